Source: an optimization exercise on an open RTL-to-GDS flow (aim: small area, a short achievable clock period and few clock cycles per item). Production flows keep margins and buffers that such runs may drop. Where RTL was checked, it was by simulation tests only, not by an equivalence proof against the original. Order is by start time. A run may have started before the one above it ended, and the first run may already hold edits. The series may have gaps, and a smaller design here may also do less where the tests do not look. No functional check of the RTL was part of runs 4 to 9, 12 to 16, 26 and 31. Power and IR drop assume default switching activity.

<file path="flow/run.sh">
#!/bin/bash
# synth_recipe.tcl (not shown) runs the flow's synth.tcl, then flattens the netlist and writes it again
# the make line also repeats each setting of config.mk as NAME=value (left out here)
make -C /OpenROAD-flow-scripts/flow DESIGN_CONFIG=/design/flow/config.mk WORK_HOME=/design/flow/orfs CLKGATE_MAP_FILE= SYNTH_SCRIPT=/design/flow/synth_recipe.tcl finish
</file>
<file path="flow/config.mk">
export PLATFORM = sky130hd
export DESIGN_NAME = bdgr_enc
export DESIGN_NICKNAME = bdgr_enc
export VERILOG_FILES = /design/flow/design.v
export SDC_FILE = /design/flow/constraint.sdc
export NUM_CORES = 4
export LEC_CHECK = 0
export CAP_MARGIN = 20
export CORE_MARGIN = 2
export CORE_UTILIZATION = 40
export SLEW_MARGIN = 20
</file>
<file path="flow/constraint.sdc">
create_clock -name core_clock -period 11.0 [get_ports {clk}]
set_input_delay 2.2000 -clock core_clock [delete_from_list [all_inputs] [get_ports {clk}]]
set_output_delay 2.2000 -clock core_clock [all_outputs]
set_load 0.01 [all_outputs]
</file>
<file path="flow/design.v">
module bdgr_enc (
    input  wire        clk,
    input  wire        rst,
    input  wire        start,
    input  wire [15:0] width,
    input  wire [15:0] height,
    input  wire        pred_med,
    output wire        busy,
    input  wire        in_valid,
    input  wire [7:0]  in_pix,
    input  wire [7:0]  in_up,
    output wire        in_ready,
    output wire        out_valid,
    output wire [63:0] out_word,
    output wire        out_last,
    input  wire        out_ready
);
    localparam integer ACW    = 104;           
    localparam [6:0]   HOLD_T = ACW - 20;      
    reg        busy_r, in_ready_r, out_valid_r, out_last_r;
    reg        med_r;
    reg [15:0] w_r;
    reg [15:0] xc;            
    reg [15:0] yc;            
    reg        first_col, first_row;
    reg        pix_done;      
    reg [7:0]  pa;            
    reg [7:0]  pc;            
    reg        v1;            
    reg [7:0]  d1;
    reg [2:0]  k_r;           
    reg [6:0]  spos;          
    reg        v2;            
    reg [6:0]  pos2;          
    reg [7:0]  data2;         
    reg [ACW-1:0] acc;
    assign busy      = busy_r;
    assign in_ready  = in_ready_r;
    assign out_valid = out_valid_r;
    assign out_last  = out_last_r;
    assign out_word  = acc[63:0];
    wire accept = in_valid & in_ready_r;
    wire fire   = out_valid_r & out_ready;
    wire [7:0] na = first_col ? 8'd0 : pa;
    wire [7:0] nb = first_row ? 8'd0 : in_up;
    wire [7:0] nc = (first_col | first_row) ? 8'd0 : pc;
    wire [7:0] pmin = (first_col & (med_r | first_row)) ? 8'd0 : pa;   
    wire [7:0] delta = na - nc;
    wire [7:0] dA = in_pix - (med_r ? na : pmin);
    wire [7:0] dB = in_pix - nb;
    wire [7:0] dC = in_pix - nb - delta;                   
    wire c_ge = (nc >= na);
    wire b_le_c = (nb <= nc);
    wire b_le_a = (nb <= na);
    wire b_ge_c = (nb >= nc);
    wire b_ge_a = (nb >= na);
    reg [7:0] dnew;
    always @(*) begin
        if (!med_r)
            dnew = dA;
        else if (c_ge)
            dnew = b_le_c ? (b_le_a ? dB : dA) : dC;
        else
            dnew = b_ge_c ? (b_ge_a ? dB : dA) : dC;
    end
    wire [7:0] r    = {d1[6:0], 1'b0} ^ {8{d1[7]}};
    wire [7:0] q    = r >> k_r;
    wire       esc  = (q >= 8'd11);
    wire [7:0] mask = ~(8'hff << k_r);
    wire [3:0] qoff = esc ? 4'd11 : q[3:0];
    wire [4:0] len  = esc ? 5'd20 : ({1'b0, q[3:0]} + 5'd1 + {2'd0, k_r});
    wire [7:0] data = esc ? r : (r & mask);
    reg [2:0] k_next;
    always @(*) begin
        if      (r <= 8'd1)   k_next = 3'd0;
        else if (r <= 8'd4)   k_next = 3'd1;
        else if (r <= 8'd8)   k_next = 3'd2;
        else if (r <= 8'd16)  k_next = 3'd3;
        else if (r <= 8'd32)  k_next = 3'd4;
        else if (r <= 8'd64)  k_next = 3'd5;
        else if (r <= 8'd128) k_next = 3'd6;
        else                  k_next = 3'd7;
    end
    wire hold = v1 & (spos > HOLD_T);
    wire adv1 = v1 & ~hold;
    wire [6:0] spos_add = spos + (adv1 ? {2'd0, len} : 7'd0);
    wire [6:0] spos_next = {spos_add[6] & ~fire, spos_add[5:0]};
    wire [6:0] pos_add   = spos + {3'd0, qoff};
    wire [6:0] pos_next  = {pos_add[6] & ~fire, pos_add[5:0]};
    wire [ACW-1:0] ins = {{(ACW-9){1'b0}}, data2 & {8{v2}}, v2} << pos2;
    wire [ACW-1:0] acc_or = acc | ins;
    wire [ACW-1:0] acc_next = fire ? {64'd0, acc_or[ACW-1:64]} : acc_or;
    wire last_col = (xc == 16'd1);
    wire last_row = (yc == 16'd1);
    wire busy_next     = busy_r & ~(fire & out_last_r);
    wire pix_done_next = pix_done | (accept & last_col & last_row);
    wire alldone_next  = pix_done & ~v1;
    wire [6:0] epos_next = {spos[6] & ~fire, spos[5:0]};
    wire load = ~busy_r & start;
    always @(posedge clk) begin
        if (rst) begin
            busy_r      <= 1'b0;
            in_ready_r  <= 1'b0;
            out_valid_r <= 1'b0;
            out_last_r  <= 1'b0;
        end else if (!busy_r) begin
            busy_r      <= start;
            in_ready_r  <= start;
            out_valid_r <= 1'b0;
        end else begin
            busy_r      <= busy_next;
            in_ready_r  <= busy_next & ~pix_done_next & (spos_next <= HOLD_T);
            out_valid_r <= busy_next & (epos_next[6] | (alldone_next & (epos_next != 7'd0)));
            out_last_r  <= alldone_next & (epos_next <= 7'd64);
        end
    end
    always @(posedge clk) begin
        if (load) begin
            med_r     <= pred_med;
            w_r       <= width;
            xc        <= width;
            yc        <= height;
            first_col <= 1'b1;
            first_row <= 1'b1;
            pix_done  <= 1'b0;
        end else if (accept) begin
            first_col <= last_col;
            pix_done  <= last_col & last_row;
            if (last_col) begin
                xc <= w_r;
                yc <= yc - 16'd1;
                first_row <= 1'b0;
            end else begin
                xc <= xc - 16'd1;
            end
        end
    end
    always @(posedge clk) begin
        if (accept) begin
            pa <= in_pix;
            pc <= in_up;
        end
    end
    always @(posedge clk) begin
        v1 <= ~rst & (hold ? v1 : accept);
        if (!hold)
            d1 <= dnew;
        if (load)
            k_r <= 3'd7;
        else if (adv1)
            k_r <= k_next;
        v2    <= ~rst & adv1;
        pos2  <= pos_next;
        data2 <= data;
        spos  <= load ? 7'd32 : spos_next;
        acc   <= load ? {{(ACW-32){1'b0}}, height, width} : acc_next;
    end
endmodule
</file>
==> results of run 1 <==
## layout make-up
class                   count  area (µm²)
inverters                  60       225.2
clock buffers              37       772.0
fillers                  3005       16840
multi-input cells        1041        6668
repair buffers            130        1279
well taps                 402       503.0
flip-flops and latches    211        4955
clock inverters             9       66.31
## registers in the layout, indices dropped and copies added, names as in the netlist, 8 cells and up
name,cells
yc,16
pa,8
pc,8
acc,104
d1,8
w_r,16
data2,8
xc,16
## through the flow
stage	worst slack (ns)	area, µm²	cells
after floorplan	5.690	12630	1447
after global placement	4.823	13620	1844
after detailed placement	4.824	13620	1844
after CTS	5.364	14460	1890
after global routing	5.061	14470	1890
final	5.359	14470	1890
## cell families after synthesis
group                    count (synthesis)  share of synthesized area
AND/OR/NAND/NOR                        488                     0.1807
multiplexers                            33                    0.03260
flip-flops                             211                     0.3924
buffers and inverters                  195                    0.08037
AO/OA/AOI/OAI                          385                     0.1909
XOR/XNOR                                60                    0.04162
adder cells (fa/ha/maj)                 75                    0.08146
## per-layer routing
metal | vias up | track usage | share of wire
met5 | - | 0 | 0
met4 | 0 | 0.05528 | 0.026
met3 | 56 | 0.02708 | 0.050
met2 | 299 | 0.3333 | 0.45
met1 | 4936 | 0.2993 | 0.47
li1 | 5133 | - | -
## report_power, final
group / internal (mW) / switching, mW
clock network: 0.489 / 0.346
registers: 0.895 / 0.112
logic: 0.291 / 0.340
## critical path: cells and delay by family
kind | cells | cell delay (ns)
buffers and inverters | 3 | 0.62
XOR/XNOR | 3 | 0.56
AO/OA/AOI/OAI | 4 | 0.85
AND/OR/NAND/NOR | 3 | 0.34
adder cells (fa/ha/maj) | 4 | 1.45
## placed cells by master, fill, tap and decap left out, types with 21 or more instances in the layout
cell type and instances:
nand2_1 165, ha_1 63, clkbuf_16 26, a211oi_1 34
mux2i_1 22, nand3_1 22, o21ai_0 49, edfxtp_1 73
dfxtp_1 138, inv_1 59, nand2b_1 25, clkdlybuf4s50_1 121
nor3_1 24, a21o_1 21, xnor2_1 40, nor2b_1 24
o21ai_1 23, a21oi_1 132, nor2_1 142
## worst max-delay path by stage
stage	to	cells after the start	startpoint	slack [ns]
6_report	d1[7]	17	in_up[0]	5.36
5_1_grt	d1[7]	17	in_up[0]	5.06
4_1_cts	d1[7]	17	in_up[0]	5.36
3_5_place_dp	d1[7]	17	in_up[0]	4.82
3_3_place_gp	d1[7]	17	in_up[0]	4.82
2_1_floorplan	d1[5]	16	in_up[0]	5.69
==> results.toml, run 1 <==
[run_status]
outcome = "finished clean"

[power]
irDropWorstVdd_uv = 116.8
total_leakage_power_nw = 5.665
finalPower_mw = 2.473
p_per_area_nw_per_um2 = 170.9

[sta]
slew_violations = 0
finalHoldViolCount = 0
worstMarginPinSlew_ns = 1.106
setup_viol = 0
slew_headroom = 0.2550
fmax_mhz = 177.3
setup_tns_ns = 0
rsz0062_at_grt = "false"
post-route-period-util = 0.5128
fin_crit_ns = 5.641
fin_worst_skew_ns = 0.01155
fin_hold_ws_ns = 0.4515

[cts]
path_clk_slew_ns = 0.06
numClockSinks = 211
htree_num_levels = 1
clockBufferDepth = 3
cts_inserted_buffers = 25
root_buffer = "clkbuf_16"
cts_tree = "built"
postCtsHoldBufs = 0
cts_setup_buffers = 0
worstSkewPairLatency_ns = 0.54
cts_resized = 0

[critical_path]
slowest_delay_ns = 0.48
critPathLaunchType = "input port"
r2r_cells = 19
arrival_ns = 6.02
crit_slowest_cell = "clkdlybuf4s50_1"
cp_max_fo = 4
r2r-start = "d1[7]"
crit_chain = "clkdlybuf4s50_1 > nand2b_1 > inv_1 > ha_1 > inv_1 > fa_1 > a21o_1 > a21oi_1 > xnor2_1 > fa_1 > ha_1 > nand4b_1 > a32oi_1 > xnor2_1 > xnor2_1 > nand3_1 > a32oi_1"
crit_path_frequent_cell = "xnor2_1"
required_ns = 11.38
rrSetupSlack_ns = 6.03
r2r_end = "in_ready_r"
endpoint_kind = "flop"
crit_type = "in -> reg"

[final_layout]
fin_util = 0.4621
final_nets = 1598
layout-area-overhead-vs-synth_pct = 14.59
antenna_cells = 0
drive_above_1_share = 0.05847

[synthesis]
yosysTopAreaCell = "dfxtp_1"
yosys_warnings = 1
synth_area_leaders = "dfxtp_1, edfxtp_1, ha_1"
ys_seq_area_frac = 0.3924
synth_common_cells = "nand2_1, nor2_1, dfxtp_1"
synth_area_um2 = 12630
synth_edf_count = 73
async_reset_ff_frac = 0
yosysMostFrequentCell = "nand2_1"
syn-instance-count = 1447
syn_nets = 1576
synth-seq-cells = 211
yosysUniqueCellTypes = 72
synth_top_area_frac = 0.2188
synth_ff_type = "dfxtp_1"
postSynthAreaPerCell_um2 = 8.726

[floorplanning]
floorplan.core_area_um2 = 31310
die-area_um2 = 33000
rows = 65
die_w_um = 181.7
die_height_um = 181.7
io_pins = 122
start_util = 0.4032

[min_path]
hp-start = "acc[75]"
holdPathEnd = "acc[75]"
hold_depth = 2
min_path_type = "reg -> reg"

[global_routing]
globalRouteOverflowTotal = 0
antenna_found_initial = 0
grt_pass1_wl_um = 55450
grt_pass1_vias = 9782
grt_max_degree = 75
grtUsageTotal = 0.2092

[place]
post-dp-hpwl_um = 26230
port_buffers = 121
routabilityCongestion = 0.9250

[detailed_routing]
ant_nets = 0
drt_first_pass_iters = 5
drt_iter0_drc = 907
drt_wl_total_um = 35190
drc = 0
viasPerCell = 5.515
wl_per_cell_um = 18.62
vias = 10420

[job]
drv_cap = 0
Testbench counts, summed over its fixed seeds: cycles 34,377, items 34,030.
==> run 2, diff against run 1 <==
--- a/flow/design.v
+++ b/flow/design.v
@@ -24,6 +24,9 @@
     reg [15:0] yc;            
     reg        first_col, first_row;
     reg        pix_done;      
+    reg        v0;            
+    reg [7:0]  pix0, up0;
+    reg        fc0, fr0;      
     reg [7:0]  pa;            
     reg [7:0]  pc;            
     reg        v1;            
@@ -41,14 +44,14 @@
     assign out_word  = acc[63:0];
     wire accept = in_valid & in_ready_r;
     wire fire   = out_valid_r & out_ready;
-    wire [7:0] na = first_col ? 8'd0 : pa;
-    wire [7:0] nb = first_row ? 8'd0 : in_up;
-    wire [7:0] nc = (first_col | first_row) ? 8'd0 : pc;
-    wire [7:0] pmin = (first_col & (med_r | first_row)) ? 8'd0 : pa;   
+    wire [7:0] na = fc0 ? 8'd0 : pa;
+    wire [7:0] nb = fr0 ? 8'd0 : up0;
+    wire [7:0] nc = (fc0 | fr0) ? 8'd0 : pc;
+    wire [7:0] pmin = (fc0 & (med_r | fr0)) ? 8'd0 : pa;   
     wire [7:0] delta = na - nc;
-    wire [7:0] dA = in_pix - (med_r ? na : pmin);
-    wire [7:0] dB = in_pix - nb;
-    wire [7:0] dC = in_pix - nb - delta;                   
+    wire [7:0] dA = pix0 - (med_r ? na : pmin);
+    wire [7:0] dB = pix0 - nb;
+    wire [7:0] dC = pix0 - nb - delta;                   
     wire c_ge = (nc >= na);
     wire b_le_c = (nb <= nc);
     wire b_le_a = (nb <= na);
@@ -94,7 +97,7 @@
     wire last_row = (yc == 16'd1);
     wire busy_next     = busy_r & ~(fire & out_last_r);
     wire pix_done_next = pix_done | (accept & last_col & last_row);
-    wire alldone_next  = pix_done & ~v1;
+    wire alldone_next  = pix_done & ~v0 & ~v1;
     wire [6:0] epos_next = {spos[6] & ~fire, spos[5:0]};
     wire load = ~busy_r & start;
     always @(posedge clk) begin
@@ -136,13 +139,20 @@
         end
     end
     always @(posedge clk) begin
-        if (accept) begin
-            pa <= in_pix;
-            pc <= in_up;
+        v0 <= ~rst & (hold ? v0 : accept);
+        if (!hold) begin
+            pix0 <= in_pix;
+            up0  <= in_up;
+            fc0  <= first_col;
+            fr0  <= first_row;
+            if (v0) begin
+                pa <= pix0;
+                pc <= up0;
+            end
         end
     end
     always @(posedge clk) begin
-        v1 <= ~rst & (hold ? v1 : accept);
+        v1 <= ~rst & (hold ? v1 : v0);
         if (!hold)
             d1 <= dnew;
         if (load)
==> run 2 against run 1 <==
Effect of this change:
- synthesized area rose by 5.8%
- register-to-register slack improved by 0.29 ns
- flip-flop and latch count rose by 19
- cell count rose by 3.6%
- routed wire length fell by 2.7%
- worst setup slack improved by 0.96 ns
- first-iteration DRC count fell by 27%
- non-clock buffer count rose by 1
- clock skew rose by 0.0087 ns
==> results.toml, run 2 <==
[run_status]
outcome = "finished clean"

[cts]
htree_num_levels = 1
path_clk_slew_ns = 0.06
clockBufferDepth = 3
cts_setup_buffers = 0
cts_tree = "built"
cts_inserted_buffers = 26
postCtsHoldBufs = 0
cts_resized = 0
root_buffer = "clkbuf_16"
worstSkewPairLatency_ns = 0.56
numClockSinks = 230

[critical_path]
r2r_cells = 19
crit_slowest_cell = "edfxtp_1"
cp_max_fo = 20
crit_type = "reg -> reg"
critical_path_cell_count = 19
critPathLaunchType = "flop"
path_buf_inv = 2
rrSetupSlack_ns = 6.32
required_ns = 11.43
arrival_ns = 5.11
crit_chain = "inv_2 > ha_1 > nor2_1 > a211oi_1 > a211oi_1 > a21oi_1 > a21boi_0 > o21a_1 > nor3b_1 > ha_1 > inv_1 > fa_1 > nor2b_1 > o21ai_0 > a21boi_0 > o21ai_0 > xor2_1 > nor2_1 > a21oi_1"
path_delay_family = "compound AO/OA/AOI/OAI gates"
slowest_delay_ns = 0.84
endpoint_kind = "flop"

[synthesis]
synth_area_um2 = 13350
synth-compound-area-share = 0.1843
yosysTopAreaCell = "dfxtp_1"
syn-instance-count = 1470
yosysMostFrequentCell = "nand2_1"
syn_nets = 1599
synth_edf_count = 91
async_reset_ff_frac = 0
synth_xor_area_frac = 0.04038
ys_seq_area_frac = 0.4130
yosysUniqueCellTypes = 89
synth_common_cells = "nand2_1, nor2_1, dfxtp_1"
muxShareOfSynthArea = 0.03907
synth_top_area_frac = 0.2084
synth_ff_type = "dfxtp_1"
synth-seq-cells = 230
postSynthAreaPerCell_um2 = 9.084
synth_area_leaders = "dfxtp_1, edfxtp_1, ha_1"
synth_comb_area_leader = "compound AO/OA/AOI/OAI gates"
yosys_warnings = 1
synth-simple-area-share = 0.1686
synthAdderAreaFrac = 0.07702

[place]
dp_cells = 1910
port_buffers = 121
post-dp-hpwl_um = 25080
routabilityCongestion = 0.8792
dpl_cell_area_um2 = 14380

[final_layout]
largest_reg_flops = 104
regMostFlops = "acc"
stdcell_area_um2 = 15380
fillers = 3148
final_nets = 1625
layout-area-overhead-vs-synth_pct = 15.14
layoutNonFillerInstCount = 1958
final_common_cell = "nand2_1"
antenna_cells = 0
drive_above_1_share = 0.07388
layout_common_cells = "nand2_1, nor2_1, dfxtp_1, a21oi_1, clkdlybuf4s50_1"

[sta]
setup_viol = 0
fmax_mhz = 213.9
worstMarginPinSlew_ns = 1.001
post-route-period-util = 0.4251
slew_violations = 0
fin_worst_skew_ns = 0.02030
finalHoldViolCount = 0
fin_crit_ns = 4.676
setup_tns_ns = 0
slew_headroom = 0.3299
rsz0062_at_grt = "false"

[power]
irDropWorstVdd_uv = 132.3
p_per_area_nw_per_um2 = 168.0
total_leakage_power_nw = 5.884

[min_path]
hold_depth = 0
min_path_type = "reg -> reg"

[floorplanning]
io_pins = 122
die-area_um2 = 34860
start_util = 0.4084
die_height_um = 186.7
die_w_um = 186.7
rows = 66
floorplan.core_area_um2 = 32700

[detailed_routing]
wl_per_cell_um = 17.48
drt_iter0_drc = 666
ant_nets = 0
drt_first_pass_iters = 5
drt_wl_total_um = 34230
drc = 0
viasPerCell = 5.363
vias = 10500

[global_routing]
grt_pass1_wl_um = 54390
globalRouteOverflowTotal = 0
antenna_found_initial = 0
grtUsageTotal = 0.1922
grt_pass1_vias = 10080
grt_max_degree = 72

[job]
drv_cap = 0
-- run 2: cell count changes in the layout (fill, tap and decap cells not counted), sizes merged, moves of 9 or more --
cell    delta
nand2     +20
o21a       +9
a21o      -13
o21ai      +9
edfxtp    +18
-- run 2: final cells by class --
type | instances | area (µm²) | area share
Clock buffer | 33 | 792.0 | 0.05151
Clock inverter | 15 | 201.4 | 0.01310
Inverter | 59 | 221.5 | 0.01440
Multi-Input combinational cell | 1048 | 6807 | 0.4427
Sequential cell | 230 | 5515 | 0.3587
Tap cell | 442 | 553.0 | 0.03597
Timing Repair Buffer | 131 | 1286 | 0.08365
-- run 2: where the power goes --
part | total [mW] | internal (mW) | leakage, nW | switching [mW]
combinational | 0.536 | 0.262 | 3.37 | 0.274
clock | 0.979 | 0.606 | 0.488 | 0.373
sequential | 1.07 | 0.968 | 2.02 | 0.101
-- run 2: through the flow --
stage | power (mW) | worst slack, ns | hold WS [ns] | utilization
global route | 2.702 | 5.795 | 0.4429 | 0.4702
global placement | 1.610 | 6.352 | 0.4122 | 0.4398
finish | 2.584 | 6.324 | 0.4312 | 0.4702
floorplan | 1.488 | 6.841 | 0.4048 | -
detailed placement | 1.619 | 6.314 | 0.4213 | 0.4398
CTS | 2.603 | 6.342 | 0.4353 | 0.4702
-- run 2: cell families after synthesis --
family / Yosys count
and+or+nand+nor: 495
AOI/OAI and AO/OA: 380
DFF: 230
buffers and inverters: 192
adders and majority gates: 75
xor gates and xnor gates: 60
muxes: 38
-- run 2: final timing paths --
path,endpoint,start
worst max-delay path,in_ready_r,d1[7]
worst min-delay path,fc0,first_col
worst max register to register,in_ready_r,d1[7]
worst min register to register,fc0,first_col
-- run 2: per-layer routing --
layer | track usage | up-vias | wire length [µm]
li1 | - | 5217 | -
met1 | 0.2480 | 4951 | 15100
met2 | 0.3281 | 265 | 16260
met3 | 0.02990 | 68 | 1763
met4 | 0.06471 | 0 | 1101
met5 | 0 | - | 0
Testbench counts for the RTL of run 2, summed over its fixed seeds: cycles 34,425, items 34,030.
==> run 3, diff against run 2 <==
--- a/flow/design.v
+++ b/flow/design.v
@@ -48,24 +48,22 @@
     wire [7:0] nb = fr0 ? 8'd0 : up0;
     wire [7:0] nc = (fc0 | fr0) ? 8'd0 : pc;
     wire [7:0] pmin = (fc0 & (med_r | fr0)) ? 8'd0 : pa;   
-    wire [7:0] delta = na - nc;
-    wire [7:0] dA = pix0 - (med_r ? na : pmin);
-    wire [7:0] dB = pix0 - nb;
-    wire [7:0] dC = pix0 - nb - delta;                   
-    wire c_ge = (nc >= na);
+    wire c_ge   = (nc >= na);
     wire b_le_c = (nb <= nc);
     wire b_le_a = (nb <= na);
-    wire b_ge_c = (nb >= nc);
-    wire b_ge_a = (nb >= na);
-    reg [7:0] dnew;
+    wire use_ab = c_ge ~^ b_le_c;        
+    wire use_b  = c_ge ~^ b_le_a;        
+    wire [7:0] pc3 = na + nb - nc;
+    reg [7:0] pred;
     always @(*) begin
         if (!med_r)
-            dnew = dA;
-        else if (c_ge)
-            dnew = b_le_c ? (b_le_a ? dB : dA) : dC;
+            pred = pmin;
+        else if (!use_ab)
+            pred = pc3;
         else
-            dnew = b_ge_c ? (b_ge_a ? dB : dA) : dC;
+            pred = use_b ? nb : na;
     end
+    wire [7:0] dnew = pix0 - pred;
     wire [7:0] r    = {d1[6:0], 1'b0} ^ {8{d1[7]}};
     wire [7:0] q    = r >> k_r;
     wire       esc  = (q >= 8'd11);
==> run 3 against run 2 <==
Effect of this change:
- fmax fell by 8.5%
- core utilization is 0.44 points lower
- total power decreased by 0.14%
- synthesized area is 5.3% lower
- hold slack better by 0.019 ns
- flip-flop and latch count unchanged
- largest cell class unchanged
- synthesized cell count down 6.5%
- still clean on timing, DRC and antenna
==> results.toml, run 3 <==
[synthesis]
postSynthAreaPerCell_um2 = 9.203
yosys_warnings = 1
synth_edf_count = 91
yosysUniqueCellTypes = 82
synth_area_leaders = "dfxtp_1, edfxtp_1, ha_1"
async_reset_ff_frac = 0
synth_common_cells = "dfxtp_1, a21oi_1, nor2_1"
synth_top_area_frac = 0.2201
yosysTopAreaCell = "dfxtp_1"
ys_seq_area_frac = 0.4362
syn-instance-count = 1374
synth-seq-cells = 230
yosysMostFrequentCell = "dfxtp_1"
synth_area_um2 = 12640
syn_nets = 1502
synth_ff_type = "dfxtp_1"

[cts]
numClockSinks = 230
cts_tree = "built"
cts_setup_buffers = 0
postCtsHoldBufs = 0
cts_resized = 0
clockBufferDepth = 3
worstSkewPairLatency_ns = 0.54
htree_num_levels = 1
cts_inserted_buffers = 26
root_buffer = "clkbuf_16"
path_clk_slew_ns = 0.06

[power]
irDropWorstVdd_uv = 100.9
p_per_area_nw_per_um2 = 176.9
total_leakage_power_nw = 5.676

[floorplanning]
floorplan.core_area_um2 = 31310
die_height_um = 181.8
io_pins = 122
die_w_um = 181.8
die-area_um2 = 33050
rows = 65
start_util = 0.4038

[min_path]
holdPathEnd = "acc[90]"
min_path_type = "reg -> reg"
hold_depth = 2
hp-start = "acc[90]"

[sta]
slew_violations = 0
finalHoldViolCount = 0
rsz0062_at_grt = "false"
fin_worst_skew_ns = 0.01223
setup_slack_ns = 5.887
fin_hold_ws_ns = 0.4507
slew_headroom = 0.1729
setup_tns_ns = 0
fin_crit_ns = 5.113
fmax_mhz = 195.6
worstMarginPinSlew_ns = 1.228
setup_viol = 0
post-route-period-util = 0.4648

[global_routing]
grt_pass1_vias = 9716
globalRouteOverflowTotal = 0
grt_pass1_wl_um = 52370
grt_max_degree = 85
grtUsageTotal = 0.1967
antenna_found_initial = 0

[detailed_routing]
drc = 0
viasPerCell = 5.450
vias = 9951
drt_wl_total_um = 32720
drt_first_pass_iters = 5
wl_per_cell_um = 17.92
drt_iter0_drc = 685
ant_nets = 0

[critical_path]
rrSetupSlack_ns = 5.89
crit_path_frequent_cell = "o21a_1"
r2r_cells = 18
critPathLaunchType = "flop"
path_delay_family = "compound AO/OA/AOI/OAI gates"
slowest_delay_ns = 0.52
r2r_end = "d1[7]"
arrival_ns = 5.39
crit_chain = "nor2_1 > nand2_1 > ha_1 > nand2b_1 > a2111o_1 > a31o_2 > a211oi_1 > or2_1 > a221oi_1 > a21oi_1 > ha_1 > nor2b_1 > o21a_1 > o21a_1 > o21a_1 > o41a_1 > xnor2_1 > xnor2_1"
cp_max_fo = 10
path_buf_inv = 0
crit_type = "reg -> reg"
crit_slowest_cell = "edfxtp_1"
r2r-start = "fr0"
crit_start = "fr0"
endpoint_kind = "flop"
required_ns = 11.28

[final_layout]
final_nets = 1532
layout-area-overhead-vs-synth_pct = 15.34
antenna_cells = 0
drive_above_1_share = 0.06039
largest_reg_flops = 104
final_common_cell = "dfxtp_1"
regMostFlops = "acc"
layout_common_cells = "dfxtp_1, a21oi_1, nor2_1, nand2_1, clkdlybuf4s50_1"

[place]
routabilityCongestion = 0.8527
post-dp-hpwl_um = 23790
port_buffers = 121
dpl_worst_slack_ns = 5.967

[run_status]
outcome = "finished clean"

[job]
drv_cap = 0
[run 3: cell count changes in the layout (fill, tap and decap cells not counted), sizes merged, moves of 8 or more]
cell    delta
nor2      -10
nand2     -64
o22ai     +13
a41oi      -8
a222oi    +11
a21oi     +10
mux2       -8
o21a      -10
a211oi     -9
nand3      -8
[run 3: kinds of logic (layout without fill, tap and decap cells)]
kind of cell,count (synthesis),count (layout),synth area share
buffers and inverters,196,246,0.07985
AO/OA/AOI/OAI,378,378,0.1861
flip-flops,230,230,0.4362
adder cells (fa/ha/maj),74,74,0.07975
XOR/XNOR,63,63,0.04364
multiplexers,28,28,0.02474
AND/OR/NAND/NOR,405,405,0.1497
[run 3: worst max path at each step]
| stage | cells past startpoint | to |
|---|---|---|
| 2_1_floorplan | 20 | d1[7] |
| 6_report | 18 | d1[7] |
| 5_1_grt | 18 | d1[7] |
| 3_3_place_gp | 7 | acc[13] |
| 4_1_cts | 18 | d1[7] |
| 3_5_place_dp | 18 | d1[7] |
[run 3: report_power, final]
group / switching (mW) / leakage (nW) / total, mW / internal (mW)
clock network: 0.353 / 0.442 / 0.885 / 0.532
registers: 0.111 / 2.03 / 1.09 / 0.983
logic: 0.316 / 3.21 / 0.601 / 0.285
total: 0.780 / 5.68 / 2.58 / 1.80
[run 3: metrics by stage]
step           instances  power, mW  instance area [µm²]  utilization
2_1_floorplan       1374      1.560                12640            -
3_3_place_gp        1778      1.700                13690       0.4371
3_5_place_dp        1778      1.708                13690       0.4371
4_1_cts             1826      2.602                14580       0.4656
5_1_grt             1826      2.721                14580       0.4658
6_report            1826      2.580                14580       0.4658
[run 3: layout make-up]
type / instances / area, µm²
Fill cell: 2996 / 16730
Multi-Input combinational cell: 948 / 6128
Tap cell: 402 / 503.0
Inverter: 65 / 245.2
Clock inverter: 9 / 86.33
Sequential cell: 230 / 5515
Timing Repair Buffer: 133 / 1301
Clock buffer: 39 / 804.5
[run 3: per-layer routing]
metal / global-route usage / vias to the layer above / routed length (µm)
met4: 0.05333 / 0 / 680
met1: 0.2769 / 4734 / 15460
met3: 0.03149 / 46 / 2064
li1: - / 4900 / -
met2: 0.3140 / 271 / 14510
met5: 0 / - / 0
[run 3: tightest hold or removal path, cell delays in order, from the launching register on]
cell     delay [ns]
dfxtp_1        0.30
a21oi_1        0.04
nor2_1         0.07
Testbench counts for the RTL of run 3, summed over its fixed seeds: cycles 34,425, items 34,030.
==> run 4, diff against run 3 <==
--- a/flow/design.v
+++ b/flow/design.v
@@ -27,6 +27,7 @@
     reg        v0;            
     reg [7:0]  pix0, up0;
     reg        fc0, fr0;      
+    reg        use_c0, use_b0;  
     reg [7:0]  pa;            
     reg [7:0]  pc;            
     reg        v1;            
@@ -44,26 +45,20 @@
     assign out_word  = acc[63:0];
     wire accept = in_valid & in_ready_r;
     wire fire   = out_valid_r & out_ready;
+    wire [7:0] na_in = first_col ? 8'd0 : pix0;
+    wire [7:0] nb_in = first_row ? 8'd0 : in_up;
+    wire [7:0] nc_in = (first_col | first_row) ? 8'd0 : up0;
+    wire c_ge_in  = (nc_in >= na_in);
+    wire use_c_in = c_ge_in ^ (nb_in <= nc_in);    
+    wire use_b_in = c_ge_in ~^ (nb_in <= na_in);   
     wire [7:0] na = fc0 ? 8'd0 : pa;
     wire [7:0] nb = fr0 ? 8'd0 : up0;
     wire [7:0] nc = (fc0 | fr0) ? 8'd0 : pc;
     wire [7:0] pmin = (fc0 & (med_r | fr0)) ? 8'd0 : pa;   
-    wire c_ge   = (nc >= na);
-    wire b_le_c = (nb <= nc);
-    wire b_le_a = (nb <= na);
-    wire use_ab = c_ge ~^ b_le_c;        
-    wire use_b  = c_ge ~^ b_le_a;        
-    wire [7:0] pc3 = na + nb - nc;
-    reg [7:0] pred;
-    always @(*) begin
-        if (!med_r)
-            pred = pmin;
-        else if (!use_ab)
-            pred = pc3;
-        else
-            pred = use_b ? nb : na;
-    end
-    wire [7:0] dnew = pix0 - pred;
+    wire [7:0] dA = pix0 - pmin;
+    wire [7:0] dB = pix0 - nb;
+    wire [7:0] dC = pix0 - nb - na + nc;
+    wire [7:0] dnew = (med_r & use_c0) ? dC : (med_r & use_b0) ? dB : dA;
     wire [7:0] r    = {d1[6:0], 1'b0} ^ {8{d1[7]}};
     wire [7:0] q    = r >> k_r;
     wire       esc  = (q >= 8'd11);
@@ -138,15 +133,15 @@
     end
     always @(posedge clk) begin
         v0 <= ~rst & (hold ? v0 : accept);
-        if (!hold) begin
-            pix0 <= in_pix;
-            up0  <= in_up;
-            fc0  <= first_col;
-            fr0  <= first_row;
-            if (v0) begin
-                pa <= pix0;
-                pc <= up0;
-            end
+        if (accept) begin
+            pix0  <= in_pix;
+            up0   <= in_up;
+            fc0   <= first_col;
+            fr0   <= first_row;
+            use_c0 <= use_c_in;
+            use_b0 <= use_b_in;
+            pa    <= pix0;
+            pc    <= up0;
         end
     end
     always @(posedge clk) begin
==> flow/flow/run.sh (new file) <==
#!/bin/bash
# Standard layout, with plain buffers on the ports.
set -euo pipefail
export BUFFER_PORTS_ARGS="-buffer_cell sky130_fd_sc_hd__buf_1"
bash standard.sh > standard_make.log 2>&1
==> flow/standard.sh (new file) <==
#!/bin/bash
# synth_recipe.tcl (not shown) runs the flow's synth.tcl, then flattens the netlist and writes it again
# the make line also repeats each setting of config.mk as NAME=value (left out here)
make -C /OpenROAD-flow-scripts/flow DESIGN_CONFIG=/design/flow/config.mk WORK_HOME=/design/flow/orfs CLKGATE_MAP_FILE= SYNTH_SCRIPT=/design/flow/synth_recipe.tcl "${@:-finish}"
removed: flow/run.sh
==> run 4 against run 3 <==
Effect of this change:
- first-iteration DRC count grew 29%
- critical path type unchanged
- critical endpoint is now in_ready_r
- highest routed layer unchanged
- largest cell class unchanged
- non-clock buffer count decreased by 4
- register-to-register slack got worse by 0.03 ns
- sequential power is essentially flat
==> results.toml, run 4 <==
[critical_path]
crit_type = "reg -> reg"
critPathLaunchType = "flop"
required_ns = 11.41
arrival_ns = 5.56
endpoint_kind = "flop"
cp_max_fo = 25

[global_routing]
grt_pass1_wl_um = 52660
grt_pass1_vias = 9807
globalRouteOverflowTotal = 0
antenna_found_initial = 0
grt_max_degree = 80
grtUsageTotal = 0.1938

[synthesis]
yosysUniqueCellTypes = 70
ys_seq_area_frac = 0.4265
synth_area_leaders = "edfxtp_1, dfxtp_1, ha_1"
synth_common_cells = "nand2_1, nor2_1, dfxtp_1"
syn_nets = 1594
yosysTopAreaCell = "edfxtp_1"
synth_top_area_frac = 0.2136
synth_edf_count = 93
yosys_warnings = 1
syn-instance-count = 1465
yosysMostFrequentCell = "nand2_1"
synth_area_um2 = 13070
async_reset_ff_frac = 0
synth-seq-cells = 232
synth_ff_type = "dfxtp_1"
postSynthAreaPerCell_um2 = 8.922

[cts]
numClockSinks = 232
cts_tree = "built"
cts_inserted_buffers = 27
postCtsHoldBufs = 0
root_buffer = "clkbuf_16"
worstSkewPairLatency_ns = 0.54
path_clk_slew_ns = 0.06
cts_resized = 0
cts_setup_buffers = 0
clockBufferDepth = 3
htree_num_levels = 1

[detailed_routing]
drt_first_pass_iters = 5
drt_iter0_drc = 886
drt_wl_total_um = 33850
viasPerCell = 5.326
drc = 0
ant_nets = 0
wl_per_cell_um = 17.38
vias = 10380

[floorplanning]
die_w_um = 184.8
rows = 66
floorplan.core_area_um2 = 32370
io_pins = 122
die_height_um = 184.8
die-area_um2 = 34140
start_util = 0.4038

[job]
drv_cap = 0

[sta]
fin_worst_skew_ns = 0.02447
finalHoldViolCount = 0
slew_headroom = 0.2697
fin_hold_ws_ns = 0.4509
rsz0062_at_grt = "false"
setup_viol = 0
worstMarginPinSlew_ns = 1.084
fin_crit_ns = 5.145
setup_tns_ns = 0
slew_violations = 0
post-route-period-util = 0.4677
fmax_mhz = 194.4

[final_layout]
final_nets = 1614
regMostFlops = "acc"
drive_above_1_share = 0.05246
final_common_cell = "nand2_1"
antenna_cells = 0
largest_reg_flops = 104
layout_common_cells = "nand2_1, nor2_1, dfxtp_1, a21oi_1, buf_1"
layout-area-overhead-vs-synth_pct = 9.208
layoutNonFillerInstCount = 1948

[run_status]
outcome = "finished clean"

[place]
port_buffers = 121
routabilityCongestion = 0.8893
post-dp-hpwl_um = 24850
dp_cells = 1898

[power]
irDropWorstVdd_uv = 110.7
p_per_area_nw_per_um2 = 167.9
total_leakage_power_nw = 5.371

[min_path]
min_path_type = "reg -> reg"
[run 4: cell types whose count changed after synthesis, moves of 12 or more]
cell | previous run | this run
a222oi_1 | 12 | 0
and2_1 | 9 | 22
clkbuf_1 | 37 | 57
nand2_1 | 124 | 167
nor2_1 | 135 | 152
nor2b_1 | 15 | 33
o21ai_1 | 15 | 3
[run 4: critical path: stages (launching register included)]
cell and delay [ns]:
edfxtp_1 0.96, inv_1 0.31, ha_1 0.41, nor2_1 0.10, a211oi_1 0.06, a211oi_1 0.24, a21oi_1 0.15, a311oi_2 0.86
nand2_4 0.08, nor2_2 0.12, ha_1 0.17, inv_1 0.06, fa_1 0.40, nor2b_1 0.14, o21ai_0 0.13, a21boi_0 0.33
o21ai_0 0.15, xor2_1 0.16, nor2_1 0.13, a211oi_1 0.08
[run 4: logic make-up (layout without fill, tap and decap cells)]
logic type	Yosys count	count (layout)	share of synthesized area
and+or+nand+nor	507	507	0.1787
DFF	232	232	0.4265
AOI/OAI and AO/OA	356	356	0.1668
muxes	37	37	0.03063
xor gates and xnor gates	61	61	0.04087
buffers and inverters	197	238	0.07773
adders and majority gates	75	75	0.07868
[run 4: worst paths after layout]
| check | depth (start not counted) | slack [ns] | end | startpoint |
|---|---|---|---|---|
| max | 19 | 5.86 | in_ready_r | d1[7] |
| max reg2reg | 19 | 5.86 | in_ready_r | d1[7] |
| min reg2reg | 0 | 0.45 | pa[0] | pix0[0] |
| min | 0 | 0.45 | pa[0] | pix0[0] |
[run 4: where the power goes]
group	total, mW	switching (mW)	internal, mW	leakage (nW)
registers	1.08	0.0993	0.977	2.02
clock network	0.915	0.360	0.555	0.462
logic	0.406	0.228	0.178	2.89
[run 4: per-layer routing]
metal,share of wire,up-vias,GRT usage
met3,0.072,37,0.03991
met4,0.013,0,0.03397
met2,0.44,306,0.2999
met5,0,-,0
li1,-,5141,-
met1,0.48,4892,0.2817
[run 4: metrics by stage]
step	cell area [µm²]	setup slack [ns]	util	power [mW]
after detailed placement	13350	5.926	0.4124	1.495
after CTS	14270	5.909	0.4410	2.413
after global placement	13350	6.163	0.4124	1.487
final	14270	5.855	0.4410	2.397
after floorplan	13070	7.004	-	1.415
after global routing	14270	5.357	0.4410	2.510
[run 4: layout make-up]
class / instances / area (µm²)
Clock buffer: 36 / 793.3
Clock inverter: 14 / 131.4
Fill cell: 3200 / 18100
Inverter: 59 / 221.5
Multi-Input combinational cell: 1036 / 6486
Sequential cell: 232 / 5575
Tap cell: 442 / 553.0
Timing Repair Buffer: 129 / 514.2
==> run 5, diff against run 4 <==
==> flow/flow/run.sh (replaced) <==
#!/bin/bash
set -euo pipefail
export BUFFER_PORTS_ARGS="-buffer_cell sky130_fd_sc_hd__buf_1"
export SETUP_SLACK_MARGIN=7.0
bash standard.sh > standard_make.log 2>&1
==> run 5 against run 4 <==
Effect of this change:
- core utilization rose by 0.92 points
- critical endpoint unchanged
- sequential power barely moved
- highest routed layer unchanged
- largest cell class unchanged
- combinational power rose by 13%
==> results.toml, run 5 <==
[min_path]
min_path_type = "reg -> reg"
hold_depth = 0

[cts]
cts_inserted_buffers = 27
numClockSinks = 232
htree_num_levels = 1
root_buffer = "clkbuf_16"
path_clk_slew_ns = 0.06
postCtsHoldBufs = 0
worstSkewPairLatency_ns = 0.54
clockBufferDepth = 3
cts_tree = "built"

[critical_path]
path_delay_family = "compound AO/OA/AOI/OAI gates"
required_ns = 11.41
crit_chain = "buf_6 > or4_4 > o22ai_4 > a21oi_1 > o211a_1 > a311oi_4 > nand2_4 > nor2_2 > ha_1 > inv_1 > fa_1 > nor2b_1 > o21ai_2 > a21boi_2 > o21ai_0 > xor2_1 > nor2_1 > a211oi_1"
critPathLaunchType = "flop"
endpoint_kind = "flop"
crit_type = "reg -> reg"
arrival_ns = 4.33
path_buf_inv = 2
r2r_cells = 18
slowest_delay_ns = 0.56
crit_slowest_cell = "or4_4"
critical_path_cell_count = 18
cp_max_fo = 7

[detailed_routing]
vias = 10490
ant_nets = 0
drc = 0
drt_wl_total_um = 34280
wl_per_cell_um = 17.39
drt_iter0_drc = 885
viasPerCell = 5.319
drt_first_pass_iters = 7

[global_routing]
grt_pass1_vias = 9848
grtUsageTotal = 0.1949
grt_pass1_wl_um = 52960
grt_max_degree = 80
globalRouteOverflowTotal = 0
antenna_found_initial = 0

[synthesis]
synth_area_um2 = 13070
muxShareOfSynthArea = 0.03063
synthAdderAreaFrac = 0.07868
yosysTopAreaCell = "edfxtp_1"
synth-compound-area-share = 0.1668
synth_xor_area_frac = 0.04087
ys_seq_area_frac = 0.4265
synth_comb_area_leader = "simple AND/OR/NAND/NOR gates"
synth_area_leaders = "edfxtp_1, dfxtp_1, ha_1"
synth-seq-cells = 232
syn_nets = 1594
yosysUniqueCellTypes = 70
synth_edf_count = 93
async_reset_ff_frac = 0
synth_top_area_frac = 0.2136
synth_ff_type = "dfxtp_1"
synth_common_cells = "nand2_1, nor2_1, dfxtp_1"
syn-instance-count = 1465
yosys_warnings = 1
synth-simple-area-share = 0.1787
postSynthAreaPerCell_um2 = 8.922
yosysMostFrequentCell = "nand2_1"

[sta]
finalHoldViolCount = 0
slew_violations = 0
rsz0062_at_grt = "true"
setup_tns_ns = 0
post-route-period-util = 0.3566
fin_hold_ws_ns = 0.4509
fin_crit_ns = 3.922
setup_viol = 0
slew_headroom = 0.2829
fin_worst_skew_ns = 0.02256
fmax_mhz = 254.9
worstMarginPinSlew_ns = 1.064

[power]
comb_power_share = 0.188
power.net_switching_uw = 703.5
total_leakage_power_nw = 5.512
p_per_area_nw_per_um2 = 167.4
switching_share = 0.2884
seqPwrFrac = 0.435
irDropWorstVdd_uv = 111.5
p_int_mw = 1.736
clockPowerShare = 0.376

[final_layout]
fillers = 3165
layout_common_cells = "nand2_1, nor2_1, dfxtp_1, a21oi_1, buf_1"
final_nets = 1638
antenna_cells = 0
multi_input_area_um2 = 6589
drive_above_1_share = 0.08039
largest_reg_flops = 104
layout-area-overhead-vs-synth_pct = 11.48
final_common_cell = "nand2_1"
ff_latch_area_um2 = 5582
regMostFlops = "acc"

[place]
routabilityCongestion = 0.8893
port_buffers = 121
post-dp-hpwl_um = 24850

[run_status]
outcome = "finished clean"

[floorplanning]
die-area_um2 = 34140
rows = 66
floorplan.core_area_um2 = 32370
die_height_um = 184.8
start_util = 0.4038
die_w_um = 184.8
io_pins = 122

[job]
drv_cap = 0
-- run 5: cell counts after synthesis --
No cell type changed its count.
-- run 5: power by group through the flow --
| stage | Clock [mW] | Sequential (mW) | Combinational, mW |
|---|---|---|---|
| global route | 0.967 | 1.07 | 0.511 |
| detailed placement | 0 | 1.09 | 0.404 |
| global placement | 0 | 1.09 | 0.398 |
| CTS | 0.932 | 1.07 | 0.427 |
| finish | 0.918 | 1.06 | 0.459 |
| floorplan | 0 | 1.03 | 0.388 |
-- run 5: routing by layer --
metal | vias up | routed length (µm) | GRT usage
met5 | - | 0 | 0
met4 | 0 | 496 | 0.03397
met3 | 37 | 2410 | 0.03932
met2 | 324 | 15040 | 0.3031
met1 | 4930 | 16330 | 0.2829
li1 | 5199 | - | -
-- run 5: worst paths after layout --
kind	startpoint	end	slack (ns)
min	pix0[0]	pa[0]	0.45
max reg2reg	d1[7]	in_ready_r	7.08
min reg2reg	pix0[0]	pa[0]	0.45
max	d1[7]	in_ready_r	7.08
-- run 5: area by class of cell --
cell class / instances / area share
clock buffer: 36 / 0.05444
clock inverter: 14 / 0.009016
sequential: 232 / 0.3830
tap: 442 / 0.03795
timing repair buffer: 153 / 0.04791
multi-input combinational: 1036 / 0.4522
inverter: 59 / 0.01546
-- run 5: what timing repair did --
item,in CTS,in global routing
endpoints found under the setup margin,29,14
pin swaps,1,6
hold endpoints to repair,0,0
resized for setup,7,20
setup buffers,6,18
-- run 5: kinds of logic after synthesis --
group                      after synthesis
and+or+nand+nor                        507
DFF                                    232
AOI/OAI and AO/OA                      356
adders and majority gates               75
buffers and inverters                  197
xor gates and xnor gates                61
muxes                                   37
-- run 5: worst register-to-register path, cell delays in order, from the launching register on --
cell and delay [ns]:
edfxtp_1 0.46, buf_6 0.18, or4_4 0.56, o22ai_4 0.16, a21oi_1 0.07, o211a_1 0.29
a311oi_4 0.32, nand2_4 0.08, nor2_2 0.09, ha_1 0.17, inv_1 0.06, fa_1 0.40
nor2b_1 0.18, o21ai_2 0.09, a21boi_2 0.18, o21ai_0 0.11, xor2_1 0.16, nor2_1 0.14
a211oi_1 0.08
-- run 5: stage by stage --
| stage | instance area [µm²] | setup WS (ns) | std cells | util | power [mW] |
|---|---|---|---|---|---|
| floorplan | 13070 | 7.004 | 1465 | - | 1.415 |
| global placement | 13350 | 6.163 | 1898 | 0.4124 | 1.487 |
| detailed placement | 13350 | 5.926 | 1898 | 0.4124 | 1.495 |
| CTS | 14360 | 6.954 | 1954 | 0.4435 | 2.425 |
| global route | 14570 | 6.891 | 1972 | 0.4501 | 2.550 |
| finish | 14570 | 7.078 | 1972 | 0.4501 | 2.440 |
==> run 6, diff against run 5 <==
==> flow/flow/run.sh (replaced) <==
#!/bin/bash
set -euo pipefail
export BUFFER_PORTS_ARGS="-buffer_cell sky130_fd_sc_hd__buf_1"
export SETUP_SLACK_MARGIN=7.6
bash standard.sh > standard_make.log 2>&1
==> run 6 against run 5 <==
Effect of this change:
- still clean on timing, DRC and antenna
- combinational power grew 22%
- first-iteration DRC count grew 17%
- sequential share of layout area shrank 2.0 points
- core utilization grew 2.5 points
- critical path type unchanged
- largest power group unchanged
==> results.toml, run 6 <==
[global_routing]
grtUsageTotal = 0.2028
grt_pass1_vias = 10090
grt_max_degree = 71
globalRouteOverflowTotal = 0
antenna_found_initial = 0
grt_pass1_wl_um = 54830

[power]
comb_power_share = 0.221
total_leakage_power_nw = 5.768
irDropWorstVdd_uv = 131.1
seqPwrFrac = 0.419
finalPower_mw = 2.531
clockPowerShare = 0.360
switching_share = 0.2935
power.net_switching_uw = 743.0
p_per_area_nw_per_um2 = 164.6
p_int_mw = 1.788

[cts]
numClockSinks = 232
path_clk_slew_ns = 0.06
postCtsHoldBufs = 0
htree_num_levels = 1
worstSkewPairLatency_ns = 0.54
cts_inserted_buffers = 27
clockBufferDepth = 3
root_buffer = "clkbuf_16"
cts_tree = "built"

[critical_path]
crit_path_frequent_cell = "xnor2_1"
r2r_cells = 17
rrSetupSlack_ns = 7.18
crit_type = "reg -> reg"
endpoint_kind = "flop"
crit_slowest_cell = "fa_1"
r2r_end = "d1[7]"
slowest_delay_ns = 0.50
r2r-start = "fr0"
path_buf_inv = 1
crit_chain = "nor2b_1 > ha_2 > inv_2 > fa_2 > a21o_1 > a21oi_4 > o21bai_1 > a21oi_2 > xnor2_2 > fa_1 > ha_4 > nor3_1 > nor2_1 > o41ai_2 > xnor2_1 > xnor2_1 > mux2i_1"
cp_max_fo = 3
path_delay_family = "adder cells"
required_ns = 11.25
critPathLaunchType = "flop"
arrival_ns = 4.07

[detailed_routing]
drt_wl_total_um = 36160
drc = 0
drt_iter0_drc = 1039
drt_first_pass_iters = 5
viasPerCell = 5.405
ant_nets = 0
wl_per_cell_um = 18.01
vias = 10850

[final_layout]
largest_reg_flops = 104
antenna_cells = 0
drive_above_1_share = 0.1418
regMostFlops = "acc"
final_nets = 1674
layout-area-overhead-vs-synth_pct = 17.64
layout_common_cells = "nand2_1, nor2_1, dfxtp_1, buf_1, a21oi_1"
final_common_cell = "nand2_1"

[synthesis]
yosysMostFrequentCell = "nand2_1"
postSynthAreaPerCell_um2 = 8.922
synth_top_area_frac = 0.2136
synth_area_leaders = "edfxtp_1, dfxtp_1, ha_1"
yosysTopAreaCell = "edfxtp_1"
synth_ff_type = "dfxtp_1"
yosysUniqueCellTypes = 70
synth_area_um2 = 13070
synth-seq-cells = 232
ys_seq_area_frac = 0.4265
syn_nets = 1594
async_reset_ff_frac = 0
synth_common_cells = "nand2_1, nor2_1, dfxtp_1"
yosys_warnings = 1
synth_edf_count = 93
syn-instance-count = 1465

[sta]
slew_headroom = 0.3291
fmax_mhz = 261.7
fin_worst_skew_ns = 0.01956
post-route-period-util = 0.3474
fin_hold_ws_ns = 0.4561
rsz0062_at_grt = "true"
setup_tns_ns = 0
finalHoldViolCount = 0
fin_crit_ns = 3.822
slew_violations = 0
worstMarginPinSlew_ns = 0.9959
setup_viol = 0

[floorplanning]
io_pins = 122
die_w_um = 184.8
die-area_um2 = 34140
rows = 66
die_height_um = 184.8
start_util = 0.4038
floorplan.core_area_um2 = 32370

[place]
post-dp-hpwl_um = 25050
port_buffers = 121
routabilityCongestion = 0.8747

[min_path]
hp-start = "acc[67]"
hold_depth = 2
min_path_type = "reg -> reg"
holdPathEnd = "acc[67]"

[job]
drv_cap = 0

[run_status]
outcome = "finished clean"
-- run 6: power by group through the flow --
| stage | clock network [mW] | logic (mW) | registers, mW |
|---|---|---|---|
| 6_report | 0.912 | 0.559 | 1.06 |
| 5_1_grt | 0.957 | 0.612 | 1.07 |
| 4_1_cts | 0.928 | 0.492 | 1.06 |
| 3_5_place_dp | 0 | 0.413 | 1.09 |
| 3_3_place_gp | 0 | 0.410 | 1.09 |
| 2_1_floorplan | 0 | 0.399 | 1.03 |
-- run 6: how the worst max path moves through the flow --
stage                            end  depth (start not counted)       from
final                          d1[7]                         17        fr0
after global routing           d1[7]                         17        fr0
after CTS                      d1[6]                         15        fr0
after detailed placement  in_ready_r                         19      d1[7]
after global placement        acc[9]                          6  out_ready
after floorplan               use_c0                          9   in_up[1]
-- run 6: cell type report --
type / count / area [µm²]
fill: 3143 / 16990
multi-input combinational: 1038 / 7097
sequential: 232 / 5583
timing repair buffer: 186 / 982.2
clock buffer: 41 / 842.1
tap: 442 / 553.0
inverter: 59 / 235.2
clock inverter: 9 / 77.57
timing repair inverter: 1 / 7.507
-- run 6: tightest hold or removal path: cells and delay by family, from the launching register on --
family / cells / cell delay [ns]
AOI/OAI and AO/OA: 1 / 0.05
DFF: 1 / 0.31
and+or+nand+nor: 1 / 0.07
-- run 6: timing repair --
action                     CTS  global route
cloned                       3             0
gates resized for setup     33            71
setup endpoints to repair  114            89
setup buffers               35            23
pin swaps                   14            29
-- run 6: cells by family (layout without fill, tap and decap cells) --
kind of cell	Yosys count	in the layout	share of synthesized area
fa+ha+maj	75	75	0.07868
mux	37	37	0.03063
xor+xnor	61	61	0.04087
buf+inv	197	296	0.07773
flops	232	232	0.4265
simple gates	507	509	0.1787
compound gates	356	356	0.1668
-- run 6: per-layer routing --
metal / vias to the layer above / track usage / routed length (µm)
met3: 44 / 0.04621 / 2868
met4: 0 / 0.03841 / 546
met5: - / 0 / 0
met1: 5174 / 0.2892 / 16740
met2: 370 / 0.3158 / 16010
li1: 5266 / - / -
-- run 6: metrics by stage --
step | instance area, µm² | cells | util | setup WS, ns
after CTS | 14830 | 1985 | 0.4580 | 7.283
final | 15380 | 2008 | 0.4750 | 7.178
after global routing | 15380 | 2008 | 0.4750 | 7.063
after detailed placement | 13450 | 1897 | 0.4155 | 6.355
after global placement | 13450 | 1897 | 0.4155 | 6.496
after floorplan | 13210 | 1465 | - | 7.355
==> run 7, diff against run 6 <==
--- a/flow/config.mk
+++ b/flow/config.mk
@@ -8,4 +8,5 @@
 export CAP_MARGIN = 20
 export CORE_MARGIN = 2
 export CORE_UTILIZATION = 40
+export CTS_BUF_LIST = sky130_fd_sc_hd__clkbuf_8
 export SLEW_MARGIN = 20
==> run 7 against run 6 <==
Effect of this change:
- still clean
- synthesized cell count stayed put
- synthesized area unchanged
- cell count rose by 1.6%
==> results.toml, run 7 <==
[run_status]
outcome = "finished clean"

[synthesis]
ys_seq_area_frac = 0.4265
synth_top_area_frac = 0.2136
synth_edf_count = 93
synth_area_um2 = 13070
syn-instance-count = 1465
yosysUniqueCellTypes = 70
async_reset_ff_frac = 0
yosysMostFrequentCell = "nand2_1"
yosysTopAreaCell = "edfxtp_1"
syn_nets = 1594
synth_common_cells = "nand2_1, nor2_1, dfxtp_1"
yosys_warnings = 1
postSynthAreaPerCell_um2 = 8.922
synth_ff_type = "dfxtp_1"
synth-seq-cells = 232
synth_area_leaders = "edfxtp_1, dfxtp_1, ha_1"

[min_path]
min_path_type = "reg -> reg"
hp-start = "pix0[0]"

[cts]
numClockSinks = 232
root_buffer = "clkbuf_8"
cts_inserted_buffers = 42
cts_tree = "built"
clockBufferDepth = 3
worstSkewPairLatency_ns = 0.55
path_clk_slew_ns = 0.05
htree_num_levels = 2
postCtsHoldBufs = 0

[final_layout]
final_common_cell = "nand2_1"
stdcell_area_um2 = 15420
antenna_cells = 0
layout_common_cells = "nand2_1, nor2_1, dfxtp_1, buf_1, a21oi_1"
largest_reg_flops = 104
layout-area-overhead-vs-synth_pct = 17.96
drive_above_1_share = 0.1595
regMostFlops = "acc"
final_nets = 1697

[power]
total_leakage_power_nw = 5.843
irDropWorstVdd_uv = 86.20
p_per_area_nw_per_um2 = 159.8
finalPower_mw = 2.464

[detailed_routing]
vias = 11040
viasPerCell = 5.411
drt_first_pass_iters = 6
wl_per_cell_um = 17.97
drt_wl_total_um = 36680
ant_nets = 0
drc = 0
drt_iter0_drc = 1041

[sta]
rsz0062_at_grt = "true"
worstMarginPinSlew_ns = 0.9521
fin_crit_ns = 3.709
finalHoldViolCount = 0
post-route-period-util = 0.3371
fmax_mhz = 269.6
setup_viol = 0
slew_violations = 0
fin_worst_skew_ns = 0.03401
setup_tns_ns = 0
slew_headroom = 0.3640

[critical_path]
crit_path_frequent_cell = "xnor2_1"
cp_max_fo = 3
r2r-start = "fr0"
path_buf_inv = 1
crit_type = "reg -> reg"
slowest_delay_ns = 0.50
required_ns = 11.27
endpoint_kind = "flop"
crit_start = "fr0"
crit_slowest_cell = "fa_1"
arrival_ns = 3.98
crit_chain = "nor2b_1 > ha_2 > inv_2 > fa_2 > a21o_1 > a21oi_4 > o21bai_1 > a21oi_2 > xnor2_2 > fa_1 > ha_4 > nor2_2 > nor2_1 > o41ai_2 > xnor2_1 > xnor2_1 > mux2i_1"
path_delay_family = "adder cells"
critPathLaunchType = "flop"

[place]
post-dp-hpwl_um = 25050
routabilityCongestion = 0.8747
dpl_cell_area_um2 = 13450
port_buffers = 121

[floorplanning]
die_height_um = 184.8
die-area_um2 = 34140
rows = 66
io_pins = 122
floorplan.core_area_um2 = 32370
die_w_um = 184.8
start_util = 0.4038

[job]
drv_cap = 0

[global_routing]
grt_pass1_wl_um = 55700
globalRouteOverflowTotal = 0
grt_pass1_vias = 10380
grtUsageTotal = 0.2074
antenna_found_initial = 0
grt_max_degree = 71
run 7: cell counts after synthesis:
Identical to the previous run, type by type.
run 7: worst paths after layout:
path         slack, ns     to  depth (start not counted)
min               0.46  pa[0]                          0
min reg2reg       0.46  pa[0]                          0
max reg2reg       7.29  d1[7]                         17
max               7.29  d1[7]                         17
run 7: repair_timing:
item | in CTS | in global routing
cloned | 3 | 0
resized for setup | 45 | 86
setup buffers | 46 | 20
endpoints found under the setup margin | 114 | 104
pin swaps | 23 | 32
run 7: cell families after synthesis:
kind of cell,count (synthesis),synth area share
simple gates,507,0.1787
buf+inv,197,0.07773
mux,37,0.03063
flops,232,0.4265
fa+ha+maj,75,0.07868
xor+xnor,61,0.04087
compound gates,356,0.1668
run 7: routing by layer:
| metal | vias to the layer above | wire (µm) | track usage |
|---|---|---|---|
| met4 | 0 | 832 | 0.05651 |
| li1 | 5330 | - | - |
| met3 | 61 | 3161 | 0.05368 |
| met5 | - | 0 | 0 |
| met1 | 5224 | 16610 | 0.2890 |
| met2 | 428 | 16080 | 0.3182 |
run 7: cell type report:
cell class / instances / area [µm²]
clock buffers: 51 / 701.9
clock inverters: 24 / 110.1
fillers: 3124 / 16950
inverters: 59 / 235.2
multi-input cells: 1038 / 7127
flip-flops and latches: 232 / 5585
well taps: 442 / 553.0
repair buffers: 194 / 1099
repair inverters: 1 / 7.507
run 7: metrics by stage:
step / util / instances / setup WS, ns / hold slack [ns]
final: 0.4763 / 2041 / 7.291 / 0.4592
after CTS: 0.4593 / 2021 / 7.272 / 0.4592
after floorplan: - / 1465 / 7.355 / 0.4064
after detailed placement: 0.4155 / 1897 / 6.355 / 0.4446
after global placement: 0.4155 / 1897 / 6.496 / 0.4373
after global routing: 0.4763 / 2041 / 7.095 / 0.4627
run 7: power breakdown:
group | internal (mW) | switching [mW] | leakage [nW] | total [mW]
clock network | 0.420 | 0.366 | 0.475 | 0.786
logic | 0.302 | 0.315 | 3.35 | 0.617
registers | 0.977 | 0.0839 | 2.02 | 1.06
==> run 8, diff against run 7 <==
--- a/flow/design.v
+++ b/flow/design.v
@@ -25,14 +25,14 @@
     reg        first_col, first_row;
     reg        pix_done;      
     reg        v0;            
-    reg [7:0]  pix0, up0;
-    reg        fc0, fr0;      
+    reg [7:0]  pix0, up0;     
+    reg [7:0]  dA0, dB0, e0;  
     reg        use_c0, use_b0;  
-    reg [7:0]  pa;            
-    reg [7:0]  pc;            
-    reg        v1;            
-    reg [7:0]  d1;
     reg [2:0]  k_r;           
+    reg        vR;            
+    reg [3:0]  qoffR;         
+    reg [3:0]  keffR;         
+    reg [7:0]  dataR;         
     reg [6:0]  spos;          
     reg        v2;            
     reg [6:0]  pos2;          
@@ -48,23 +48,21 @@
     wire [7:0] na_in = first_col ? 8'd0 : pix0;
     wire [7:0] nb_in = first_row ? 8'd0 : in_up;
     wire [7:0] nc_in = (first_col | first_row) ? 8'd0 : up0;
+    wire [7:0] pmin_in = (first_col & (med_r | first_row)) ? 8'd0 : pix0;   
     wire c_ge_in  = (nc_in >= na_in);
     wire use_c_in = c_ge_in ^ (nb_in <= nc_in);    
     wire use_b_in = c_ge_in ~^ (nb_in <= na_in);   
-    wire [7:0] na = fc0 ? 8'd0 : pa;
-    wire [7:0] nb = fr0 ? 8'd0 : up0;
-    wire [7:0] nc = (fc0 | fr0) ? 8'd0 : pc;
-    wire [7:0] pmin = (fc0 & (med_r | fr0)) ? 8'd0 : pa;   
-    wire [7:0] dA = pix0 - pmin;
-    wire [7:0] dB = pix0 - nb;
-    wire [7:0] dC = pix0 - nb - na + nc;
-    wire [7:0] dnew = (med_r & use_c0) ? dC : (med_r & use_b0) ? dB : dA;
-    wire [7:0] r    = {d1[6:0], 1'b0} ^ {8{d1[7]}};
+    wire [7:0] dA_in = in_pix - pmin_in;            
+    wire [7:0] dB_in = in_pix - nb_in;              
+    wire [7:0] e_in  = nc_in - na_in;
+    wire [7:0] dC = dB0 + e0;                       
+    wire [7:0] d0 = (med_r & use_c0) ? dC : (med_r & use_b0) ? dB0 : dA0;
+    wire [7:0] r    = {d0[6:0], 1'b0} ^ {8{d0[7]}};
     wire [7:0] q    = r >> k_r;
     wire       esc  = (q >= 8'd11);
     wire [7:0] mask = ~(8'hff << k_r);
     wire [3:0] qoff = esc ? 4'd11 : q[3:0];
-    wire [4:0] len  = esc ? 5'd20 : ({1'b0, q[3:0]} + 5'd1 + {2'd0, k_r});
+    wire [3:0] keff = esc ? 4'd8 : {1'b0, k_r};
     wire [7:0] data = esc ? r : (r & mask);
     reg [2:0] k_next;
     always @(*) begin
@@ -77,11 +75,11 @@
         else if (r <= 8'd128) k_next = 3'd6;
         else                  k_next = 3'd7;
     end
-    wire hold = v1 & (spos > HOLD_T);
-    wire adv1 = v1 & ~hold;
-    wire [6:0] spos_add = spos + (adv1 ? {2'd0, len} : 7'd0);
+    wire hold = vR & (spos > HOLD_T);
+    wire advR = vR & ~hold;
+    wire [6:0] spos_add = advR ? spos + {3'd0, qoffR} + {3'd0, keffR} + 7'd1 : spos;
     wire [6:0] spos_next = {spos_add[6] & ~fire, spos_add[5:0]};
-    wire [6:0] pos_add   = spos + {3'd0, qoff};
+    wire [6:0] pos_add   = spos + {3'd0, qoffR};
     wire [6:0] pos_next  = {pos_add[6] & ~fire, pos_add[5:0]};
     wire [ACW-1:0] ins = {{(ACW-9){1'b0}}, data2 & {8{v2}}, v2} << pos2;
     wire [ACW-1:0] acc_or = acc | ins;
@@ -90,7 +88,7 @@
     wire last_row = (yc == 16'd1);
     wire busy_next     = busy_r & ~(fire & out_last_r);
     wire pix_done_next = pix_done | (accept & last_col & last_row);
-    wire alldone_next  = pix_done & ~v0 & ~v1;
+    wire alldone_next  = pix_done & ~v0 & ~vR;
     wire [6:0] epos_next = {spos[6] & ~fire, spos[5:0]};
     wire load = ~busy_r & start;
     always @(posedge clk) begin
@@ -134,27 +132,29 @@
     always @(posedge clk) begin
         v0 <= ~rst & (hold ? v0 : accept);
         if (accept) begin
-            pix0  <= in_pix;
-            up0   <= in_up;
-            fc0   <= first_col;
-            fr0   <= first_row;
+            pix0   <= in_pix;
+            up0    <= in_up;
+            dA0    <= dA_in;
+            dB0    <= dB_in;
+            e0     <= e_in;
             use_c0 <= use_c_in;
             use_b0 <= use_b_in;
-            pa    <= pix0;
-            pc    <= up0;
         end
     end
     always @(posedge clk) begin
-        v1 <= ~rst & (hold ? v1 : v0);
-        if (!hold)
-            d1 <= dnew;
         if (load)
             k_r <= 3'd7;
-        else if (adv1)
+        else if (v0 & ~hold)
             k_r <= k_next;
-        v2    <= ~rst & adv1;
+        vR <= ~rst & (hold ? vR : v0);
+        if (!hold) begin
+            keffR <= keff;
+            qoffR <= qoff;
+            dataR <= data;
+        end
+        v2    <= ~rst & advR;
         pos2  <= pos_next;
-        data2 <= data;
+        data2 <= dataR;
         spos  <= load ? 7'd32 : spos_next;
         acc   <= load ? {{(ACW-32){1'b0}}, height, width} : acc_next;
     end
==> flow/flow/run.sh (replaced) <==
#!/bin/bash
set -euo pipefail
export BUFFER_PORTS_ARGS="-buffer_cell sky130_fd_sc_hd__buf_1"
export SETUP_SLACK_MARGIN=7.4
bash standard.sh > standard_make.log 2>&1
--- a/flow/config.mk
+++ b/flow/config.mk
@@ -8,5 +8,4 @@
 export CAP_MARGIN = 20
 export CORE_MARGIN = 2
 export CORE_UTILIZATION = 40
-export CTS_BUF_LIST = sky130_fd_sc_hd__clkbuf_8
 export SLEW_MARGIN = 20
==> run 8 against run 7 <==
Effect of this change:
- synthesized cell count is 1.0% higher
- clock skew is 0.026 ns lower
- hold slack worse by 0.12 ns
- count of clock-buffer cells in the layout is 17 lower
==> results.toml, run 8 <==
[detailed_routing]
drt_first_pass_iters = 4
routed.top_layer = "met4"
ant_nets = 0
drt_iter0_drc = 532
drt_wl_total_um = 33380
viasPerCell = 5.263
met3WireLength_um = 1585
drc = 0
met2_length_um = 16070
wl_per_cell_um = 16.75
met1Wirelength_um = 14720
vias = 10480

[final_layout]
largest_reg_flops = 104
layout-area-overhead-vs-synth_pct = 11.43
regMostFlops = "acc"
stdcell_area_um2 = 15040
drive_above_1_share = 0.08679
fillers = 3313
layoutNonFillerInstCount = 1992
fin_util = 0.4509
antenna_cells = 0
final_common_cell = "nand2_1"
layout_common_cells = "nand2_1, nor2_1, dfxtp_1, a21oi_1, buf_1"
final_nets = 1644

[synthesis]
syn_nets = 1601
synth_ff_type = "dfxtp_1"
syn-instance-count = 1480
ys_seq_area_frac = 0.4441
synth_edf_count = 107
synth-seq-cells = 246
postSynthAreaPerCell_um2 = 9.122
yosysUniqueCellTypes = 78
synth_area_um2 = 13500
yosysMostFrequentCell = "nand2_1"
synth_area_leaders = "edfxtp_1, dfxtp_1, ha_1"
synth_common_cells = "nand2_1, nor2_1, dfxtp_1"
yosys_warnings = 1
async_reset_ff_frac = 0
yosysTopAreaCell = "edfxtp_1"
synth_top_area_frac = 0.2380

[min_path]
hp-start = "dataR[3]"
min_path_type = "reg -> reg"

[sta]
rsz0062_at_grt = "false"
fmax_mhz = 286.3
slew_violations = 0
worstMarginPinSlew_ns = 1.006
post-route-period-util = 0.3176
setup_viol = 0
fin_worst_skew_ns = 0.008130
setup_slack_ns = 7.507
fin_crit_ns = 3.493
finalHoldViolCount = 0
slew_headroom = 0.3277
setup_tns_ns = 0

[cts]
path_clk_slew_ns = 0.06
root_buffer = "clkbuf_16"
cts_tree = "built"
numClockSinks = 246
clockBufferDepth = 3
htree_num_levels = 1
worstSkewPairLatency_ns = 0.55
cts_inserted_buffers = 27
postCtsHoldBufs = 0

[critical_path]
critPathLaunchType = "input port"
endpoint_kind = "flop"
crit_chain = "buf_1 > nand2b_2 > buf_6 > inv_2 > buf_4 > o21ai_0"
r2r-start = "dB0[4]"
crit_slowest_cell = "buf_4"
required_ns = 11.26
rrSetupSlack_ns = 7.56
r2r_cells = 12
crit_type = "in -> reg"
cp_max_fo = 62
worstSetupEndpoint = "xc[8]"
r2r_end = "dataR[5]"
arrival_ns = 3.75
slowest_delay_ns = 0.57
critical_path_cell_count = 6
path_delay_family = "buffers and inverters"
crit_start = "start"
path_buf_inv = 4

[floorplanning]
floorplan.core_area_um2 = 33360
die_height_um = 187.7
die_w_um = 187.7
start_util = 0.4046
die-area_um2 = 35240
rows = 67
io_pins = 122

[place]
post-dp-hpwl_um = 24600
dp_cells = 1926
port_buffers = 121
routabilityCongestion = 0.8624
dpl_worst_slack_ns = 6.812
dpl_cell_area_um2 = 13910

[global_routing]
grtUsageTotal = 0.1860
antenna_found_initial = 0
grt_pass1_wl_um = 53050
globalRouteOverflowTotal = 0
grt_pass1_vias = 9997
grt_max_degree = 73

[power]
total_leakage_power_nw = 5.858
irDropWorstVdd_uv = 104.3
p_per_area_nw_per_um2 = 160.8

[job]
drv_cap = 0

[run_status]
outcome = "finished clean"
-- run 8: cell count changes in the layout (fill, tap and decap cells not counted), sizes merged, moves of 10 or more --
cell / previous run / this run
a21o: 8 / 22
inv: 72 / 58
and2: 24 / 9
o22a: 0 / 10
o22ai: 32 / 18
nand2: 168 / 188
edfxtp: 93 / 107
xor2: 20 / 33
buf: 192 / 144
nand3: 30 / 20
clkbuf: 53 / 35
-- run 8: stage by stage --
stage | power (mW) | hold WS, ns
CTS | 2.429 | 0.3400
detailed placement | 1.501 | 0.3294
global route | 2.531 | 0.3481
global placement | 1.495 | 0.3274
floorplan | 1.415 | 0.3233
finish | 2.419 | 0.3380
-- run 8: final cells by class --
class	count	area [µm²]	share of cell area
Timing Repair Buffer	145	643.1	0.04275
Clock inverter	16	135.1	0.008983
Clock buffer	34	774.5	0.05148
Multi-Input combinational cell	1048	6728	0.4472
Inverter	55	206.4	0.01372
Sequential cell	246	5996	0.3986
Tap cell	448	560.5	0.03726
-- run 8: power breakdown --
part / total, mW / leakage, nW / switching, mW / internal, mW
Combinational: 0.407 / 3.24 / 0.232 / 0.175
Clock: 0.915 / 0.455 / 0.370 / 0.545
Sequential: 1.10 / 2.17 / 0.0622 / 1.03
-- run 8: worst min-delay path by stage --
stage	endpoint	slack [ns]	cells past startpoint
2_1_floorplan	data2[0]	0.32	0
3_3_place_gp	data2[6]	0.33	0
3_5_place_dp	data2[3]	0.33	0
4_1_cts	data2[3]	0.34	0
5_1_grt	data2[1]	0.35	0
6_report	data2[3]	0.34	0
-- run 8: cell families after synthesis --
kind of cell / Yosys count / share of synthesized area
muxes: 34 / 0.02641
DFF: 246 / 0.4441
buffers and inverters: 186 / 0.07081
xor gates and xnor gates: 79 / 0.05125
AOI/OAI and AO/OA: 359 / 0.1678
and+or+nand+nor: 509 / 0.1742
adders and majority gates: 67 / 0.06543
-- run 8: worst reg2reg max path: stages (launching register included) --
cell,delay [ns]
edfxtp_1,0.44
ha_1,0.46
o211ai_2,0.17
o21ai_0,0.24
xor2_1,0.28
a21oi_1,0.18
o31ai_4,0.40
o21ba_2,0.22
o221ai_1,0.31
a211oi_2,0.08
buf_4,0.17
o21ai_0,0.14
nor2b_1,0.20
-- run 8: routing by layer --
metal,track usage,vias up
met5,0,-
met4,0.05966,0
met3,0.03069,56
met2,0.3201,247
met1,0.2381,4965
li1,-,5215
-- run 8: what timing repair did --
item,CTS,global route
cloned,0,0
pin swaps,4,9
endpoints found under the setup margin,9,49
setup buffers,9,7
resized for setup,2,17
==> run 9, diff against run 8 <==
==> flow/flow/run.sh (replaced) <==
#!/bin/bash
set -euo pipefail
export BUFFER_PORTS_ARGS="-buffer_cell sky130_fd_sc_hd__buf_1"
export SETUP_SLACK_MARGIN=7.8
bash standard.sh > standard_make.log 2>&1
==> run 9 against run 8 <==
Effect of this change:
- sequential power about the same
- die area unchanged
- cell area increased by 10%
- highest routed layer is now met5
==> results.toml, run 9 <==
[critical_path]
crit_path_frequent_cell = "a21o_1"
path_delay_family = "compound AO/OA/AOI/OAI gates"
required_ns = 11.31
critPathLaunchType = "input port"
arrival_ns = 3.68
crit_chain = "buf_8 > nand2b_4 > ha_4 > nor2b_4 > o21ai_2 > nand2b_1 > a21o_1 > a21o_1 > a21o_1 > a21oi_2 > xnor2_1"
crit_slowest_cell = "a21o_1"
endpoint_kind = "flop"
crit_type = "in -> reg"
slowest_delay_ns = 0.20
cp_max_fo = 2
path_buf_inv = 1

[power]
total_leakage_power_nw = 6.523
irDropWorstVdd_uv = 115.2
p_per_area_nw_per_um2 = 152.8

[synthesis]
syn_nets = 1601
yosysTopAreaCell = "edfxtp_1"
async_reset_ff_frac = 0
synth_comb_area_leader = "simple AND/OR/NAND/NOR gates"
synth_ff_type = "dfxtp_1"
synth-seq-cells = 246
yosys_warnings = 1
synth-compound-area-share = 0.1677
ys_seq_area_frac = 0.4441
muxShareOfSynthArea = 0.02641
synth-simple-area-share = 0.1742
synth_top_area_frac = 0.2380
postSynthAreaPerCell_um2 = 9.122
synth_common_cells = "nand2_1, nor2_1, dfxtp_1"
syn-instance-count = 1480
synth_area_um2 = 13500
synth_edf_count = 107
yosysMostFrequentCell = "nand2_1"
synthAdderAreaFrac = 0.06543
yosysUniqueCellTypes = 78
synth_area_leaders = "edfxtp_1, dfxtp_1, ha_1"
synth_xor_area_frac = 0.05125

[detailed_routing]
wl_per_cell_um = 17.24
drc = 0
drt_first_pass_iters = 5
viasPerCell = 5.267
vias = 10750
ant_nets = 0
drt_wl_total_um = 35180
drt_iter0_drc = 697

[global_routing]
grt_max_degree = 73
grtUsageTotal = 0.1955
globalRouteOverflowTotal = 0
grt_pass1_wl_um = 55390
antenna_found_initial = 3
grt_pass1_vias = 10400

[place]
port_buffers = 121
routabilityCongestion = 0.8450
dpl_worst_slack_ns = 6.777
dpl_cell_area_um2 = 14030
post-dp-hpwl_um = 24750

[floorplanning]
io_pins = 122
die_w_um = 187.7
start_util = 0.4046
rows = 67
floorplan.core_area_um2 = 33360
die_height_um = 187.7
die-area_um2 = 35240

[sta]
post-route-period-util = 0.3065
fin_worst_skew_ns = 0.01660
fmax_mhz = 296.6
fin_crit_ns = 3.372
setup_tns_ns = 0
slew_headroom = 0.2958
slew_violations = 0
finalHoldViolCount = 0
setup_slack_ns = 7.628
rsz0062_at_grt = "true"
setup_viol = 0
worstMarginPinSlew_ns = 1.045

[cts]
numClockSinks = 246
cts_inserted_buffers = 28
clockBufferDepth = 3
htree_num_levels = 1
cts_tree = "built"
worstSkewPairLatency_ns = 0.56
path_clk_slew_ns = 0.06
postCtsHoldBufs = 0
root_buffer = "clkbuf_16"

[job]
drv_cap = 0

[final_layout]
layout-area-overhead-vs-synth_pct = 22.63
final_common_cell = "nand2_1"
final_nets = 1691
multi_input_area_um2 = 7156
stdcell_area_um2 = 16560
drive_above_1_share = 0.2332
regMostFlops = "acc"
ff_latch_area_um2 = 6101
largest_reg_flops = 104
layout_common_cells = "nand2_1, nor2_1, a21oi_1, edfxtp_1, buf_6"
fillers = 3125

[min_path]
min_path_type = "reg -> reg"

[run_status]
outcome = "finished clean"
[run 9: cell counts after synthesis]
No cell type changed its count.
[run 9: repair_timing]
item / CTS / global route
resized for setup: 272 / 51
endpoints found under the setup margin: 217 / 119
setup buffers: 39 / 23
pin swaps: 45 / 43
gates cloned: 2 / 0
[run 9: layout make-up]
class	instances	area share
Antenna cell	2	0.0003023
Clock buffer	44	0.05094
Clock inverter	7	0.005744
Inverter	55	0.01375
Multi-Input combinational cell	1049	0.4322
Sequential cell	246	0.3685
Tap cell	448	0.03386
Timing Repair Buffer	189	0.09424
Timing Repair inverter	1	0.0004534
[run 9: worst paths after layout]
kind                  from        to  slack [ns]  cells past startpoint
setup / recovery  in_up[1]    dB0[7]        7.63                     11
setup reg to reg    dB0[1]  dataR[1]        7.68                     14
hold / removal    dataR[6]  data2[6]        0.34                      0
hold reg to reg   dataR[6]  data2[6]        0.34                      0
[run 9: through the flow]
stage | instances | utilization | hold slack, ns | power [mW]
after global placement | 1924 | 0.4204 | 0.3261 | 1.499
final | 2041 | 0.4962 | 0.3358 | 2.530
after floorplan | 1480 | - | 0.3233 | 1.420
after CTS | 2016 | 0.4836 | 0.3372 | 2.520
after detailed placement | 1924 | 0.4204 | 0.3269 | 1.506
after global routing | 2040 | 0.4961 | 0.3343 | 2.644
[run 9: cell families after synthesis]
family / after synthesis
and+or+nand+nor: 509
AOI/OAI and AO/OA: 359
DFF: 246
buffers and inverters: 186
xor gates and xnor gates: 79
adders and majority gates: 67
muxes: 34
[run 9: worst reg2reg max path: stages, from the launching register on]
cell	delay, ns
edfxtp_1	0.46
ha_4	0.26
a211oi_4	0.29
buf_4	0.19
nor3_4	0.05
buf_6	0.13
o2bb2ai_4	0.27
xnor2_1	0.20
mux2_4	0.20
o22ai_1	0.06
o21a_1	0.24
nor4b_4	0.20
buf_4	0.18
nor2_4	0.06
o31a_1	0.29
[run 9: power by group]
part           internal (mW)  total [mW]  switching (mW)
sequential              1.04        1.10          0.0651
combinational          0.236       0.495           0.259
clock                  0.553       0.932           0.379
[run 9: per-layer routing]
layer  up-vias  wire length [µm]  share of wire  global-route usage
li1       5308                 -              -                   -
met5         -                14        0.00040                   0
met3        63              1603          0.046             0.03051
met1      5112             14660           0.42              0.2350
met4         2              1192          0.034             0.06935
met2       264             17710           0.50              0.3531
==> run 10, diff against run 9 <==
--- a/flow/design.v
+++ b/flow/design.v
@@ -34,9 +34,6 @@
     reg [3:0]  keffR;         
     reg [7:0]  dataR;         
     reg [6:0]  spos;          
-    reg        v2;            
-    reg [6:0]  pos2;          
-    reg [7:0]  data2;         
     reg [ACW-1:0] acc;
     assign busy      = busy_r;
     assign in_ready  = in_ready_r;
@@ -79,28 +76,32 @@
     wire advR = vR & ~hold;
     wire [6:0] spos_add = advR ? spos + {3'd0, qoffR} + {3'd0, keffR} + 7'd1 : spos;
     wire [6:0] spos_next = {spos_add[6] & ~fire, spos_add[5:0]};
-    wire [6:0] pos_add   = spos + {3'd0, qoffR};
-    wire [6:0] pos_next  = {pos_add[6] & ~fire, pos_add[5:0]};
-    wire [ACW-1:0] ins = {{(ACW-9){1'b0}}, data2 & {8{v2}}, v2} << pos2;
+    wire [6:0] pos       = spos + {3'd0, qoffR};
+    wire [ACW-1:0] ins = {{(ACW-9){1'b0}}, dataR & {8{advR}}, advR} << pos;
     wire [ACW-1:0] acc_or = acc | ins;
     wire [ACW-1:0] acc_next = fire ? {64'd0, acc_or[ACW-1:64]} : acc_or;
     wire last_col = (xc == 16'd1);
     wire last_row = (yc == 16'd1);
     wire busy_next     = busy_r & ~(fire & out_last_r);
     wire pix_done_next = pix_done | (accept & last_col & last_row);
-    wire alldone_next  = pix_done & ~v0 & ~vR;
-    wire [6:0] epos_next = {spos[6] & ~fire, spos[5:0]};
-    wire load = ~busy_r & start;
+    wire alldone_next  = pix_done & ~v0 & ~hold;    
+    wire [6:0] epos_next = spos_next;
+    reg init;
     always @(posedge clk) begin
         if (rst) begin
             busy_r      <= 1'b0;
+            init        <= 1'b0;
             in_ready_r  <= 1'b0;
             out_valid_r <= 1'b0;
             out_last_r  <= 1'b0;
         end else if (!busy_r) begin
             busy_r      <= start;
-            in_ready_r  <= start;
+            init        <= start;
+            in_ready_r  <= 1'b0;
             out_valid_r <= 1'b0;
+        end else if (init) begin
+            init        <= 1'b0;
+            in_ready_r  <= 1'b1;
         end else begin
             busy_r      <= busy_next;
             in_ready_r  <= busy_next & ~pix_done_next & (spos_next <= HOLD_T);
@@ -109,11 +110,15 @@
         end
     end
     always @(posedge clk) begin
-        if (load) begin
-            med_r     <= pred_med;
-            w_r       <= width;
-            xc        <= width;
-            yc        <= height;
+        if (!busy_r) begin
+            med_r <= pred_med;
+            w_r   <= width;
+            yc    <= height;
+        end else if (accept & last_col) begin
+            yc    <= yc - 16'd1;
+        end
+        if (init) begin
+            xc        <= w_r;
             first_col <= 1'b1;
             first_row <= 1'b1;
             pix_done  <= 1'b0;
@@ -122,7 +127,6 @@
             pix_done  <= last_col & last_row;
             if (last_col) begin
                 xc <= w_r;
-                yc <= yc - 16'd1;
                 first_row <= 1'b0;
             end else begin
                 xc <= xc - 16'd1;
@@ -142,7 +146,7 @@
         end
     end
     always @(posedge clk) begin
-        if (load)
+        if (init)
             k_r <= 3'd7;
         else if (v0 & ~hold)
             k_r <= k_next;
@@ -152,10 +156,7 @@
             qoffR <= qoff;
             dataR <= data;
         end
-        v2    <= ~rst & advR;
-        pos2  <= pos_next;
-        data2 <= dataR;
-        spos  <= load ? 7'd32 : spos_next;
-        acc   <= load ? {{(ACW-32){1'b0}}, height, width} : acc_next;
+        spos  <= init ? 7'd32 : spos_next;
+        acc   <= init ? {{(ACW-32){1'b0}}, yc, w_r} : acc_next;
     end
 endmodule
==> flow/flow/run.sh (replaced) <==
#!/bin/bash
set -euo pipefail
export BUFFER_PORTS_ARGS="-buffer_cell sky130_fd_sc_hd__buf_1"
export SETUP_SLACK_MARGIN=7.4
bash standard.sh > standard_make.log 2>&1
==> run 10 against run 9 <==
Effect of this change:
- still clean on timing, DRC and antenna
- sequential share of layout area rose by 1.1 points
- global-route usage rose by 0.15 points
- synthesized area fell by 1.4%
- total power rose by 2.4%
- fmax fell by 3.4%
- combinational power rose by about 30%
- cell area fell by 9.2%
- first-iteration DRC count rose by 39%
- non-clock buffer count fell by 40
- flip-flop and latch count fell by 15
- hold slack improved by 0.12 ns
- critical path type is now reg -> reg
- largest cell class unchanged
- highest routed layer is now met4
==> results.toml, run 10 <==
[run_status]
outcome = "finished clean"

[cts]
htree_num_levels = 1
worstSkewPairLatency_ns = 0.53
numClockSinks = 231
postCtsHoldBufs = 0
cts_inserted_buffers = 25
clockBufferDepth = 3
root_buffer = "clkbuf_16"
path_clk_slew_ns = 0.06
cts_tree = "built"

[sta]
post-route-period-util = 0.3173
worstMarginPinSlew_ns = 1.058
setup_tns_ns = 0
slew_headroom = 0.2944
finalHoldViolCount = 0
fin_hold_ws_ns = 0.4517
rsz0062_at_grt = "true"
fmax_mhz = 286.5
slew_violations = 0
fin_crit_ns = 3.490
setup_viol = 0
fin_worst_skew_ns = 0.01410

[detailed_routing]
vias = 10820
wl_per_cell_um = 18.31
drt_iter0_drc = 970
ant_nets = 0
drt_wl_total_um = 35650
drt_first_pass_iters = 8
drc = 0
viasPerCell = 5.555

[final_layout]
layout_common_cells = "nor2_1, a21oi_1, dfxtp_1, buf_1, nand2_1"
final_common_cell = "nor2_1"
final_nets = 1607
antenna_cells = 0
largest_reg_flops = 104
regMostFlops = "acc"
drive_above_1_share = 0.1203
stdcell_area_um2 = 15030
layout-area-overhead-vs-synth_pct = 12.89

[floorplanning]
floorplan.core_area_um2 = 32620
die_w_um = 186.4
die_height_um = 186.4
start_util = 0.4081
io_pins = 122
rows = 66
die-area_um2 = 34750

[synthesis]
synth_area_leaders = "edfxtp_1, dfxtp_1, ha_1"
yosysMostFrequentCell = "nor2_1"
async_reset_ff_frac = 0
ys_seq_area_frac = 0.4279
synth-seq-cells = 231
synth_top_area_frac = 0.2414
syn-instance-count = 1432
yosysUniqueCellTypes = 85
yosysTopAreaCell = "edfxtp_1"
yosys_warnings = 1
synth_area_um2 = 13310
synth_ff_type = "dfxtp_1"
synth_common_cells = "nor2_1, a21oi_1, dfxtp_1"
synth_edf_count = 107
postSynthAreaPerCell_um2 = 9.295
syn_nets = 1552

[critical_path]
cp_max_fo = 5
required_ns = 11.28
crit_type = "reg -> reg"
r2r-start = "dB0[0]"
crit_start = "dB0[0]"
arrival_ns = 3.77
critPathLaunchType = "flop"
endpoint_kind = "flop"

[global_routing]
grt_pass1_vias = 10010
globalRouteOverflowTotal = 0
grt_pass1_wl_um = 55430
grt_max_degree = 75
grtUsageTotal = 0.1969
antenna_found_initial = 0

[place]
dpl_cell_area_um2 = 13750
port_buffers = 121
post-dp-hpwl_um = 25630
routabilityCongestion = 0.9019

[min_path]
hp-start = "acc[92]"
min_path_type = "reg -> reg"

[job]
drv_cap = 0

[power]
irDropWorstVdd_uv = 146.3
finalPower_mw = 2.591
p_per_area_nw_per_um2 = 172.4
total_leakage_power_nw = 5.740
-- run 10: changes by cell type after synthesis, sizes merged, moves of 9 or more --
cell,delta
nor3,+25
nand2,-68
a31oi,+13
nor4,+19
dfxtp,-15
nand2b,-12
nor2b,-15
a41oi,-9
o21ai,-33
a211oi,+20
a21oi,+12
-- run 10: cell type report --
type / count / area (µm²)
clock buffers: 29 / 670.6
clock inverters: 16 / 162.7
fillers: 3155 / 17590
inverters: 59 / 234.0
multi-input cells: 1020 / 7039
flip-flops and latches: 231 / 5697
well taps: 442 / 553.0
repair buffers: 149 / 664.4
repair inverters: 1 / 5.005
-- run 10: per-stage QoR --
stage	util	setup slack [ns]	std cells
final	0.4606	7.510	1947
after global routing	0.4606	7.320	1947
after CTS	0.4493	7.346	1926
after detailed placement	0.4214	6.504	1880
after global placement	0.4214	6.629	1880
after floorplan	-	7.297	1432
-- run 10: worst max-delay path, stage by stage, from the launching register on --
cell and delay (ns):
edfxtp_1 0.37, ha_2 0.23, inv_1 0.06, fa_1 0.39
nand2b_1 0.17, o2bb2ai_1 0.17, xnor2_1 0.29, mux2i_1 0.14
xnor2_1 0.19, o32ai_1 0.33, a21oi_1 0.22, a31o_1 0.29
or3b_1 0.37
-- run 10: kinds of logic after synthesis --
family | synth area share
flops | 0.4279
compound gates | 0.1941
buf+inv | 0.07351
simple gates | 0.1638
xor+xnor | 0.04728
mux | 0.02801
fa+ha+maj | 0.06543
-- run 10: path summary, 6_finish.rpt --
path	depth (start not counted)	endpoint	slack (ns)
hold reg to reg	2	acc[92]	0.45
setup / recovery	12	qoffR[0]	7.51
setup reg to reg	12	qoffR[0]	7.51
hold / removal	2	acc[92]	0.45
-- run 10: power by group --
part / internal, mW / switching [mW] / leakage [nW]
Combinational: 0.262 / 0.380 / 3.28
Sequential: 1.00 / 0.0855 / 2.05
Clock: 0.506 / 0.355 / 0.413
Total: 1.77 / 0.821 / 5.74
-- run 10: metal layers --
metal / global-route usage / up-vias / routed length [µm]
li1: - / 5238 / -
met1: 0.2841 / 5197 / 16800
met2: 0.3055 / 325 / 15930
met3: 0.02784 / 55 / 1931
met4: 0.06031 / 0 / 994
met5: 0 / - / 0
-- run 10: timing repair --
item	in CTS	in global routing
setup endpoints to repair	78	74
resized for setup	18	40
pin swaps	2	11
gates cloned	0	3
setup buffers	1	18
Testbench counts for the RTL of run 10, summed over its fixed seeds: cycles 34,274, items 34,030.
==> run 11, diff against run 10 <==
==> flow/flow/run.sh (replaced) <==
#!/bin/bash
set -euo pipefail
export BUFFER_PORTS_ARGS="-buffer_cell sky130_fd_sc_hd__buf_1"
export SETUP_SLACK_MARGIN=7.2
bash standard.sh > standard_make.log 2>&1
==> run 11 against run 10 <==
Effect of this change:
- still clean
- die area unchanged
- sequential share of layout area up 0.79 points
- first-iteration DRC count shrank 1.8%
- hold slack worse by 0.00081 ns
- flip-flop and latch count unchanged
- critical path depth down 2
- sequential power hardly changed
- largest cell class unchanged
- highest routed layer unchanged
==> results.toml, run 11 <==
[run_status]
outcome = "finished clean"

[detailed_routing]
drt_first_pass_iters = 10
wl_per_cell_um = 18.26
drc = 0
ant_nets = 0
viasPerCell = 5.469
drt_iter0_drc = 953
vias = 10590
drt_wl_total_um = 35370

[critical_path]
r2r_cells = 10
arrival_ns = 4.23
crit_type = "reg -> reg"
rrSetupSlack_ns = 7.26
r2r_end = "acc[18]"
endpoint_kind = "flop"
r2r-start = "qoffR[0]"
critPathLaunchType = "flop"
cp_max_fo = 7
required_ns = 11.49

[sta]
fin_crit_ns = 3.744
fin_hold_ws_ns = 0.4509
setup_slack_ns = 7.256
post-route-period-util = 0.3403
setup_tns_ns = 0
fmax_mhz = 267.1
slew_violations = 0
slew_headroom = 0.3319
rsz0062_at_grt = "true"
setup_viol = 0
worstMarginPinSlew_ns = 0.9944
finalHoldViolCount = 0
fin_worst_skew_ns = 0.02795

[final_layout]
fin_util = 0.4512
regMostFlops = "acc"
stdcell_area_um2 = 14720
largest_reg_flops = 104
layout_common_cells = "nor2_1, a21oi_1, dfxtp_1, buf_1, nand2_1"
layout-area-overhead-vs-synth_pct = 10.58
drive_above_1_share = 0.08835
final_common_cell = "nor2_1"
final_nets = 1593

[power]
total_leakage_power_nw = 5.654
p_per_area_nw_per_um2 = 176.8
irDropWorstVdd_uv = 148.5

[synthesis]
postSynthAreaPerCell_um2 = 9.295
synth_top_area_frac = 0.2414
yosys_warnings = 1
async_reset_ff_frac = 0
yosysUniqueCellTypes = 85
syn_nets = 1552
synth_ff_type = "dfxtp_1"
synth_edf_count = 107
syn-instance-count = 1432
synth_area_leaders = "edfxtp_1, dfxtp_1, ha_1"
synth_common_cells = "nor2_1, a21oi_1, dfxtp_1"
yosysMostFrequentCell = "nor2_1"
ys_seq_area_frac = 0.4279
synth_area_um2 = 13310
yosysTopAreaCell = "edfxtp_1"
synth-seq-cells = 231

[cts]
path_clk_slew_ns = 0.06
postCtsHoldBufs = 0
htree_num_levels = 1
numClockSinks = 231
worstSkewPairLatency_ns = 0.54
root_buffer = "clkbuf_16"
cts_tree = "built"
clockBufferDepth = 3
cts_inserted_buffers = 27

[floorplanning]
die-area_um2 = 34750
rows = 66
die_w_um = 186.4
io_pins = 122
floorplan.core_area_um2 = 32620
die_height_um = 186.4
start_util = 0.4081

[global_routing]
grt_pass1_vias = 10060
grtUsageTotal = 0.1970
grt_max_degree = 76
antenna_found_initial = 1
grt_pass1_wl_um = 55320
globalRouteOverflowTotal = 0

[place]
port_buffers = 121
post-dp-hpwl_um = 25630
dpl_cell_area_um2 = 13650
dpl_worst_slack_ns = 6.584
routabilityCongestion = 0.8868

[min_path]
hold_depth = 2
holdPathEnd = "acc[90]"
hp-start = "acc[90]"
min_path_type = "reg -> reg"

[job]
drv_cap = 0
[run 11: cell type report]
cell class	instances	area, µm²
diodes	1	2.502
clock inverters	12	97.59
repair buffers	134	551.8
flip-flops and latches	231	5697
repair inverters	1	7.507
inverters	59	231.5
clock buffers	38	820.8
well taps	442	553.0
multi-input cells	1019	6758
fillers	3200	17900
[run 11: how the worst max path moves through the flow]
stage                         start         end  slack [ns]  depth (start not counted)
after floorplan           in_pix[1]      dA0[7]        7.21                          9
after CTS                  qoffR[0]     acc[11]        7.21                         12
final                      qoffR[0]     acc[18]        7.26                         10
after global placement     in_valid      yc[13]        6.67                          5
after detailed placement   qoffR[1]  out_last_r        6.58                         14
after global routing       qoffR[0]     acc[10]        7.15                         11
[run 11: cells by family after synthesis]
kind of cell / Yosys count / share of synthesized area
AO/OA/AOI/OAI: 389 / 0.1941
XOR/XNOR: 71 / 0.04728
adder cells (fa/ha/maj): 66 / 0.06543
buffers and inverters: 182 / 0.07351
flip-flops: 231 / 0.4279
multiplexers: 33 / 0.02801
AND/OR/NAND/NOR: 460 / 0.1638
[run 11: per-layer routing]
layer / vias to the layer above / track usage / part of all wire
met3: 49 / 0.02746 / 0.061
met4: 0 / 0.05138 / 0.021
li1: 5209 / - / -
met2: 316 / 0.3147 / 0.46
met1: 5019 / 0.2803 / 0.46
met5: - / 0 / 0
[run 11: critical path: stages, from the launching register on]
cell and delay, ns:
edfxtp_1 0.37, ha_1 0.24, fa_2 0.35, a21o_1 0.18, a21oi_1 0.47, xnor2_1 0.51, nand2_1 0.39, o22ai_1 0.61
a21oi_1 0.18, a211oi_1 0.30, a21o_1 0.11
[run 11: metrics by stage]
step,total power [mW],instances
finish,2.603,1937
global placement,1.681,1881
CTS,2.612,1932
detailed placement,1.692,1881
floorplan,1.567,1432
global route,2.735,1937
[run 11: timing repair]
action,in CTS,in global routing
endpoints found under the setup margin,32,43
gates resized for setup,4,21
setup buffers,0,4
pin swaps,0,1
cloned,1,0
[run 11: power breakdown]
group,total [mW],switching [mW],leakage (nW),internal (mW)
clock,0.911,0.366,0.461,0.546
combinational,0.606,0.368,3.15,0.238
sequential,1.09,0.0834,2.05,1.00
==> run 12, diff against run 11 <==
--- a/flow/design.v
+++ b/flow/design.v
@@ -15,7 +15,7 @@
     output wire        out_last,
     input  wire        out_ready
 );
-    localparam integer ACW    = 104;           
+    localparam integer ACW    = 88;            
     localparam [6:0]   HOLD_T = ACW - 20;      
     reg        busy_r, in_ready_r, out_valid_r, out_last_r;
     reg        med_r;
==> flow/flow/run.sh (replaced) <==
#!/bin/bash
set -euo pipefail
export BUFFER_PORTS_ARGS="-buffer_cell sky130_fd_sc_hd__buf_1"
export SETUP_SLACK_MARGIN=7.4
bash standard.sh > standard_make.log 2>&1
==> run 12 against run 11 <==
Effect of this change:
- critical endpoint is now busy
- count of clock-buffer cells in the layout down 5
- fmax is 5.7% higher
- non-clock buffer count up 15
- total power decreased by 6.5%
- still clean
==> results.toml, run 12 <==
[cts]
worstSkewPairLatency_ns = 0.53
path_clk_slew_ns = 0.06
htree_num_levels = 1
numClockSinks = 215
postCtsHoldBufs = 0
cts_tree = "built"
cts_inserted_buffers = 24
clockBufferDepth = 3
root_buffer = "clkbuf_16"

[detailed_routing]
drt_iter0_drc = 925
vias = 10020
wl_per_cell_um = 18.15
drc = 0
drt_wl_total_um = 33300
ant_nets = 0
drt_first_pass_iters = 5
viasPerCell = 5.461

[synthesis]
synth_common_cells = "nor2_1, a21oi_1, nand2_1"
synthAdderAreaFrac = 0.06912
yosysUniqueCellTypes = 86
yosys_warnings = 1
postSynthAreaPerCell_um2 = 9.251
synth-simple-area-share = 0.1566
synth_area_um2 = 12600
synth_edf_count = 107
yosysTopAreaCell = "edfxtp_1"
synth_comb_area_leader = "compound AO/OA/AOI/OAI gates"
synth-seq-cells = 215
muxShareOfSynthArea = 0.01589
async_reset_ff_frac = 0
ys_seq_area_frac = 0.4266
synth-compound-area-share = 0.1991
syn-instance-count = 1362
synth_top_area_frac = 0.2550
synth_ff_type = "dfxtp_1"
syn_nets = 1482
synth_xor_area_frac = 0.05551
yosysMostFrequentCell = "nor2_1"
synth_area_leaders = "edfxtp_1, dfxtp_1, ha_1"

[job]
drv_cap = 0

[critical_path]
crit_type = "reg -> out"
r2r-start = "dB0[1]"
cp_max_fo = 32
rrSetupSlack_ns = 7.50
r2r_end = "dataR[0]"
critPathLaunchType = "flop"
arrival_ns = 1.34
r2r_cells = 13
crit_start = "busy_r"
endpoint_kind = "output pin"
required_ns = 8.80

[final_layout]
final_common_cell = "nor2_1"
largest_reg_flops = 88
layout-area-overhead-vs-synth_pct = 11.83
fillers = 2979
ff_latch_area_um2 = 5376
antenna_cells = 0
multi_input_area_um2 = 6519
stdcell_area_um2 = 14090
drive_above_1_share = 0.1028
final_nets = 1541
layout_common_cells = "nor2_1, a21oi_1, buf_1, nand2_1"
regMostFlops = "acc"

[global_routing]
grtUsageTotal = 0.1976
grt_pass1_vias = 9455
grt_max_degree = 66
antenna_found_initial = 0
globalRouteOverflowTotal = 0
grt_pass1_wl_um = 52230

[sta]
setup_viol = 0
fmax_mhz = 282.4
slew_headroom = 0.2852
setup_tns_ns = 0
fin_worst_skew_ns = 0.02208
finalHoldViolCount = 0
slew_violations = 0
fin_crit_ns = 3.541
worstMarginPinSlew_ns = 1.061
rsz0062_at_grt = "true"
post-route-period-util = 0.3219
setup_slack_ns = 7.459

[place]
routabilityCongestion = 0.8738
port_buffers = 121
post-dp-hpwl_um = 24430
dpl_cell_area_um2 = 13020
dpl_worst_slack_ns = 6.976

[floorplanning]
io_pins = 122
start_util = 0.4087
die_height_um = 181.5
floorplan.core_area_um2 = 30830
die_w_um = 181.5
die-area_um2 = 32940
rows = 64

[run_status]
outcome = "finished clean"

[power]
finalPower_mw = 2.434
p_per_area_nw_per_um2 = 172.7
total_leakage_power_nw = 5.555
irDropWorstVdd_uv = 114.3

[min_path]
min_path_type = "reg -> reg"
hold_depth = 2
holdPathEnd = "acc[85]"
hp-start = "acc[85]"
## run 12: cell count changes in the layout (fill, tap and decap cells not counted), moves of 8 or more
cell / delta
a211oi_1: +15
a21o_1: +12
a21oi_1: -15
a31oi_1: -15
buf_4: +14
dfxtp_1: -16
ha_1: -13
ha_4: +8
mux2i_1: -8
nand2_1: -9
nor3_1: -17
nor4_1: -17
o31ai_1: -11
## run 12: cell families after synthesis
kind of cell | after synthesis
AO/OA/AOI/OAI | 379
adder cells (fa/ha/maj) | 66
XOR/XNOR | 73
buffers and inverters | 185
multiplexers | 17
flip-flops | 215
AND/OR/NAND/NOR | 427
## run 12: how the worst max path moves through the flow
stage / endpoint / slack, ns / cells after the start
6_report: busy / 7.46 / 2
3_5_place_dp: dB0[7] / 6.98 / 10
4_1_cts: in_ready_r / 7.36 / 14
2_1_floorplan: dB0[7] / 7.30 / 10
3_3_place_gp: dB0[7] / 7.01 / 10
5_1_grt: keffR[1] / 7.33 / 14
## run 12: per-stage QoR
stage	util	std cells	hold WS [ns]
4_1_cts	0.4485	1820	0.4553
6_report	0.4570	1835	0.4514
5_1_grt	0.4570	1835	0.4716
2_1_floorplan	-	1362	0.4202
3_5_place_dp	0.4224	1774	0.4391
3_3_place_gp	0.4224	1774	0.4337
## run 12: power breakdown
| group | leakage, nW | internal, mW | switching (mW) |
|---|---|---|---|
| Clock | 0.379 | 0.447 | 0.335 |
| Sequential | 1.92 | 0.942 | 0.0782 |
| Combinational | 3.26 | 0.253 | 0.379 |
| Total | 5.56 | 1.64 | 0.792 |
## run 12: per-layer routing
layer,share of wire,track usage
met1,0.49,0.2929
met2,0.44,0.3050
met3,0.048,0.02006
met4,0.023,0.05691
met5,0,0
## run 12: worst max-delay path: stages (launching register included)
cell and delay [ns]:
dfxtp_1 0.32, buf_4 0.30, buf_1 0.19
## run 12: final cells by class
class,count,area share
flip-flops and latches,215,0.3816
clock inverters,11,0.004884
repair buffers,149,0.04742
inverters,68,0.01874
well taps,396,0.03517
clock buffers,33,0.04955
multi-input cells,963,0.4627
## run 12: timing repair
action,CTS,global route
gates resized for setup,6,31
endpoints found under the setup margin,18,39
cloned,1,0
pin swaps,6,15
setup buffers,1,15
==> run 13, diff against run 12 <==
--- a/flow/design.v
+++ b/flow/design.v
@@ -77,7 +77,20 @@
     wire [6:0] spos_add = advR ? spos + {3'd0, qoffR} + {3'd0, keffR} + 7'd1 : spos;
     wire [6:0] spos_next = {spos_add[6] & ~fire, spos_add[5:0]};
     wire [6:0] pos       = spos + {3'd0, qoffR};
-    wire [ACW-1:0] ins = {{(ACW-9){1'b0}}, dataR & {8{advR}}, advR} << pos;
+    localparam integer NBY = ACW / 8;
+    wire [15:0]    fld = {7'd0, dataR, 1'b1} << pos[2:0];
+    wire [NBY-1:0] bsel = advR ? ({{(NBY-1){1'b0}}, 1'b1} << pos[6:3]) : {NBY{1'b0}};
+    wire [ACW-1:0] ins;
+    genvar gb;
+    generate
+        for (gb = 0; gb < NBY; gb = gb + 1) begin : g_ins
+            if (gb == 0) begin : g_lo
+                assign ins[7:0] = fld[7:0] & {8{bsel[0]}};
+            end else begin : g_hi
+                assign ins[8*gb +: 8] = (fld[7:0] & {8{bsel[gb]}}) | (fld[15:8] & {8{bsel[gb-1]}});
+            end
+        end
+    endgenerate
     wire [ACW-1:0] acc_or = acc | ins;
     wire [ACW-1:0] acc_next = fire ? {64'd0, acc_or[ACW-1:64]} : acc_or;
     wire last_col = (xc == 16'd1);
==> run 13 against run 12 <==
Effect of this change:
- highest routed layer unchanged
- routed wire length shrank 5.7%
- worst setup slack lost 0.00076 ns
- sequential share of layout area grew 0.26 points
- non-clock buffer count shrank 10
- flip-flop and latch count is the same
- cell area shrank 0.61%
- die area shrank 1.3%
- largest power group unchanged
- still clean on timing, DRC and antenna
- register-to-register slack lost 0.04 ns
- critical path depth grew 12
==> results.toml, run 13 <==
[cts]
clockBufferDepth = 3
numClockSinks = 215
cts_inserted_buffers = 25
htree_num_levels = 1
path_clk_slew_ns = 0.07
worstSkewPairLatency_ns = 0.53
root_buffer = "clkbuf_16"
cts_tree = "built"

[power]
total_leakage_power_nw = 5.332
irDropWorstVdd_uv = 114.2
finalPower_mw = 2.594
p_per_area_nw_per_um2 = 185.2
comb_power_share = 0.288
p_int_mw = 1.710
seqPwrFrac = 0.393
clockPowerShare = 0.319
switching_share = 0.3407
power.net_switching_uw = 883.8

[global_routing]
globalRouteOverflowTotal = 0
grt_pass1_wl_um = 50590
grt_pass1_vias = 9787
grt_max_degree = 57
antenna_found_initial = 0
grtUsageTotal = 0.1887

[sta]
fin_crit_ns = 3.542
fin_worst_skew_ns = 0.01817
setup_slack_ns = 7.458
setup_tns_ns = 0
slew_headroom = 0.3097
setup_viol = 0
worstMarginPinSlew_ns = 1.030
fmax_mhz = 282.4
slew_violations = 0
post-route-period-util = 0.3220
rsz0062_at_grt = "true"
finalHoldViolCount = 0

[floorplanning]
rows = 64
io_pins = 122
die_w_um = 180.3
die_height_um = 180.3
die-area_um2 = 32510
start_util = 0.4064
floorplan.core_area_um2 = 30590

[final_layout]
largest_reg_flops = 88
drive_above_1_share = 0.09642
final_common_cell = "nor2_1"
layout-area-overhead-vs-synth_pct = 12.64
final_nets = 1553
fin_util = 0.4578
layout_common_cells = "nor2_1, buf_1, edfxtp_1, dfxtp_1, nand2_1"
antenna_cells = 0
regMostFlops = "acc"

[synthesis]
synth_area_um2 = 12430
yosysUniqueCellTypes = 74
syn-instance-count = 1394
postSynthAreaPerCell_um2 = 8.918
syn_nets = 1514
synth_area_leaders = "edfxtp_1, dfxtp_1, nor2_1"
synth_ff_type = "dfxtp_1"
yosysTopAreaCell = "edfxtp_1"
synth_common_cells = "nor2_1, nand2_1, dfxtp_1"
ys_seq_area_frac = 0.4324
synth-seq-cells = 215
synth_top_area_frac = 0.2585
yosys_warnings = 1
yosysMostFrequentCell = "nor2_1"
synth_edf_count = 107
async_reset_ff_frac = 0

[place]
routabilityCongestion = 0.8834
post-dp-hpwl_um = 22260
dpl_worst_slack_ns = 6.857
port_buffers = 121

[critical_path]
critPathLaunchType = "flop"
endpoint_kind = "flop"
crit_slowest_cell = "edfxtp_1"
slowest_delay_ns = 0.43
crit_type = "reg -> reg"
arrival_ns = 3.95
crit_chain = "ha_1 > a21o_1 > a21oi_1 > xor2_2 > inv_1 > ha_1 > a21oi_1 > xnor2_1 > nor2_1 > xnor2_1 > nand3_1 > or3_1 > a221oi_1 > nor2_1"
cp_max_fo = 3
required_ns = 11.40

[detailed_routing]
drt_first_pass_iters = 5
drc = 0
drt_wl_total_um = 31410
drt_iter0_drc = 737
vias = 9943
wl_per_cell_um = 17.00
ant_nets = 0
viasPerCell = 5.380

[job]
drv_cap = 0

[run_status]
outcome = "finished clean"

[min_path]
min_path_type = "reg -> reg"
==> run 13: cell types whose count changed in the layout (fill, tap and decap cells not counted), moves of 8 or more <==
cell | previous run | this run
a211oi_1 | 46 | 2
a21o_1 | 41 | 20
a21oi_1 | 125 | 59
buf_4 | 27 | 18
inv_1 | 62 | 50
nand3_1 | 23 | 15
nor2_1 | 156 | 235
nor3_1 | 27 | 45
nor4_1 | 10 | 24
o22ai_1 | 17 | 72
o31ai_1 | 3 | 26
==> run 13: final cells by class <==
cell class | count | area [µm²]
fillers | 3026 | 16590
multi-input cells | 997 | 6499
flip-flops and latches | 215 | 5380
clock buffers | 34 | 710.7
repair buffers | 139 | 590.6
well taps | 396 | 495.5
inverters | 54 | 210.2
clock inverters | 12 | 112.6
repair inverters | 1 | 5.005
==> run 13: cell families after synthesis <==
| group | share of synthesized area |
|---|---|
| AOI/OAI and AO/OA | 0.1579 |
| adders and majority gates | 0.07005 |
| buffers and inverters | 0.07538 |
| muxes | 0.01671 |
| xor gates and xnor gates | 0.04982 |
| and+or+nand+nor | 0.1978 |
| DFF | 0.4324 |
==> run 13: critical path, delay by kind of cell, from the launching register on <==
family	cells	cell delay [ns]
xor gates and xnor gates	3	0.63
and+or+nand+nor	4	0.66
adders and majority gates	2	0.64
buffers and inverters	1	0.13
DFF	1	0.43
AOI/OAI and AO/OA	4	0.93
==> run 13: final timing paths <==
check / start / end / slack (ns) / cells after the start
setup / recovery: qoffR[1] / out_valid_r / 7.46 / 14
hold / removal: acc[55] / acc[55] / 0.47 / 2
setup reg to reg: qoffR[1] / out_valid_r / 7.46 / 14
hold reg to reg: acc[55] / acc[55] / 0.47 / 2
==> run 13: per-layer routing <==
| metal | routed length [µm] | up-vias | GRT usage | part of all wire |
|---|---|---|---|---|
| met4 | 618 | 0 | 0.05065 | 0.020 |
| met5 | 0 | - | 0 | 0 |
| li1 | - | 4960 | - | - |
| met1 | 14460 | 4708 | 0.2509 | 0.46 |
| met3 | 1451 | 38 | 0.02728 | 0.046 |
| met2 | 14890 | 237 | 0.3212 | 0.47 |
==> run 13: what timing repair did <==
item | in CTS | in global routing
endpoints found under the setup margin | 51 | 121
hold endpoints to repair | 0 | 0
resized for setup | 13 | 38
hold buffers | 0 | 0
gates cloned | 1 | 1
setup buffers | 3 | 10
pin swaps | 4 | 10
==> run 13: metrics by stage <==
| step | instances | hold slack [ns] | cell area (µm²) |
|---|---|---|---|
| after CTS | 1837 | 0.4738 | 13710 |
| after detailed placement | 1787 | 0.4579 | 12790 |
| after global routing | 1848 | 0.4971 | 14000 |
| after global placement | 1787 | 0.4505 | 12790 |
| after floorplan | 1394 | 0.4399 | 12540 |
| final | 1848 | 0.4674 | 14000 |
==> run 13: power groups by stage <==
stage	sequential (mW)	combinational, mW	clock [mW]
after floorplan	0.998	0.563	0
after global placement	1.04	0.677	0
after detailed placement	1.04	0.684	0
after CTS	1.02	0.698	0.843
after global routing	1.03	0.815	0.873
final	1.02	0.746	0.829
==> run 14, diff against run 13 <==
--- a/flow/config.mk
+++ b/flow/config.mk
@@ -9,3 +9,4 @@
 export CORE_MARGIN = 2
 export CORE_UTILIZATION = 40
 export SLEW_MARGIN = 20
+export TNS_END_PERCENT = 5
==> run 14 against run 13 <==
Effect of this change:
- still clean on timing, DRC and antenna
- hold slack got worse by 0.0056 ns
- global-route usage fell by 0.11 points
- worst setup slack got worse by 0.059 ns
==> results.toml, run 14 <==
[run_status]
outcome = "finished clean"

[final_layout]
layout_common_cells = "nor2_1, buf_1, nand2_1, dfxtp_1, edfxtp_1"
largest_reg_flops = 88
layout-area-overhead-vs-synth_pct = 12.01
antenna_cells = 0
final_common_cell = "nor2_1"
layoutNonFillerInstCount = 1855
regMostFlops = "acc"
final_nets = 1560
drive_above_1_share = 0.08499
stdcell_area_um2 = 13920

[detailed_routing]
drt_wl_total_um = 31300
vias = 10000
drc = 0
drt_iter0_drc = 745
viasPerCell = 5.392
met2_length_um = 14840
routed.top_layer = "met4"
drt_first_pass_iters = 5
met3WireLength_um = 1660
ant_nets = 0
wl_per_cell_um = 16.87
met1Wirelength_um = 13980

[critical_path]
r2r_cells = 8
cp_max_fo = 15
crit_type = "reg -> reg"
crit_start = "qoffR[0]"
critPathLaunchType = "flop"
required_ns = 11.40
r2r-start = "qoffR[0]"
arrival_ns = 4.00
endpoint_kind = "flop"

[cts]
worstSkewPairLatency_ns = 0.54
clockBufferDepth = 3
root_buffer = "clkbuf_16"
numClockSinks = 215
cts_inserted_buffers = 26
path_clk_slew_ns = 0.06
cts_tree = "built"
htree_num_levels = 1

[sta]
fin_crit_ns = 3.601
finalHoldViolCount = 0
rsz0062_at_grt = "true"
slew_headroom = 0.2031
worstMarginPinSlew_ns = 1.195
slew_violations = 0
post-route-period-util = 0.3273
fmax_mhz = 277.7
setup_viol = 0
fin_worst_skew_ns = 0.02130
setup_tns_ns = 0

[global_routing]
grt_max_degree = 80
grtUsageTotal = 0.1875
grt_pass1_vias = 9796
grt_pass1_wl_um = 50580
globalRouteOverflowTotal = 0
antenna_found_initial = 0

[floorplanning]
io_pins = 122
floorplan.core_area_um2 = 30590
die_w_um = 180.3
die-area_um2 = 32510
rows = 64
die_height_um = 180.3
start_util = 0.4064

[power]
switching_share = 0.3409
clockPowerShare = 0.320
p_per_area_nw_per_um2 = 185.8
total_leakage_power_nw = 5.318
comb_power_share = 0.287
seqPwrFrac = 0.393
p_int_mw = 1.705
irDropWorstVdd_uv = 110.9
power.net_switching_uw = 882.2

[min_path]
hp-start = "acc[59]"
min_path_type = "reg -> reg"
hold_depth = 2

[synthesis]
synth_area_leaders = "edfxtp_1, dfxtp_1, nor2_1"
yosys_warnings = 1
synth-seq-cells = 215
yosysMostFrequentCell = "nor2_1"
synth_ff_type = "dfxtp_1"
async_reset_ff_frac = 0
synth_top_area_frac = 0.2585
syn_nets = 1514
synth_edf_count = 107
syn-instance-count = 1394
ys_seq_area_frac = 0.4324
synth_common_cells = "nor2_1, nand2_1, dfxtp_1"
postSynthAreaPerCell_um2 = 8.918
yosysUniqueCellTypes = 74
yosysTopAreaCell = "edfxtp_1"
synth_area_um2 = 12430

[place]
port_buffers = 121
post-dp-hpwl_um = 22200
dp_cells = 1789
routabilityCongestion = 0.8900
dpl_cell_area_um2 = 12750

[job]
drv_cap = 0
run 14: cell count changes in the layout (fill, tap and decap cells not counted), sizes merged:
cell and change:
buf +7, clkbuf +6, clkinv -6, bufinv -1
inv +1
run 14: routing by layer:
layer  vias up  global-route usage
li1       4978                   -
met1      4700              0.2481
met2       265              0.3169
met3        59             0.03032
met4         0             0.05355
met5         -                   0
run 14: area by class of cell:
| type | instances | area, µm² |
|---|---|---|
| Clock buffer | 41 | 752.0 |
| Clock inverter | 6 | 71.32 |
| Fill cell | 2985 | 16660 |
| Inverter | 54 | 210.2 |
| Multi-Input combinational cell | 997 | 6380 |
| Sequential cell | 215 | 5376 |
| Tap cell | 396 | 495.5 |
| Timing Repair Buffer | 145 | 634.4 |
| Timing Repair inverter | 1 | 5.005 |
run 14: final timing paths:
path,slack (ns),to
worst max register to register,7.40,acc[18]
worst min register to register,0.46,acc[59]
worst max-delay path,7.40,acc[18]
worst min-delay path,0.46,acc[59]
run 14: power groups by stage:
stage	registers [mW]	clock network (mW)	logic [mW]
floorplan	0.998	0	0.560
global placement	1.03	0	0.686
detailed placement	1.03	0	0.697
CTS	1.02	0.848	0.708
global route	1.03	0.881	0.811
finish	1.02	0.828	0.743
run 14: cell families (layout without fill, tap and decap cells):
group | Yosys count | in the layout | share of synthesized area
AO/OA/AOI/OAI | 304 | 304 | 0.1579
XOR/XNOR | 69 | 69 | 0.04982
adder cells (fa/ha/maj) | 66 | 66 | 0.07005
buffers and inverters | 183 | 247 | 0.07538
flip-flops | 215 | 215 | 0.4324
multiplexers | 20 | 20 | 0.01671
AND/OR/NAND/NOR | 537 | 538 | 0.1978
run 14: stage by stage:
stage                     worst slack (ns)  power (mW)    util  hold slack [ns]
final                                7.399       2.587  0.4552           0.4617
after global routing                 7.194       2.720  0.4552           0.4916
after CTS                            7.208       2.573  0.4447           0.4705
after detailed placement             6.795       1.730  0.4167           0.4584
after global placement               6.859       1.718  0.4167           0.4492
after floorplan                      7.300       1.558       -           0.4399
run 14: repair_timing:
action	CTS	global route
setup buffers	1	15
pin swaps	0	14
endpoints found under the hold margin	0	0
endpoints found under the setup margin	53	111
resized for setup	4	33
cloned	0	2
hold buffers	0	0
run 14: critical path, stage by stage (launching register included):
cell	delay [ns]
edfxtp_1	0.37
ha_2	0.21
fa_2	0.77
mux2i_1	0.30
mux2i_1	0.16
a21oi_1	0.96
nor2_1	0.16
nor4_1	0.41
o31ai_1	0.12
==> run 15, diff against run 14 <==
--- a/flow/design.v
+++ b/flow/design.v
@@ -26,8 +26,7 @@
     reg        pix_done;      
     reg        v0;            
     reg [7:0]  pix0, up0;     
-    reg [7:0]  dA0, dB0, e0;  
-    reg        use_c0, use_b0;  
+    reg [7:0]  d0;            
     reg [2:0]  k_r;           
     reg        vR;            
     reg [3:0]  qoffR;         
@@ -51,9 +50,9 @@
     wire use_b_in = c_ge_in ~^ (nb_in <= na_in);   
     wire [7:0] dA_in = in_pix - pmin_in;            
     wire [7:0] dB_in = in_pix - nb_in;              
-    wire [7:0] e_in  = nc_in - na_in;
-    wire [7:0] dC = dB0 + e0;                       
-    wire [7:0] d0 = (med_r & use_c0) ? dC : (med_r & use_b0) ? dB0 : dA0;
+    wire [7:0] e_in  = nc_in - na_in;               
+    wire [7:0] dC_in = dB_in + e_in;                
+    wire [7:0] d_in  = (med_r & use_c_in) ? dC_in : (med_r & use_b_in) ? dB_in : dA_in;
     wire [7:0] r    = {d0[6:0], 1'b0} ^ {8{d0[7]}};
     wire [7:0] q    = r >> k_r;
     wire       esc  = (q >= 8'd11);
@@ -151,11 +150,7 @@
         if (accept) begin
             pix0   <= in_pix;
             up0    <= in_up;
-            dA0    <= dA_in;
-            dB0    <= dB_in;
-            e0     <= e_in;
-            use_c0 <= use_c_in;
-            use_b0 <= use_b_in;
+            d0     <= d_in;
         end
     end
     always @(posedge clk) begin
--- a/flow/config.mk
+++ b/flow/config.mk
@@ -9,4 +9,3 @@
 export CORE_MARGIN = 2
 export CORE_UTILIZATION = 40
 export SLEW_MARGIN = 20
-export TNS_END_PERCENT = 5
==> run 15 against run 14 <==
Effect of this change:
- fmax fell by 27%
- hold slack got worse by 0.0032 ns
- flip-flop and latch count fell by 18
- core utilization fell by 0.079 points
- first-iteration DRC count rose by 29%
- cell count fell by 4.3%
- non-clock buffer count rose by 16
- total power fell by 14%
- sequential power fell by 11%
- largest cell class unchanged
==> results.toml, run 15 <==
[final_layout]
fillers = 2879
final_nets = 1497
largest_reg_flops = 88
layout_common_cells = "a21oi_1, nor2_1, buf_1, dfxtp_1, nand2_1"
drive_above_1_share = 0.1221
fin_util = 0.4544
final_common_cell = "a21oi_1"
stdcell_area_um2 = 13500
layoutNonFillerInstCount = 1775
layout-area-overhead-vs-synth_pct = 11.52
regMostFlops = "acc"

[power]
clockPowerShare = 0.294
power.net_switching_uw = 745.6
irDropWorstVdd_uv = 98.09
seqPwrFrac = 0.409
total_leakage_power_nw = 5.200
p_int_mw = 1.484
comb_power_share = 0.297
p_per_area_nw_per_um2 = 165.1
switching_share = 0.3345

[synthesis]
yosysTopAreaCell = "edfxtp_1"
yosys_warnings = 1
synth_area_leaders = "edfxtp_1, dfxtp_1, ha_1"
synth_area_um2 = 12110
postSynthAreaPerCell_um2 = 9.201
async_reset_ff_frac = 0
ys_seq_area_frac = 0.3993
syn-instance-count = 1316
synth-seq-cells = 197
synth_ff_type = "dfxtp_1"
synth_edf_count = 89
syn_nets = 1441
synth_common_cells = "a21oi_1, nor2_1, dfxtp_1"
yosysMostFrequentCell = "a21oi_1"
synth_top_area_frac = 0.2207
yosysUniqueCellTypes = 84

[critical_path]
path_buf_inv = 3
rrSetupSlack_ns = 7.04
crit_chain = "buf_8 > nand2b_4 > inv_2 > ha_4 > inv_2 > fa_2 > fa_1 > ha_1 > a21oi_2 > nor2b_4 > nor3_1 > nor2_1 > o41ai_2 > xnor2_1 > xnor2_1 > mux2i_1"
crit_type = "in -> reg"
endpoint_kind = "flop"
cp_max_fo = 2
required_ns = 11.20
arrival_ns = 5.14
crit_slowest_cell = "fa_1"
r2r-start = "first_row"
path_delay_family = "adder cells"
r2r_end = "d0[7]"
r2r_cells = 15
critPathLaunchType = "input port"
slowest_delay_ns = 0.52

[floorplanning]
start_util = 0.4075
rows = 63
die_w_um = 178.0
io_pins = 122
die_height_um = 178.0
floorplan.core_area_um2 = 29720
die-area_um2 = 31680

[place]
post-dp-hpwl_um = 23640
routabilityCongestion = 0.8836
port_buffers = 121
dpl_cell_area_um2 = 12410
dp_cells = 1708

[sta]
slew_headroom = 0.2509
fin_crit_ns = 4.947
slew_violations = 0
fin_worst_skew_ns = 0.01376
rsz0062_at_grt = "true"
worstMarginPinSlew_ns = 1.112
fin_hold_ws_ns = 0.4585
post-route-period-util = 0.4497
fmax_mhz = 202.2
finalHoldViolCount = 0
setup_viol = 0
setup_tns_ns = 0

[cts]
root_buffer = "clkbuf_16"
postCtsHoldBufs = 0
path_clk_slew_ns = 0.07
clockBufferDepth = 2
worstSkewPairLatency_ns = 0.45
htree_num_levels = 4
numClockSinks = 197
cts_inserted_buffers = 17
cts_tree = "built"

[global_routing]
globalRouteOverflowTotal = 0
grt_max_degree = 44
grt_pass1_vias = 8965
grtUsageTotal = 0.2023
grt_pass1_wl_um = 49520
antenna_found_initial = 1

[min_path]
holdPathEnd = "acc[80]"
min_path_type = "reg -> reg"
hp-start = "acc[80]"
hold_depth = 2

[detailed_routing]
drc = 0
drt_iter0_drc = 960
drt_wl_total_um = 32430
ant_nets = 0
vias = 9881
viasPerCell = 5.567
wl_per_cell_um = 18.27
drt_first_pass_iters = 6

[run_status]
outcome = "finished clean"

[job]
drv_cap = 0
[run 15: cell types whose count changed in the layout (fill, tap and decap cells not counted), moves of 12 or more]
cell | previous run | this run
a211oi_1 | 2 | 22
o31ai_1 | 25 | 0
buf_4 | 24 | 36
edfxtp_1 | 107 | 89
a221oi_1 | 1 | 14
nor4_1 | 24 | 7
o21a_1 | 8 | 26
nor2_1 | 235 | 124
a21oi_1 | 62 | 127
o22ai_1 | 72 | 34
xor2_1 | 24 | 12
[run 15: cell families after synthesis]
logic type / share of synthesized area
muxes: 0.03482
DFF: 0.3993
xor gates and xnor gates: 0.05197
AOI/OAI and AO/OA: 0.2013
buffers and inverters: 0.08555
and+or+nand+nor: 0.1469
adders and majority gates: 0.08018
[run 15: power by group through the flow]
| stage | Clock [mW] | Sequential (mW) | Combinational [mW] |
|---|---|---|---|
| after floorplan | 0 | 0.894 | 0.485 |
| after global placement | 0 | 0.926 | 0.586 |
| after detailed placement | 0 | 0.927 | 0.592 |
| after CTS | 0.664 | 0.911 | 0.619 |
| after global routing | 0.693 | 0.919 | 0.723 |
| final | 0.655 | 0.911 | 0.663 |
[run 15: worst max-delay path by stage]
| stage | cells after the start | end | slack [ns] | startpoint |
|---|---|---|---|---|
| after floorplan | 18 | d0[7] | 5.89 | in_up[0] |
| after global placement | 19 | d0[7] | 5.56 | in_up[0] |
| after detailed placement | 19 | d0[7] | 5.49 | in_up[0] |
| after CTS | 15 | d0[7] | 6.13 | in_up[1] |
| after global routing | 17 | d0[7] | 5.95 | in_up[1] |
| final | 16 | d0[7] | 6.05 | in_up[0] |
[run 15: repair_timing]
action                                  in CTS  in global routing
setup buffers                               12                 21
cloned                                       1                  1
pin swaps                                   14                 12
resized for setup                           23                 23
endpoints found under the setup margin      60                 33
[run 15: per-stage QoR]
stage	total power [mW]	setup WS (ns)
6_report	2.229	6.053
5_1_grt	2.335	5.949
4_1_cts	2.194	6.127
3_5_place_dp	1.519	5.495
3_3_place_gp	1.512	5.560
2_1_floorplan	1.379	5.893
[run 15: cell type report]
class	count	area (µm²)	share of cell area
clock buffer	24	535.5	0.03966
multi-input combinational	933	6534	0.4838
sequential	197	4836	0.3581
timing repair inverter	1	5.005	0.0003706
timing repair buffer	161	787.0	0.05828
antenna	1	2.502	0.0001853
clock inverter	7	78.83	0.005837
inverter	61	237.7	0.01760
tap	390	488.0	0.03613
[run 15: layer usage]
metal	share of wire	track usage	up-vias
li1	-	-	4786
met1	0.48	0.2943	4720
met2	0.45	0.3110	336
met3	0.058	0.03325	39
met4	0.015	0.05260	0
met5	0	0	-
[run 15: worst register-to-register path: stages, from the launching register on]
cell,delay [ns]
dfxtp_1,0.68
nand2b_4,0.25
inv_2,0.04
ha_4,0.16
inv_2,0.05
fa_2,0.44
fa_1,0.52
ha_1,0.33
a21oi_2,0.20
nor2b_4,0.06
nor3_1,0.15
nor2_1,0.10
o41ai_2,0.33
xnor2_1,0.18
xnor2_1,0.13
mux2i_1,0.08
==> run 16, diff against run 15 <==
--- a/flow/design.v
+++ b/flow/design.v
@@ -51,7 +51,10 @@
     wire [7:0] dA_in = in_pix - pmin_in;            
     wire [7:0] dB_in = in_pix - nb_in;              
     wire [7:0] e_in  = nc_in - na_in;               
-    wire [7:0] dC_in = dB_in + e_in;                
+    wire [7:0] nbn   = ~nb_in;
+    wire [7:0] cs_s  = in_pix ^ nbn ^ e_in;
+    wire [7:0] cs_c  = (in_pix & nbn) | (in_pix & e_in) | (nbn & e_in);
+    wire [7:0] dC_in = cs_s + {cs_c[6:0], 1'b1};     
     wire [7:0] d_in  = (med_r & use_c_in) ? dC_in : (med_r & use_b_in) ? dB_in : dA_in;
     wire [7:0] r    = {d0[6:0], 1'b0} ^ {8{d0[7]}};
     wire [7:0] q    = r >> k_r;
==> run 16 against run 15 <==
Effect of this change:
- non-clock buffer count is 13 lower
- first-iteration DRC count is 29% lower
- clock skew is 0.00080 ns lower
- register-to-register slack worse by 1.1 ns
- cell area is 2.6% lower
- largest cell class unchanged
==> results.toml, run 16 <==
[synthesis]
synth_area_leaders = "edfxtp_1, dfxtp_1, a21oi_1"
yosys_warnings = 1
async_reset_ff_frac = 0
synth_top_area_frac = 0.2244
synth_edf_count = 89
syn-instance-count = 1284
synth_common_cells = "nor2_1, a21oi_1, dfxtp_1"
synth_area_um2 = 11910
yosysMostFrequentCell = "nor2_1"
yosysTopAreaCell = "edfxtp_1"
synth_ff_type = "dfxtp_1"
synth-seq-cells = 197
ys_seq_area_frac = 0.4060
yosysUniqueCellTypes = 84
syn_nets = 1398
postSynthAreaPerCell_um2 = 9.275

[power]
power.net_switching_uw = 979.4
total_leakage_power_nw = 5.070
p_int_mw = 1.552
clockPowerShare = 0.256
switching_share = 0.3870
comb_power_share = 0.373
irDropWorstVdd_uv = 108.5
p_per_area_nw_per_um2 = 192.4
seqPwrFrac = 0.372

[cts]
cts_inserted_buffers = 17
worstSkewPairLatency_ns = 0.44
cts_tree = "built"
clockBufferDepth = 2
root_buffer = "clkbuf_16"
path_clk_slew_ns = 0.08
htree_num_levels = 4
numClockSinks = 197

[critical_path]
critPathLaunchType = "input port"
crit_type = "in -> reg"
arrival_ns = 5.49
required_ns = 11.18
endpoint_kind = "flop"
cp_max_fo = 7

[place]
dpl_worst_slack_ns = 5.068
port_buffers = 121
dp_cells = 1667
routabilityCongestion = 0.8793
post-dp-hpwl_um = 22650

[sta]
worstMarginPinSlew_ns = 0.9267
fin_worst_skew_ns = 0.01296
slew_violations = 0
rsz0062_at_grt = "true"
slew_headroom = 0.3815
fin_crit_ns = 5.317
setup_slack_ns = 5.683
setup_viol = 0
post-route-period-util = 0.4834
setup_tns_ns = 0
finalHoldViolCount = 0
fmax_mhz = 188.1

[min_path]
min_path_type = "reg -> reg"

[final_layout]
final_nets = 1429
largest_reg_flops = 88
layout-area-overhead-vs-synth_pct = 10.43
drive_above_1_share = 0.1182
fin_util = 0.4461
fillers = 2857
layout_common_cells = "nor2_1, a21oi_1, buf_1, dfxtp_1, nand2_1"
antenna_cells = 0
regMostFlops = "acc"
layoutNonFillerInstCount = 1718
final_common_cell = "nor2_1"

[detailed_routing]
viasPerCell = 5.444
drt_wl_total_um = 31090
drt_first_pass_iters = 5
wl_per_cell_um = 18.10
drc = 0
ant_nets = 0
vias = 9353
drt_iter0_drc = 681

[floorplanning]
floorplan.core_area_um2 = 29480
start_util = 0.4040
io_pins = 122
die_w_um = 176.5
die_height_um = 176.5
die-area_um2 = 31170
rows = 63

[job]
drv_cap = 0

[global_routing]
antenna_found_initial = 0
globalRouteOverflowTotal = 0
grtUsageTotal = 0.1972
grt_max_degree = 84
grt_pass1_vias = 8614
grt_pass1_wl_um = 47890

[run_status]
outcome = "finished clean"
[run 16: changes by cell type after synthesis, moves of 10 or more]
cell      change
nand2b_1     -12
a221oi_1     +14
o21a_1       -22
clkbuf_1     +10
o22ai_1      -25
nor2_1       +18
nor3_1       -13
ha_1         -12
[run 16: power groups by stage]
stage	sequential, mW	clock [mW]	combinational [mW]
5_1_grt	0.950	0.684	1.03
3_5_place_dp	0.956	0	0.886
6_report	0.941	0.648	0.943
4_1_cts	0.940	0.660	0.915
2_1_floorplan	0.914	0	0.701
3_3_place_gp	0.954	0	0.878
[run 16: path summary, 6_finish.rpt]
path	startpoint	endpoint	slack, ns	cells past startpoint
hold / removal	acc[76]	acc[76]	0.46	2
setup reg to reg	first_row	d0[6]	5.94	20
hold reg to reg	acc[76]	acc[76]	0.46	2
setup / recovery	in_up[1]	d0[6]	5.68	20
[run 16: final cells by class]
type	instances	area [µm²]	area share
multi-input cells	888	6267	0.4765
inverters	63	244.0	0.01855
flip-flops and latches	197	4836	0.3677
clock buffers	18	450.4	0.03425
well taps	390	488.0	0.03710
repair buffers	148	710.7	0.05404
clock inverters	14	155.1	0.01180
[run 16: critical path, stage by stage]
cell and delay (ns):
buf_6 0.09, nor2b_4 0.13, ha_4 0.30, and3_4 0.17
a221o_1 0.17, a21oi_2 0.07, or3b_4 0.40, mux2i_4 0.23
buf_6 0.15, buf_12 0.11, nor2_4 0.04, a21oi_4 0.14
ha_4 0.23, nor2b_1 0.13, o21ai_1 0.17, nand2b_1 0.11
a21o_1 0.20, a21oi_2 0.15, xor2_1 0.18, mux2i_1 0.10
[run 16: cells by family after synthesis]
kind of cell             share of synthesized area
AO/OA/AOI/OAI                               0.1886
XOR/XNOR                                   0.05453
adder cells (fa/ha/maj)                    0.07144
buffers and inverters                      0.08783
flip-flops                                  0.4060
multiplexers                               0.04013
AND/OR/NAND/NOR                             0.1515
[run 16: what timing repair did]
item	4_1_cts	5_1_grt
gates cloned	0	0
endpoints found under the setup margin	14	26
hold buffers	0	0
gates resized for setup	23	25
pin swaps	22	26
setup buffers	11	8
[run 16: per-stage QoR]
step	cell area, µm²	power [mW]	hold WS (ns)
2_1_floorplan	11980	1.615	0.4239
3_3_place_gp	12170	1.832	0.4341
3_5_place_dp	12170	1.842	0.4429
4_1_cts	12980	2.515	0.4604
5_1_grt	13150	2.664	0.4788
6_report	13150	2.531	0.4571
[run 16: per-layer routing]
metal	share of wire	up-vias	GRT usage
met5	0	-	0
met3	0.057	26	0.03962
li1	-	4586	-
met4	0.012	0	0.04201
met2	0.45	262	0.3088
met1	0.48	4479	0.2815
==> run 17, diff against run 16 <==
--- a/flow/design.v
+++ b/flow/design.v
@@ -18,6 +18,7 @@
     localparam integer ACW    = 88;            
     localparam [6:0]   HOLD_T = ACW - 20;      
     reg        busy_r, in_ready_r, out_valid_r, out_last_r;
+    reg        busy_o;        
     reg        med_r;
     reg [15:0] w_r;
     reg [15:0] xc;            
@@ -26,7 +27,8 @@
     reg        pix_done;      
     reg        v0;            
     reg [7:0]  pix0, up0;     
-    reg [7:0]  d0;            
+    reg [7:0]  dA0, dB0, e0;  
+    reg        use_c0, use_b0;  
     reg [2:0]  k_r;           
     reg        vR;            
     reg [3:0]  qoffR;         
@@ -34,7 +36,7 @@
     reg [7:0]  dataR;         
     reg [6:0]  spos;          
     reg [ACW-1:0] acc;
-    assign busy      = busy_r;
+    assign busy      = busy_o;
     assign in_ready  = in_ready_r;
     assign out_valid = out_valid_r;
     assign out_last  = out_last_r;
@@ -50,12 +52,9 @@
     wire use_b_in = c_ge_in ~^ (nb_in <= na_in);   
     wire [7:0] dA_in = in_pix - pmin_in;            
     wire [7:0] dB_in = in_pix - nb_in;              
-    wire [7:0] e_in  = nc_in - na_in;               
-    wire [7:0] nbn   = ~nb_in;
-    wire [7:0] cs_s  = in_pix ^ nbn ^ e_in;
-    wire [7:0] cs_c  = (in_pix & nbn) | (in_pix & e_in) | (nbn & e_in);
-    wire [7:0] dC_in = cs_s + {cs_c[6:0], 1'b1};     
-    wire [7:0] d_in  = (med_r & use_c_in) ? dC_in : (med_r & use_b_in) ? dB_in : dA_in;
+    wire [7:0] e_in  = nc_in - na_in;
+    wire [7:0] dC = dB0 + e0;                       
+    wire [7:0] d0 = (med_r & use_c0) ? dC : (med_r & use_b0) ? dB0 : dA0;
     wire [7:0] r    = {d0[6:0], 1'b0} ^ {8{d0[7]}};
     wire [7:0] q    = r >> k_r;
     wire       esc  = (q >= 8'd11);
@@ -102,6 +101,14 @@
     wire alldone_next  = pix_done & ~v0 & ~hold;    
     wire [6:0] epos_next = spos_next;
     reg init;
+    always @(posedge clk) begin
+        if (rst)
+            busy_o <= 1'b0;
+        else if (!busy_o)
+            busy_o <= start;
+        else
+            busy_o <= ~(fire & out_last_r);
+    end
     always @(posedge clk) begin
         if (rst) begin
             busy_r      <= 1'b0;
@@ -153,7 +160,11 @@
         if (accept) begin
             pix0   <= in_pix;
             up0    <= in_up;
-            d0     <= d_in;
+            dA0    <= dA_in;
+            dB0    <= dB_in;
+            e0     <= e_in;
+            use_c0 <= use_c_in;
+            use_b0 <= use_b_in;
         end
     end
     always @(posedge clk) begin
==> run 17 against run 16 <==
Effect of this change:
- clock power grew about 30%
- clock skew rose by 0.019 ns
- cell count rose by 7.7%
- critical endpoint is now k_r[0]
- hold slack worse by 0.0051 ns
- global-route usage decreased by 0.077 points
- count of clock-buffer cells in the layout up 20
- sequential share of layout area rose by 1.5 points
- still clean on timing, DRC and antenna
- synthesized area up 4.7%
- critical path type is now reg -> reg
- core utilization increased by 1.4 points
- worst setup slack improved by 1.8 ns
==> results.toml, run 17 <==
[final_layout]
drive_above_1_share = 0.1046
layout_common_cells = "nor2_1, buf_1, dfxtp_1, edfxtp_1, nand2_1"
final_nets = 1555
final_common_cell = "nor2_1"
regMostFlops = "acc"
layout-area-overhead-vs-synth_pct = 13.17
stdcell_area_um2 = 14110
layoutNonFillerInstCount = 1850
largest_reg_flops = 88

[synthesis]
ys_seq_area_frac = 0.4326
yosysTopAreaCell = "edfxtp_1"
synth-seq-cells = 216
synth_ff_type = "dfxtp_1"
yosys_warnings = 1
synth_top_area_frac = 0.2576
synth_area_um2 = 12470
yosysUniqueCellTypes = 73
syn-instance-count = 1381
synth-compound-area-share = 0.1715
muxShareOfSynthArea = 0.02378
yosysMostFrequentCell = "nor2_1"
synth_area_leaders = "edfxtp_1, dfxtp_1, nor2_1"
postSynthAreaPerCell_um2 = 9.031
async_reset_ff_frac = 0
synth_xor_area_frac = 0.05678
synth_comb_area_leader = "compound AO/OA/AOI/OAI gates"
synthAdderAreaFrac = 0.06982
synth_edf_count = 107
synth_common_cells = "nor2_1, dfxtp_1, edfxtp_1"
syn_nets = 1501
synth-simple-area-share = 0.1691

[critical_path]
endpoint_kind = "flop"
crit_start = "e0[1]"
crit_type = "reg -> reg"
arrival_ns = 3.91
required_ns = 11.41
r2r-start = "e0[1]"
cp_max_fo = 7
critPathLaunchType = "flop"

[cts]
cts_tree = "built"
clockBufferDepth = 3
path_clk_slew_ns = 0.06
cts_inserted_buffers = 25
postCtsHoldBufs = 0
htree_num_levels = 1
worstSkewPairLatency_ns = 0.55
numClockSinks = 216
root_buffer = "clkbuf_16"

[floorplanning]
die-area_um2 = 32610
die_w_um = 180.6
start_util = 0.4067
floorplan.core_area_um2 = 30670
die_height_um = 180.6
rows = 64
io_pins = 122

[global_routing]
grt_pass1_vias = 9437
globalRouteOverflowTotal = 0
grtUsageTotal = 0.1964
grt_pass1_wl_um = 52110
antenna_found_initial = 2
grt_max_degree = 71

[detailed_routing]
ant_nets = 0
vias = 10190
drt_wl_total_um = 33120
drt_iter0_drc = 1023
viasPerCell = 5.509
drc = 0
wl_per_cell_um = 17.90
drt_first_pass_iters = 5

[sta]
worstMarginPinSlew_ns = 0.8612
slew_violations = 0
fin_worst_skew_ns = 0.03221
fin_hold_ws_ns = 0.4521
fin_crit_ns = 3.499
slew_headroom = 0.4259
post-route-period-util = 0.3181
setup_tns_ns = 0
rsz0062_at_grt = "true"
finalHoldViolCount = 0
fmax_mhz = 285.8
setup_viol = 0

[run_status]
outcome = "finished clean"

[place]
port_buffers = 121
dpl_cell_area_um2 = 12870
post-dp-hpwl_um = 23100
dp_cells = 1783
routabilityCongestion = 0.8752

[power]
total_leakage_power_nw = 5.369
irDropWorstVdd_uv = 120.4
p_per_area_nw_per_um2 = 178.8

[job]
drv_cap = 0

[min_path]
min_path_type = "reg -> reg"
hp-start = "acc[82]"
[run 17: per-layer routing]
layer  vias up  track usage  wire length [µm]
met4         2      0.05355               842
met1      4796       0.2960             15940
met5         -            0                13
met3        59      0.02708              2156
li1       4960            -                 -
met2       374       0.2933             14170
[run 17: layout make-up]
class	count	area, µm²
antenna	1	2.502
clock buffer	38	757.0
clock inverter	7	75.07
fill	2933	16550
inverter	61	232.7
multi-input combinational	979	6466
sequential	216	5395
tap	396	495.5
timing repair buffer	152	690.7
[run 17: kinds of logic (layout without fill, tap and decap cells)]
logic type | Yosys count | count (layout)
compound gates | 333 | 334
xor+xnor | 80 | 80
fa+ha+maj | 66 | 66
buf+inv | 187 | 258
flops | 216 | 216
mux | 27 | 27
other cells | 0 | 1
simple gates | 472 | 472
[run 17: where the power goes]
group / switching (mW) / leakage (nW) / internal [mW]
sequential: 0.0645 / 1.92 / 0.929
clock: 0.341 / 0.413 / 0.499
combinational: 0.437 / 3.03 / 0.252
[run 17: stage by stage]
stage	worst slack (ns)	util	power [mW]
detailed placement	6.704	0.4195	1.631
finish	7.501	0.4602	2.523
floorplan	7.302	-	1.453
global placement	6.930	0.4193	1.621
global route	7.341	0.4602	2.640
CTS	7.392	0.4510	2.499
[run 17: what timing repair did]
action | in CTS | in global routing
setup buffers | 7 | 13
endpoints found under the setup margin | 25 | 29
cloned | 1 | 0
resized for setup | 14 | 36
pin swaps | 6 | 19
[run 17: worst paths after layout]
check	end	slack, ns	cells past startpoint
max	k_r[0]	7.50	12
min	acc[82]	0.45	2
min reg2reg	acc[82]	0.45	2
max reg2reg	k_r[0]	7.50	12
[run 17: worst max-delay path, cell delays in order (launching register included)]
cell	delay [ns]
edfxtp_1	0.43
ha_4	0.27
a211oi_4	0.38
o31ai_4	0.10
o221a_4	0.33
buf_4	0.14
nor3_1	0.50
o31ai_4	0.18
nand3_1	0.17
mux2i_1	0.20
a22oi_1	0.10
a311o_1	0.29
a221o_1	0.29
Testbench counts for the RTL of run 17, summed over its fixed seeds: cycles 34,785, items 34,030.
==> run 18, diff against run 17 <==
--- a/flow/config.mk
+++ b/flow/config.mk
@@ -8,4 +8,7 @@
 export CAP_MARGIN = 20
 export CORE_MARGIN = 2
 export CORE_UTILIZATION = 40
+export CTS_BUF_LIST = sky130_fd_sc_hd__clkbuf_8
+export CTS_CLUSTER_DIAMETER = 50
+export CTS_CLUSTER_SIZE = 20
 export SLEW_MARGIN = 20
==> run 18 against run 17 <==
Effect of this change:
- critical path depth is 11 lower
- sequential share of layout area is 0.70 points higher
- register-to-register slack about the same
- global-route usage shrank 0.067 points
- cell count hardly changed
- routed wire length shrank 0.99%
- cell area is 1.8% lower
- worst setup slack improved by 0.0046 ns
- synthesized area is the same
- total power is 8.5% lower
- fmax grew 0.13%
- count of clock-buffer cells in the layout fell by 10
- critical endpoint is now out_valid
- highest routed layer unchanged
==> results.toml, run 18 <==
[run_status]
outcome = "finished clean"

[min_path]
holdPathEnd = "acc[82]"
hp-start = "acc[82]"
hold_depth = 2
min_path_type = "reg -> reg"

[power]
total_leakage_power_nw = 5.244
irDropWorstVdd_uv = 82.68
p_per_area_nw_per_um2 = 166.7

[sta]
finalHoldViolCount = 0
slew_violations = 0
setup_tns_ns = 0
rsz0062_at_grt = "true"
post-route-period-util = 0.3177
fin_worst_skew_ns = 0.03417
setup_slack_ns = 7.506
fin_hold_ws_ns = 0.4609
worstMarginPinSlew_ns = 0.8771
fmax_mhz = 286.2
setup_viol = 0
fin_crit_ns = 3.494
slew_headroom = 0.4153

[floorplanning]
rows = 64
io_pins = 122
die_w_um = 180.6
start_util = 0.4067
floorplan.core_area_um2 = 30670
die_height_um = 180.6
die-area_um2 = 32610

[global_routing]
grt_pass1_wl_um = 51930
grt_max_degree = 71
grt_pass1_vias = 9450
grtUsageTotal = 0.1958
antenna_found_initial = 2
globalRouteOverflowTotal = 0

[final_layout]
final_nets = 1553
regMostFlops = "acc"
final_common_cell = "nor2_1"
layout_common_cells = "nor2_1, buf_1, dfxtp_1, edfxtp_1, nand2_1"
layout-area-overhead-vs-synth_pct = 11.14
drive_above_1_share = 0.1102
layoutNonFillerInstCount = 1849
largest_reg_flops = 88

[detailed_routing]
drc = 0
drt_first_pass_iters = 7
wl_per_cell_um = 17.73
ant_nets = 0
vias = 10090
viasPerCell = 5.457
drt_iter0_drc = 880
drt_wl_total_um = 32790

[critical_path]
crit_type = "reg -> out"
r2r_end = "k_r[0]"
rrSetupSlack_ns = 7.51
r2r-start = "dB0[1]"
critPathLaunchType = "flop"
slowest_delay_ns = 0.45
crit_chain = "buf_1"
cp_max_fo = 4
endpoint_kind = "output pin"
arrival_ns = 1.29
path_delay_family = "flip-flops"
required_ns = 8.80
path_buf_inv = 1
crit_slowest_cell = "dfxtp_1"
r2r_cells = 12

[synthesis]
async_reset_ff_frac = 0
yosysTopAreaCell = "edfxtp_1"
synth_top_area_frac = 0.2576
synth_edf_count = 107
yosys_warnings = 1
synth_ff_type = "dfxtp_1"
synth_common_cells = "nor2_1, dfxtp_1, edfxtp_1"
synth-seq-cells = 216
ys_seq_area_frac = 0.4326
synth_area_leaders = "edfxtp_1, dfxtp_1, nor2_1"
yosysMostFrequentCell = "nor2_1"
yosysUniqueCellTypes = 73
postSynthAreaPerCell_um2 = 9.031
syn-instance-count = 1381
synth_area_um2 = 12470
syn_nets = 1501

[cts]
worstSkewPairLatency_ns = 0.59
numClockSinks = 216
root_buffer = "clkbuf_8"
path_clk_slew_ns = 0.12
clockBufferDepth = 3
cts_tree = "built"
htree_num_levels = 1
cts_inserted_buffers = 25

[place]
routabilityCongestion = 0.8752
post-dp-hpwl_um = 23100
dpl_worst_slack_ns = 6.704
dp_cells = 1783
port_buffers = 121

[job]
drv_cap = 0
==> run 18: cell counts after synthesis <==
Identical to the previous run, type by type.
==> run 18: cell families after synthesis <==
kind of cell,after synthesis,share of synthesized area
buffers and inverters,187,0.07634
DFF,216,0.4326
xor gates and xnor gates,80,0.05678
and+or+nand+nor,472,0.1691
adders and majority gates,66,0.06982
muxes,27,0.02378
AOI/OAI and AO/OA,333,0.1715
==> run 18: per-stage QoR <==
stage / utilization / power (mW) / cell area, µm²
finish: 0.4519 / 2.310 / 13860
global route: 0.4519 / 2.431 / 13860
CTS: 0.4433 / 2.292 / 13600
detailed placement: 0.4195 / 1.631 / 12870
global placement: 0.4193 / 1.621 / 12860
floorplan: - / 1.453 / 12550
==> run 18: worst max-delay path by stage <==
stage,depth (start not counted),to,from
6_report,1,out_valid,out_valid_r
5_1_grt,15,keffR[0],dB0[1]
4_1_cts,13,dataR[1],dB0[0]
3_5_place_dp,14,in_ready_r,qoffR[0]
3_3_place_gp,14,in_ready_r,qoffR[0]
2_1_floorplan,10,dB0[7],in_up[1]
==> run 18: layout make-up <==
type	count	area, µm²
Antenna cell	1	2.502
Clock buffer	28	385.4
Clock inverter	18	209.0
Fill cell	2967	16810
Inverter	61	232.7
Multi-Input combinational cell	979	6469
Sequential cell	216	5395
Tap cell	396	495.5
Timing Repair Buffer	150	671.9
==> run 18: repair_timing <==
action                                  in CTS  in global routing
setup buffers                                8                 10
endpoints found under the setup margin      26                 23
cloned                                       1                  0
resized for setup                           14                 36
hold buffers                                 0                  0
pin swaps                                    5                 13
==> run 18: layer usage <==
metal / vias up / part of all wire / global-route usage
met5: - / 0.00040 / 0
met4: 2 / 0.021 / 0.05097
met3: 51 / 0.068 / 0.02870
met2: 369 / 0.43 / 0.2937
met1: 4716 / 0.48 / 0.2936
li1: 4952 / - / -
==> run 18: power by group <==
part           switching (mW)  internal, mW  total (mW)  leakage, nW
clock                   0.366         0.269       0.635        0.297
sequential             0.0650         0.928       0.993         1.92
combinational           0.432         0.251       0.683         3.02
==> run 19, diff against run 18 <==
==> flow/flow/run.sh (replaced) <==
#!/bin/bash
set -euo pipefail
export BUFFER_PORTS_ARGS="-buffer_cell sky130_fd_sc_hd__buf_1"
export SETUP_SLACK_MARGIN=7.6
bash standard.sh > standard_make.log 2>&1
--- a/flow/config.mk
+++ b/flow/config.mk
@@ -8,7 +8,4 @@
 export CAP_MARGIN = 20
 export CORE_MARGIN = 2
 export CORE_UTILIZATION = 40
-export CTS_BUF_LIST = sky130_fd_sc_hd__clkbuf_8
-export CTS_CLUSTER_DIAMETER = 50
-export CTS_CLUSTER_SIZE = 20
 export SLEW_MARGIN = 20
==> run 19 against run 18 <==
Effect of this change:
- still clean on timing, DRC and antenna
- core utilization rose by 2.4 points
- register-to-register slack improved by 0.05 ns
- global-route usage rose by 0.53 points
- sequential share of layout area fell by 1.9 points
- synthesized cell count did not move
- critical endpoint is now keffR[1]
- highest routed layer is now met4
==> results.toml, run 19 <==
[cts]
postCtsHoldBufs = 0
worstSkewPairLatency_ns = 0.55
cts_tree = "built"
htree_num_levels = 1
clockBufferDepth = 3
root_buffer = "clkbuf_16"
cts_inserted_buffers = 25
numClockSinks = 216
path_clk_slew_ns = 0.06

[final_layout]
fin_util = 0.4758
layout_common_cells = "nor2_1, buf_1, dfxtp_1, edfxtp_1, nand2_1"
ff_latch_area_um2 = 5395
largest_reg_flops = 88
final_common_cell = "nor2_1"
final_nets = 1572
drive_above_1_share = 0.1536
regMostFlops = "acc"
fillers = 2931
layout-area-overhead-vs-synth_pct = 16.99
multi_input_area_um2 = 6803
antenna_cells = 0

[critical_path]
required_ns = 11.28
endpoint_kind = "flop"
crit_type = "reg -> reg"
cp_max_fo = 5
critPathLaunchType = "flop"
arrival_ns = 3.72

[power]
p_per_area_nw_per_um2 = 173.6
finalPower_mw = 2.533
total_leakage_power_nw = 5.504
irDropWorstVdd_uv = 126.4

[detailed_routing]
ant_nets = 0
drt_wl_total_um = 34380
drt_first_pass_iters = 5
wl_per_cell_um = 18.42
drt_iter0_drc = 783
drc = 0
viasPerCell = 5.507
vias = 10280

[synthesis]
ys_seq_area_frac = 0.4326
synth_edf_count = 107
postSynthAreaPerCell_um2 = 9.031
async_reset_ff_frac = 0
synth_common_cells = "nor2_1, dfxtp_1, edfxtp_1"
syn_nets = 1501
syn-instance-count = 1381
synth_top_area_frac = 0.2576
yosysMostFrequentCell = "nor2_1"
yosysTopAreaCell = "edfxtp_1"
synth_area_um2 = 12470
synth_area_leaders = "edfxtp_1, dfxtp_1, nor2_1"
synth-seq-cells = 216
yosysUniqueCellTypes = 73
synth_ff_type = "dfxtp_1"
yosys_warnings = 1

[sta]
setup_viol = 0
post-route-period-util = 0.3128
fmax_mhz = 290.6
fin_crit_ns = 3.441
worstMarginPinSlew_ns = 0.8898
slew_headroom = 0.4060
setup_tns_ns = 0
slew_violations = 0
fin_worst_skew_ns = 0.02038
finalHoldViolCount = 0
rsz0062_at_grt = "true"

[global_routing]
globalRouteOverflowTotal = 0
grt_pass1_wl_um = 53100
grt_pass1_vias = 9818
antenna_found_initial = 0
grtUsageTotal = 0.2011
grt_max_degree = 46

[floorplanning]
rows = 64
start_util = 0.4067
die_w_um = 180.6
floorplan.core_area_um2 = 30670
die-area_um2 = 32610
die_height_um = 180.6
io_pins = 122

[job]
drv_cap = 0

[place]
port_buffers = 121
routabilityCongestion = 0.8431
post-dp-hpwl_um = 23700

[min_path]
min_path_type = "reg -> reg"

[run_status]
outcome = "finished clean"
-- run 19: area by class of cell --
class / instances / area share
flip-flops and latches: 216 / 0.3697
inverters: 61 / 0.01732
clock inverters: 14 / 0.007460
multi-input cells: 979 / 0.4662
repair inverters: 1 / 0.0005145
well taps: 396 / 0.03396
clock buffers: 32 / 0.04682
repair buffers: 168 / 0.05797
-- run 19: power by group --
part | internal, mW | switching [mW]
Sequential | 0.929 | 0.0702
Clock | 0.464 | 0.343
Combinational | 0.274 | 0.452
Total | 1.67 | 0.866
-- run 19: cell families (layout without fill, tap and decap cells) --
| kind of cell | Yosys count | after routing | share of synthesized area |
|---|---|---|---|
| DFF | 216 | 216 | 0.4326 |
| buffers and inverters | 187 | 276 | 0.07634 |
| muxes | 27 | 27 | 0.02378 |
| xor gates and xnor gates | 80 | 80 | 0.05678 |
| and+or+nand+nor | 472 | 472 | 0.1691 |
| adders and majority gates | 66 | 66 | 0.06982 |
| AOI/OAI and AO/OA | 333 | 334 | 0.1715 |
-- run 19: worst max-delay path, stage by stage, from the launching register on --
cell and delay [ns]:
edfxtp_1 0.43, ha_4 0.27, a211oi_4 0.30, o31ai_4 0.11
o221a_4 0.31, a21oi_4 0.18, inv_2 0.07, ha_4 0.30
nor2b_4 0.16, a2111oi_2 0.05, a211oi_2 0.28, o221ai_2 0.16
o22ai_4 0.25, a21oi_4 0.13, and2_1 0.17
-- run 19: final timing paths --
kind | depth (start not counted) | to | slack (ns) | from
worst max-delay path | 14 | keffR[1] | 7.56 | e0[1]
worst min register to register | 2 | acc[85] | 0.46 | acc[85]
worst min-delay path | 2 | acc[85] | 0.46 | acc[85]
worst max register to register | 14 | keffR[1] | 7.56 | e0[1]
-- run 19: what timing repair did --
action | in CTS | in global routing
gates resized for setup | 40 | 91
endpoints found under the setup margin | 72 | 154
cloned | 1 | 1
setup buffers | 17 | 18
pin swaps | 21 | 50
endpoints found under the hold margin | 0 | 0
-- run 19: routing by layer --
layer	part of all wire	up-vias	routed length, µm	track usage
met2	0.45	314	15400	0.3159
met4	0.024	0	837	0.05645
met1	0.47	4920	16140	0.2889
met5	0	-	0	0
met3	0.058	62	2009	0.02870
li1	-	4985	-	-
-- run 19: metrics by stage --
stage                     instance area, µm²  instances  hold WS, ns  setup slack [ns]
after detailed placement               12910       1784       0.4413             6.692
after CTS                              14040       1848       0.4571             7.530
after global placement                 12900       1783       0.4332             6.759
after global routing                   14590       1867       0.4695             7.421
after floorplan                        12590       1381       0.4268             7.302
final                                  14590       1867       0.4597             7.559
==> run 20, diff against run 19 <==
==> flow/flow/run.sh (replaced) <==
#!/bin/bash
set -euo pipefail
export BUFFER_PORTS_ARGS="-buffer_cell sky130_fd_sc_hd__buf_1"
export SETUP_SLACK_MARGIN=7.4
bash standard.sh > standard_make.log 2>&1
--- a/flow/config.mk
+++ b/flow/config.mk
@@ -8,4 +8,7 @@
 export CAP_MARGIN = 20
 export CORE_MARGIN = 2
 export CORE_UTILIZATION = 40
+export CTS_BUF_LIST = sky130_fd_sc_hd__clkbuf_8
+export CTS_CLUSTER_DIAMETER = 40
+export CTS_CLUSTER_SIZE = 16
 export SLEW_MARGIN = 20
==> run 20 against run 19 <==
Effect of this change:
- still clean
- cell area shrank 2.6%
- die area is the same
- sequential power is essentially flat
- first-iteration DRC count grew 21%
- register-to-register slack lost 0.07 ns
- core utilization shrank 1.2 points
- clock power grew 8.7%
- critical path depth shrank 2
- critical endpoint is now dataR[7]
- largest power group unchanged
==> results.toml, run 20 <==
[run_status]
outcome = "finished clean"

[global_routing]
grt_use_met3 = 0.03395
use_met2 = 0.2942
grt_pass1_wl_um = 52320
grtUsageMet1 = 0.2933
grtUsageTotal = 0.1977
grt_pass1_vias = 9607
antenna_found_initial = 2
globalRoute.busiestLayer = "met2"
grt_max_degree = 71
globalRouteOverflowTotal = 0

[sta]
setup_tns_ns = 0
rsz0062_at_grt = "true"
setup_viol = 0
post-route-period-util = 0.3187
fin_worst_skew_ns = 0.03136
fmax_mhz = 285.3
fin_crit_ns = 3.506
worstMarginPinSlew_ns = 0.8503
slew_violations = 0
slew_headroom = 0.4325
fin_hold_ws_ns = 0.4565
finalHoldViolCount = 0

[final_layout]
regMostFlops = "acc"
largest_reg_flops = 88
stdcell_area_um2 = 14220
layout_common_cells = "nor2_1, buf_1, dfxtp_1, edfxtp_1, nand2_1"
drive_above_1_share = 0.1243
final_common_cell = "nor2_1"
final_nets = 1570
layout-area-overhead-vs-synth_pct = 13.98
fillers = 2935
fin_util = 0.4635

[place]
routabilityCongestion = 0.8752
post-dp-hpwl_um = 23100
dpl_cell_area_um2 = 12870
port_buffers = 121

[critical_path]
cp_max_fo = 10
path_buf_inv = 2
endpoint_kind = "flop"
arrival_ns = 3.79
critical_path_cell_count = 12
rrSetupSlack_ns = 7.49
slowest_delay_ns = 0.47
crit_slowest_cell = "or3_4"
required_ns = 11.29
r2r_cells = 12
critPathLaunchType = "flop"
crit_type = "reg -> reg"
crit_chain = "ha_4 > a211oi_4 > o31ai_4 > o221a_4 > a21oi_4 > buf_4 > xor2_2 > a2111oi_0 > or3_4 > a21oi_4 > buf_4 > nor2_1"
path_delay_family = "compound AO/OA/AOI/OAI gates"

[cts]
cts_inserted_buffers = 38
numClockSinks = 216
postCtsHoldBufs = 0
root_buffer = "clkbuf_8"
cts_tree = "built"
worstSkewPairLatency_ns = 0.55
clockBufferDepth = 3
path_clk_slew_ns = 0.08
htree_num_levels = 2

[power]
seqPwrFrac = 0.388
power.net_switching_uw = 883.5
p_int_mw = 1.673
total_leakage_power_nw = 5.441
comb_power_share = 0.268
clockPowerShare = 0.344
irDropWorstVdd_uv = 92.46
switching_share = 0.3456
p_per_area_nw_per_um2 = 179.8

[detailed_routing]
drt_first_pass_iters = 5
vias = 10210
drc = 0
viasPerCell = 5.438
ant_nets = 0
wl_per_cell_um = 17.67
drt_iter0_drc = 949
drt_wl_total_um = 33160

[synthesis]
synth-seq-cells = 216
synth_edf_count = 107
async_reset_ff_frac = 0
yosysMostFrequentCell = "nor2_1"
yosysTopAreaCell = "edfxtp_1"
syn_nets = 1501
yosysUniqueCellTypes = 73
synth_area_leaders = "edfxtp_1, dfxtp_1, nor2_1"
synth_common_cells = "nor2_1, dfxtp_1, edfxtp_1"
syn-instance-count = 1381
ys_seq_area_frac = 0.4326
synth_ff_type = "dfxtp_1"
postSynthAreaPerCell_um2 = 9.031
yosys_warnings = 1
synth_area_um2 = 12470
synth_top_area_frac = 0.2576

[floorplanning]
die_height_um = 180.6
rows = 64
die-area_um2 = 32610
io_pins = 122
die_w_um = 180.6
floorplan.core_area_um2 = 30670
start_util = 0.4067

[min_path]
min_path_type = "reg -> reg"
hold_depth = 2

[job]
drv_cap = 0
run 20: layer usage:
layer | routed length [µm] | vias up
met5 | 13 | -
met4 | 705 | 2
met3 | 2250 | 54
met2 | 14250 | 372
met1 | 15940 | 4776
li1 | - | 5004
run 20: stage by stage:
| step | total power, mW | instances | setup WS, ns |
|---|---|---|---|
| floorplan | 1.453 | 1381 | 7.302 |
| global placement | 1.621 | 1783 | 6.930 |
| detailed placement | 1.631 | 1783 | 6.704 |
| CTS | 2.537 | 1861 | 7.378 |
| global route | 2.684 | 1877 | 7.320 |
| finish | 2.556 | 1877 | 7.494 |
run 20: area by class of cell:
| cell class | instances | area (µm²) | area share |
|---|---|---|---|
| Timing Repair Buffer | 154 | 705.7 | 0.04964 |
| Antenna cell | 1 | 2.502 | 0.0001760 |
| Multi-Input combinational cell | 979 | 6481 | 0.4559 |
| Sequential cell | 216 | 5395 | 0.3795 |
| Tap cell | 396 | 495.5 | 0.03485 |
| Inverter | 61 | 232.7 | 0.01637 |
| Clock buffer | 42 | 578.1 | 0.04066 |
| Clock inverter | 28 | 325.3 | 0.02288 |
run 20: logic make-up after synthesis:
| kind of cell | share of synthesized area |
|---|---|
| buf+inv | 0.07634 |
| fa+ha+maj | 0.06982 |
| xor+xnor | 0.05678 |
| flops | 0.4326 |
| compound gates | 0.1715 |
| mux | 0.02378 |
| simple gates | 0.1691 |
run 20: timing repair:
item,in CTS,in global routing
gates cloned,1,0
resized for setup,14,38
pin swaps,6,13
setup endpoints to repair,27,28
setup buffers,7,15
run 20: power groups by stage:
stage / clock network, mW / logic, mW / registers [mW]
2_1_floorplan: 0 / 0.477 / 0.976
3_3_place_gp: 0 / 0.613 / 1.01
3_5_place_dp: 0 / 0.622 / 1.01
4_1_cts: 0.897 / 0.648 / 0.992
5_1_grt: 0.938 / 0.745 / 1.00
6_report: 0.878 / 0.685 / 0.993
run 20: final timing paths:
path,start,to
worst max-delay path,dB0[1],dataR[7]
worst min-delay path,acc[82],acc[82]
worst min register to register,acc[82],acc[82]
worst max register to register,dB0[1],dataR[7]
run 20: tightest hold or removal path, delay by kind of cell (launching register included):
family,cells,cell delay [ns]
AND/OR/NAND/NOR,2,0.12
flip-flops,1,0.31
==> run 21, diff against run 20 <==
--- a/flow/config.mk
+++ b/flow/config.mk
@@ -10,5 +10,5 @@
 export CORE_UTILIZATION = 40
 export CTS_BUF_LIST = sky130_fd_sc_hd__clkbuf_8
 export CTS_CLUSTER_DIAMETER = 40
-export CTS_CLUSTER_SIZE = 16
+export CTS_CLUSTER_SIZE = 20
 export SLEW_MARGIN = 20
==> run 21 against run 20 <==
Effect of this change:
- global-route usage unchanged
- core utilization unchanged
- cell area unchanged
- non-clock buffer count unchanged
- count of clock-buffer cells in the layout unchanged
==> results.toml, run 21 <==
[synthesis]
synth_common_cells = "nor2_1, dfxtp_1, edfxtp_1"
syn_nets = 1501
synth_ff_type = "dfxtp_1"
ys_seq_area_frac = 0.4326
synth_top_area_frac = 0.2576
syn-instance-count = 1381
synth-seq-cells = 216
yosysMostFrequentCell = "nor2_1"
yosysUniqueCellTypes = 73
synth_area_leaders = "edfxtp_1, dfxtp_1, nor2_1"
synth_area_um2 = 12470
postSynthAreaPerCell_um2 = 9.031
synth_edf_count = 107
yosys_warnings = 1
async_reset_ff_frac = 0
yosysTopAreaCell = "edfxtp_1"

[detailed_routing]
drt_iter0_drc = 949
wl_per_cell_um = 17.67
ant_nets = 0
viasPerCell = 5.438
drc = 0
vias = 10210
drt_wl_total_um = 33160
drt_first_pass_iters = 5

[final_layout]
fin_util = 0.4635
fillers = 2935
final_common_cell = "nor2_1"
regMostFlops = "acc"
layout-area-overhead-vs-synth_pct = 13.98
ff_latch_area_um2 = 5395
largest_reg_flops = 88
drive_above_1_share = 0.1243
layout_common_cells = "nor2_1, buf_1, dfxtp_1, edfxtp_1, nand2_1"
final_nets = 1570
multi_input_area_um2 = 6481

[global_routing]
grtUsageTotal = 0.1977
antenna_found_initial = 2
grt_pass1_vias = 9607
globalRouteOverflowTotal = 0
grt_max_degree = 71
grt_pass1_wl_um = 52320

[sta]
setup_viol = 0
post-route-period-util = 0.3187
slew_violations = 0
rsz0062_at_grt = "true"
worstMarginPinSlew_ns = 0.8503
fin_crit_ns = 3.506
fin_worst_skew_ns = 0.03136
fmax_mhz = 285.3
finalHoldViolCount = 0
slew_headroom = 0.4325
setup_tns_ns = 0

[critical_path]
rrSetupSlack_ns = 7.49
critPathLaunchType = "flop"
crit_type = "reg -> reg"
r2r_end = "dataR[7]"
worstSetupEndpoint = "dataR[7]"
arrival_ns = 3.79
required_ns = 11.29
crit_chain = "ha_4 > a211oi_4 > o31ai_4 > o221a_4 > a21oi_4 > buf_4 > xor2_2 > a2111oi_0 > or3_4 > a21oi_4 > buf_4 > nor2_1"
crit_slowest_cell = "or3_4"
crit_start = "dB0[1]"
r2r_cells = 12
critical_path_cell_count = 12
path_buf_inv = 2
path_delay_family = "compound AO/OA/AOI/OAI gates"
slowest_delay_ns = 0.47
endpoint_kind = "flop"
cp_max_fo = 10
r2r-start = "dB0[1]"

[run_status]
outcome = "finished clean"

[cts]
cts_tree = "built"
root_buffer = "clkbuf_8"
cts_inserted_buffers = 38
numClockSinks = 216
htree_num_levels = 2
path_clk_slew_ns = 0.08
clockBufferDepth = 3
worstSkewPairLatency_ns = 0.55

[power]
irDropWorstVdd_uv = 92.46
clockPowerShare = 0.344
total_leakage_power_nw = 5.441
power.net_switching_uw = 883.5
switching_share = 0.3456
seqPwrFrac = 0.388
p_int_mw = 1.673
comb_power_share = 0.268
p_per_area_nw_per_um2 = 179.8

[floorplanning]
die_height_um = 180.6
floorplan.core_area_um2 = 30670
rows = 64
die_w_um = 180.6
io_pins = 122
start_util = 0.4067
die-area_um2 = 32610

[place]
post-dp-hpwl_um = 23100
routabilityCongestion = 0.8752
port_buffers = 121

[job]
drv_cap = 0

[min_path]
min_path_type = "reg -> reg"
hp-start = "acc[82]"
run 21: cell counts after synthesis:
Identical to the previous run, type by type.
run 21: layer usage:
| layer | vias up | GRT usage | part of all wire |
|---|---|---|---|
| met2 | 372 | 0.2942 | 0.43 |
| met1 | 4776 | 0.2933 | 0.48 |
| met5 | - | 0 | 0.00039 |
| met4 | 2 | 0.05710 | 0.021 |
| li1 | 5004 | - | - |
| met3 | 54 | 0.03395 | 0.068 |
run 21: worst min path at each step:
| stage | cells after the start | slack (ns) | endpoint |
|---|---|---|---|
| 3_5_place_dp | 2 | 0.44 | acc[82] |
| 5_1_grt | 2 | 0.49 | acc[79] |
| 6_report | 2 | 0.46 | acc[82] |
| 4_1_cts | 2 | 0.46 | acc[82] |
| 3_3_place_gp | 2 | 0.43 | acc[81] |
| 2_1_floorplan | 2 | 0.43 | acc[72] |
run 21: what timing repair did:
item	in CTS	in global routing
hold buffers	0	0
setup buffers	7	15
resized for setup	14	38
pin swaps	6	13
setup endpoints to repair	27	28
gates cloned	1	0
run 21: kinds of logic after synthesis:
logic type / Yosys count / synth area share
XOR/XNOR: 80 / 0.05678
flip-flops: 216 / 0.4326
AO/OA/AOI/OAI: 333 / 0.1715
multiplexers: 27 / 0.02378
AND/OR/NAND/NOR: 472 / 0.1691
buffers and inverters: 187 / 0.07634
adder cells (fa/ha/maj): 66 / 0.06982
run 21: metrics by stage:
stage                     hold WS, ns  worst slack [ns]  cell area, µm²  cells  power [mW]
after floorplan                0.4268             7.302           12550   1381       1.453
final                          0.4565             7.494           14220   1877       2.556
after detailed placement       0.4431             6.704           12870   1783       1.631
after global routing           0.4901             7.320           14220   1877       2.684
after global placement         0.4348             6.930           12860   1783       1.621
after CTS                      0.4618             7.378           13900   1861       2.537
run 21: worst min-delay path, cell delays in order (launching register included):
cell	delay (ns)
dfxtp_1	0.31
nor2_1	0.05
nor2_1	0.07
run 21: cell type report:
type,instances,share of cell area
flip-flops and latches,216,0.3795
inverters,61,0.01637
clock buffers,42,0.04066
multi-input cells,979,0.4559
clock inverters,28,0.02288
diodes,1,0.0001760
well taps,396,0.03485
repair buffers,154,0.04964
run 21: power by group through the flow:
stage	Sequential, mW	Clock [mW]	Combinational, mW
2_1_floorplan	0.976	0	0.477
3_3_place_gp	1.01	0	0.613
3_5_place_dp	1.01	0	0.622
4_1_cts	0.992	0.897	0.648
5_1_grt	1.00	0.938	0.745
6_report	0.993	0.878	0.685
==> run 22, diff against run 21 <==
==> flow/config.mk (replaced) <==
export PLATFORM = sky130hd
export DESIGN_NAME = bdgr_enc
export DESIGN_NICKNAME = bdgr_enc
export VERILOG_FILES = /design/flow/design.v
export SDC_FILE = /design/flow/constraint.sdc
export NUM_CORES = 4
export LEC_CHECK = 0
export CAP_MARGIN = 20
export CORE_MARGIN = 2
export CORE_UTILIZATION = 55
export CTS_BUF_LIST = sky130_fd_sc_hd__clkbuf_16
export CTS_CLUSTER_DIAMETER = 60
export CTS_CLUSTER_SIZE = 30
export PLACE_DENSITY = 0.7
export SLEW_MARGIN = 20
==> run 22 against run 21 <==
Effect of this change:
- global-route usage rose by 5.6 points
- still clean on timing, DRC and antenna
- synthesized cell count did not move
- cell area fell by 3.6%
- core utilization rose by 15 points
- clock power fell by 26%
- cell count fell by 8.3%
- fmax fell by 0.39%
- highest routed layer is now met4
==> results.toml, run 22 <==
[cts]
cts_tree = "built"
worstSkewPairLatency_ns = 0.49
numClockSinks = 216
path_clk_slew_ns = 0.07
root_buffer = "clkbuf_16"
htree_num_levels = 1
cts_inserted_buffers = 19
clockBufferDepth = 3
postCtsHoldBufs = 0

[synthesis]
synth_common_cells = "nor2_1, dfxtp_1, edfxtp_1"
syn_nets = 1501
synth_ff_type = "dfxtp_1"
synth_area_leaders = "edfxtp_1, dfxtp_1, nor2_1"
synth-seq-cells = 216
yosysMostFrequentCell = "nor2_1"
synth_edf_count = 107
ys_seq_area_frac = 0.4326
syn-instance-count = 1381
yosysTopAreaCell = "edfxtp_1"
yosys_warnings = 1
yosysUniqueCellTypes = 73
synth_top_area_frac = 0.2576
postSynthAreaPerCell_um2 = 9.031
async_reset_ff_frac = 0
synth_area_um2 = 12470

[sta]
post-route-period-util = 0.3200
fin_worst_skew_ns = 0.01641
worstMarginPinSlew_ns = 0.8273
fin_hold_ws_ns = 0.4568
fin_crit_ns = 3.520
slew_headroom = 0.4485
setup_viol = 0
rsz0062_at_grt = "true"
slew_violations = 0
finalHoldViolCount = 0
fmax_mhz = 284.1
setup_tns_ns = 0

[critical_path]
endpoint_kind = "flop"
crit_chain = "ha_4 > a211oi_4 > o31ai_4 > o221a_4 > a21oi_4 > inv_2 > ha_4 > nor2b_4 > a2111oi_4 > a211oi_2 > o221ai_2 > o22ai_4 > a21oi_4 > and2_1"
crit_slowest_cell = "edfxtp_1"
required_ns = 11.24
arrival_ns = 3.76
slowest_delay_ns = 0.43
critPathLaunchType = "flop"
cp_max_fo = 7
crit_type = "reg -> reg"

[final_layout]
layoutNonFillerInstCount = 1721
stdcell_area_um2 = 13710
largest_reg_flops = 88
final_common_cell = "nor2_1"
final_nets = 1544
layout_common_cells = "nor2_1, buf_1, dfxtp_1, edfxtp_1, nand2_1"
antenna_cells = 0
drive_above_1_share = 0.09401
regMostFlops = "acc"
layout-area-overhead-vs-synth_pct = 9.931

[detailed_routing]
drt_wl_total_um = 31090
vias = 10150
ant_nets = 0
drt_iter0_drc = 767
drt_first_pass_iters = 5
wl_per_cell_um = 18.06
drc = 0
viasPerCell = 5.898

[run_status]
outcome = "finished clean"

[place]
routabilityCongestion = 0.8881
dpl_cell_area_um2 = 12720
dp_cells = 1672
port_buffers = 121
post-dp-hpwl_um = 21750

[floorplanning]
rows = 55
die-area_um2 = 23900
io_pins = 122
die_height_um = 154.6
start_util = 0.5559
floorplan.core_area_um2 = 22430
die_w_um = 154.6

[global_routing]
grt_pass1_vias = 9464
grt_use_met3 = 0.02998
globalRouteOverflowTotal = 0
grtUsageMet1 = 0.3732
globalRoute.busiestLayer = "met2"
use_met2 = 0.3986
antenna_found_initial = 0
grtUsageTotal = 0.2535
grt_pass1_wl_um = 49200
grt_max_degree = 74

[power]
irDropWorstVdd_uv = 126.2
p_per_area_nw_per_um2 = 168.8
total_leakage_power_nw = 5.247
finalPower_mw = 2.315

[job]
drv_cap = 0

[min_path]
min_path_type = "reg -> reg"
-- run 22: kinds of logic (layout without fill, tap and decap cells) --
group           Yosys count  after routing  share of synthesized area
xor+xnor                 80             80                    0.05678
buf+inv                 187            241                    0.07634
simple gates            472            472                     0.1691
flops                   216            216                     0.4326
compound gates          333            334                     0.1715
mux                      27             27                    0.02378
fa+ha+maj                66             66                    0.06982
-- run 22: area by class of cell --
| cell class | instances | area, µm² |
|---|---|---|
| clock buffer | 20 | 500.5 |
| sequential | 216 | 5395 |
| tap | 285 | 356.6 |
| fill | 1973 | 8723 |
| multi-input combinational | 979 | 6480 |
| inverter | 61 | 232.7 |
| timing repair buffer | 147 | 654.4 |
| clock inverter | 13 | 91.34 |
-- run 22: per-layer routing --
metal,up-vias,wire length (µm)
li1,4948,-
met1,4767,14500
met2,378,13810
met3,58,2049
met4,0,722
met5,-,0
-- run 22: final timing paths --
check | slack [ns] | end | start | cells past startpoint
setup / recovery | 7.48 | keffR[1] | dB0[1] | 14
hold / removal | 0.46 | acc[82] | acc[82] | 2
setup reg to reg | 7.48 | keffR[1] | dB0[1] | 14
hold reg to reg | 0.46 | acc[82] | acc[82] | 2
-- run 22: per-stage QoR --
| step | utilization | setup WS (ns) |
|---|---|---|
| after floorplan | - | 7.302 |
| after global placement | 0.5670 | 6.912 |
| after detailed placement | 0.5670 | 6.884 |
| after CTS | 0.5986 | 7.323 |
| after global routing | 0.6112 | 7.323 |
| final | 0.6112 | 7.480 |
-- run 22: where the power goes --
group	internal (mW)	switching, mW	leakage, nW	total, mW
Clock	0.340	0.312	0.313	0.652
Sequential	0.928	0.0640	1.92	0.992
Combinational	0.241	0.430	3.01	0.671
Total	1.51	0.806	5.25	2.31
-- run 22: critical path: cells and delay by family (launching register included) --
family | cells | cell delay (ns)
flops | 1 | 0.43
compound gates | 9 | 1.87
buf+inv | 1 | 0.08
simple gates | 2 | 0.34
fa+ha+maj | 2 | 0.56
-- run 22: what timing repair did --
item                                    4_1_cts  5_1_grt
cloned                                        1        0
gates resized for setup                      17       35
pin swaps                                     6       13
setup buffers                                 3       12
endpoints found under the setup margin       27       53
endpoints found under the hold margin         0        0
==> run 23, diff against run 22 <==
--- a/flow/config.mk
+++ b/flow/config.mk
@@ -7,9 +7,9 @@
 export LEC_CHECK = 0
 export CAP_MARGIN = 20
 export CORE_MARGIN = 2
-export CORE_UTILIZATION = 55
+export CORE_UTILIZATION = 65
 export CTS_BUF_LIST = sky130_fd_sc_hd__clkbuf_16
 export CTS_CLUSTER_DIAMETER = 60
 export CTS_CLUSTER_SIZE = 30
-export PLACE_DENSITY = 0.7
+export PLACE_DENSITY = 0.8
 export SLEW_MARGIN = 20
==> run 23 against run 22 <==
Effect of this change:
- die area shrank 15%
- cell count shrank 3.4%
- count of clock-buffer cells in the layout shrank 3
- first-iteration DRC count grew 53%
- synthesized cell count is the same
- still clean
==> results.toml, run 23 <==
[floorplanning]
io_pins = 122
die_w_um = 142.5
start_util = 0.6645
rows = 50
floorplan.core_area_um2 = 18770
die_height_um = 142.5
die-area_um2 = 20310

[final_layout]
layout-area-overhead-vs-synth_pct = 9.099
layout_common_cells = "nor2_1, buf_1, dfxtp_1, edfxtp_1, nand2_1"
fillers = 1420
final_common_cell = "nor2_1"
drive_above_1_share = 0.1001
antenna_cells = 0
regMostFlops = "acc"
final_nets = 1538
multi_input_area_um2 = 6511
largest_reg_flops = 88
ff_latch_area_um2 = 5395

[min_path]
min_path_type = "reg -> reg"

[cts]
path_clk_slew_ns = 0.09
cts_tree = "built"
numClockSinks = 216
cts_inserted_buffers = 17
root_buffer = "clkbuf_16"
clockBufferDepth = 3
htree_num_levels = 1
worstSkewPairLatency_ns = 0.49

[detailed_routing]
met1Wirelength_um = 13590
viasPerCell = 6.244
met2_length_um = 14200
drt_iter0_drc = 1177
drc = 0
drt_wl_total_um = 31110
drt_first_pass_iters = 8
wl_per_cell_um = 18.72
routed.top_layer = "met4"
met3WireLength_um = 2339
ant_nets = 0
vias = 10380

[global_routing]
antenna_found_initial = 0
grt_pass1_wl_um = 47920
grt_pass1_vias = 9632
globalRouteOverflowTotal = 0
grt_max_degree = 70
grtUsageTotal = 0.2937

[place]
port_buffers = 121
post-dp-hpwl_um = 21480
routabilityCongestion = 0.9446

[sta]
fmax_mhz = 280.2
slew_headroom = 0.4505
setup_tns_ns = 0
worstMarginPinSlew_ns = 0.8242
post-route-period-util = 0.3245
setup_viol = 0
fin_worst_skew_ns = 0.01437
slew_violations = 0
fin_crit_ns = 3.569
rsz0062_at_grt = "true"
fin_hold_ws_ns = 0.4652
finalHoldViolCount = 0

[synthesis]
yosysMostFrequentCell = "nor2_1"
synth_area_leaders = "edfxtp_1, dfxtp_1, nor2_1"
ys_seq_area_frac = 0.4326
synth-seq-cells = 216
syn_nets = 1501
synth_area_um2 = 12470
yosys_warnings = 1
synth_ff_type = "dfxtp_1"
yosysUniqueCellTypes = 73
synth_edf_count = 107
synth_common_cells = "nor2_1, dfxtp_1, edfxtp_1"
postSynthAreaPerCell_um2 = 9.031
synth_top_area_frac = 0.2576
yosysTopAreaCell = "edfxtp_1"
async_reset_ff_frac = 0
syn-instance-count = 1381

[power]
p_per_area_nw_per_um2 = 168.3
irDropWorstVdd_uv = 181.3
total_leakage_power_nw = 5.208

[critical_path]
required_ns = 11.24
arrival_ns = 3.81
crit_type = "reg -> reg"
critPathLaunchType = "flop"
endpoint_kind = "flop"
cp_max_fo = 5

[job]
drv_cap = 0

[run_status]
outcome = "finished clean"
==> run 23: changes by cell type in the layout (fill, tap and decap cells not counted), moves of 3 or more <==
| cell | delta |
|---|---|
| ha_2 | +4 |
| buf_4 | -5 |
| inv_1 | -3 |
| ha_4 | -3 |
| a21oi_1 | -3 |
| nand2_2 | +4 |
| nand2_1 | -4 |
| clkbuf_16 | -3 |
==> run 23: cells by family (layout without fill, tap and decap cells) <==
| group | after synthesis | after routing | synth area share |
|---|---|---|---|
| DFF | 216 | 216 | 0.4326 |
| buffers and inverters | 187 | 233 | 0.07634 |
| AOI/OAI and AO/OA | 333 | 334 | 0.1715 |
| adders and majority gates | 66 | 66 | 0.06982 |
| and+or+nand+nor | 472 | 472 | 0.1691 |
| muxes | 27 | 27 | 0.02378 |
| xor gates and xnor gates | 80 | 80 | 0.05678 |
==> run 23: routing by layer <==
metal | track usage | vias up
met3 | 0.03970 | 86
met2 | 0.4643 | 491
li1 | - | 4922
met4 | 0.09015 | 0
met5 | 0 | -
met1 | 0.4226 | 4879
==> run 23: worst max-delay path: stages (launching register included) <==
cell	delay [ns]
edfxtp_1	0.42
ha_2	0.43
nand2_1	0.17
nor4_4	0.34
o22ai_1	0.18
a21oi_4	0.15
inv_1	0.10
ha_4	0.30
a21boi_2	0.07
nand2_1	0.10
o31ai_2	0.07
a211oi_2	0.28
o221ai_2	0.17
o22ai_4	0.24
a21oi_4	0.12
and2_1	0.18
==> run 23: worst paths after layout <==
kind                              start       end  slack [ns]  depth (start not counted)
worst max-delay path             dB0[4]  keffR[1]        7.43                         15
worst min-delay path            acc[76]   acc[76]        0.47                          2
worst min register to register  acc[76]   acc[76]        0.47                          2
worst max register to register   dB0[4]  keffR[1]        7.43                         15
==> run 23: area by class of cell <==
type | count | share of cell area
Multi-Input combinational cell | 979 | 0.4785
Sequential cell | 216 | 0.3965
Timing Repair Buffer | 143 | 0.04671
Clock buffer | 17 | 0.03126
Tap cell | 234 | 0.02152
Inverter | 61 | 0.01710
Clock inverter | 12 | 0.008368
==> run 23: where the power goes <==
group          total (mW)  switching (mW)  leakage, nW  internal (mW)
Clock               0.617           0.315        0.276          0.302
Combinational       0.683           0.442         3.01          0.241
Sequential          0.989          0.0617         1.92          0.928
==> run 23: through the flow <==
stage / power (mW) / util / cells / area (µm²) / worst slack, ns
3_3_place_gp: 1.591 / 0.6727 / 1617 / 12630 / 6.947
4_1_cts: 2.229 / 0.7071 / 1651 / 13270 / 7.380
2_1_floorplan: 1.453 / - / 1381 / 12550 / 7.302
5_1_grt: 2.378 / 0.7250 / 1662 / 13610 / 7.218
3_5_place_dp: 1.607 / 0.6733 / 1618 / 12640 / 6.819
6_report: 2.289 / 0.7250 / 1662 / 13610 / 7.431
==> run 23: repair_timing <==
| action | CTS | global route |
|---|---|---|
| hold buffers | 0 | 0 |
| setup buffers | 3 | 11 |
| resized for setup | 12 | 50 |
| endpoints found under the setup margin | 25 | 44 |
| cloned | 1 | 0 |
| pin swaps | 5 | 14 |
==> run 24, diff against run 23 <==
--- a/flow/config.mk
+++ b/flow/config.mk
@@ -7,9 +7,8 @@
 export LEC_CHECK = 0
 export CAP_MARGIN = 20
 export CORE_MARGIN = 2
-export CORE_UTILIZATION = 65
+export CORE_UTILIZATION = 40
 export CTS_BUF_LIST = sky130_fd_sc_hd__clkbuf_16
 export CTS_CLUSTER_DIAMETER = 60
 export CTS_CLUSTER_SIZE = 30
-export PLACE_DENSITY = 0.8
 export SLEW_MARGIN = 20
==> run 24 against run 23 <==
Effect of this change:
- cell count is 11% higher
- die area is 61% higher
- synthesized cell count is the same
- sequential share of layout area fell by 1.1 points
- synthesized area did not move
- critical path type unchanged
- largest cell class unchanged
==> results.toml, run 24 <==
[synthesis]
synth_area_leaders = "edfxtp_1, dfxtp_1, nor2_1"
synth-seq-cells = 216
muxShareOfSynthArea = 0.02378
postSynthAreaPerCell_um2 = 9.031
yosysMostFrequentCell = "nor2_1"
ys_seq_area_frac = 0.4326
async_reset_ff_frac = 0
syn-instance-count = 1381
synthAdderAreaFrac = 0.06982
synth_edf_count = 107
synth-compound-area-share = 0.1715
yosysTopAreaCell = "edfxtp_1"
synth_area_um2 = 12470
synth_comb_area_leader = "compound AO/OA/AOI/OAI gates"
synth_top_area_frac = 0.2576
synth-simple-area-share = 0.1691
yosys_warnings = 1
synth_ff_type = "dfxtp_1"
synth_common_cells = "nor2_1, dfxtp_1, edfxtp_1"
synth_xor_area_frac = 0.05678
syn_nets = 1501
yosysUniqueCellTypes = 73

[power]
finalPower_mw = 2.404
seqPwrFrac = 0.413
clockPowerShare = 0.302
p_per_area_nw_per_um2 = 171.8
irDropWorstVdd_uv = 135.4
comb_power_share = 0.285
switching_share = 0.3528
total_leakage_power_nw = 5.299
power.net_switching_uw = 847.9
p_int_mw = 1.556

[cts]
postCtsHoldBufs = 0
htree_num_levels = 1
numClockSinks = 216
clockBufferDepth = 3
cts_tree = "built"
root_buffer = "clkbuf_16"
path_clk_slew_ns = 0.07
worstSkewPairLatency_ns = 0.54
cts_inserted_buffers = 22

[detailed_routing]
drt_first_pass_iters = 5
drt_wl_total_um = 32870
wl_per_cell_um = 17.82
viasPerCell = 5.477
drt_iter0_drc = 982
vias = 10110
drc = 0
ant_nets = 0

[global_routing]
globalRouteOverflowTotal = 0
grt_pass1_vias = 9411
grtUsageTotal = 0.1952
grt_pass1_wl_um = 51840
antenna_found_initial = 2
grt_max_degree = 71

[final_layout]
final_common_cell = "nor2_1"
largest_reg_flops = 88
fillers = 2937
drive_above_1_share = 0.1057
regMostFlops = "acc"
layout_common_cells = "nor2_1, buf_1, dfxtp_1, edfxtp_1, nand2_1"
layout-area-overhead-vs-synth_pct = 12.15
final_nets = 1552

[sta]
worstMarginPinSlew_ns = 0.8597
fin_crit_ns = 3.460
setup_tns_ns = 0
slew_headroom = 0.4268
rsz0062_at_grt = "true"
slew_violations = 0
post-route-period-util = 0.3145
fin_worst_skew_ns = 0.03729
finalHoldViolCount = 0
fmax_mhz = 289.1
fin_hold_ws_ns = 0.4530
setup_viol = 0

[floorplanning]
die_height_um = 180.6
die-area_um2 = 32610
io_pins = 122
die_w_um = 180.6
floorplan.core_area_um2 = 30670
start_util = 0.4067
rows = 64

[critical_path]
crit_type = "reg -> reg"
r2r_end = "k_r[0]"
critPathLaunchType = "flop"
crit_path_frequent_cell = "o31ai_4"
r2r_cells = 12
slowest_delay_ns = 0.51
crit_chain = "ha_4 > a211oi_4 > o31ai_4 > o221a_4 > buf_4 > nor3_1 > o31ai_4 > nand3_1 > mux2i_1 > a22oi_1 > a311o_1 > a221o_1"
crit_slowest_cell = "nor3_1"
rrSetupSlack_ns = 7.54
r2r-start = "dB0[1]"
required_ns = 11.41
arrival_ns = 3.87
cp_max_fo = 7
endpoint_kind = "flop"

[place]
port_buffers = 121
routabilityCongestion = 0.8752
post-dp-hpwl_um = 23100

[min_path]
min_path_type = "reg -> reg"
hold_depth = 2
holdPathEnd = "acc[82]"
hp-start = "acc[82]"

[run_status]
outcome = "finished clean"

[job]
drv_cap = 0
## run 24: cell types whose count changed in the layout (fill, tap and decap cells not counted), moves of 3 or more
cell and change:
ha_4 +3, ha_2 -5, inv_2 +4, clkinvlp_4 +4, clkbuf_16 +5, buf_4 +10
## run 24: metrics by stage
step	area [µm²]	std cells	util	worst slack [ns]
after floorplan	12550	1381	-	7.302
after global routing	13990	1845	0.4561	7.353
final	13990	1845	0.4561	7.540
after detailed placement	12870	1783	0.4195	6.704
after global placement	12860	1783	0.4193	6.930
after CTS	13680	1831	0.4462	7.391
## run 24: kinds of logic (layout without fill, tap and decap cells)
kind of cell,Yosys count,after routing
other cells,0,1
mux,27,27
xor+xnor,80,80
buf+inv,187,253
flops,216,216
fa+ha+maj,66,66
compound gates,333,334
simple gates,472,472
## run 24: layer usage
layer	track usage	vias up	routed length, µm
li1	-	4946	-
met1	0.2950	4767	15920
met2	0.2915	335	14060
met3	0.02648	55	2120
met4	0.05194	2	752
met5	0	-	13
## run 24: power groups by stage
stage	clock network, mW	logic (mW)	registers [mW]
3_3_place_gp	0	0.613	1.01
4_1_cts	0.740	0.648	0.992
2_1_floorplan	0	0.477	0.976
3_5_place_dp	0	0.622	1.01
6_report	0.726	0.685	0.993
5_1_grt	0.776	0.744	1.00
## run 24: how the worst max path moves through the flow
stage / start / end
3_5_place_dp: qoffR[0] / in_ready_r
6_report: dB0[1] / k_r[0]
5_1_grt: dB0[1] / keffR[0]
2_1_floorplan: in_up[1] / dB0[7]
4_1_cts: dB0[1] / dataR[1]
3_3_place_gp: qoffR[0] / in_ready_r
## run 24: what timing repair did
item                                    in CTS  in global routing
setup buffers                                7                 13
resized for setup                           14                 39
cloned                                       1                  0
pin swaps                                    6                 13
endpoints found under the setup margin      27                 34
## run 24: area by class of cell
| cell class | instances | area (µm²) | share of cell area |
|---|---|---|---|
| inverters | 61 | 232.7 | 0.01664 |
| diodes | 1 | 2.502 | 0.0001789 |
| multi-input cells | 979 | 6485 | 0.4636 |
| well taps | 396 | 495.5 | 0.03542 |
| clock inverters | 18 | 133.9 | 0.009571 |
| clock buffers | 22 | 550.5 | 0.03936 |
| flip-flops and latches | 216 | 5395 | 0.3857 |
| repair buffers | 152 | 691.9 | 0.04947 |
## run 24: worst max-delay path, delay by kind of cell (launching register included)
family	cells	cell delay, ns
buf+inv	1	0.14
mux	1	0.20
simple gates	2	0.68
flops	1	0.43
compound gates	7	1.62
fa+ha+maj	1	0.27
==> run 25, diff against run 24 <==
==> flow/flow/run.sh (replaced) <==
#!/bin/bash
set -euo pipefail
export BUFFER_PORTS_ARGS="-buffer_cell sky130_fd_sc_hd__buf_1"
export SETUP_SLACK_MARGIN=7.5
bash standard.sh > standard_make.log 2>&1
==> run 25 against run 24 <==
Effect of this change:
- core utilization grew 0.91 points
- worst setup slack got worse by 0.022 ns
- flip-flop and latch count stayed put
- critical path type unchanged
- largest power group unchanged
==> results.toml, run 25 <==
[synthesis]
synth_common_cells = "nor2_1, dfxtp_1, edfxtp_1"
yosys_warnings = 1
synth_area_leaders = "edfxtp_1, dfxtp_1, nor2_1"
synth-seq-cells = 216
synth_edf_count = 107
yosysMostFrequentCell = "nor2_1"
synth_ff_type = "dfxtp_1"
synth_top_area_frac = 0.2576
yosysUniqueCellTypes = 73
ys_seq_area_frac = 0.4326
yosysTopAreaCell = "edfxtp_1"
synth_area_um2 = 12470
postSynthAreaPerCell_um2 = 9.031
syn_nets = 1501
async_reset_ff_frac = 0
syn-instance-count = 1381

[cts]
numClockSinks = 216
path_clk_slew_ns = 0.09
htree_num_levels = 1
root_buffer = "clkbuf_16"
cts_inserted_buffers = 19
cts_tree = "built"
worstSkewPairLatency_ns = 0.52
clockBufferDepth = 3
postCtsHoldBufs = 0

[sta]
setup_tns_ns = 0
fin_hold_ws_ns = 0.4631
fin_worst_skew_ns = 0.03210
worstMarginPinSlew_ns = 0.9131
setup_slack_ns = 7.519
finalHoldViolCount = 0
slew_headroom = 0.3913
setup_viol = 0
slew_violations = 0
post-route-period-util = 0.3165
rsz0062_at_grt = "true"
fin_crit_ns = 3.481
fmax_mhz = 287.2

[detailed_routing]
viasPerCell = 5.497
drt_wl_total_um = 33150
drt_first_pass_iters = 5
drt_iter0_drc = 834
vias = 10140
ant_nets = 0
wl_per_cell_um = 17.97
drc = 0

[final_layout]
multi_input_area_um2 = 6671
final_nets = 1555
ff_latch_area_um2 = 5395
drive_above_1_share = 0.1298
largest_reg_flops = 88
layout-area-overhead-vs-synth_pct = 14.39
layoutNonFillerInstCount = 1844
layout_common_cells = "nor2_1, buf_1, dfxtp_1, edfxtp_1, nand2_1"
regMostFlops = "acc"
fillers = 2938
antenna_cells = 0
final_common_cell = "nor2_1"

[run_status]
outcome = "finished clean"

[floorplanning]
io_pins = 122
floorplan.core_area_um2 = 30670
die_w_um = 180.6
die-area_um2 = 32610
die_height_um = 180.6
rows = 64
start_util = 0.4067

[critical_path]
rrSetupSlack_ns = 7.52
arrival_ns = 3.71
crit_type = "reg -> reg"
critPathLaunchType = "flop"
required_ns = 11.22
r2r_cells = 14
endpoint_kind = "flop"
cp_max_fo = 5

[place]
post-dp-hpwl_um = 23210
routabilityCongestion = 0.8545
port_buffers = 121
dpl_worst_slack_ns = 6.385
dp_cells = 1780

[global_routing]
grt_pass1_vias = 9550
grt_max_degree = 53
grtUsageTotal = 0.1956
antenna_found_initial = 0
globalRouteOverflowTotal = 0
grt_pass1_wl_um = 51710

[job]
drv_cap = 0

[min_path]
hold_depth = 2
min_path_type = "reg -> reg"

[power]
total_leakage_power_nw = 5.373
irDropWorstVdd_uv = 107.3
finalPower_mw = 2.445
p_per_area_nw_per_um2 = 171.4
-- run 25: cell counts after synthesis --
No cell type changed its count.
-- run 25: cell families (layout without fill, tap and decap cells) --
kind of cell    after synthesis  in the layout  synth area share
fa+ha+maj                    66             66           0.06982
compound gates              333            334            0.1715
simple gates                472            472            0.1691
xor+xnor                     80             80           0.05678
buf+inv                     187            253           0.07634
flops                       216            216            0.4326
mux                          27             27           0.02378
-- run 25: area by class of cell --
cell class / instances / area share
Clock buffer: 19 / 0.03333
Clock inverter: 15 / 0.01509
Inverter: 61 / 0.01772
Multi-Input combinational cell: 979 / 0.4676
Sequential cell: 216 / 0.3782
Tap cell: 396 / 0.03473
Timing Repair Buffer: 158 / 0.05332
-- run 25: stage by stage --
stage,util,instance area (µm²)
floorplan,-,12580
global placement,0.4195,12870
detailed placement,0.4196,12870
CTS,0.4536,13910
global route,0.4652,14270
finish,0.4652,14270
-- run 25: final timing paths --
path	from	to
worst min register to register	acc[73]	acc[73]
worst max register to register	dB0[1]	dataR[2]
worst min-delay path	acc[73]	acc[73]
worst max-delay path	dB0[1]	dataR[2]
-- run 25: power by group --
| group | total [mW] | internal [mW] | switching (mW) |
|---|---|---|---|
| logic | 0.716 | 0.264 | 0.452 |
| registers | 0.992 | 0.928 | 0.0639 |
| clock network | 0.738 | 0.374 | 0.364 |
| total | 2.45 | 1.57 | 0.880 |
-- run 25: worst max-delay path, stage by stage (launching register included) --
cell      delay, ns
edfxtp_1       0.40
buf_4          0.14
inv_1          0.06
fa_2           0.40
nand2b_4       0.17
a211oi_4       0.33
o211a_1        0.25
nor2_4         0.06
buf_4          0.15
xnor2_2        0.16
o21ai_2        0.19
a21oi_2        0.06
or3_4          0.46
a21oi_4        0.22
a31oi_1        0.11
-- run 25: routing by layer --
metal	up-vias	wire (µm)	global-route usage
li1	4970	-	-
met1	4827	15920	0.2877
met4	0	654	0.04258
met5	-	0	0
met3	43	1857	0.02506
met2	296	14710	0.3070
-- run 25: what timing repair did --
item / CTS / global route
setup endpoints to repair: 87 / 42
endpoints found under the hold margin: 0 / 0
setup buffers: 15 / 14
resized for setup: 42 / 60
pin swaps: 14 / 30
cloned: 1 / 0
==> run 26, diff against run 25 <==
--- a/flow/design.v
+++ b/flow/design.v
@@ -15,7 +15,7 @@
     output wire        out_last,
     input  wire        out_ready
 );
-    localparam integer ACW    = 88;            
+    localparam integer ACW    = 96;            
     localparam [6:0]   HOLD_T = ACW - 20;      
     reg        busy_r, in_ready_r, out_valid_r, out_last_r;
     reg        busy_o;        
==> flow/flow/run.sh (replaced) <==
#!/bin/bash
set -euo pipefail
export BUFFER_PORTS_ARGS="-buffer_cell sky130_fd_sc_hd__buf_1"
export SETUP_SLACK_MARGIN=7.4
bash standard.sh > standard_make.log 2>&1
==> run 26 against run 25 <==
Effect of this change:
- count of clock-buffer cells in the layout grew 6
- first-iteration DRC count up 14%
- sequential share of layout area decreased by 0.16 points
- register-to-register slack got worse by 0.09 ns
- via count rose by 5.5%
- hold slack better by 0.0056 ns
- largest cell class unchanged
- routed wire length is 5.7% higher
- synthesized cell count increased by 6.7%
- clock skew fell by 0.0055 ns
- clock power up 17%
==> results.toml, run 26 <==
[sta]
setup_tns_ns = 0
rsz0062_at_grt = "true"
fin_crit_ns = 3.572
setup_viol = 0
fin_hold_ws_ns = 0.4687
fin_worst_skew_ns = 0.02662
worstMarginPinSlew_ns = 0.8961
slew_headroom = 0.4026
fmax_mhz = 280.0
post-route-period-util = 0.3247
slew_violations = 0
finalHoldViolCount = 0
setup_slack_ns = 7.428

[detailed_routing]
drt_first_pass_iters = 7
drc = 0
wl_per_cell_um = 17.70
vias = 10690
drt_iter0_drc = 952
ant_nets = 0
viasPerCell = 5.405
drt_wl_total_um = 35020

[critical_path]
crit_slowest_cell = "edfxtp_1"
crit_chain = "ha_4 > a211oi_4 > o31ai_4 > o21ba_4 > nor3_4 > a21o_1 > inv_2 > ha_4 > nor2_2 > a311oi_1 > a211oi_1 > a311oi_1 > o2111ai_1 > o21ai_2 > a31oi_4 > buf_12 > a21oi_2"
required_ns = 11.41
slowest_delay_ns = 0.43
r2r_cells = 17
crit_start = "e0[1]"
critPathLaunchType = "flop"
cp_max_fo = 8
endpoint_kind = "flop"
arrival_ns = 3.98
r2r-start = "e0[1]"
crit_type = "reg -> reg"

[synthesis]
syn_nets = 1593
synth_area_um2 = 13030
synth_top_area_frac = 0.2466
synth_common_cells = "nor2_1, dfxtp_1, nand2_1"
yosysUniqueCellTypes = 77
postSynthAreaPerCell_um2 = 8.847
ys_seq_area_frac = 0.4263
yosysTopAreaCell = "edfxtp_1"
synth_ff_type = "dfxtp_1"
async_reset_ff_frac = 0
yosys_warnings = 1
synth-seq-cells = 224
synth_area_leaders = "edfxtp_1, dfxtp_1, nor2_1"
yosysMostFrequentCell = "nor2_1"
synth_edf_count = 107
syn-instance-count = 1473

[final_layout]
regMostFlops = "acc"
stdcell_area_um2 = 14760
largest_reg_flops = 96
layout_common_cells = "nor2_1, buf_1, dfxtp_1, edfxtp_1, nand2_1"
multi_input_area_um2 = 6865
ff_latch_area_um2 = 5557
drive_above_1_share = 0.1127
final_nets = 1636
layout-area-overhead-vs-synth_pct = 13.24
final_common_cell = "nor2_1"
fillers = 3161

[cts]
path_clk_slew_ns = 0.07
cts_inserted_buffers = 25
clockBufferDepth = 3
worstSkewPairLatency_ns = 0.56
cts_tree = "built"
root_buffer = "clkbuf_16"
postCtsHoldBufs = 0
numClockSinks = 224
htree_num_levels = 1

[floorplanning]
floorplan.core_area_um2 = 32290
die-area_um2 = 34040
die_height_um = 184.5
io_pins = 122
start_util = 0.4036
die_w_um = 184.5
rows = 66

[global_routing]
grt_pass1_wl_um = 55170
antenna_found_initial = 1
globalRouteOverflowTotal = 0
grt_pass1_vias = 10250
grtUsageTotal = 0.2044
grt_max_degree = 58

[run_status]
outcome = "finished clean"

[place]
port_buffers = 121
dpl_cell_area_um2 = 13490
routabilityCongestion = 0.8862
post-dp-hpwl_um = 24690
dpl_worst_slack_ns = 6.880

[min_path]
min_path_type = "reg -> reg"
hold_depth = 2
hp-start = "acc[47]"

[power]
irDropWorstVdd_uv = 158.5
total_leakage_power_nw = 5.525
p_per_area_nw_per_um2 = 178.8
finalPower_mw = 2.639

[job]
drv_cap = 0
## run 26: cell count changes after synthesis, moves of 7 or more
| cell | change |
|---|---|
| nor3_1 | +43 |
| nor2_1 | +37 |
| o31ai_1 | +26 |
| a21oi_1 | -23 |
| nor4_1 | +23 |
| o21ai_0 | -17 |
| clkbuf_1 | +16 |
| o22ai_1 | -16 |
| o32ai_1 | -16 |
| xnor2_1 | -13 |
| nand2_1 | +12 |
| inv_1 | -9 |
| dfxtp_1 | +8 |
| o21ai_1 | +7 |
## run 26: what timing repair did
item | 4_1_cts | 5_1_grt
pin swaps | 6 | 20
endpoints found under the hold margin | 0 | 0
setup buffers | 9 | 12
gates resized for setup | 16 | 31
endpoints found under the setup margin | 28 | 58
## run 26: power by group
| group | total, mW | internal [mW] | switching (mW) |
|---|---|---|---|
| logic | 0.749 | 0.266 | 0.483 |
| registers | 1.02 | 0.958 | 0.0654 |
| clock network | 0.867 | 0.465 | 0.401 |
## run 26: metrics by stage
| stage | utilization | cells |
|---|---|---|
| 6_report | 0.4570 | 1978 |
| 5_1_grt | 0.4569 | 1977 |
| 4_1_cts | 0.4500 | 1965 |
| 3_5_place_dp | 0.4178 | 1910 |
| 3_3_place_gp | 0.4177 | 1910 |
| 2_1_floorplan | - | 1473 |
## run 26: worst paths after layout
kind / end / slack (ns)
min: acc[47] / 0.47
max reg2reg: dataR[5] / 7.43
max: dataR[5] / 7.43
min reg2reg: acc[47] / 0.47
## run 26: cell type report
cell class                 count  share of cell area
sequential                   224              0.3765
clock buffer                  25             0.04239
tap                          442             0.03748
clock inverter                21             0.01577
timing repair buffer         155             0.04892
multi-input combinational   1060              0.4652
antenna                        1           0.0001696
inverter                      50             0.01348
## run 26: layer usage
layer	vias up	GRT usage	part of all wire
li1	5253	-	-
met1	5061	0.2867	0.47
met2	305	0.3189	0.44
met3	72	0.03557	0.057
met4	0	0.06656	0.031
met5	-	0	0
## run 26: cells by family after synthesis
group,share of synthesized area
AND/OR/NAND/NOR,0.2106
flip-flops,0.4263
multiplexers,0.02093
adder cells (fa/ha/maj),0.06683
buffers and inverters,0.07403
XOR/XNOR,0.04945
AO/OA/AOI/OAI,0.1519
## run 26: critical path: cells and delay by family (launching register included)
| kind | cells | cell delay (ns) |
|---|---|---|
| adder cells (fa/ha/maj) | 2 | 0.54 |
| flip-flops | 1 | 0.43 |
| buffers and inverters | 2 | 0.23 |
| AND/OR/NAND/NOR | 2 | 0.21 |
| AO/OA/AOI/OAI | 11 | 2.01 |
==> run 27, diff against run 26 <==
--- a/flow/design.v
+++ b/flow/design.v
@@ -15,7 +15,7 @@
     output wire        out_last,
     input  wire        out_ready
 );
-    localparam integer ACW    = 96;            
+    localparam integer ACW    = 88;            
     localparam [6:0]   HOLD_T = ACW - 20;      
     reg        busy_r, in_ready_r, out_valid_r, out_last_r;
     reg        busy_o;        
--- a/flow/config.mk
+++ b/flow/config.mk
@@ -5,6 +5,7 @@
 export SDC_FILE = /design/flow/constraint.sdc
 export NUM_CORES = 4
 export LEC_CHECK = 0
+export ABC_AREA = 1
 export CAP_MARGIN = 20
 export CORE_MARGIN = 2
 export CORE_UTILIZATION = 40
==> run 27 against run 26 <==
Effect of this change:
- still clean
- total power decreased by 17%
- register-to-register slack improved by 0.26 ns
- combinational power decreased by 31%
- critical endpoint is now dB0[7]
==> results.toml, run 27 <==
[critical_path]
r2r-start = "qoffR[0]"
endpoint_kind = "flop"
r2r_cells = 10
critPathLaunchType = "input port"
rrSetupSlack_ns = 7.69
r2r_end = "acc[6]"
arrival_ns = 3.66
cp_max_fo = 4
required_ns = 11.27
crit_type = "in -> reg"

[final_layout]
drive_above_1_share = 0.08029
final_common_cell = "nand2_1"
regMostFlops = "acc"
final_nets = 1750
antenna_cells = 0
largest_reg_flops = 88
layout-area-overhead-vs-synth_pct = 9.313
fillers = 3175
ff_latch_area_um2 = 5395
multi_input_area_um2 = 5991
fin_util = 0.4431
layout_common_cells = "nand2_1, inv_1, nor2_1, o21ai_0, buf_1"
stdcell_area_um2 = 13980

[power]
irDropWorstVdd_uv = 102.1
p_per_area_nw_per_um2 = 156.0
total_leakage_power_nw = 6.204

[sta]
slew_headroom = 0.2947
fin_worst_skew_ns = 0.02642
setup_viol = 0
post-route-period-util = 0.3079
rsz0062_at_grt = "false"
finalHoldViolCount = 0
setup_tns_ns = 0
fin_crit_ns = 3.387
fmax_mhz = 295.2
setup_slack_ns = 7.613
worstMarginPinSlew_ns = 1.054
fin_hold_ws_ns = 0.4627
slew_violations = 0

[floorplanning]
io_pins = 122
start_util = 0.4053
rows = 65
die-area_um2 = 33420
floorplan.core_area_um2 = 31560
die_w_um = 182.8
die_height_um = 182.8

[cts]
root_buffer = "clkbuf_16"
cts_inserted_buffers = 20
postCtsHoldBufs = 0
clockBufferDepth = 3
cts_tree = "built"
numClockSinks = 216
path_clk_slew_ns = 0.08
worstSkewPairLatency_ns = 0.53
htree_num_levels = 1

[global_routing]
grt_max_degree = 53
grt_pass1_vias = 10010
grtUsageTotal = 0.2015
globalRouteOverflowTotal = 0
grt_pass1_wl_um = 53740
antenna_found_initial = 0

[synthesis]
async_reset_ff_frac = 0
yosysMostFrequentCell = "nand2_1"
syn_nets = 1693
yosys_warnings = 1
syn-instance-count = 1573
yosysTopAreaCell = "edfxtp_1"
yosysUniqueCellTypes = 58
synth_area_um2 = 12790
synth_top_area_frac = 0.2512
postSynthAreaPerCell_um2 = 8.131
synth_area_leaders = "edfxtp_1, dfxtp_1, nand2_1"
synth_edf_count = 107
synth-seq-cells = 216
synth_common_cells = "nand2_1, inv_1, o21ai_0"
ys_seq_area_frac = 0.4218
synth_ff_type = "dfxtp_1"

[job]
drv_cap = 0

[min_path]
hold_depth = 2
holdPathEnd = "acc[80]"
min_path_type = "reg -> reg"
hp-start = "acc[80]"

[detailed_routing]
drt_first_pass_iters = 5
ant_nets = 0
drt_wl_total_um = 33450
viasPerCell = 5.132
drc = 0
vias = 10500
drt_iter0_drc = 933
wl_per_cell_um = 16.35

[place]
port_buffers = 121
dpl_cell_area_um2 = 13210
dpl_worst_slack_ns = 6.366
post-dp-hpwl_um = 25180
routabilityCongestion = 0.8674

[run_status]
outcome = "finished clean"
==> run 27: changes by cell type after synthesis, moves of 33 or more <==
cell | before | now
nand3_1 | 17 | 72
nor2_1 | 265 | 140
o22ai_1 | 58 | 25
o21ai_0 | 44 | 141
inv_1 | 49 | 217
nand2_1 | 110 | 295
nand2b_1 | 35 | 0
clkbuf_1 | 68 | 23
nor3_1 | 77 | 13
==> run 27: cells by family (layout without fill, tap and decap cells) <==
logic type / after synthesis / after routing / share of synthesized area
AND/OR/NAND/NOR: 589 / 589 / 0.2065
multiplexers: 3 / 3 / 0.002348
AO/OA/AOI/OAI: 323 / 323 / 0.1511
XOR/XNOR: 44 / 44 / 0.03131
adder cells (fa/ha/maj): 66 / 66 / 0.06809
buffers and inverters: 332 / 403 / 0.1188
flip-flops: 216 / 216 / 0.4218
==> run 27: worst max-delay path by stage <==
stage | start | to | slack (ns)
floorplan | in_valid | in_ready_r | 7.36
global placement | out_ready | acc[76] | 6.33
detailed placement | out_ready | acc[76] | 6.37
CTS | out_ready | acc[76] | 7.42
global route | in_pix[2] | dB0[7] | 7.40
finish | in_pix[2] | dB0[7] | 7.61
==> run 27: per-stage QoR <==
| step | std cells | power (mW) |
|---|---|---|
| after detailed placement | 2001 | 1.480 |
| after floorplan | 1573 | 1.332 |
| after global routing | 2046 | 2.289 |
| after global placement | 2001 | 1.475 |
| after CTS | 2038 | 2.180 |
| final | 2046 | 2.181 |
==> run 27: worst max-delay path: stages <==
cell,delay [ns]
buf_1,0.20
ha_4,0.26
a21oi_1,0.14
o21ai_1,0.11
a21oi_1,0.17
inv_1,0.07
a21oi_2,0.15
o21ai_0,0.11
a21oi_1,0.17
xor2_1,0.08
==> run 27: cell type report <==
class,count,share of cell area
clock buffers,20,0.03580
well taps,402,0.03598
repair inverters,1,0.0003580
clock inverters,16,0.01083
repair buffers,134,0.03947
inverters,232,0.06318
multi-input cells,1025,0.4285
flip-flops and latches,216,0.3859
==> run 27: what timing repair did <==
| item | 4_1_cts | 5_1_grt |
|---|---|---|
| gates cloned | 1 | 0 |
| setup endpoints to repair | 59 | 44 |
| setup buffers | 0 | 8 |
| resized for setup | 2 | 9 |
| pin swaps | 0 | 1 |
==> run 27: per-layer routing <==
layer  GRT usage  routed length, µm
met1      0.2906              15930
met2      0.3083              14310
met3     0.03574               2310
met4     0.06144                901
met5           0                  0
==> run 27: power breakdown <==
group          switching, mW  internal, mW  total, mW
Sequential            0.0525         0.914      0.966
Clock                  0.346         0.351      0.698
Combinational          0.367         0.150      0.516
Total                  0.765          1.42       2.18
Testbench counts for the RTL of run 27, summed over its fixed seeds: cycles 34,785, items 34,030.
==> run 28, diff against run 27 <==
==> flow/flow/run.sh (replaced) <==
#!/bin/bash
set -euo pipefail
export BUFFER_PORTS_ARGS="-buffer_cell sky130_fd_sc_hd__buf_1"
export SETUP_SLACK_MARGIN=7.6
bash standard.sh > standard_make.log 2>&1
==> run 28 against run 27 <==
Effect of this change:
- synthesized area is the same
- non-clock buffer count grew 4
- critical path depth shrank 9
- still clean
- register-to-register slack gained 0.11 ns
- cell area grew 2.4%
- sequential power is essentially flat
- routed wire length grew 0.81%
- critical path type is now reg -> out
- via count grew 1.3%
- fmax grew 1.2%
- critical endpoint is now out_word[26]
==> results.toml, run 28 <==
[synthesis]
yosysTopAreaCell = "edfxtp_1"
synth_ff_type = "dfxtp_1"
async_reset_ff_frac = 0
synth_area_um2 = 12790
synth-seq-cells = 216
yosysUniqueCellTypes = 58
yosys_warnings = 1
synth_area_leaders = "edfxtp_1, dfxtp_1, nand2_1"
synth_common_cells = "nand2_1, inv_1, o21ai_0"
synth_edf_count = 107
synth_top_area_frac = 0.2512
syn-instance-count = 1573
syn_nets = 1693
yosysMostFrequentCell = "nand2_1"
ys_seq_area_frac = 0.4218
postSynthAreaPerCell_um2 = 8.131

[cts]
clockBufferDepth = 3
path_clk_slew_ns = 0.09
htree_num_levels = 1
cts_inserted_buffers = 22
numClockSinks = 216
root_buffer = "clkbuf_16"
cts_tree = "built"
worstSkewPairLatency_ns = 0.55

[floorplanning]
die_height_um = 182.8
rows = 65
die_w_um = 182.8
die-area_um2 = 33420
floorplan.core_area_um2 = 31560
start_util = 0.4053
io_pins = 122

[global_routing]
grt_max_degree = 53
grtUsageTotal = 0.2000
globalRouteOverflowTotal = 0
grt_pass1_wl_um = 53500
grt_pass1_vias = 9997
antenna_found_initial = 1

[sta]
post-route-period-util = 0.3042
slew_headroom = 0.2336
slew_violations = 0
fmax_mhz = 298.8
setup_viol = 0
setup_tns_ns = 0
worstMarginPinSlew_ns = 1.138
fin_worst_skew_ns = 0.05341
finalHoldViolCount = 0
rsz0062_at_grt = "false"
fin_crit_ns = 3.346

[job]
drv_cap = 0

[detailed_routing]
wl_per_cell_um = 16.42
ant_nets = 0
drc = 0
drt_first_pass_iters = 5
drt_wl_total_um = 33720
routed.top_layer = "met4"
drt_iter0_drc = 1019
met3WireLength_um = 2281
met1Wirelength_um = 16010
met2_length_um = 14410
vias = 10640
viasPerCell = 5.178

[critical_path]
critPathLaunchType = "flop"
r2r-start = "qoffR[0]"
arrival_ns = 1.15
required_ns = 8.80
slowest_delay_ns = 0.42
path_delay_family = "flip-flops"
r2r_cells = 9
endpoint_kind = "output pin"
crit_type = "reg -> out"
rrSetupSlack_ns = 7.80
cp_max_fo = 2
r2r_end = "acc[76]"
crit_slowest_cell = "dfxtp_1"
crit_chain = "buf_1"
critical_path_cell_count = 1
path_buf_inv = 1

[final_layout]
final_common_cell = "nand2_1"
fin_util = 0.4536
drive_above_1_share = 0.1030
ff_latch_area_um2 = 5399
multi_input_area_um2 = 6092
layout_common_cells = "nand2_1, inv_1, nor2_1, o21ai_0, buf_1"
fillers = 3176
regMostFlops = "acc"
largest_reg_flops = 88
final_nets = 1755
layout-area-overhead-vs-synth_pct = 11.93

[power]
finalPower_mw = 2.307
total_leakage_power_nw = 6.295
p_per_area_nw_per_um2 = 161.2
irDropWorstVdd_uv = 114.7

[place]
routabilityCongestion = 0.8685
post-dp-hpwl_um = 25280
port_buffers = 121

[min_path]
hp-start = "acc[81]"
hold_depth = 2
holdPathEnd = "acc[81]"
min_path_type = "reg -> reg"

[run_status]
outcome = "finished clean"
==> run 28: power by group <==
part           total, mW  switching (mW)  internal, mW
clock network      0.812           0.405         0.408
registers          0.966          0.0519         0.914
logic              0.529           0.371         0.158
==> run 28: what timing repair did <==
action | 4_1_cts | 5_1_grt
resized for setup | 7 | 27
setup endpoints to repair | 60 | 57
pin swaps | 0 | 8
setup buffers | 0 | 11
hold buffers | 0 | 0
endpoints found under the hold margin | 0 | 0
==> run 28: routing by layer <==
layer,vias to the layer above,track usage
li1,5338,-
met2,333,0.3054
met3,52,0.03118
met5,-,0
met4,0,0.06272
met1,4913,0.2909
==> run 28: area by class of cell <==
cell class | instances | area share
antenna | 1 | 0.0001748
sequential | 216 | 0.3772
multi-input combinational | 1025 | 0.4256
clock inverter | 18 | 0.01792
inverter | 232 | 0.06258
tap | 402 | 0.03514
clock buffer | 22 | 0.03846
timing repair buffer | 138 | 0.04300
==> run 28: stage by stage <==
stage | cell area (µm²) | instances | worst slack, ns | hold WS (ns)
6_report | 14320 | 2054 | 7.654 | 0.4653
5_1_grt | 14320 | 2054 | 7.589 | 0.4823
4_1_cts | 14110 | 2042 | 7.559 | 0.4674
3_5_place_dp | 13290 | 2002 | 6.456 | 0.4467
3_3_place_gp | 13290 | 2002 | 6.476 | 0.4341
2_1_floorplan | 12930 | 1573 | 7.403 | 0.4266
==> run 28: how the worst max path moves through the flow <==
stage	startpoint	to
after floorplan	in_valid	in_ready_r
final	acc[26]	out_word[26]
after CTS	out_ready	acc[76]
after global routing	in_pix[1]	dB0[7]
after global placement	out_ready	acc[76]
after detailed placement	out_ready	acc[76]
==> run 28: cell families after synthesis <==
family | share of synthesized area
and+or+nand+nor | 0.2065
buffers and inverters | 0.1188
AOI/OAI and AO/OA | 0.1511
DFF | 0.4218
adders and majority gates | 0.06809
xor gates and xnor gates | 0.03131
muxes | 0.002348
==> run 29, diff against run 28 <==
==> flow/flow/run.sh (replaced) <==
#!/bin/bash
set -euo pipefail
export BUFFER_PORTS_ARGS="-buffer_cell sky130_fd_sc_hd__buf_1"
export SETUP_SLACK_MARGIN=7.3
bash standard.sh > standard_make.log 2>&1
==> run 29 against run 28 <==
Effect of this change:
- cell count down 0.73%
- combinational power down 3%
- still clean on timing, DRC and antenna
- register-to-register slack worse by 0.25 ns
- sequential share of layout area up 1.2 points
- core utilization is 1.4 points lower
- count of clock-buffer cells in the layout fell by 3
- hold slack got worse by 0.0024 ns
- sequential power is essentially flat
- cell area fell by 3.2%
- largest power group unchanged
- global-route usage rose by 0.13 points
- routed wire length down 0.28%
- fmax decreased by 6.1%
==> results.toml, run 29 <==
[final_layout]
multi_input_area_um2 = 5926
final_nets = 1744
drive_above_1_share = 0.07269
layout-area-overhead-vs-synth_pct = 8.374
fillers = 3201
stdcell_area_um2 = 13860
regMostFlops = "acc"
ff_latch_area_um2 = 5395
final_common_cell = "nand2_1"
layout_common_cells = "nand2_1, inv_1, o21ai_0, nor2_1, buf_1"
largest_reg_flops = 88
antenna_cells = 0
layoutNonFillerInstCount = 2039

[place]
dpl_worst_slack_ns = 6.465
dp_cells = 2002
dpl_cell_area_um2 = 13180
routabilityCongestion = 0.8624
post-dp-hpwl_um = 25450
port_buffers = 121

[power]
total_leakage_power_nw = 6.147
irDropWorstVdd_uv = 127.5
p_per_area_nw_per_um2 = 155.6

[detailed_routing]
ant_nets = 0
vias = 10580
drt_first_pass_iters = 5
wl_per_cell_um = 16.49
drt_iter0_drc = 942
drc = 0
viasPerCell = 5.189
drt_wl_total_um = 33620

[critical_path]
crit_type = "in -> reg"
required_ns = 11.43
critPathLaunchType = "input port"
arrival_ns = 3.99
endpoint_kind = "flop"
cp_max_fo = 17

[sta]
fin_hold_ws_ns = 0.4629
slew_violations = 0
finalHoldViolCount = 0
setup_slack_ns = 7.436
post-route-period-util = 0.3240
setup_viol = 0
fin_crit_ns = 3.564
rsz0062_at_grt = "false"
slew_headroom = 0.3872
fmax_mhz = 280.6
setup_tns_ns = 0
fin_worst_skew_ns = 0.01610
worstMarginPinSlew_ns = 0.9166

[floorplanning]
die_height_um = 182.8
rows = 65
io_pins = 122
die-area_um2 = 33420
floorplan.core_area_um2 = 31560
die_w_um = 182.8
start_util = 0.4053

[global_routing]
grt_use_met3 = 0.03276
grtUsageTotal = 0.2012
grt_pass1_wl_um = 53830
grt_max_degree = 53
globalRoute.busiestLayer = "met2"
antenna_found_initial = 0
grt_pass1_vias = 10090
grtUsageMet1 = 0.2870
use_met2 = 0.3162
globalRouteOverflowTotal = 0

[synthesis]
yosysTopAreaCell = "edfxtp_1"
async_reset_ff_frac = 0
yosysMostFrequentCell = "nand2_1"
yosys_warnings = 1
syn_nets = 1693
postSynthAreaPerCell_um2 = 8.131
synth_top_area_frac = 0.2512
yosysUniqueCellTypes = 58
synth-seq-cells = 216
synth_area_um2 = 12790
ys_seq_area_frac = 0.4218
synth_edf_count = 107
synth_common_cells = "nand2_1, inv_1, o21ai_0"
synth_ff_type = "dfxtp_1"
syn-instance-count = 1573
synth_area_leaders = "edfxtp_1, dfxtp_1, nand2_1"

[min_path]
min_path_type = "reg -> reg"

[cts]
htree_num_levels = 1
root_buffer = "clkbuf_16"
numClockSinks = 216
cts_inserted_buffers = 19
worstSkewPairLatency_ns = 0.51
cts_setup_buffers = 0
clockBufferDepth = 3
path_clk_slew_ns = 0.08
cts_tree = "built"

[job]
drv_cap = 0

[run_status]
outcome = "finished clean"
run 29: cell types whose count changed in the layout (fill, tap and decap cells not counted), sizes merged:
cell	change
clkinvlp	+6
inv	-1
diode	-1
clkbuf	-6
clkinv	-8
bufinv	+1
buf	-6
run 29: critical path, cell delays in order:
cell and delay [ns]:
buf_1 0.07, nand2_1 0.11, nor2_1 0.67, clkinvlp_4 0.59, a2bb2oi_1 0.25, o21ai_0 0.09
run 29: worst paths after layout:
| kind | from | end | slack [ns] | cells after the start |
|---|---|---|---|---|
| worst min register to register | acc[84] | acc[84] | 0.46 | 2 |
| worst max-delay path | out_ready | acc[21] | 7.44 | 6 |
| worst min-delay path | acc[84] | acc[84] | 0.46 | 2 |
| worst max register to register | qoffR[0] | acc[8] | 7.55 | 10 |
run 29: logic make-up after synthesis:
| logic type | after synthesis | share of synthesized area |
|---|---|---|
| and+or+nand+nor | 589 | 0.2065 |
| buffers and inverters | 332 | 0.1188 |
| AOI/OAI and AO/OA | 323 | 0.1511 |
| DFF | 216 | 0.4218 |
| adders and majority gates | 66 | 0.06809 |
| xor gates and xnor gates | 44 | 0.03131 |
| muxes | 3 | 0.002348 |
run 29: through the flow:
stage | util | total power [mW]
final | 0.4393 | 2.157
after global routing | 0.4393 | 2.265
after CTS | 0.4379 | 2.162
after detailed placement | 0.4176 | 1.484
after global placement | 0.4176 | 1.478
after floorplan | - | 1.330
run 29: power by group:
part	internal [mW]	switching [mW]	leakage (nW)	total [mW]
clock	0.354	0.325	0.299	0.678
combinational	0.145	0.370	3.92	0.514
sequential	0.914	0.0513	1.93	0.965
run 29: layout make-up:
class / count / area share
clock buffer: 19 / 0.03430
tap: 402 / 0.03629
sequential: 216 / 0.3892
timing repair inverter: 1 / 0.0003611
multi-input combinational: 1025 / 0.4275
clock inverter: 15 / 0.01092
timing repair buffer: 129 / 0.03764
inverter: 232 / 0.06373
run 29: metal layers:
metal  up-vias  wire length (µm)
met5         -                 0
met4         0               768
met3        52              2519
met2       368             14850
met1      4861             15490
li1       5300                 -
run 29: what timing repair did:
item,in CTS,in global routing
setup endpoints to repair,34,17
resized for setup,2,5
cloned,1,0
hold buffers,0,0
pin swaps,0,0
==> run 30, diff against run 29 <==
==> flow/flow/run.sh (replaced) <==
#!/bin/bash
set -euo pipefail
export BUFFER_PORTS_ARGS="-buffer_cell sky130_fd_sc_hd__buf_1"
export SETUP_SLACK_MARGIN=7.4
bash standard.sh > standard_make.log 2>&1
--- a/flow/config.mk
+++ b/flow/config.mk
@@ -8,8 +8,9 @@
 export ABC_AREA = 1
 export CAP_MARGIN = 20
 export CORE_MARGIN = 2
-export CORE_UTILIZATION = 40
+export CORE_UTILIZATION = 55
 export CTS_BUF_LIST = sky130_fd_sc_hd__clkbuf_16
 export CTS_CLUSTER_DIAMETER = 60
 export CTS_CLUSTER_SIZE = 30
+export PLACE_DENSITY = 0.7
 export SLEW_MARGIN = 20
==> run 30 against run 29 <==
Effect of this change:
- still clean on timing, DRC and antenna
- synthesized cell count is the same
- fmax grew 2.9%
- flip-flop and latch count is the same
- critical path depth grew 4
- first-iteration DRC count shrank 3.2%
- register-to-register slack is essentially flat
- sequential power is essentially flat
- cell count shrank 6.1%
- highest routed layer unchanged
==> results.toml, run 30 <==
[synthesis]
yosysUniqueCellTypes = 58
ys_seq_area_frac = 0.4218
yosysTopAreaCell = "edfxtp_1"
synth-seq-cells = 216
async_reset_ff_frac = 0
syn-instance-count = 1573
yosysMostFrequentCell = "nand2_1"
synth_edf_count = 107
synth_area_leaders = "edfxtp_1, dfxtp_1, nand2_1"
synth_ff_type = "dfxtp_1"
yosys_warnings = 1
synth_common_cells = "nand2_1, inv_1, o21ai_0"
syn_nets = 1693
synth_area_um2 = 12790
synth_top_area_frac = 0.2512
postSynthAreaPerCell_um2 = 8.131

[cts]
path_clk_slew_ns = 0.09
cts_setup_buffers = 0
cts_inserted_buffers = 17
htree_num_levels = 1
root_buffer = "clkbuf_16"
numClockSinks = 216
cts_tree = "built"
worstSkewPairLatency_ns = 0.50
clockBufferDepth = 3

[sta]
fin_crit_ns = 3.464
post-route-period-util = 0.3149
setup_tns_ns = 0
setup_slack_ns = 7.536
finalHoldViolCount = 0
rsz0062_at_grt = "true"
worstMarginPinSlew_ns = 1.063
setup_viol = 0
fmax_mhz = 288.7
slew_headroom = 0.2885
fin_worst_skew_ns = 0.03165
slew_violations = 0

[final_layout]
final_nets = 1739
largest_reg_flops = 88
final_common_cell = "nand2_1"
layout_common_cells = "nand2_1, inv_1, nor2_1, o21ai_0, buf_1"
layout-area-overhead-vs-synth_pct = 7.366
drive_above_1_share = 0.07182
antenna_cells = 0
regMostFlops = "acc"
stdcell_area_um2 = 13730

[global_routing]
antenna_found_initial = 0
grt_pass1_vias = 9981
grtUsageTotal = 0.2642
grt_max_degree = 53
grt_pass1_wl_um = 51330
globalRouteOverflowTotal = 0

[power]
finalPower_mw = 2.151
p_per_area_nw_per_um2 = 156.7
irDropWorstVdd_uv = 146.9
total_leakage_power_nw = 6.134

[detailed_routing]
drt_wl_total_um = 32370
ant_nets = 0
wl_per_cell_um = 16.91
drc = 0
vias = 10760
drt_iter0_drc = 912
viasPerCell = 5.622
drt_first_pass_iters = 5

[floorplanning]
die_height_um = 156.5
floorplan.core_area_um2 = 22710
start_util = 0.5632
die-area_um2 = 24490
die_w_um = 156.5
rows = 55
io_pins = 122

[place]
port_buffers = 121
routabilityCongestion = 0.9235
dpl_worst_slack_ns = 6.826
dpl_cell_area_um2 = 13070
post-dp-hpwl_um = 24330

[min_path]
min_path_type = "reg -> reg"
hp-start = "acc[66]"

[critical_path]
r2r-start = "qoffR[0]"
cp_max_fo = 4
crit_type = "in -> reg"
endpoint_kind = "flop"
critPathLaunchType = "input port"
required_ns = 11.23
arrival_ns = 3.69
crit_start = "in_pix[2]"

[run_status]
outcome = "finished clean"

[job]
drv_cap = 0
run 30: changes by cell type in the layout (fill, tap and decap cells not counted), sizes merged:
cell	previous run	this run
buf	129	126
bufinv	1	2
clkinvlp	7	5
inv	232	228
run 30: timing repair:
action	CTS	global route
resized for setup	2	8
gates cloned	1	0
hold buffers	0	0
hold endpoints to repair	0	0
setup endpoints to repair	20	32
run 30: path summary, 6_finish.rpt:
path	endpoint	depth (start not counted)	slack, ns
max	dA0[7]	10	7.54
min	acc[66]	2	0.47
max reg2reg	acc[21]	8	7.56
min reg2reg	acc[66]	2	0.47
run 30: power breakdown:
group	switching [mW]	leakage [nW]	internal [mW]	total, mW
registers	0.0539	1.93	0.914	0.968
logic	0.371	3.91	0.146	0.517
clock network	0.300	0.295	0.367	0.667
total	0.725	6.13	1.43	2.15
run 30: through the flow:
step                      utilization  instances  hold slack, ns
after CTS                      0.6027       1914          0.4689
after floorplan                     -       1573          0.4266
final                          0.6047       1914          0.4659
after global placement         0.5754       1884          0.4383
after global routing           0.6047       1914          0.4891
after detailed placement       0.5754       1884          0.4485
run 30: per-layer routing:
metal  routed length, µm  vias to the layer above  global-route usage  share of wire
met5                   0                        -                   0              0
met1               14730                     4956              0.3856           0.46
met3                2979                       62             0.05483          0.092
met2               13830                      449              0.3944           0.43
li1                    -                     5294                   -              -
met4                 833                        0             0.08170          0.026
run 30: critical path: stages:
cell and delay, ns:
buf_1 0.15, ha_1 0.38, nand2_1 0.07, o21ai_1 0.22, a21oi_1 0.11, o21bai_1 0.21
nand2_1 0.07, nand2_1 0.06, a21oi_1 0.07, xor2_1 0.14
run 30: cell families after synthesis:
kind of cell,share of synthesized area
XOR/XNOR,0.03131
flip-flops,0.4218
buffers and inverters,0.1188
AND/OR/NAND/NOR,0.2065
adder cells (fa/ha/maj),0.06809
multiplexers,0.002348
AO/OA/AOI/OAI,0.1511
run 30: final cells by class:
type	instances	area, µm²
Timing Repair Buffer	126	495.5
Clock buffer	19	475.5
Clock inverter	10	128.9
Inverter	232	884.6
Sequential cell	216	5395
Timing Repair inverter	1	5.005
Fill cell	2074	8977
Multi-Input combinational cell	1025	5991
Tap cell	285	356.6
==> run 31, diff against run 30 <==
--- a/flow/design.v
+++ b/flow/design.v
@@ -15,7 +15,7 @@
     output wire        out_last,
     input  wire        out_ready
 );
-    localparam integer ACW    = 88;            
+    localparam integer ACW    = 104;           
     localparam [6:0]   HOLD_T = ACW - 20;      
     reg        busy_r, in_ready_r, out_valid_r, out_last_r;
     reg        busy_o;        
--- a/flow/config.mk
+++ b/flow/config.mk
@@ -8,9 +8,8 @@
 export ABC_AREA = 1
 export CAP_MARGIN = 20
 export CORE_MARGIN = 2
-export CORE_UTILIZATION = 55
+export CORE_UTILIZATION = 40
 export CTS_BUF_LIST = sky130_fd_sc_hd__clkbuf_16
 export CTS_CLUSTER_DIAMETER = 60
 export CTS_CLUSTER_SIZE = 30
-export PLACE_DENSITY = 0.7
 export SLEW_MARGIN = 20
==> run 31 against run 30 <==
Effect of this change:
- via count is 3.9% higher
- cell count rose by 13%
- global-route usage shrank 6.2 points
- total power rose by 15%
- sequential power increased by 6%
- count of clock-buffer cells in the layout up 7
- largest cell class unchanged
- highest routed layer is now met5
==> results.toml, run 31 <==
[synthesis]
synth_common_cells = "nand2_1, nor2_1, inv_1"
postSynthAreaPerCell_um2 = 8.057
synth_area_um2 = 13320
synth_top_area_frac = 0.2413
synth_edf_count = 107
yosysTopAreaCell = "edfxtp_1"
synth_area_leaders = "edfxtp_1, dfxtp_1, nand2_1"
synth-seq-cells = 232
async_reset_ff_frac = 0
ys_seq_area_frac = 0.4292
yosysMostFrequentCell = "nand2_1"
synth_ff_type = "dfxtp_1"
yosys_warnings = 1
syn-instance-count = 1653
yosysUniqueCellTypes = 57
syn_nets = 1773

[floorplanning]
io_pins = 122
die_w_um = 186.5
die-area_um2 = 34770
rows = 66
die_height_um = 186.5
floorplan.core_area_um2 = 32700
start_util = 0.4073

[run_status]
outcome = "finished clean"

[cts]
postCtsHoldBufs = 0
root_buffer = "clkbuf_16"
worstSkewPairLatency_ns = 0.54
cts_inserted_buffers = 24
htree_num_levels = 1
clockBufferDepth = 3
path_clk_slew_ns = 0.08
cts_setup_buffers = 0
cts_tree = "built"
numClockSinks = 232

[sta]
post-route-period-util = 0.3089
fmax_mhz = 294.3
slew_headroom = 0.3775
worstMarginPinSlew_ns = 0.9275
fin_worst_skew_ns = 0.02620
rsz0062_at_grt = "true"
setup_tns_ns = 0
slew_violations = 0
setup_viol = 0
fin_crit_ns = 3.398
finalHoldViolCount = 0

[place]
port_buffers = 121
routabilityCongestion = 0.8776
post-dp-hpwl_um = 26240

[final_layout]
drive_above_1_share = 0.07039
fillers = 3315
fin_util = 0.4477
regMostFlops = "acc"
final_common_cell = "nand2_1"
final_nets = 1821
layout_common_cells = "nand2_1, nor2_1, inv_1, dfxtp_1, buf_1"
antenna_cells = 0
layout-area-overhead-vs-synth_pct = 9.931
largest_reg_flops = 104

[critical_path]
crit_chain = "buf_1 > nand2_1 > inv_1 > nor2_1 > inv_2 > buf_4 > o22ai_1"
cp_max_fo = 52
path_delay_family = "buffers and inverters"
critPathLaunchType = "input port"
r2r-start = "qoffR[0]"
slowest_delay_ns = 0.54
required_ns = 11.40
crit_type = "in -> reg"
path_buf_inv = 4
r2r_end = "acc[19]"
rrSetupSlack_ns = 7.64
r2r_cells = 9
endpoint_kind = "flop"
crit_slowest_cell = "buf_4"
arrival_ns = 3.79

[min_path]
hold_depth = 1
min_path_type = "reg -> reg"
hp-start = "busy_o"
holdPathEnd = "busy_o"

[global_routing]
globalRouteOverflowTotal = 0
grt_max_degree = 53
antenna_found_initial = 1
grt_pass1_wl_um = 57370
grtUsageTotal = 0.2021
grt_pass1_vias = 10690

[job]
drv_cap = 0

[detailed_routing]
drt_iter0_drc = 878
drt_wl_total_um = 35390
drc = 0
wl_per_cell_um = 16.37
ant_nets = 0
viasPerCell = 5.174
drt_first_pass_iters = 5
vias = 11180

[power]
p_per_area_nw_per_um2 = 168.3
total_leakage_power_nw = 6.186
finalPower_mw = 2.465
irDropWorstVdd_uv = 109.6
==> run 31: layer usage <==
metal / track usage / vias up / wire (µm)
li1: - / 5608 / -
met1: 0.2936 / 5199 / 17220
met2: 0.3126 / 315 / 15270
met3: 0.03291 / 58 / 2040
met4: 0.05281 / 2 / 837
met5: 0 / - / 16
==> run 31: final cells by class <==
| cell class | instances | area, µm² | share of cell area |
|---|---|---|---|
| multi-input combinational | 1103 | 6205 | 0.4238 |
| sequential | 232 | 5715 | 0.3904 |
| timing repair buffer | 132 | 536.8 | 0.03666 |
| clock buffer | 26 | 650.6 | 0.04444 |
| clock inverter | 18 | 195.2 | 0.01333 |
| inverter | 208 | 784.5 | 0.05359 |
| tap | 442 | 553.0 | 0.03777 |
==> run 31: where the power goes <==
group | total [mW] | switching, mW | leakage (nW) | internal (mW)
registers | 1.03 | 0.0529 | 2.05 | 0.974
logic | 0.579 | 0.414 | 3.71 | 0.165
clock network | 0.858 | 0.403 | 0.417 | 0.455
==> run 31: worst max path at each step <==
stage                    start        to  slack (ns)  depth (start not counted)
global route          qoffR[0]   acc[27]        7.38                         14
detailed placement   in_pix[2]    dA0[7]        7.06                         10
CTS                 out_last_r  out_last        7.63                          1
global placement     in_pix[2]    dA0[7]        7.11                         10
floorplan             in_valid     yc[0]        7.40                          4
finish               out_ready   acc[32]        7.60                          7
==> run 31: what timing repair did <==
action	4_1_cts	5_1_grt
resized for setup	0	4
setup endpoints to repair	0	9
endpoints found under the hold margin	0	0
==> run 31: worst reg2reg max path: stages, from the launching register on <==
cell	delay, ns
edfxtp_1	0.38
ha_1	0.24
fa_1	0.69
inv_1	0.26
o21ai_0	0.38
nand2_1	0.09
o21ai_1	0.41
inv_1	0.33
a221oi_1	0.39
o21ai_1	0.08
==> run 31: metrics by stage <==
step           area [µm²]  hold slack (ns)  cells  worst slack, ns
3_3_place_gp        13770           0.4359   2117            7.113
6_report            14640           0.4476   2161            7.602
3_5_place_dp        13770           0.4425   2117            7.062
4_1_cts             14610           0.4529   2161            7.631
2_1_floorplan       13360           0.4266   1653            7.404
5_1_grt             14640           0.4671   2161            7.385
==> run 31: kinds of logic after synthesis <==
kind of cell | count (synthesis) | synth area share
compound gates | 334 | 0.1527
xor+xnor | 47 | 0.03486
fa+ha+maj | 66 | 0.06539
buf+inv | 318 | 0.1099
flops | 232 | 0.4292
mux | 1 | 0.0007516
simple gates | 655 | 0.2073

-- separate check: timing with driven ports --
The flow's constraints put no driver on any port. The routed layouts listed below were extracted and timed again, unchanged, in two steps.
Step 1: set_driving_cell puts a clkbuf_16 on clk and a buf_2 on each other input, an assumption about the parent block.
Step 2 adds t to the input delays and takes it off the output delays; t is the mean of the earliest and latest rising clock arrival at the registers after step 1. Input paths then give back, and output paths get back, about the clock's delay inside the block.
Three values: no drivers, after step 1, after step 2; two values: the first two.
| run | t (ns) | setup slack, ns | hold slack, ns | worst setup path after step 2 | slew at the worst register clock pin (ns) |
|---|---|---|---|---|---|
| run 1 | 0.589 | 5.359 / 5.389 / 4.799 | 0.452 / 0.452 / 0.452 | input to register | 0.06 / 0.06 |
| run 2 | 0.600 | 6.324 / 6.324 / 6.192 | 0.431 / 0.431 / 0.431 | input to register | 0.07 / 0.07 |
| run 3 | 0.583 | 5.887 / 5.887 / 5.887 | 0.451 / 0.451 / 0.451 | register to register | 0.06 / 0.06 |
| run 4 | 0.581 | 5.855 / 5.855 / 5.855 | 0.451 / 0.451 / 0.451 | register to register | 0.07 / 0.07 |
| run 5 | 0.579 | 7.078 / 7.077 / 6.699 | 0.451 / 0.451 / 0.451 | input to register | 0.07 / 0.07 |
| run 6 | 0.585 | 7.178 / 7.178 / 7.100 | 0.456 / 0.456 / 0.456 | input to register | 0.06 / 0.06 |
| run 7 | 0.585 | 7.291 / 7.291 / 7.120 | 0.459 / 0.459 / 0.459 | input to register | 0.06 / 0.06 |
| run 8 | 0.591 | 7.507 / 7.535 / 6.945 | 0.338 / 0.338 / 0.338 | input to register | 0.06 / 0.06 |
| run 9 | 0.604 | 7.628 / 7.642 / 7.038 | 0.336 / 0.336 / 0.336 | input to register | 0.06 / 0.06 |
| run 10 | 0.575 | 7.510 / 7.507 / 7.001 | 0.452 / 0.452 / 0.452 | input to register | 0.07 / 0.07 |
| run 11 | 0.577 | 7.256 / 7.256 / 6.906 | 0.451 / 0.451 / 0.451 | input to register | 0.06 / 0.06 |
| run 12 | 0.569 | 7.459 / 7.414 / 6.955 | 0.451 / 0.451 / 0.451 | input to register | 0.06 / 0.06 |
| run 13 | 0.571 | 7.458 / 7.448 / 6.933 | 0.467 / 0.467 / 0.467 | input to register | 0.07 / 0.07 |
| run 14 | 0.585 | 7.399 / 7.399 / 6.951 | 0.462 / 0.462 / 0.462 | input to register | 0.06 / 0.06 |
| run 15 | 0.496 | 6.053 / 6.058 / 5.562 | 0.459 / 0.459 / 0.459 | input to register | 0.08 / 0.08 |
| run 16 | 0.489 | 5.683 / 5.700 / 5.211 | 0.457 / 0.457 / 0.457 | input to register | 0.08 / 0.08 |
| run 17 | 0.581 | 7.501 / 7.501 / 6.971 | 0.452 / 0.452 / 0.452 | input to register | 0.07 / 0.07 |
| run 18 | 0.616 | 7.506 / 7.464 / 6.924 | 0.461 / 0.461 / 0.461 | input to register | 0.12 / 0.12 |
| run 19 | 0.587 | 7.559 / 7.559 / 7.047 | 0.460 / 0.460 / 0.460 | input to register | 0.06 / 0.06 |
| run 20 | 0.572 | 7.494 / 7.494 / 6.961 | 0.456 / 0.456 / 0.456 | input to register | 0.08 / 0.08 |
| run 21 | 0.572 | 7.494 / 7.494 / 6.961 | 0.456 / 0.456 / 0.456 | input to register | 0.08 / 0.08 |
| run 22 | 0.532 | 7.480 / 7.480 / 7.014 | 0.457 / 0.457 / 0.457 | input to register | 0.08 / 0.08 |
| run 23 | 0.531 | 7.431 / 7.431 / 6.990 | 0.465 / 0.465 / 0.465 | input to register | 0.09 / 0.09 |
| run 24 | 0.560 | 7.540 / 7.540 / 7.019 | 0.453 / 0.453 / 0.453 | input to register | 0.07 / 0.07 |
| run 25 | 0.555 | 7.519 / 7.519 / 7.033 | 0.463 / 0.463 / 0.463 | input to register | 0.09 / 0.09 |
| run 26 | 0.603 | 7.428 / 7.428 / 6.919 | 0.469 / 0.469 / 0.469 | input to register | 0.07 / 0.07 |
| run 27 | 0.568 | 7.613 / 7.593 / 7.072 | 0.463 / 0.463 / 0.463 | input to register | 0.08 / 0.08 |
| run 28 | 0.580 | 7.654 / 7.600 / 7.115 | 0.465 / 0.465 / 0.465 | input to register | 0.09 / 0.09 |
| run 29 | 0.552 | 7.436 / 7.458 / 6.907 | 0.463 / 0.463 / 0.463 | input to register | 0.08 / 0.08 |
| run 30 | 0.531 | 7.536 / 7.560 / 7.029 | 0.466 / 0.466 / 0.466 | input to register | 0.09 / 0.09 |
| run 31 | 0.583 | 7.602 / 7.588 / 7.048 | 0.448 / 0.448 / 0.448 | input to register | 0.08 / 0.08 |
After both steps every run listed still meets setup and hold. The setup slack of run 9, which loses most, moves by +0.014 ns with the drivers and by -0.590 ns with both steps.
